Background: an optimization exercise with open tools, aiming at small area, a short achievable clock period and few clock cycles per item. Do not read the settings as production practice.
Only simulation tests tie the RTL to the original design; equivalence was not proved.
The runs stand in the order in which they began. Some may have run side by side, so a run need not build on the results above it, and the first need not be the original design.
Some runs may be left out. An edit can pass the tests and still lose a function that they never use.

File: flow/run.sh
#!/bin/bash
# synth_recipe.tcl (not shown) runs the flow's synth.tcl, then flattens the netlist and writes it again
# the make line also repeats each setting of config.mk as NAME=value (left out here)
make -C /OpenROAD-flow-scripts/flow DESIGN_CONFIG=/design/flow/config.mk WORK_HOME=/design/flow/orfs CLKGATE_MAP_FILE= SYNTH_SCRIPT=/design/flow/synth_recipe.tcl finish
File: flow/config.mk
export PLATFORM = sky130hd
export DESIGN_NAME = luxconv
export DESIGN_NICKNAME = luxconv
export VERILOG_FILES = /design/flow/design.v
export SDC_FILE = /design/flow/constraint.sdc
export NUM_CORES = 4
export LEC_CHECK = 0
export CAP_MARGIN = 20
export CORE_MARGIN = 2
export CORE_UTILIZATION = 40
export SLEW_MARGIN = 20
export SYNTH_MEMORY_MAX_BITS = 65536
File: flow/constraint.sdc
create_clock -name core_clock -period 12.0 [get_ports {clk}]
set_input_delay 2.4000 -clock core_clock [delete_from_list [all_inputs] [get_ports {clk}]]
set_output_delay 2.4000 -clock core_clock [all_outputs]
set_load 0.01 [all_outputs]
File: flow/design.v
module luxconv_rom (
    input  wire [7:0]  cy,
    output reg  [23:0] s,
    output reg  [16:0] s107,
    output reg  [16:0] s115
);
    always @(*) begin
        case (cy)
            8'd0: begin s = 24'd0; s107 = 17'd0; s115 = 17'd0; end
            8'd1: begin s = 24'd9699328; s107 = 17'd90647; s115 = 17'd84341; end
            8'd2: begin s = 24'd4849664; s107 = 17'd45323; s115 = 17'd42170; end
            8'd3: begin s = 24'd3233109; s107 = 17'd30215; s115 = 17'd28113; end
            8'd4: begin s = 24'd2424832; s107 = 17'd22661; s115 = 17'd21085; end
            8'd5: begin s = 24'd1939865; s107 = 17'd18129; s115 = 17'd16868; end
            8'd6: begin s = 24'd1616554; s107 = 17'd15107; s115 = 17'd14056; end
            8'd7: begin s = 24'd1385618; s107 = 17'd12949; s115 = 17'd12048; end
            8'd8: begin s = 24'd1212416; s107 = 17'd11330; s115 = 17'd10542; end
            8'd9: begin s = 24'd1077703; s107 = 17'd10071; s115 = 17'd9371; end
            8'd10: begin s = 24'd969932; s107 = 17'd9064; s115 = 17'd8434; end
            8'd11: begin s = 24'd881757; s107 = 17'd8240; s115 = 17'd7667; end
            8'd12: begin s = 24'd808277; s107 = 17'd7553; s115 = 17'd7028; end
            8'd13: begin s = 24'd746102; s107 = 17'd6972; s115 = 17'd6487; end
            8'd14: begin s = 24'd692809; s107 = 17'd6474; s115 = 17'd6024; end
            8'd15: begin s = 24'd646621; s107 = 17'd6043; s115 = 17'd5622; end
            8'd16: begin s = 24'd606208; s107 = 17'd5665; s115 = 17'd5271; end
            8'd17: begin s = 24'd570548; s107 = 17'd5332; s115 = 17'd4961; end
            8'd18: begin s = 24'd538851; s107 = 17'd5035; s115 = 17'd4685; end
            8'd19: begin s = 24'd510490; s107 = 17'd4770; s115 = 17'd4439; end
            8'd20: begin s = 24'd484966; s107 = 17'd4532; s115 = 17'd4217; end
            8'd21: begin s = 24'd461872; s107 = 17'd4316; s115 = 17'd4016; end
            8'd22: begin s = 24'd440878; s107 = 17'd4120; s115 = 17'd3833; end
            8'd23: begin s = 24'd421709; s107 = 17'd3941; s115 = 17'd3667; end
            8'd24: begin s = 24'd404138; s107 = 17'd3776; s115 = 17'd3514; end
            8'd25: begin s = 24'd387973; s107 = 17'd3625; s115 = 17'd3373; end
            8'd26: begin s = 24'd373051; s107 = 17'd3486; s115 = 17'd3243; end
            8'd27: begin s = 24'd359234; s107 = 17'd3357; s115 = 17'd3123; end
            8'd28: begin s = 24'd346404; s107 = 17'd3237; s115 = 17'd3012; end
            8'd29: begin s = 24'd334459; s107 = 17'd3125; s115 = 17'd2908; end
            8'd30: begin s = 24'd323310; s107 = 17'd3021; s115 = 17'd2811; end
            8'd31: begin s = 24'd312881; s107 = 17'd2924; s115 = 17'd2720; end
            8'd32: begin s = 24'd303104; s107 = 17'd2832; s115 = 17'd2635; end
            8'd33: begin s = 24'd293919; s107 = 17'd2746; s115 = 17'd2555; end
            8'd34: begin s = 24'd285274; s107 = 17'd2666; s115 = 17'd2480; end
            8'd35: begin s = 24'd277123; s107 = 17'd2589; s115 = 17'd2409; end
            8'd36: begin s = 24'd269425; s107 = 17'd2517; s115 = 17'd2342; end
            8'd37: begin s = 24'd262144; s107 = 17'd2449; s115 = 17'd2279; end
            8'd38: begin s = 24'd255245; s107 = 17'd2385; s115 = 17'd2219; end
            8'd39: begin s = 24'd248700; s107 = 17'd2324; s115 = 17'd2162; end
            8'd40: begin s = 24'd242483; s107 = 17'd2266; s115 = 17'd2108; end
            8'd41: begin s = 24'd236568; s107 = 17'd2210; s115 = 17'd2057; end
            8'd42: begin s = 24'd230936; s107 = 17'd2158; s115 = 17'd2008; end
            8'd43: begin s = 24'd225565; s107 = 17'd2108; s115 = 17'd1961; end
            8'd44: begin s = 24'd220439; s107 = 17'd2060; s115 = 17'd1916; end
            8'd45: begin s = 24'd215540; s107 = 17'd2014; s115 = 17'd1874; end
            8'd46: begin s = 24'd210854; s107 = 17'd1970; s115 = 17'd1833; end
            8'd47: begin s = 24'd206368; s107 = 17'd1928; s115 = 17'd1794; end
            8'd48: begin s = 24'd202069; s107 = 17'd1888; s115 = 17'd1757; end
            8'd49: begin s = 24'd197945; s107 = 17'd1849; s115 = 17'd1721; end
            8'd50: begin s = 24'd193986; s107 = 17'd1812; s115 = 17'd1686; end
            8'd51: begin s = 24'd190182; s107 = 17'd1777; s115 = 17'd1653; end
            8'd52: begin s = 24'd186525; s107 = 17'd1743; s115 = 17'd1621; end
            8'd53: begin s = 24'd183006; s107 = 17'd1710; s115 = 17'd1591; end
            8'd54: begin s = 24'd179617; s107 = 17'd1678; s115 = 17'd1561; end
            8'd55: begin s = 24'd176351; s107 = 17'd1648; s115 = 17'd1533; end
            8'd56: begin s = 24'd173202; s107 = 17'd1618; s115 = 17'd1506; end
            8'd57: begin s = 24'd170163; s107 = 17'd1590; s115 = 17'd1479; end
            8'd58: begin s = 24'd167229; s107 = 17'd1562; s115 = 17'd1454; end
            8'd59: begin s = 24'd164395; s107 = 17'd1536; s115 = 17'd1429; end
            8'd60: begin s = 24'd161655; s107 = 17'd1510; s115 = 17'd1405; end
            8'd61: begin s = 24'd159005; s107 = 17'd1486; s115 = 17'd1382; end
            8'd62: begin s = 24'd156440; s107 = 17'd1462; s115 = 17'd1360; end
            8'd63: begin s = 24'd153957; s107 = 17'd1438; s115 = 17'd1338; end
            8'd64: begin s = 24'd151552; s107 = 17'd1416; s115 = 17'd1317; end
            8'd65: begin s = 24'd149220; s107 = 17'd1394; s115 = 17'd1297; end
            8'd66: begin s = 24'd146959; s107 = 17'd1373; s115 = 17'd1277; end
            8'd67: begin s = 24'd144766; s107 = 17'd1352; s115 = 17'd1258; end
            8'd68: begin s = 24'd142637; s107 = 17'd1333; s115 = 17'd1240; end
            8'd69: begin s = 24'd140569; s107 = 17'd1313; s115 = 17'd1222; end
            8'd70: begin s = 24'd138561; s107 = 17'd1294; s115 = 17'd1204; end
            8'd71: begin s = 24'd136610; s107 = 17'd1276; s115 = 17'd1187; end
            8'd72: begin s = 24'd134712; s107 = 17'd1258; s115 = 17'd1171; end
            8'd73: begin s = 24'd132867; s107 = 17'd1241; s115 = 17'd1155; end
            8'd74: begin s = 24'd131072; s107 = 17'd1224; s115 = 17'd1139; end
            8'd75: begin s = 24'd129324; s107 = 17'd1208; s115 = 17'd1124; end
            8'd76: begin s = 24'd127622; s107 = 17'd1192; s115 = 17'd1109; end
            8'd77: begin s = 24'd125965; s107 = 17'd1177; s115 = 17'd1095; end
            8'd78: begin s = 24'd124350; s107 = 17'd1162; s115 = 17'd1081; end
            8'd79: begin s = 24'd122776; s107 = 17'd1147; s115 = 17'd1067; end
            8'd80: begin s = 24'd121241; s107 = 17'd1133; s115 = 17'd1054; end
            8'd81: begin s = 24'd119744; s107 = 17'd1119; s115 = 17'd1041; end
            8'd82: begin s = 24'd118284; s107 = 17'd1105; s115 = 17'd1028; end
            8'd83: begin s = 24'd116859; s107 = 17'd1092; s115 = 17'd1016; end
            8'd84: begin s = 24'd115468; s107 = 17'd1079; s115 = 17'd1004; end
            8'd85: begin s = 24'd114109; s107 = 17'd1066; s115 = 17'd992; end
            8'd86: begin s = 24'd112782; s107 = 17'd1054; s115 = 17'd980; end
            8'd87: begin s = 24'd111486; s107 = 17'd1041; s115 = 17'd969; end
            8'd88: begin s = 24'd110219; s107 = 17'd1030; s115 = 17'd958; end
            8'd89: begin s = 24'd108981; s107 = 17'd1018; s115 = 17'd947; end
            8'd90: begin s = 24'd107770; s107 = 17'd1007; s115 = 17'd937; end
            8'd91: begin s = 24'd106586; s107 = 17'd996; s115 = 17'd926; end
            8'd92: begin s = 24'd105427; s107 = 17'd985; s115 = 17'd916; end
            8'd93: begin s = 24'd104293; s107 = 17'd974; s115 = 17'd906; end
            8'd94: begin s = 24'd103184; s107 = 17'd964; s115 = 17'd897; end
            8'd95: begin s = 24'd102098; s107 = 17'd954; s115 = 17'd887; end
            8'd96: begin s = 24'd101034; s107 = 17'd944; s115 = 17'd878; end
            8'd97: begin s = 24'd99993; s107 = 17'd934; s115 = 17'd869; end
            8'd98: begin s = 24'd98972; s107 = 17'd924; s115 = 17'd860; end
            8'd99: begin s = 24'd97973; s107 = 17'd915; s115 = 17'd851; end
            8'd100: begin s = 24'd96993; s107 = 17'd906; s115 = 17'd843; end
            8'd101: begin s = 24'd96032; s107 = 17'd897; s115 = 17'd835; end
            8'd102: begin s = 24'd95091; s107 = 17'd888; s115 = 17'd826; end
            8'd103: begin s = 24'd94168; s107 = 17'd880; s115 = 17'd818; end
            8'd104: begin s = 24'd93262; s107 = 17'd871; s115 = 17'd810; end
            8'd105: begin s = 24'd92374; s107 = 17'd863; s115 = 17'd803; end
            8'd106: begin s = 24'd91503; s107 = 17'd855; s115 = 17'd795; end
            8'd107: begin s = 24'd90647; s107 = 17'd847; s115 = 17'd788; end
            8'd108: begin s = 24'd89808; s107 = 17'd839; s115 = 17'd780; end
            8'd109: begin s = 24'd88984; s107 = 17'd831; s115 = 17'd773; end
            8'd110: begin s = 24'd88175; s107 = 17'd824; s115 = 17'd766; end
            8'd111: begin s = 24'd87381; s107 = 17'd816; s115 = 17'd759; end
            8'd112: begin s = 24'd86601; s107 = 17'd809; s115 = 17'd753; end
            8'd113: begin s = 24'd85834; s107 = 17'd802; s115 = 17'd746; end
            8'd114: begin s = 24'd85081; s107 = 17'd795; s115 = 17'd739; end
            8'd115: begin s = 24'd84341; s107 = 17'd788; s115 = 17'd733; end
            8'd116: begin s = 24'd83614; s107 = 17'd781; s115 = 17'd727; end
            8'd117: begin s = 24'd82900; s107 = 17'd774; s115 = 17'd720; end
            8'd118: begin s = 24'd82197; s107 = 17'd768; s115 = 17'd714; end
            8'd119: begin s = 24'd81506; s107 = 17'd761; s115 = 17'd708; end
            8'd120: begin s = 24'd80827; s107 = 17'd755; s115 = 17'd702; end
            8'd121: begin s = 24'd80159; s107 = 17'd749; s115 = 17'd697; end
            8'd122: begin s = 24'd79502; s107 = 17'd743; s115 = 17'd691; end
            8'd123: begin s = 24'd78856; s107 = 17'd736; s115 = 17'd685; end
            8'd124: begin s = 24'd78220; s107 = 17'd731; s115 = 17'd680; end
            8'd125: begin s = 24'd77594; s107 = 17'd725; s115 = 17'd674; end
            8'd126: begin s = 24'd76978; s107 = 17'd719; s115 = 17'd669; end
            8'd127: begin s = 24'd76372; s107 = 17'd713; s115 = 17'd664; end
            8'd128: begin s = 24'd75776; s107 = 17'd708; s115 = 17'd658; end
            8'd129: begin s = 24'd75188; s107 = 17'd702; s115 = 17'd653; end
            8'd130: begin s = 24'd74610; s107 = 17'd697; s115 = 17'd648; end
            8'd131: begin s = 24'd74040; s107 = 17'd691; s115 = 17'd643; end
            8'd132: begin s = 24'd73479; s107 = 17'd686; s115 = 17'd638; end
            8'd133: begin s = 24'd72927; s107 = 17'd681; s115 = 17'd634; end
            8'd134: begin s = 24'd72383; s107 = 17'd676; s115 = 17'd629; end
            8'd135: begin s = 24'd71846; s107 = 17'd671; s115 = 17'd624; end
            8'd136: begin s = 24'd71318; s107 = 17'd666; s115 = 17'd620; end
            8'd137: begin s = 24'd70798; s107 = 17'd661; s115 = 17'd615; end
            8'd138: begin s = 24'd70284; s107 = 17'd656; s115 = 17'd611; end
            8'd139: begin s = 24'd69779; s107 = 17'd652; s115 = 17'd606; end
            8'd140: begin s = 24'd69280; s107 = 17'd647; s115 = 17'd602; end
            8'd141: begin s = 24'd68789; s107 = 17'd642; s115 = 17'd598; end
            8'd142: begin s = 24'd68305; s107 = 17'd638; s115 = 17'd593; end
            8'd143: begin s = 24'd67827; s107 = 17'd633; s115 = 17'd589; end
            8'd144: begin s = 24'd67356; s107 = 17'd629; s115 = 17'd585; end
            8'd145: begin s = 24'd66891; s107 = 17'd625; s115 = 17'd581; end
            8'd146: begin s = 24'd66433; s107 = 17'd620; s115 = 17'd577; end
            8'd147: begin s = 24'd65981; s107 = 17'd616; s115 = 17'd573; end
            8'd148: begin s = 24'd65536; s107 = 17'd612; s115 = 17'd569; end
            8'd149: begin s = 24'd65096; s107 = 17'd608; s115 = 17'd566; end
            8'd150: begin s = 24'd64662; s107 = 17'd604; s115 = 17'd562; end
            8'd151: begin s = 24'd64233; s107 = 17'd600; s115 = 17'd558; end
            8'd152: begin s = 24'd63811; s107 = 17'd596; s115 = 17'd554; end
            8'd153: begin s = 24'd63394; s107 = 17'd592; s115 = 17'd551; end
            8'd154: begin s = 24'd62982; s107 = 17'd588; s115 = 17'd547; end
            8'd155: begin s = 24'd62576; s107 = 17'd584; s115 = 17'd544; end
            8'd156: begin s = 24'd62175; s107 = 17'd581; s115 = 17'd540; end
            8'd157: begin s = 24'd61779; s107 = 17'd577; s115 = 17'd537; end
            8'd158: begin s = 24'd61388; s107 = 17'd573; s115 = 17'd533; end
            8'd159: begin s = 24'd61002; s107 = 17'd570; s115 = 17'd530; end
            8'd160: begin s = 24'd60620; s107 = 17'd566; s115 = 17'd527; end
            8'd161: begin s = 24'd60244; s107 = 17'd563; s115 = 17'd523; end
            8'd162: begin s = 24'd59872; s107 = 17'd559; s115 = 17'd520; end
            8'd163: begin s = 24'd59505; s107 = 17'd556; s115 = 17'd517; end
            8'd164: begin s = 24'd59142; s107 = 17'd552; s115 = 17'd514; end
            8'd165: begin s = 24'd58783; s107 = 17'd549; s115 = 17'd511; end
            8'd166: begin s = 24'd58429; s107 = 17'd546; s115 = 17'd508; end
            8'd167: begin s = 24'd58079; s107 = 17'd542; s115 = 17'd505; end
            8'd168: begin s = 24'd57734; s107 = 17'd539; s115 = 17'd502; end
            8'd169: begin s = 24'd57392; s107 = 17'd536; s115 = 17'd499; end
            8'd170: begin s = 24'd57054; s107 = 17'd533; s115 = 17'd496; end
            8'd171: begin s = 24'd56721; s107 = 17'd530; s115 = 17'd493; end
            8'd172: begin s = 24'd56391; s107 = 17'd527; s115 = 17'd490; end
            8'd173: begin s = 24'd56065; s107 = 17'd523; s115 = 17'd487; end
            8'd174: begin s = 24'd55743; s107 = 17'd520; s115 = 17'd484; end
            8'd175: begin s = 24'd55424; s107 = 17'd517; s115 = 17'd481; end
            8'd176: begin s = 24'd55109; s107 = 17'd515; s115 = 17'd479; end
            8'd177: begin s = 24'd54798; s107 = 17'd512; s115 = 17'd476; end
            8'd178: begin s = 24'd54490; s107 = 17'd509; s115 = 17'd473; end
            8'd179: begin s = 24'd54186; s107 = 17'd506; s115 = 17'd471; end
            8'd180: begin s = 24'd53885; s107 = 17'd503; s115 = 17'd468; end
            8'd181: begin s = 24'd53587; s107 = 17'd500; s115 = 17'd465; end
            8'd182: begin s = 24'd53293; s107 = 17'd498; s115 = 17'd463; end
            8'd183: begin s = 24'd53001; s107 = 17'd495; s115 = 17'd460; end
            8'd184: begin s = 24'd52713; s107 = 17'd492; s115 = 17'd458; end
            8'd185: begin s = 24'd52428; s107 = 17'd489; s115 = 17'd455; end
            8'd186: begin s = 24'd52146; s107 = 17'd487; s115 = 17'd453; end
            8'd187: begin s = 24'd51868; s107 = 17'd484; s115 = 17'd451; end
            8'd188: begin s = 24'd51592; s107 = 17'd482; s115 = 17'd448; end
            8'd189: begin s = 24'd51319; s107 = 17'd479; s115 = 17'd446; end
            8'd190: begin s = 24'd51049; s107 = 17'd477; s115 = 17'd443; end
            8'd191: begin s = 24'd50781; s107 = 17'd474; s115 = 17'd441; end
            8'd192: begin s = 24'd50517; s107 = 17'd472; s115 = 17'd439; end
            8'd193: begin s = 24'd50255; s107 = 17'd469; s115 = 17'd437; end
            8'd194: begin s = 24'd49996; s107 = 17'd467; s115 = 17'd434; end
            8'd195: begin s = 24'd49740; s107 = 17'd464; s115 = 17'd432; end
            8'd196: begin s = 24'd49486; s107 = 17'd462; s115 = 17'd430; end
            8'd197: begin s = 24'd49235; s107 = 17'd460; s115 = 17'd428; end
            8'd198: begin s = 24'd48986; s107 = 17'd457; s115 = 17'd425; end
            8'd199: begin s = 24'd48740; s107 = 17'd455; s115 = 17'd423; end
            8'd200: begin s = 24'd48496; s107 = 17'd453; s115 = 17'd421; end
            8'd201: begin s = 24'd48255; s107 = 17'd450; s115 = 17'd419; end
            8'd202: begin s = 24'd48016; s107 = 17'd448; s115 = 17'd417; end
            8'd203: begin s = 24'd47779; s107 = 17'd446; s115 = 17'd415; end
            8'd204: begin s = 24'd47545; s107 = 17'd444; s115 = 17'd413; end
            8'd205: begin s = 24'd47313; s107 = 17'd442; s115 = 17'd411; end
            8'd206: begin s = 24'd47084; s107 = 17'd440; s115 = 17'd409; end
            8'd207: begin s = 24'd46856; s107 = 17'd437; s115 = 17'd407; end
            8'd208: begin s = 24'd46631; s107 = 17'd435; s115 = 17'd405; end
            8'd209: begin s = 24'd46408; s107 = 17'd433; s115 = 17'd403; end
            8'd210: begin s = 24'd46187; s107 = 17'd431; s115 = 17'd401; end
            8'd211: begin s = 24'd45968; s107 = 17'd429; s115 = 17'd399; end
            8'd212: begin s = 24'd45751; s107 = 17'd427; s115 = 17'd397; end
            8'd213: begin s = 24'd45536; s107 = 17'd425; s115 = 17'd395; end
            8'd214: begin s = 24'd45323; s107 = 17'd423; s115 = 17'd394; end
            8'd215: begin s = 24'd45113; s107 = 17'd421; s115 = 17'd392; end
            8'd216: begin s = 24'd44904; s107 = 17'd419; s115 = 17'd390; end
            8'd217: begin s = 24'd44697; s107 = 17'd417; s115 = 17'd388; end
            8'd218: begin s = 24'd44492; s107 = 17'd415; s115 = 17'd386; end
            8'd219: begin s = 24'd44289; s107 = 17'd413; s115 = 17'd385; end
            8'd220: begin s = 24'd44087; s107 = 17'd412; s115 = 17'd383; end
            8'd221: begin s = 24'd43888; s107 = 17'd410; s115 = 17'd381; end
            8'd222: begin s = 24'd43690; s107 = 17'd408; s115 = 17'd379; end
            8'd223: begin s = 24'd43494; s107 = 17'd406; s115 = 17'd378; end
            8'd224: begin s = 24'd43300; s107 = 17'd404; s115 = 17'd376; end
            8'd225: begin s = 24'd43108; s107 = 17'd402; s115 = 17'd374; end
            8'd226: begin s = 24'd42917; s107 = 17'd401; s115 = 17'd373; end
            8'd227: begin s = 24'd42728; s107 = 17'd399; s115 = 17'd371; end
            8'd228: begin s = 24'd42540; s107 = 17'd397; s115 = 17'd369; end
            8'd229: begin s = 24'd42355; s107 = 17'd395; s115 = 17'd368; end
            8'd230: begin s = 24'd42170; s107 = 17'd394; s115 = 17'd366; end
            8'd231: begin s = 24'd41988; s107 = 17'd392; s115 = 17'd365; end
            8'd232: begin s = 24'd41807; s107 = 17'd390; s115 = 17'd363; end
            8'd233: begin s = 24'd41628; s107 = 17'd389; s115 = 17'd361; end
            8'd234: begin s = 24'd41450; s107 = 17'd387; s115 = 17'd360; end
            8'd235: begin s = 24'd41273; s107 = 17'd385; s115 = 17'd358; end
            8'd236: begin s = 24'd41098; s107 = 17'd384; s115 = 17'd357; end
            8'd237: begin s = 24'd40925; s107 = 17'd382; s115 = 17'd355; end
            8'd238: begin s = 24'd40753; s107 = 17'd380; s115 = 17'd354; end
            8'd239: begin s = 24'd40582; s107 = 17'd379; s115 = 17'd352; end
            8'd240: begin s = 24'd40413; s107 = 17'd377; s115 = 17'd351; end
            8'd241: begin s = 24'd40246; s107 = 17'd376; s115 = 17'd349; end
            8'd242: begin s = 24'd40079; s107 = 17'd374; s115 = 17'd348; end
            8'd243: begin s = 24'd39914; s107 = 17'd373; s115 = 17'd347; end
            8'd244: begin s = 24'd39751; s107 = 17'd371; s115 = 17'd345; end
            8'd245: begin s = 24'd39589; s107 = 17'd369; s115 = 17'd344; end
            8'd246: begin s = 24'd39428; s107 = 17'd368; s115 = 17'd342; end
            8'd247: begin s = 24'd39268; s107 = 17'd366; s115 = 17'd341; end
            8'd248: begin s = 24'd39110; s107 = 17'd365; s115 = 17'd340; end
            8'd249: begin s = 24'd38953; s107 = 17'd364; s115 = 17'd338; end
            8'd250: begin s = 24'd38797; s107 = 17'd362; s115 = 17'd337; end
            8'd251: begin s = 24'd38642; s107 = 17'd361; s115 = 17'd336; end
            8'd252: begin s = 24'd38489; s107 = 17'd359; s115 = 17'd334; end
            8'd253: begin s = 24'd38337; s107 = 17'd358; s115 = 17'd333; end
            8'd254: begin s = 24'd38186; s107 = 17'd356; s115 = 17'd332; end
            8'd255: begin s = 24'd38036; s107 = 17'd355; s115 = 17'd330; end
        endcase
    end
endmodule
module luxconv (
    input  wire        clk,
    input  wire        rst,
    input  wire        req_valid,
    input  wire [1:0]  req_gain,
    input  wire [7:0]  req_cycles,
    input  wire [15:0] req_ch1,
    input  wire [15:0] req_ch0,
    output wire        req_ready,
    output wire        rsp_valid,
    output reg  [3:0]  rsp_status,
    output reg  [23:0] rsp_lux,
    output reg  [2:0]  obs_band,
    output wire [32:0] obs_ratio,
    output wire [23:0] obs_chn0,
    output wire [23:0] obs_chn1,
    output reg  [23:0] obs_scale0,
    output reg  [23:0] obs_scale1,
    output reg  [1:0]  phase
);
    localparam PH_IDLE = 2'd0, PH_BUSY = 2'd1, PH_DONE = 2'd2;
    localparam [3:0] ST_VALID  = 4'b0001,
                     ST_DEGEN  = 4'b0011,
                     ST_NEG    = 4'b0101,
                     ST_CFGERR = 4'b1001;
    localparam [15:0] B1 = 16'd8520,  M1 = 16'd15729;
    localparam [15:0] B2 = 16'd10807, M2 = 16'd23344;
    localparam [15:0] B3 = 16'd6383,  M3 = 16'd11705;
    localparam [15:0] B4 = 16'd4063,  M4 = 16'd6554;
    localparam [2:0] S_MUL0 = 3'd0,
                     S_MUL1 = 3'd1,
                     S_DIV  = 3'd2,
                     S_LUX1 = 3'd3,
                     S_LUX2 = 3'd4;
    reg  [2:0]  step;
    reg  [15:0] ch0, ch1;
    reg  [23:0] chn0, chn1;
    reg  [23:0] rem;
    reg  [35:0] quo;
    reg  [38:0] prod_m;
    reg         dinit;
    reg  [1:0]  dmode;       
    reg  [3:0]  dcnt;
    assign req_ready = (phase != PH_BUSY);
    assign rsp_valid = (phase == PH_DONE);
    assign obs_chn0  = chn0;
    assign obs_chn1  = chn1;
    assign obs_ratio = quo[33:1] + {32'd0, quo[0]};
    wire issue = req_valid && req_ready;
    wire [23:0] t_s;
    wire [16:0] t_s107, t_s115;
    luxconv_rom u_rom (.cy(req_cycles), .s(t_s), .s107(t_s107), .s115(t_s115));
    reg [23:0] sc0, sc1;
    always @(*) begin
        case (req_gain)
            2'd0:    begin sc0 = t_s;              sc1 = t_s;              end
            2'd1:    begin sc0 = {3'd0, t_s[23:3]}; sc1 = {3'd0, t_s[23:3]}; end
            2'd2:    begin sc0 = {4'd0, t_s[23:4]}; sc1 = {4'd0, t_s[23:4]}; end
            default: begin sc0 = {7'd0, t_s107};   sc1 = {7'd0, t_s115};   end
        endcase
    end
    wire q_hi0 = (quo[33:10] == 24'd0);
    wire le1 = q_hi0 && (quo[9:0] <= 10'd308);
    wire le2 = q_hi0 && (quo[9:0] <= 10'd390);
    wire le3 = q_hi0 && (quo[9:0] <= 10'd460);
    wire le4 = q_hi0 && (quo[9:0] <= 10'd552);
    reg [2:0]  band_c;
    reg [15:0] coef_m;
    always @(*) begin
        if (le1)      begin band_c = 3'd1; coef_m = M1; end
        else if (le2) begin band_c = 3'd2; coef_m = M2; end
        else if (le3) begin band_c = 3'd3; coef_m = M3; end
        else if (le4) begin band_c = 3'd4; coef_m = M4; end
        else          begin band_c = 3'd5; coef_m = 16'd0; end
    end
    reg [15:0] coef_b;
    always @(*) begin
        case (obs_band)
            3'd1:    coef_b = B1;
            3'd2:    coef_b = B2;
            3'd3:    coef_b = B3;
            3'd4:    coef_b = B4;
            default: coef_b = 16'd0;
        endcase
    end
    reg  [23:0] ma;
    reg  [15:0] mb;
    always @(*) begin
        case (step)
            S_MUL0:  begin ma = obs_scale0; mb = ch0;    end
            S_MUL1:  begin ma = obs_scale1; mb = ch1;    end
            S_LUX1:  begin ma = chn1;       mb = coef_m; end
            default: begin ma = chn0;       mb = coef_b; end
        endcase
    end
    wire        lux2 = (step == S_LUX2);
    wire [41:0] acc = {18'd0, ma} * {26'd0, mb}
                    + (lux2 ? 42'd32768 : 42'd0)
                    - (lux2 ? {3'd0, prod_m} : 42'd0);
    reg [23:0] r_in;
    reg [35:0] q_in;
    always @(*) begin
        if (dinit) begin
            case (dmode)
                2'd0:    begin r_in = {2'd0, chn1[23:2]};   q_in = {chn1[1:0], 34'd0};  end
                2'd1:    begin r_in = {14'd0, chn1[23:14]}; q_in = {chn1[13:0], 22'd0}; end
                default: begin r_in = 24'd0;                q_in = {2'd0, chn1, 10'd0}; end
            endcase
        end else begin
            r_in = rem;
            q_in = quo;
        end
    end
    reg [23:0] r_st [0:4];
    reg [35:0] q_st [0:4];
    reg [24:0] r_sh;
    reg [25:0] r_df;
    integer k;
    always @(*) begin
        r_st[0] = r_in;
        q_st[0] = q_in;
        for (k = 0; k < 4; k = k + 1) begin
            r_sh = {r_st[k], q_st[k][35]};
            r_df = {1'b0, r_sh} - {2'b00, chn0};
            r_st[k+1] = r_df[25] ? r_sh[23:0] : r_df[23:0];
            q_st[k+1] = {q_st[k][34:0], ~r_df[25]};
        end
    end
    wire fits12 = (chn1[23:2]  < chn0);
    wire fits24 = (chn1[23:14] < chn0);
    always @(posedge clk) begin
        if (rst) begin
            phase <= PH_IDLE;
        end else if (issue) begin
            ch0        <= req_ch0;
            ch1        <= req_ch1;
            obs_scale0 <= sc0;
            obs_scale1 <= sc1;
            chn0       <= 24'd0;
            chn1       <= 24'd0;
            quo        <= 36'd0;
            obs_band   <= 3'd0;
            rsp_lux    <= 24'd0;
            step       <= S_MUL0;
            if (req_cycles == 8'd0) begin
                phase      <= PH_DONE;
                rsp_status <= ST_CFGERR;
            end else begin
                phase      <= PH_BUSY;
                rsp_status <= 4'd0;
            end
        end else if (phase == PH_BUSY) begin
            case (step)
                S_MUL0: begin
                    chn0 <= acc[39:16];
                    step <= S_MUL1;
                end
                S_MUL1: begin
                    chn1  <= acc[39:16];
                    dinit <= 1'b1;
                    dmode <= 2'd0;
                    dcnt  <= 4'd3;
                    step  <= S_DIV;
                    if (chn0 == 24'd0) begin
                        phase      <= PH_DONE;
                        rsp_status <= ST_DEGEN;
                    end
                end
                S_DIV: begin
                    if (dinit && dmode == 2'd0 && !fits12) begin
                        dmode <= fits24 ? 2'd1 : 2'd2;
                        dcnt  <= fits24 ? 4'd6 : 4'd9;
                    end else begin
                        dinit <= 1'b0;
                        rem   <= r_st[4];
                        quo   <= q_st[4];
                        dcnt  <= dcnt - 4'd1;
                        if (dcnt == 4'd1)
                            step <= S_LUX1;
                    end
                end
                S_LUX1: begin
                    obs_band <= band_c;
                    prod_m   <= acc[38:0];
                    step     <= S_LUX2;
                end
                default: begin
                    phase <= PH_DONE;
                    if (acc[41]) begin
                        rsp_status <= ST_NEG;
                        rsp_lux    <= 24'd0;
                    end else begin
                        rsp_status <= ST_VALID;
                        rsp_lux    <= acc[39:16];
                    end
                end
            endcase
        end
    end
endmodule
==> out/results.ini, run 1 <==
[status]
status = finished clean

[global_routing]
grt_start_max_net_pins = 133
antenna_found_initial = 16
top_usage_layer = met2
grt_use_total_pct = 41.8
use_met1_pct = 53.0
grtUsageMet2_pct = 61.2
grt_pass1_vias = 41000
grt_pass1_wl_mm = 307
grtUsageMet3_pct = 13.1
grt_overflow = 0

[finish]
stdcell_count = 6399
final_cell_area_sq_um = 46000
fin_util_pct = 45.9
syn_to_final_growth_pct = 13.8
nets = 5786
layout-drive-gt1-share_pct = 8.75

[placed_design]
dp_cells = 6326
dp_hpwl_mm = 170
pre_cts_slack_ns = -0.583
placed_cell_area_sq_um = 44700
portBuffers = 208
place.gp.congestion = 1.05

[critical_path]
cp-start-kind = register
endpoint_kind = register
reg2reg_slack_ns = 0.61
critPathKind = reg2reg
slowest_delay_ns = 0.41
rr_startpoint = dmode[0]$_SDFFCE_PN0P_
r2r_end = rem[23]$_DFFE_PP_
crit_fanout = 25
ff2ff_path_depth = 44
required_ns = 12.39
crit_arrival_ns = 11.78
cp_slowest_cell = mux2i_2

[timing]
setup_viol = 0
finalHoldViolations = 0
clock.fmax_mhz = 87.8
skew_ns = 0.0512
worst_pin_slew_ns = 1.30
slew_headroom_pct = 13.5
fin_crit_sh_pct = 94.9
finalWorstSetupSlack_ns = 0.610
drv_slew = 0
grt_setup_unrepaired = no
period_needed_ns = 11.39

[yosys]
synth_nets = 5621
synth_async_sr_flop_share_pct = 0
ys_seq_area_share_pct = 19.3
netlist_instances = 4905
synthDistinctLibCells = 94
synth_most_common_cell = nor2_1
yosys.area.top_type = edfxtp_1
synthTopCellsByArea = edfxtp_1 (19%), fa_1 (17%), ha_1 (10%)
synth_edf_count = 258
ys_top_cells_by_count = nor2_1 (545), nand2_1 (494), inv_1 (419)
synth_warnings = 4
synthFlopType = edfxtp_1
synth.avg_cell_area_sq_um = 8.24
synth_seq_cells = 260
synth_top_cell_area_share_pct = 19.2
netlist_area_sq_um = 40400

[floorplanning]
die_area_sq_um = 104000
coreArea_sq_um = 100000
dieHeight_microns = 322
die_w_microns = 322
start_util_pct = 40.3
io_pins = 209
core.rowCount = 116

[cts]
cts.sinks = 260
cts.htree.levels = 2
clock_tree.buffer_depth = 3
clock_latency_ns = 0.62
tritoncts = done
cts_hold_buffers = 0
cts_buffers = 35
cts_root_buf = clkbuf_16
clkTransAtPathRegs_ns = 0.06

[hold_path]
min-delay-start = phase[0]$_SDFFE_PP0P_
holdPathStages = 2
hp-class = reg2reg
min_to = phase[0]$_SDFFE_PP0P_

[route]
vias_per_cell = 6.57
drt-initial-drc-count = 6057
vias = 42000
dr.pass1.iters = 8
drc = 0
routed_wl_mm = 219
ant_nets = 0
wl_per_cell_microns = 34.3

[run]
max-cap-violations = 0

-- timing repair --
| item | CTS | global route |
|---|---|---|
| setup buffers | 0 | 3 |
| endpoints found under the setup margin | 25 | 25 |
| pin swaps | 0 | 2 |
| resized for setup | 4 | 10 |
-- critical path: cells and delay by family, from the launching register on --
family,cells,cell delay (ns)
compound gates,21,4.74
flops,1,0.40
simple gates,8,1.39
xor+xnor,1,0.16
fa+ha+maj,4,1.38
buf+inv,5,1.28
mux,5,1.77
-- through the flow --
stage                     hold WS (ns)  setup TNS, ns
after floorplan                  0.500              0
after global placement           0.493          -6.77
after detailed placement         0.501         -11.32
after CTS                        0.513              0
after global routing             0.538              0
final                            0.510              0
-- cell type report --
type / count / area, sq um
repair buffers: 456 / 3960
clock inverters: 20 / 190
clock buffers: 42 / 932
diodes: 6 / 15.0
flip-flops and latches: 260 / 7790
inverters: 423 / 1590
multi-input cells: 3894 / 29900
fillers: 10100 / 54200
well taps: 1298 / 1620
-- cell families after synthesis --
| logic type | synth area share [%] |
|---|---|
| and+or+nand+nor | 18.4 |
| AOI/OAI and AO/OA | 21.8 |
| buffers and inverters | 7.16 |
| adders and majority gates | 27.3 |
| DFF | 19.3 |
| xor gates and xnor gates | 2.95 |
| muxes | 3.10 |
-- cells in the final DEF, fill, tap and decap left out, drive strengths merged, types with 38 or more instances in the layout --
cell / netlist / final
a211oi: 66 / 66
a21o: 75 / 75
ha: 322 / 322
a31oi: 58 / 58
nor2: 545 / 545
fa: 349 / 349
nand2b: 87 / 87
nand2: 494 / 494
a21oi: 345 / 345
buf: 76 / 252
clkdlybuf4s50: 0 / 202
nand3: 108 / 108
clkbuf: 252 / 44
o21ai: 312 / 312
o211ai: 63 / 63
xnor2: 97 / 97
edfxtp: 258 / 258
mux2: 39 / 39
xor2: 39 / 39
and3: 70 / 70
and2: 48 / 48
o22ai: 53 / 53
mux2i: 54 / 54
nor3: 96 / 96
nor2b: 52 / 52
o21a: 38 / 38
inv: 421 / 427
-- layer usage --
metal  wire [microns]  share of wire, %
met1            84400                38
met2            90700                41
met5               86             0.039
met3            26700                12
met4            17600               8.0
-- state kept, by name, indices dropped and copies added, names as in the netlist, 16 cells and up --
name	cells
ch1	16
obs_scale0	24
chn0	24
ch0	16
chn1	24
prod_m	39
rsp_lux	24
rem	24
quo	36
-- worst max-delay path by stage --
stage                      startpoint           endpoint  slack, ns  cells past startpoint
3_3_place_gp   dmode[1]$_SDFFCE_PN0P_   rem[5]$_DFFE_PP_      -0.40                     42
5_1_grt        dmode[1]$_SDFFCE_PN0P_  rem[23]$_DFFE_PP_      0.004                     42
4_1_cts        dmode[0]$_SDFFCE_PN0P_   rem[7]$_DFFE_PP_      0.006                     41
2_1_floorplan  dmode[1]$_SDFFCE_PN0P_  rem[23]$_DFFE_PP_       1.20                     50
6_report       dmode[0]$_SDFFCE_PN0P_  rem[23]$_DFFE_PP_       0.61                     44
3_5_place_dp   dmode[1]$_SDFFCE_PN0P_   rem[7]$_DFFE_PP_      -0.58                     41
Testbench counts, summed over its fixed seeds: cycles 11,929, items 1,600.
Power of run 1 is left out: the tool's default activity adds up to more than one toggle a clock period on the data nets, which glitch-free logic cannot reach.
==> inputs of run 2 (changes only) <==
--- a/flow/design.v
+++ b/flow/design.v
@@ -295,18 +295,21 @@
     localparam [15:0] B3 = 16'd6383,  M3 = 16'd11705;
     localparam [15:0] B4 = 16'd4063,  M4 = 16'd6554;
-    localparam [2:0] S_MUL0 = 3'd0,
-                     S_MUL1 = 3'd1,
-                     S_DIV  = 3'd2,
-                     S_LUX1 = 3'd3,
-                     S_LUX2 = 3'd4;
+    localparam [2:0] S_MUL0  = 3'd0,
+                     S_MUL1  = 3'd1,
+                     S_DIV   = 3'd2,
+                     S_LUX1  = 3'd3,
+                     S_LUX2  = 3'd4;
     reg  [2:0]  step;
     reg  [15:0] ch0, ch1;
     reg  [23:0] chn0, chn1;
     reg  [23:0] rem;
+    reg  [25:0] d3;          
     reg  [35:0] quo;
     reg  [38:0] prod_m;
-    reg         dinit;
-    reg  [1:0]  dmode;       
-    reg  [3:0]  dcnt;
+    reg         dinit;       
+    reg         dlong;       
+    reg         dwide;       
+    reg  [3:0]  dcnt;        
+    reg         op_mul0, op_mul1, op_lux1, op_lux2;
     assign req_ready = (phase != PH_BUSY);
     assign rsp_valid = (phase == PH_DONE);
@@ -321,79 +324,109 @@
     always @(*) begin
         case (req_gain)
-            2'd0:    begin sc0 = t_s;              sc1 = t_s;              end
+            2'd0:    begin sc0 = t_s;               sc1 = t_s;               end
             2'd1:    begin sc0 = {3'd0, t_s[23:3]}; sc1 = {3'd0, t_s[23:3]}; end
             2'd2:    begin sc0 = {4'd0, t_s[23:4]}; sc1 = {4'd0, t_s[23:4]}; end
-            default: begin sc0 = {7'd0, t_s107};   sc1 = {7'd0, t_s115};   end
+            default: begin sc0 = {7'd0, t_s107};    sc1 = {7'd0, t_s115};    end
         endcase
     end
-    wire q_hi0 = (quo[33:10] == 24'd0);
-    wire le1 = q_hi0 && (quo[9:0] <= 10'd308);
-    wire le2 = q_hi0 && (quo[9:0] <= 10'd390);
-    wire le3 = q_hi0 && (quo[9:0] <= 10'd460);
-    wire le4 = q_hi0 && (quo[9:0] <= 10'd552);
-    reg [2:0]  band_c;
-    reg [15:0] coef_m;
-    always @(*) begin
-        if (le1)      begin band_c = 3'd1; coef_m = M1; end
-        else if (le2) begin band_c = 3'd2; coef_m = M2; end
-        else if (le3) begin band_c = 3'd3; coef_m = M3; end
-        else if (le4) begin band_c = 3'd4; coef_m = M4; end
-        else          begin band_c = 3'd5; coef_m = 16'd0; end
-    end
-    reg [15:0] coef_b;
+    function [2:0] band_of;
+        input [35:0] q;
+        begin
+            if (q <= 36'd308)      band_of = 3'd1;
+            else if (q <= 36'd390) band_of = 3'd2;
+            else if (q <= 36'd460) band_of = 3'd3;
+            else if (q <= 36'd552) band_of = 3'd4;
+            else                   band_of = 3'd5;
+        end
+    endfunction
+    wire [2:0] band_fin = band_of(quo);
+    reg [15:0] coef_b, coef_m;
     always @(*) begin
         case (obs_band)
-            3'd1:    coef_b = B1;
-            3'd2:    coef_b = B2;
-            3'd3:    coef_b = B3;
-            3'd4:    coef_b = B4;
-            default: coef_b = 16'd0;
+            3'd1:    begin coef_b = B1; coef_m = M1; end
+            3'd2:    begin coef_b = B2; coef_m = M2; end
+            3'd3:    begin coef_b = B3; coef_m = M3; end
+            3'd4:    begin coef_b = B4; coef_m = M4; end
+            default: begin coef_b = 16'd0; coef_m = 16'd0; end
         endcase
     end
-    reg  [23:0] ma;
-    reg  [15:0] mb;
-    always @(*) begin
-        case (step)
-            S_MUL0:  begin ma = obs_scale0; mb = ch0;    end
-            S_MUL1:  begin ma = obs_scale1; mb = ch1;    end
-            S_LUX1:  begin ma = chn1;       mb = coef_m; end
-            default: begin ma = chn0;       mb = coef_b; end
-        endcase
+    wire [23:0] ma = ({24{op_mul0}} & obs_scale0) | ({24{op_mul1}} & obs_scale1)
+                   | ({24{op_lux1}} & chn1)       | ({24{op_lux2}} & chn0);
+    wire [15:0] mb = ({16{op_mul0}} & ch0)        | ({16{op_mul1}} & ch1)
+                   | ({16{op_lux1}} & coef_m)     | ({16{op_lux2}} & coef_b);
+    localparam [41:0] BOOTH_K = 42'h3FFFFFFFFFF - 42'h2AAAA000000 + 42'd1;
+    wire [18:0] bx = {2'b00, mb, 1'b0};
+    reg  [41:0] acc, negs;
+    reg  [2:0]  bt;
+    reg         b_one, b_two, b_neg;
+    reg  [25:0] b_mag, b_w;
+    integer i;
+    always @(*) begin
+        acc  = (op_lux2 ? (BOOTH_K + 42'd32769) : BOOTH_K)
+             + ({42{op_lux2}} & ~{3'd0, prod_m});
+        negs = 42'd0;
+        for (i = 0; i < 9; i = i + 1) begin
+            bt    = bx[2*i +: 3];
+            b_one = bt[0] ^ bt[1];
+            b_two = (bt == 3'b011) || (bt == 3'b100);
+            b_neg = bt[2] && !(bt[1] && bt[0]);
+            b_mag = b_one ? {2'b00, ma} : (b_two ? {1'b0, ma, 1'b0} : 26'd0);
+            b_w   = b_mag ^ {26{b_neg}};
+            acc   = acc + ({16'd0, ~b_neg, b_w[24:0]} << (2*i));
+            negs[2*i] = b_neg;
+        end
+        acc = acc + negs;
     end
-    wire        lux2 = (step == S_LUX2);
-    wire [41:0] acc = {18'd0, ma} * {26'd0, mb}
-                    + (lux2 ? 42'd32768 : 42'd0)
-                    - (lux2 ? {3'd0, prod_m} : 42'd0);
+    wire fits12 = (chn1[23:2]  < chn0);
+    wire fits24 = (chn1[23:14] < chn0);
     reg [23:0] r_in;
     reg [35:0] q_in;
     always @(*) begin
-        if (dinit) begin
-            case (dmode)
-                2'd0:    begin r_in = {2'd0, chn1[23:2]};   q_in = {chn1[1:0], 34'd0};  end
-                2'd1:    begin r_in = {14'd0, chn1[23:14]}; q_in = {chn1[13:0], 22'd0}; end
-                default: begin r_in = 24'd0;                q_in = {2'd0, chn1, 10'd0}; end
-            endcase
-        end else begin
+        if (!dinit) begin
             r_in = rem;
             q_in = quo;
+        end else if (!dlong) begin
+            r_in = {2'd0, chn1[23:2]};  q_in = {chn1[1:0], 34'd0};
+        end else if (dwide) begin
+            r_in = 24'd0;                q_in = {2'd0, chn1, 10'd0};
+        end else begin
+            r_in = {14'd0, chn1[23:14]}; q_in = {chn1[13:0], 22'd0};
         end
     end
-    reg [23:0] r_st [0:4];
-    reg [35:0] q_st [0:4];
-    reg [24:0] r_sh;
-    reg [25:0] r_df;
+    reg [23:0] r_st [0:2];
+    reg [35:0] q_st [0:2];
+    reg [25:0] r_sh;
+    reg [26:0] t1, t2, t3;
     integer k;
     always @(*) begin
         r_st[0] = r_in;
         q_st[0] = q_in;
-        for (k = 0; k < 4; k = k + 1) begin
-            r_sh = {r_st[k], q_st[k][35]};
-            r_df = {1'b0, r_sh} - {2'b00, chn0};
-            r_st[k+1] = r_df[25] ? r_sh[23:0] : r_df[23:0];
-            q_st[k+1] = {q_st[k][34:0], ~r_df[25]};
+        for (k = 0; k < 2; k = k + 1) begin
+            r_sh = {r_st[k], q_st[k][35:34]};
+            t1 = {1'b0, r_sh} - {3'b000, chn0};
+            t2 = {1'b0, r_sh} - {2'b00, chn0, 1'b0};
+            t3 = {1'b0, r_sh} - {1'b0, d3};
+            if (!t3[26]) begin
+                r_st[k+1] = t3[23:0]; q_st[k+1] = {q_st[k][33:0], 2'b11};
+            end else if (!t2[26]) begin
+                r_st[k+1] = t2[23:0]; q_st[k+1] = {q_st[k][33:0], 2'b10};
+            end else if (!t1[26]) begin
+                r_st[k+1] = t1[23:0]; q_st[k+1] = {q_st[k][33:0], 2'b01};
+            end else begin
+                r_st[k+1] = r_sh[23:0]; q_st[k+1] = {q_st[k][33:0], 2'b00};
+            end
         end
     end
-    wire fits12 = (chn1[23:2]  < chn0);
-    wire fits24 = (chn1[23:14] < chn0);
+    wire [35:0] q_out = q_st[2];
+    wire [3:0] dleft = dinit ? (!dlong ? 4'd2 : (dwide ? 4'd8 : 4'd5))
+                             : (dcnt - 4'd1);
+    wire w8_b1 = (q_out[27:0] == 28'd0);
+    wire w8_b5 = (q_out[27:2] != 26'd0) || (q_out[1:0] == 2'd3);
+    wire [2:0] band_guess = band_of({q_out[31:0], 4'd8});
+    always @(posedge clk) begin
+        prod_m <= acc[38:0];
+        rem    <= r_st[2];
+        d3     <= {2'd0, chn0} + {1'd0, chn0, 1'd0};
+    end
     always @(posedge clk) begin
         if (rst) begin
@@ -410,4 +443,8 @@
             rsp_lux    <= 24'd0;
             step       <= S_MUL0;
+            op_mul0    <= 1'b1;
+            op_mul1    <= 1'b0;
+            op_lux1    <= 1'b0;
+            op_lux2    <= 1'b0;
             if (req_cycles == 8'd0) begin
                 phase      <= PH_DONE;
@@ -420,13 +457,15 @@
             case (step)
                 S_MUL0: begin
-                    chn0 <= acc[39:16];
-                    step <= S_MUL1;
+                    chn0    <= acc[39:16];
+                    step    <= S_MUL1;
+                    op_mul0 <= 1'b0;
+                    op_mul1 <= 1'b1;
                 end
                 S_MUL1: begin
-                    chn1  <= acc[39:16];
-                    dinit <= 1'b1;
-                    dmode <= 2'd0;
-                    dcnt  <= 4'd3;
-                    step  <= S_DIV;
+                    chn1    <= acc[39:16];
+                    dinit   <= 1'b1;
+                    dlong   <= 1'b0;
+                    step    <= S_DIV;
+                    op_mul1 <= 1'b0;
                     if (chn0 == 24'd0) begin
                         phase      <= PH_DONE;
@@ -435,29 +474,57 @@
                 end
                 S_DIV: begin
-                    if (dinit && dmode == 2'd0 && !fits12) begin
-                        dmode <= fits24 ? 2'd1 : 2'd2;
-                        dcnt  <= fits24 ? 4'd6 : 4'd9;
+                    if (dinit && !dlong && !fits12) begin
+                        dlong <= 1'b1;
+                        dwide <= !fits24;
                     end else begin
                         dinit <= 1'b0;
-                        rem   <= r_st[4];
-                        quo   <= q_st[4];
-                        dcnt  <= dcnt - 4'd1;
-                        if (dcnt == 4'd1)
-                            step <= S_LUX1;
+                        quo   <= q_out;
+                        dcnt  <= dleft;
+                        op_lux1 <= 1'b0;
+                        op_lux2 <= op_lux1;
+                        if (dleft == 4'd2 && (w8_b1 || w8_b5)) begin
+                            op_lux1  <= 1'b1;
+                            obs_band <= w8_b1 ? 3'd1 : 3'd5;
+                        end
+                        if (dleft == 4'd1 && !op_lux1) begin
+                            op_lux1  <= 1'b1;
+                            obs_band <= band_guess;
+                        end
+                        if (dleft == 4'd0) begin
+                            if (op_lux2) begin
+                                phase <= PH_DONE;
+                                if (acc[41]) begin
+                                    rsp_status <= ST_NEG;
+                                    rsp_lux    <= 24'd0;
+                                end else begin
+                                    rsp_status <= ST_VALID;
+                                    rsp_lux    <= acc[39:16];
+                                end
+                            end else begin
+                                step <= S_LUX2;
+                            end
+                        end
                     end
                 end
                 S_LUX1: begin
-                    obs_band <= band_c;
-                    prod_m   <= acc[38:0];
-                    step     <= S_LUX2;
+                    step    <= S_LUX2;
+                    op_lux1 <= 1'b0;
+                    op_lux2 <= 1'b1;
                 end
                 default: begin
-                    phase <= PH_DONE;
-                    if (acc[41]) begin
-                        rsp_status <= ST_NEG;
-                        rsp_lux    <= 24'd0;
+                    op_lux2 <= 1'b0;
+                    if (band_fin == obs_band) begin
+                        phase <= PH_DONE;
+                        if (acc[41]) begin
+                            rsp_status <= ST_NEG;
+                            rsp_lux    <= 24'd0;
+                        end else begin
+                            rsp_status <= ST_VALID;
+                            rsp_lux    <= acc[39:16];
+                        end
                     end else begin
-                        rsp_status <= ST_VALID;
-                        rsp_lux    <= acc[39:16];
+                        obs_band <= band_fin;
+                        step     <= S_LUX1;
+                        op_lux1  <= 1'b1;
                     end
                 end
==> out/results.ini, run 2 <==
[global_routing]
grt_pass1_vias = 43200  ; +5.4%
grt_start_max_net_pins = 182  ; +37%
antenna_found_initial = 13  ; -3
grt_use_total_pct = 36.6  ; -5.2 points
grt_overflow = 0  ; unchanged
grt_pass1_wl_mm = 302  ; -1.8%

[placed_design]
dp_hpwl_mm = 155  ; -8.8%
place.gp.congestion = 1.08  ; +3.2%
portBuffers = 208  ; unchanged
placed_cell_area_sq_um = 46500  ; +3.9%
pre_cts_slack_ns = 2.05  ; +2.63 ns

[route]
wl_per_cell_microns = 30.3  ; -12%
ant_nets = 0  ; unchanged
drt-initial-drc-count = 7419  ; +22%
routed_wl_mm = 209  ; -4.9%
drc = 0  ; unchanged
vias = 45600  ; +8.5%
dr.pass1.iters = 7  ; -1
vias_per_cell = 6.62  ; +0.87%

[critical_path]
cp_slowest_cell = ha_1
crit_fanout = 25  ; unchanged
crit_buf_inv = 4  ; -1
endpoint_kind = register
rr_startpoint = obs_band[0]$_SDFFCE_PP0P_
slowest_delay_ns = 1.16  ; +0.75 ns
reg2reg_slack_ns = 1.87  ; +1.26 ns
crit_arrival_ns = 10.45  ; -1.33 ns
cp_top_family = adder cells
critPathKind = reg2reg
r2r_end = rsp_lux[1]$_SDFFCE_PP0P_
cp-start-kind = register
required_ns = 12.31  ; -0.08 ns
ff2ff_path_depth = 28  ; -36%

[yosys]
synth_seq_cells = 290  ; +12%
synth_async_sr_flop_share_pct = 0  ; unchanged
ys_seq_area_share_pct = 18.1  ; -1.2 points
ys_top_cells_by_count = a21oi_1 (490), nor2_1 (477), nand2_1 (460)
synth_warnings = 4  ; unchanged
synth.avg_cell_area_sq_um = 7.89  ; -4.2%
synthFlopType = edfxtp_1
synth_top_cell_area_share_pct = 13.9  ; -5.3 points
synth_edf_count = 199  ; -23%
synth_most_common_cell = a21oi_1
synth_nets = 6106  ; +8.6%
synthTopCellsByArea = edfxtp_1 (14%), ha_1 (12%), fa_1 (9.5%)
netlist_instances = 5454  ; +11%
yosys.area.top_type = edfxtp_1
netlist_area_sq_um = 43000  ; +6.5%
synthDistinctLibCells = 83  ; -12%

[finish]
layout-drive-gt1-share_pct = 5.85  ; -2.9 points
largest_reg_flops = 39  ; unchanged
final_common_cell = a21oi_1
nets = 6093  ; +5.3%
final_cell_mix = a21oi_1 (483), nor2_1 (465), nand2_1 (460)
syn_to_final_growth_pct = 10.9
final_cell_area_sq_um = 47700  ; +3.7%
reg_top3 = prod_m: 39 flops, quo: 36 flops, d3: 26 flops
regMostFlops = prod_m

[hold_path]
min-delay-start = phase[0]$_SDFFE_PP0P_
holdPathStages = 2  ; unchanged
hp-class = reg2reg
min_to = phase[0]$_SDFFE_PP0P_

[floorplanning]
coreArea_sq_um = 107000  ; +6.7%
die_w_microns = 332  ; +3.2%
io_pins = 209  ; unchanged
start_util_pct = 40.3  ; -0.090 points
dieHeight_microns = 332  ; +3.2%
die_area_sq_um = 110000  ; +6.4%
core.rowCount = 120  ; +3.4%

[run]
max-cap-violations = 0  ; unchanged

[cts]
cts_setup_buffers = 0  ; unchanged
clock_tree.buffer_depth = 3  ; unchanged
cts-resized-gates = 0  ; -4
clkTransAtPathRegs_ns = 0.06  ; about the same
cts_buffers = 36  ; +2.9%
cts.sinks = 290  ; +12%
tritoncts = done
cts_root_buf = clkbuf_16
cts.htree.levels = 2  ; unchanged
cts_hold_buffers = 0  ; unchanged
clock_latency_ns = 0.60  ; -0.02 ns

[timing]
fin_crit_sh_pct = 84.5  ; -10 points
drv_slew = 0  ; unchanged
worst_pin_slew_ns = 1.41  ; +0.113 ns
period_needed_ns = 10.13  ; -1.26 ns
setup_viol = 0  ; unchanged
final.setup.tns_ns = 0  ; unchanged
finalWorstSetupSlack_ns = 1.87  ; +1.26 ns
skew_ns = 0.0260  ; -0.0252 ns
clock.fmax_mhz = 98.7  ; +12%
slew_headroom_pct = 5.32  ; -8.2 points
grt_setup_unrepaired = no
finalHoldViolations = 0  ; unchanged

[status]
status = finished clean

-- run 2: metal layers --
metal	up-vias	share of wire [%]	wire length (microns)	track usage (%)
li1	19800	-	-	-
met3	700	13	27200	11.3
met2	3281	41	85600	53.2
met1	21800	39	81900	48.0
met5	-	0.013	27	0.0434
met4	4	6.7	14000	20.4
-- run 2: stage by stage --
step	hold WS [ns]	std cells	util, %
finish	0.519	6881	44.6
global route	0.569	6872	44.6
CTS	0.517	6871	44.6
detailed placement	0.505	6805	43.5
global placement	0.500	6804	43.5
floorplan	0.501	5454	-
-- run 2: worst max path at each step --
stage,startpoint,end,cells past startpoint
after floorplan,obs_band[1]$_SDFFCE_PP0P_,rsp_lux[10]$_SDFFCE_PP0P_,33
after global placement,obs_band[0]$_SDFFCE_PP0P_,rsp_lux[0]$_SDFFCE_PP0P_,29
after detailed placement,obs_band[0]$_SDFFCE_PP0P_,rsp_lux[4]$_SDFFCE_PP0P_,28
after CTS,obs_band[0]$_SDFFCE_PP0P_,rsp_lux[1]$_SDFFCE_PP0P_,28
after global routing,obs_band[0]$_SDFFCE_PP0P_,rsp_lux[1]$_SDFFCE_PP0P_,27
final,obs_band[0]$_SDFFCE_PP0P_,rsp_lux[1]$_SDFFCE_PP0P_,28
-- run 2: cell families (layout without fill, tap and decap cells) --
kind of cell	Yosys count	in the layout	share of synthesized area, %
other cells	0	9	0
fa+ha+maj	607	607	21.2
buf+inv	760	775	6.77
simple gates	1488	1488	15.7
xor+xnor	381	381	7.75
mux	95	95	2.82
flops	290	290	18.1
compound gates	1833	1833	27.6
-- run 2: worst reg2reg max path: cells and delay by family (launching register included) --
kind | cells | cell delay, ns
compound gates | 9 | 2.17
xor+xnor | 1 | 0.18
fa+ha+maj | 7 | 3.92
buf+inv | 4 | 0.66
flops | 1 | 0.62
mux | 1 | 0.53
simple gates | 6 | 1.78
-- run 2: layout make-up --
cell class                 instances  area [sq um]
antenna                            9          22.5
clock buffer                      55          1080
clock inverter                    11          98.8
fill                           10700         59200
inverter                         368          1380
multi-input combinational       4404         32500
sequential                       290          7800
tap                             1403          1760
timing repair buffer             341          3110
Testbench counts for the RTL of run 2, summed over its fixed seeds: cycles 9,832, items 1,600.
Power of run 2 is left out for the same reason.
==> inputs of run 3 (changes only) <==
==> flow/design.v (replaced) <==
module luxconv_rom (
    input  wire [7:0]  cy,
    input  wire [1:0]  gain,
    output wire [23:0] sc0,
    output wire [23:0] sc1
);
    reg [2:0] k;
    always @(*) begin
        casez (cy)
            8'b???????1: k = 3'd0;
            8'b??????10: k = 3'd1;
            8'b?????100: k = 3'd2;
            8'b????1000: k = 3'd3;
            8'b???10000: k = 3'd4;
            8'b??100000: k = 3'd5;
            8'b?1000000: k = 3'd6;
            default:     k = 3'd7;
        endcase
    end
    wire [7:0] m = cy >> k;
    reg [23:0] t_s;
    reg [16:0] t_s107, t_s115;
    always @(*) begin
        case (m[7:1])
            7'd0: begin t_s = 24'd9699328; t_s107 = 17'd90647; t_s115 = 17'd84341; end
            7'd1: begin t_s = 24'd3233109; t_s107 = 17'd30215; t_s115 = 17'd28113; end
            7'd2: begin t_s = 24'd1939865; t_s107 = 17'd18129; t_s115 = 17'd16868; end
            7'd3: begin t_s = 24'd1385618; t_s107 = 17'd12949; t_s115 = 17'd12048; end
            7'd4: begin t_s = 24'd1077703; t_s107 = 17'd10071; t_s115 = 17'd9371; end
            7'd5: begin t_s = 24'd881757; t_s107 = 17'd8240; t_s115 = 17'd7667; end
            7'd6: begin t_s = 24'd746102; t_s107 = 17'd6972; t_s115 = 17'd6487; end
            7'd7: begin t_s = 24'd646621; t_s107 = 17'd6043; t_s115 = 17'd5622; end
            7'd8: begin t_s = 24'd570548; t_s107 = 17'd5332; t_s115 = 17'd4961; end
            7'd9: begin t_s = 24'd510490; t_s107 = 17'd4770; t_s115 = 17'd4439; end
            7'd10: begin t_s = 24'd461872; t_s107 = 17'd4316; t_s115 = 17'd4016; end
            7'd11: begin t_s = 24'd421709; t_s107 = 17'd3941; t_s115 = 17'd3667; end
            7'd12: begin t_s = 24'd387973; t_s107 = 17'd3625; t_s115 = 17'd3373; end
            7'd13: begin t_s = 24'd359234; t_s107 = 17'd3357; t_s115 = 17'd3123; end
            7'd14: begin t_s = 24'd334459; t_s107 = 17'd3125; t_s115 = 17'd2908; end
            7'd15: begin t_s = 24'd312881; t_s107 = 17'd2924; t_s115 = 17'd2720; end
            7'd16: begin t_s = 24'd293919; t_s107 = 17'd2746; t_s115 = 17'd2555; end
            7'd17: begin t_s = 24'd277123; t_s107 = 17'd2589; t_s115 = 17'd2409; end
            7'd18: begin t_s = 24'd262144; t_s107 = 17'd2449; t_s115 = 17'd2279; end
            7'd19: begin t_s = 24'd248700; t_s107 = 17'd2324; t_s115 = 17'd2162; end
            7'd20: begin t_s = 24'd236568; t_s107 = 17'd2210; t_s115 = 17'd2057; end
            7'd21: begin t_s = 24'd225565; t_s107 = 17'd2108; t_s115 = 17'd1961; end
            7'd22: begin t_s = 24'd215540; t_s107 = 17'd2014; t_s115 = 17'd1874; end
            7'd23: begin t_s = 24'd206368; t_s107 = 17'd1928; t_s115 = 17'd1794; end
            7'd24: begin t_s = 24'd197945; t_s107 = 17'd1849; t_s115 = 17'd1721; end
            7'd25: begin t_s = 24'd190182; t_s107 = 17'd1777; t_s115 = 17'd1653; end
            7'd26: begin t_s = 24'd183006; t_s107 = 17'd1710; t_s115 = 17'd1591; end
            7'd27: begin t_s = 24'd176351; t_s107 = 17'd1648; t_s115 = 17'd1533; end
            7'd28: begin t_s = 24'd170163; t_s107 = 17'd1590; t_s115 = 17'd1479; end
            7'd29: begin t_s = 24'd164395; t_s107 = 17'd1536; t_s115 = 17'd1429; end
            7'd30: begin t_s = 24'd159005; t_s107 = 17'd1486; t_s115 = 17'd1382; end
            7'd31: begin t_s = 24'd153957; t_s107 = 17'd1438; t_s115 = 17'd1338; end
            7'd32: begin t_s = 24'd149220; t_s107 = 17'd1394; t_s115 = 17'd1297; end
            7'd33: begin t_s = 24'd144766; t_s107 = 17'd1352; t_s115 = 17'd1258; end
            7'd34: begin t_s = 24'd140569; t_s107 = 17'd1313; t_s115 = 17'd1222; end
            7'd35: begin t_s = 24'd136610; t_s107 = 17'd1276; t_s115 = 17'd1187; end
            7'd36: begin t_s = 24'd132867; t_s107 = 17'd1241; t_s115 = 17'd1155; end
            7'd37: begin t_s = 24'd129324; t_s107 = 17'd1208; t_s115 = 17'd1124; end
            7'd38: begin t_s = 24'd125965; t_s107 = 17'd1177; t_s115 = 17'd1095; end
            7'd39: begin t_s = 24'd122776; t_s107 = 17'd1147; t_s115 = 17'd1067; end
            7'd40: begin t_s = 24'd119744; t_s107 = 17'd1119; t_s115 = 17'd1041; end
            7'd41: begin t_s = 24'd116859; t_s107 = 17'd1092; t_s115 = 17'd1016; end
            7'd42: begin t_s = 24'd114109; t_s107 = 17'd1066; t_s115 = 17'd992; end
            7'd43: begin t_s = 24'd111486; t_s107 = 17'd1041; t_s115 = 17'd969; end
            7'd44: begin t_s = 24'd108981; t_s107 = 17'd1018; t_s115 = 17'd947; end
            7'd45: begin t_s = 24'd106586; t_s107 = 17'd996; t_s115 = 17'd926; end
            7'd46: begin t_s = 24'd104293; t_s107 = 17'd974; t_s115 = 17'd906; end
            7'd47: begin t_s = 24'd102098; t_s107 = 17'd954; t_s115 = 17'd887; end
            7'd48: begin t_s = 24'd99993; t_s107 = 17'd934; t_s115 = 17'd869; end
            7'd49: begin t_s = 24'd97973; t_s107 = 17'd915; t_s115 = 17'd851; end
            7'd50: begin t_s = 24'd96032; t_s107 = 17'd897; t_s115 = 17'd835; end
            7'd51: begin t_s = 24'd94168; t_s107 = 17'd880; t_s115 = 17'd818; end
            7'd52: begin t_s = 24'd92374; t_s107 = 17'd863; t_s115 = 17'd803; end
            7'd53: begin t_s = 24'd90647; t_s107 = 17'd847; t_s115 = 17'd788; end
            7'd54: begin t_s = 24'd88984; t_s107 = 17'd831; t_s115 = 17'd773; end
            7'd55: begin t_s = 24'd87381; t_s107 = 17'd816; t_s115 = 17'd759; end
            7'd56: begin t_s = 24'd85834; t_s107 = 17'd802; t_s115 = 17'd746; end
            7'd57: begin t_s = 24'd84341; t_s107 = 17'd788; t_s115 = 17'd733; end
            7'd58: begin t_s = 24'd82900; t_s107 = 17'd774; t_s115 = 17'd720; end
            7'd59: begin t_s = 24'd81506; t_s107 = 17'd761; t_s115 = 17'd708; end
            7'd60: begin t_s = 24'd80159; t_s107 = 17'd749; t_s115 = 17'd697; end
            7'd61: begin t_s = 24'd78856; t_s107 = 17'd736; t_s115 = 17'd685; end
            7'd62: begin t_s = 24'd77594; t_s107 = 17'd725; t_s115 = 17'd674; end
            7'd63: begin t_s = 24'd76372; t_s107 = 17'd713; t_s115 = 17'd664; end
            7'd64: begin t_s = 24'd75188; t_s107 = 17'd702; t_s115 = 17'd653; end
            7'd65: begin t_s = 24'd74040; t_s107 = 17'd691; t_s115 = 17'd643; end
            7'd66: begin t_s = 24'd72927; t_s107 = 17'd681; t_s115 = 17'd634; end
            7'd67: begin t_s = 24'd71846; t_s107 = 17'd671; t_s115 = 17'd624; end
            7'd68: begin t_s = 24'd70798; t_s107 = 17'd661; t_s115 = 17'd615; end
            7'd69: begin t_s = 24'd69779; t_s107 = 17'd652; t_s115 = 17'd606; end
            7'd70: begin t_s = 24'd68789; t_s107 = 17'd642; t_s115 = 17'd598; end
            7'd71: begin t_s = 24'd67827; t_s107 = 17'd633; t_s115 = 17'd589; end
            7'd72: begin t_s = 24'd66891; t_s107 = 17'd625; t_s115 = 17'd581; end
            7'd73: begin t_s = 24'd65981; t_s107 = 17'd616; t_s115 = 17'd573; end
            7'd74: begin t_s = 24'd65096; t_s107 = 17'd608; t_s115 = 17'd566; end
            7'd75: begin t_s = 24'd64233; t_s107 = 17'd600; t_s115 = 17'd558; end
            7'd76: begin t_s = 24'd63394; t_s107 = 17'd592; t_s115 = 17'd551; end
            7'd77: begin t_s = 24'd62576; t_s107 = 17'd584; t_s115 = 17'd544; end
            7'd78: begin t_s = 24'd61779; t_s107 = 17'd577; t_s115 = 17'd537; end
            7'd79: begin t_s = 24'd61002; t_s107 = 17'd570; t_s115 = 17'd530; end
            7'd80: begin t_s = 24'd60244; t_s107 = 17'd563; t_s115 = 17'd523; end
            7'd81: begin t_s = 24'd59505; t_s107 = 17'd556; t_s115 = 17'd517; end
            7'd82: begin t_s = 24'd58783; t_s107 = 17'd549; t_s115 = 17'd511; end
            7'd83: begin t_s = 24'd58079; t_s107 = 17'd542; t_s115 = 17'd505; end
            7'd84: begin t_s = 24'd57392; t_s107 = 17'd536; t_s115 = 17'd499; end
            7'd85: begin t_s = 24'd56721; t_s107 = 17'd530; t_s115 = 17'd493; end
            7'd86: begin t_s = 24'd56065; t_s107 = 17'd523; t_s115 = 17'd487; end
            7'd87: begin t_s = 24'd55424; t_s107 = 17'd517; t_s115 = 17'd481; end
            7'd88: begin t_s = 24'd54798; t_s107 = 17'd512; t_s115 = 17'd476; end
            7'd89: begin t_s = 24'd54186; t_s107 = 17'd506; t_s115 = 17'd471; end
            7'd90: begin t_s = 24'd53587; t_s107 = 17'd500; t_s115 = 17'd465; end
            7'd91: begin t_s = 24'd53001; t_s107 = 17'd495; t_s115 = 17'd460; end
            7'd92: begin t_s = 24'd52428; t_s107 = 17'd489; t_s115 = 17'd455; end
            7'd93: begin t_s = 24'd51868; t_s107 = 17'd484; t_s115 = 17'd451; end
            7'd94: begin t_s = 24'd51319; t_s107 = 17'd479; t_s115 = 17'd446; end
            7'd95: begin t_s = 24'd50781; t_s107 = 17'd474; t_s115 = 17'd441; end
            7'd96: begin t_s = 24'd50255; t_s107 = 17'd469; t_s115 = 17'd437; end
            7'd97: begin t_s = 24'd49740; t_s107 = 17'd464; t_s115 = 17'd432; end
            7'd98: begin t_s = 24'd49235; t_s107 = 17'd460; t_s115 = 17'd428; end
            7'd99: begin t_s = 24'd48740; t_s107 = 17'd455; t_s115 = 17'd423; end
            7'd100: begin t_s = 24'd48255; t_s107 = 17'd450; t_s115 = 17'd419; end
            7'd101: begin t_s = 24'd47779; t_s107 = 17'd446; t_s115 = 17'd415; end
            7'd102: begin t_s = 24'd47313; t_s107 = 17'd442; t_s115 = 17'd411; end
            7'd103: begin t_s = 24'd46856; t_s107 = 17'd437; t_s115 = 17'd407; end
            7'd104: begin t_s = 24'd46408; t_s107 = 17'd433; t_s115 = 17'd403; end
            7'd105: begin t_s = 24'd45968; t_s107 = 17'd429; t_s115 = 17'd399; end
            7'd106: begin t_s = 24'd45536; t_s107 = 17'd425; t_s115 = 17'd395; end
            7'd107: begin t_s = 24'd45113; t_s107 = 17'd421; t_s115 = 17'd392; end
            7'd108: begin t_s = 24'd44697; t_s107 = 17'd417; t_s115 = 17'd388; end
            7'd109: begin t_s = 24'd44289; t_s107 = 17'd413; t_s115 = 17'd385; end
            7'd110: begin t_s = 24'd43888; t_s107 = 17'd410; t_s115 = 17'd381; end
            7'd111: begin t_s = 24'd43494; t_s107 = 17'd406; t_s115 = 17'd378; end
            7'd112: begin t_s = 24'd43108; t_s107 = 17'd402; t_s115 = 17'd374; end
            7'd113: begin t_s = 24'd42728; t_s107 = 17'd399; t_s115 = 17'd371; end
            7'd114: begin t_s = 24'd42355; t_s107 = 17'd395; t_s115 = 17'd368; end
            7'd115: begin t_s = 24'd41988; t_s107 = 17'd392; t_s115 = 17'd365; end
            7'd116: begin t_s = 24'd41628; t_s107 = 17'd389; t_s115 = 17'd361; end
            7'd117: begin t_s = 24'd41273; t_s107 = 17'd385; t_s115 = 17'd358; end
            7'd118: begin t_s = 24'd40925; t_s107 = 17'd382; t_s115 = 17'd355; end
            7'd119: begin t_s = 24'd40582; t_s107 = 17'd379; t_s115 = 17'd352; end
            7'd120: begin t_s = 24'd40246; t_s107 = 17'd376; t_s115 = 17'd349; end
            7'd121: begin t_s = 24'd39914; t_s107 = 17'd373; t_s115 = 17'd347; end
            7'd122: begin t_s = 24'd39589; t_s107 = 17'd369; t_s115 = 17'd344; end
            7'd123: begin t_s = 24'd39268; t_s107 = 17'd366; t_s115 = 17'd341; end
            7'd124: begin t_s = 24'd38953; t_s107 = 17'd364; t_s115 = 17'd338; end
            7'd125: begin t_s = 24'd38642; t_s107 = 17'd361; t_s115 = 17'd336; end
            7'd126: begin t_s = 24'd38337; t_s107 = 17'd358; t_s115 = 17'd333; end
            7'd127: begin t_s = 24'd38036; t_s107 = 17'd355; t_s115 = 17'd330; end
        endcase
    end
    wire [3:0]  sh = {1'b0, k} + ((gain == 2'd1) ? 4'd3 : (gain == 2'd2) ? 4'd4 : 4'd0);
    wire [23:0] v0 = (gain == 2'd3) ? {7'd0, t_s107} : t_s;
    wire [23:0] v1 = (gain == 2'd3) ? {7'd0, t_s115} : t_s;
    wire        zero = (cy == 8'd0);
    assign sc0 = zero ? 24'd0 : (v0 >> sh);
    assign sc1 = zero ? 24'd0 : (v1 >> sh);
endmodule
module luxconv (
    input  wire        clk,
    input  wire        rst,
    input  wire        req_valid,
    input  wire [1:0]  req_gain,
    input  wire [7:0]  req_cycles,
    input  wire [15:0] req_ch1,
    input  wire [15:0] req_ch0,
    output wire        req_ready,
    output wire        rsp_valid,
    output reg  [3:0]  rsp_status,
    output reg  [23:0] rsp_lux,
    output reg  [2:0]  obs_band,
    output wire [32:0] obs_ratio,
    output wire [23:0] obs_chn0,
    output wire [23:0] obs_chn1,
    output reg  [23:0] obs_scale0,
    output reg  [23:0] obs_scale1,
    output reg  [1:0]  phase
);
    localparam PH_IDLE = 2'd0, PH_BUSY = 2'd1, PH_DONE = 2'd2;
    localparam [3:0] ST_VALID  = 4'b0001,
                     ST_DEGEN  = 4'b0011,
                     ST_NEG    = 4'b0101,
                     ST_CFGERR = 4'b1001;
    localparam [15:0] B1 = 16'd8520,  M1 = 16'd15729;
    localparam [15:0] B2 = 16'd10807, M2 = 16'd23344;
    localparam [15:0] B3 = 16'd6383,  M3 = 16'd11705;
    localparam [15:0] B4 = 16'd4063,  M4 = 16'd6554;
    localparam [2:0] S_MUL0  = 3'd0,
                     S_MUL1  = 3'd1,
                     S_DIV   = 3'd2,
                     S_LUX1  = 3'd3,
                     S_LUX2  = 3'd4;
    reg  [2:0]  step;
    reg  [15:0] ch1;
    reg  [23:0] chn0, chn1;
    reg  [23:0] rem;
    reg  [25:0] d3;          
    reg  [35:0] quo;
    reg  [38:0] prod_m;
    reg         dinit;       
    reg         dlong;       
    reg         dwide;       
    reg  [3:0]  dcnt;        
    reg         lux_done;    
    reg         op_lux1, op_lux2;
    reg  [23:0] ma;
    reg  [8:0]  bd_one, bd_two, bd_neg;
    assign req_ready = (phase != PH_BUSY);
    assign rsp_valid = (phase == PH_DONE);
    assign obs_chn0  = chn0;
    assign obs_chn1  = chn1;
    assign obs_ratio = quo[33:1] + {32'd0, quo[0]};
    wire issue = req_valid && req_ready;
    wire [23:0] sc0, sc1;
    luxconv_rom u_rom (.cy(req_cycles), .gain(req_gain), .sc0(sc0), .sc1(sc1));
    function [2:0] band_of;
        input [35:0] q;
        begin
            if (q <= 36'd308)      band_of = 3'd1;
            else if (q <= 36'd390) band_of = 3'd2;
            else if (q <= 36'd460) band_of = 3'd3;
            else if (q <= 36'd552) band_of = 3'd4;
            else                   band_of = 3'd5;
        end
    endfunction
    function [15:0] coef_m_of;
        input [2:0] band;
        begin
            case (band)
                3'd1:    coef_m_of = M1;
                3'd2:    coef_m_of = M2;
                3'd3:    coef_m_of = M3;
                3'd4:    coef_m_of = M4;
                default: coef_m_of = 16'd0;
            endcase
        end
    endfunction
    function [15:0] coef_b_of;
        input [2:0] band;
        begin
            case (band)
                3'd1:    coef_b_of = B1;
                3'd2:    coef_b_of = B2;
                3'd3:    coef_b_of = B3;
                3'd4:    coef_b_of = B4;
                default: coef_b_of = 16'd0;
            endcase
        end
    endfunction
    function [26:0] booth_enc;
        input [15:0] b;
        reg   [18:0] bx;
        reg   [2:0]  t;
        integer j;
        begin
            bx = {2'b00, b, 1'b0};
            for (j = 0; j < 9; j = j + 1) begin
                t = bx[2*j +: 3];
                booth_enc[j]      = t[0] ^ t[1];
                booth_enc[9 + j]  = (t == 3'b011) || (t == 3'b100);
                booth_enc[18 + j] = t[2] && !(t[1] && t[0]);
            end
        end
    endfunction
    localparam [41:0] BOOTH_K = 42'h3FFFFFFFFFF - 42'h2AAAA000000 + 42'd1;
    reg  [41:0] acc, negs;
    reg  [25:0] b_mag, b_w;
    integer i;
    always @(*) begin
        acc  = (op_lux2 ? (BOOTH_K + 42'd32769) : BOOTH_K)
             + ({42{op_lux2}} & ~{3'd0, prod_m});
        negs = 42'd0;
        for (i = 0; i < 9; i = i + 1) begin
            b_mag = bd_one[i] ? {2'b00, ma} : (bd_two[i] ? {1'b0, ma, 1'b0} : 26'd0);
            b_w   = b_mag ^ {26{bd_neg[i]}};
            acc   = acc + ({16'd0, ~bd_neg[i], b_w[24:0]} << (2*i));
            negs[2*i] = bd_neg[i];
        end
        acc = acc + negs;
    end
    wire fits12 = (chn1[23:2]  < chn0);
    wire fits24 = (chn1[23:14] < chn0);
    reg [23:0] r_in;
    reg [35:0] q_in;
    always @(*) begin
        if (!dinit) begin
            r_in = rem;
            q_in = quo;
        end else if (!dlong) begin
            r_in = {2'd0, chn1[23:2]};  q_in = {chn1[1:0], 34'd0};
        end else if (dwide) begin
            r_in = 24'd0;                q_in = {2'd0, chn1, 10'd0};
        end else begin
            r_in = {14'd0, chn1[23:14]}; q_in = {chn1[13:0], 22'd0};
        end
    end
    reg [23:0] r_st [0:2];
    reg [35:0] q_st [0:2];
    reg [25:0] r_sh;
    reg [26:0] t1, t2, t3;
    integer k;
    always @(*) begin
        r_st[0] = r_in;
        q_st[0] = q_in;
        for (k = 0; k < 2; k = k + 1) begin
            r_sh = {r_st[k], q_st[k][35:34]};
            t1 = {1'b0, r_sh} - {3'b000, chn0};
            t2 = {1'b0, r_sh} - {2'b00, chn0, 1'b0};
            t3 = {1'b0, r_sh} - {1'b0, d3};
            if (!t3[26]) begin
                r_st[k+1] = t3[23:0]; q_st[k+1] = {q_st[k][33:0], 2'b11};
            end else if (!t2[26]) begin
                r_st[k+1] = t2[23:0]; q_st[k+1] = {q_st[k][33:0], 2'b10};
            end else if (!t1[26]) begin
                r_st[k+1] = t1[23:0]; q_st[k+1] = {q_st[k][33:0], 2'b01};
            end else begin
                r_st[k+1] = r_sh[23:0]; q_st[k+1] = {q_st[k][33:0], 2'b00};
            end
        end
    end
    wire [3:0] dleft = dinit ? (!dlong ? 4'd2 : (dwide ? 4'd8 : 4'd5))
                             : (dcnt - 4'd1);
    wire cert_b1 = ({chn1, 2'd0} < {2'd0, chn0});
    wire cert_b5 = ({chn1, 2'd0} >= d3);
    wire [2:0] band_guess = band_of({q_st[1][29:0], 6'd32});
    wire [2:0] band_fin   = band_of(quo);
    wire       at_first = (step == S_DIV) && dinit && !dlong;
    wire [2:0] band_next = at_first ? (cert_b1 ? 3'd1 : 3'd5)
                         : (step == S_DIV) ? band_guess : band_fin;
    always @(posedge clk) begin
        if (issue) begin
            ma <= sc0;
            {bd_neg, bd_two, bd_one} <= booth_enc(req_ch0);
        end else if (step == S_MUL0) begin
            ma <= obs_scale1;
            {bd_neg, bd_two, bd_one} <= booth_enc(ch1);
        end else if (op_lux1) begin
            ma <= chn0;
            {bd_neg, bd_two, bd_one} <= booth_enc(coef_b_of(obs_band));
        end else begin
            ma <= chn1;
            {bd_neg, bd_two, bd_one} <= booth_enc(coef_m_of(band_next));
        end
    end
    always @(posedge clk) begin
        prod_m <= acc[38:0];
        rem    <= r_st[2];
        d3     <= {2'd0, chn0} + {1'd0, chn0, 1'd0};
    end
    always @(posedge clk) begin
        if (rst) begin
            phase <= PH_IDLE;
        end else if (issue) begin
            ch1        <= req_ch1;
            obs_scale0 <= sc0;
            obs_scale1 <= sc1;
            chn0       <= 24'd0;
            chn1       <= 24'd0;
            quo        <= 36'd0;
            obs_band   <= 3'd0;
            rsp_lux    <= 24'd0;
            step       <= S_MUL0;
            op_lux1    <= 1'b0;
            op_lux2    <= 1'b0;
            lux_done   <= 1'b0;
            if (req_cycles == 8'd0) begin
                phase      <= PH_DONE;
                rsp_status <= ST_CFGERR;
            end else begin
                phase      <= PH_BUSY;
                rsp_status <= 4'd0;
            end
        end else if (phase == PH_BUSY) begin
            if (op_lux2) begin
                if (acc[41]) begin
                    rsp_status <= ST_NEG;
                    rsp_lux    <= 24'd0;
                end else begin
                    rsp_status <= ST_VALID;
                    rsp_lux    <= acc[39:16];
                end
            end
            op_lux1 <= 1'b0;
            op_lux2 <= op_lux1;
            case (step)
                S_MUL0: begin
                    chn0 <= acc[39:16];
                    step <= S_MUL1;
                end
                S_MUL1: begin
                    chn1  <= acc[39:16];
                    dinit <= 1'b1;
                    dlong <= 1'b0;
                    step  <= S_DIV;
                    if (chn0 == 24'd0) begin
                        phase      <= PH_DONE;
                        rsp_status <= ST_DEGEN;
                    end
                end
                S_DIV: begin
                    if (op_lux2)
                        lux_done <= 1'b1;
                    if (at_first && (cert_b1 || cert_b5)) begin
                        op_lux1  <= 1'b1;
                        obs_band <= band_next;
                    end
                    if (dinit && !dlong && !fits12) begin
                        dlong <= 1'b1;
                        dwide <= !fits24;
                    end else begin
                        dinit <= 1'b0;
                        quo   <= q_st[2];
                        dcnt  <= dleft;
                        if (dleft == 4'd1 && !lux_done && !op_lux1 && !op_lux2) begin
                            op_lux1  <= 1'b1;
                            obs_band <= band_next;
                        end
                        if (dleft == 4'd0) begin
                            if (lux_done || op_lux2)
                                phase <= PH_DONE;
                            else
                                step  <= S_LUX2;
                        end
                    end
                end
                S_LUX1: begin
                    step <= S_LUX2;
                end
                default: begin
                    if (band_fin == obs_band) begin
                        phase <= PH_DONE;
                    end else begin
                        obs_band <= band_fin;
                        step     <= S_LUX1;
                        op_lux1  <= 1'b1;
                    end
                end
            endcase
        end
    end
endmodule
--- a/flow/config.mk
+++ b/flow/config.mk
@@ -9,4 +9,5 @@
 export CORE_MARGIN = 2
 export CORE_UTILIZATION = 40
+export SETUP_SLACK_MARGIN = 5
 export SLEW_MARGIN = 20
 export SYNTH_MEMORY_MAX_BITS = 65536
==> out/results.ini, run 3 <==
[status]
status = finished clean

[yosys]
synth_nets = 6204  ; +1.6%
synthDistinctLibCells = 105  ; +27%
ys_seq_area_share_pct = 19.0  ; +0.92 points
synth_top_cell_area_share_pct = 12.8  ; -1.1 points
synth_most_common_cell = nand2_1
yosys.area.top_type = edfxtp_1
netlist_instances = 5493  ; +0.72%
synth.avg_cell_area_sq_um = 8.19  ; +3.8%
synthTopCellsByArea = edfxtp_1 (13%), ha_1 (13%), fa_1 (9.3%)
ys_top_cells_by_count = nand2_1 (509), nor2_1 (468), ha_1 (458)
synth_edf_count = 192  ; -3.5%
synth_async_sr_flop_share_pct = 0  ; unchanged
netlist_area_sq_um = 45000  ; +4.6%
synth_warnings = 4  ; unchanged
synthFlopType = edfxtp_1
synth_seq_cells = 332  ; +14%

[cts]
tritoncts = done
cts.htree.levels = 2  ; unchanged
cts_buffers = 42  ; +17%
clock_latency_ns = 0.62  ; +0.02 ns
cts_root_buf = clkbuf_16
clkTransAtPathRegs_ns = 0.06  ; about the same
cts.sinks = 332  ; +14%
cts_hold_buffers = 0  ; unchanged
clock_tree.buffer_depth = 3  ; unchanged

[global_routing]
grt_pass1_wl_mm = 325  ; +7.8%
grt_overflow = 0  ; unchanged
grt_use_total_pct = 38.5  ; +1.9 points
antenna_found_initial = 10  ; -3
grt_pass1_vias = 44900  ; +3.8%
grt_start_max_net_pins = 101  ; -45%

[finish]
regMostFlops = prod_m
reg_top3 = prod_m: 39 flops, quo: 36 flops, d3: 26 flops
final_cell_mix = nand2_1 (501), nor2_1 (426), ha_1 (410)
final_common_cell = nand2_1
nFillCells = 10900  ; +1.2%
layout-drive-gt1-share_pct = 16.3  ; +10 points
stdcell_count = 7307  ; +6.2%
largest_reg_flops = 39  ; unchanged
syn_to_final_growth_pct = 22.1
nets = 6479  ; +6.3%

[critical_path]
crit_fanout = 78  ; +210%
cp-start-kind = input pin
cp_slowest_cell = a221oi_2
required_ns = 12.43  ; +0.12 ns
ff2ff_path_depth = 37  ; +32%
crit_path_end = obs_scale0[3]$_DFFE_PP_
crit_chain = clkdlybuf4s50_1, buf_4, a211o_1, o211a_4, buf_12, nand2_1, nand2_1, o211ai_1, o31ai_1, a221oi_2, o211a_1, nor2_1, mux4_2, mux2_2, o22ai_1
rr_startpoint = dlong$_DFFE_PP_
reg2reg_slack_ns = 5.04  ; +3.17 ns
slowest_delay_ns = 0.64  ; -0.52 ns
endpoint_kind = register
critPathKind = in2reg
crit_arrival_ns = 7.59  ; -2.86 ns
r2r_end = rem[1]$_DFF_P_
path_common_cell = nand2_1
crit_path_start = req_cycles[6]

[route]
drc = 0  ; unchanged
routed_wl_mm = 236  ; +13%
drt-initial-drc-count = 6435  ; -13%
vias_per_cell = 6.61  ; -0.29%
dr.pass1.iters = 10  ; +3
wl_per_cell_microns = 32.3  ; +6.5%
ant_nets = 0  ; unchanged
vias = 48300  ; +5.9%

[timing]
finalHoldViolations = 0  ; unchanged
setup_viol = 0  ; unchanged
worst_pin_slew_ns = 1.08  ; -0.326 ns
drv_slew = 0  ; unchanged
period_needed_ns = 7.17  ; -2.97 ns
fin_crit_sh_pct = 59.7  ; -25 points
slew_headroom_pct = 27.2  ; +22 points
clock.fmax_mhz = 139  ; +41%
final.setup.tns_ns = 0  ; unchanged
finalWorstSetupSlack_ns = 4.83  ; +2.97 ns
skew_ns = 0.0292  ; +0.00324 ns
grt_setup_unrepaired = yes

[placed_design]
place.gp.congestion = 1.07  ; -0.75%
pre_cts_slack_ns = 2.44  ; +0.396 ns
portBuffers = 208  ; unchanged
dp_cells = 7003  ; +2.9%
dp_hpwl_mm = 169  ; +9.3%

[floorplanning]
die_w_microns = 339  ; +2.2%
io_pins = 209  ; unchanged
die_area_sq_um = 115000  ; +4.5%
coreArea_sq_um = 112000  ; +4.8%
dieHeight_microns = 339  ; +2.2%
start_util_pct = 40.2  ; -0.092 points
core.rowCount = 123  ; +2.5%

[hold_path]
hp-class = reg2reg

[run]
max-cap-violations = 0  ; unchanged

==> run 3: changes by cell type after synthesis, moves of 42 or more <==
cell      delta
a21oi_1    -162
a22oi_1    -107
buf_2       +50
clkbuf_1    -66
dfxtp_1     +49
ha_1        +55
inv_1       -42
mux2i_1     +59
nand2_1     +49
==> run 3: worst min path at each step <==
stage | from | to | cells past startpoint
detailed placement | phase[1]$_SDFFE_PP0P_ | phase[1]$_SDFFE_PP0P_ | 2
CTS | phase[1]$_SDFFE_PP0P_ | phase[1]$_SDFFE_PP0P_ | 2
global route | prod_m[0]$_DFF_P_ | prod_m[0]$_DFF_P_ | 2
finish | phase[1]$_SDFFE_PP0P_ | phase[1]$_SDFFE_PP0P_ | 2
floorplan | ch1[0]$_DFFE_PP_ | bd_one[0]$_DFF_P_ | 2
global placement | phase[1]$_SDFFE_PP0P_ | phase[1]$_SDFFE_PP0P_ | 2
==> run 3: area by class of cell <==
| cell class | count | area (sq um) | area share [%] |
|---|---|---|---|
| Antenna cell | 5 | 12.5 | 0.0228 |
| Tap cell | 1500 | 1880 | 3.42 |
| Sequential cell | 332 | 8630 | 15.7 |
| Timing Repair Buffer | 585 | 5790 | 10.5 |
| Clock inverter | 20 | 164 | 0.298 |
| Multi-Input combinational cell | 4477 | 36000 | 65.5 |
| Inverter | 330 | 1320 | 2.40 |
| Clock buffer | 58 | 1170 | 2.14 |
==> run 3: routing by layer <==
layer  vias up  GRT usage, %  share of wire, %  wire length, microns
li1      20500             -                 -                     -
met1     23500          50.7                39                 92000
met2      3385          56.6                41                 97200
met3       827          11.0                13                 30300
met4         8          20.9               7.0                 16500
met5         -             0             0.014                    34
==> run 3: cells by family (layout without fill, tap and decap cells) <==
group / Yosys count / in the layout / synth area share (%)
compound gates: 1666 / 1668 / 25.0
simple gates: 1587 / 1589 / 16.2
buf+inv: 688 / 993 / 6.07
fa+ha+maj: 667 / 667 / 22.0
xor+xnor: 391 / 391 / 7.61
flops: 332 / 332 / 19.0
mux: 162 / 162 / 4.06
other cells: 0 / 5 / 0
==> run 3: stage by stage <==
stage          hold slack [ns]  utilization [%]  area (sq um)
6_report                 0.508             49.0         54900
5_1_grt                  0.564             49.0         54900
4_1_cts                  0.511             46.8         52400
3_5_place_dp             0.503             43.7         48900
3_3_place_gp             0.490             43.6         48900
2_1_floorplan            0.474                -         45000
==> run 3: timing repair <==
action	CTS	global route
setup buffers	92	106
pin swaps	57	116
resized for setup	330	284
cloned	7	16
endpoints found under the setup margin	185	121
==> run 3: critical path: cells and delay by family <==
kind | cells | cell delay, ns
compound gates | 7 | 2.41
buf+inv | 3 | 0.84
simple gates | 3 | 1.01
mux | 2 | 0.78
Testbench counts for the RTL of run 3, summed over its fixed seeds: cycles 9,906, items 1,600.
Power of run 3 is left out for the same reason.
==> inputs of run 4 (changes only) <==
--- a/flow/design.v
+++ b/flow/design.v
@@ -202,8 +202,10 @@
     reg  [38:0] prod_m;
     reg         dinit;       
-    reg         dlong;       
-    reg         dwide;       
+    reg         f_q256;      
+    reg         f_q4k;       
+    reg         f_q16m;      
     reg  [3:0]  dcnt;        
     reg         lux_done;    
+    reg         lux_try;     
     reg         op_lux1, op_lux2;
     reg  [23:0] ma;
@@ -282,6 +284,8 @@
         acc = acc + negs;
     end
-    wire fits12 = (chn1[23:2]  < chn0);
-    wire fits24 = (chn1[23:14] < chn0);
+    wire [23:0] chn1_new = acc[39:16];
+    wire n_q256 = ({chn1_new, 2'd0} < {2'd0, chn0});
+    wire n_q4k  = (chn1_new[23:2]  < chn0);
+    wire n_q16m = (chn1_new[23:14] < chn0);
     reg [23:0] r_in;
     reg [35:0] q_in;
@@ -290,10 +294,12 @@
             r_in = rem;
             q_in = quo;
-        end else if (!dlong) begin
-            r_in = {2'd0, chn1[23:2]};  q_in = {chn1[1:0], 34'd0};
-        end else if (dwide) begin
-            r_in = 24'd0;                q_in = {2'd0, chn1, 10'd0};
-        end else begin
+        end else if (f_q256) begin
+            r_in = {chn1[21:0], 2'd0};   q_in = 36'd0;
+        end else if (f_q4k) begin
+            r_in = {2'd0, chn1[23:2]};   q_in = {chn1[1:0], 34'd0};
+        end else if (f_q16m) begin
             r_in = {14'd0, chn1[23:14]}; q_in = {chn1[13:0], 22'd0};
+        end else begin
+            r_in = 24'd0;                q_in = {2'd0, chn1, 10'd0};
         end
     end
@@ -322,12 +328,17 @@
         end
     end
-    wire [3:0] dleft = dinit ? (!dlong ? 4'd2 : (dwide ? 4'd8 : 4'd5))
+    wire [3:0] dleft = dinit ? (f_q256 ? 4'd1 : f_q4k ? 4'd2 : f_q16m ? 4'd5 : 4'd8)
                              : (dcnt - 4'd1);
-    wire cert_b1 = ({chn1, 2'd0} < {2'd0, chn0});
-    wire cert_b5 = ({chn1, 2'd0} >= d3);
-    wire [2:0] band_guess = band_of({q_st[1][29:0], 6'd32});
+    wire q512 = ({chn1, 1'd0} < {1'd0, chn0});
+    wire q768 = ({chn1, 2'd0} >= d3);
+    wire [2:0] band_first = q768 ? 3'd5 : q512 ? 3'd2 : 3'd5;
+    wire [29:0] qw = q_st[1][29:0];
+    wire try_ok = (band_of({qw, 6'd0}) == obs_band) && (band_of({qw, 6'd63}) == obs_band);
+    wire [2:0] band_guess = band_of({qw, 6'd32});
     wire [2:0] band_fin   = band_of(quo);
-    wire       at_first = (step == S_DIV) && dinit && !dlong;
-    wire [2:0] band_next = at_first ? (cert_b1 ? 3'd1 : 3'd5)
+    wire       try_fail   = op_lux1 && lux_try && !try_ok;
+    wire       at_first = (step == S_DIV) && dinit;
+    wire       lux_again = at_first && !f_q256;
+    wire [2:0] band_next = at_first ? band_first
                          : (step == S_DIV) ? band_guess : band_fin;
     always @(posedge clk) begin
@@ -338,5 +349,8 @@
             ma <= obs_scale1;
             {bd_neg, bd_two, bd_one} <= booth_enc(ch1);
-        end else if (op_lux1) begin
+        end else if (step == S_MUL1) begin
+            ma <= chn1_new;
+            {bd_neg, bd_two, bd_one} <= booth_enc(M1);
+        end else if (op_lux1 && !try_fail && !lux_again) begin
             ma <= chn0;
             {bd_neg, bd_two, bd_one} <= booth_enc(coef_b_of(obs_band));
@@ -392,11 +406,17 @@
                 end
                 S_MUL1: begin
-                    chn1  <= acc[39:16];
-                    dinit <= 1'b1;
-                    dlong <= 1'b0;
-                    step  <= S_DIV;
+                    chn1     <= chn1_new;
+                    f_q256   <= n_q256;
+                    f_q4k    <= n_q4k;
+                    f_q16m   <= n_q16m;
+                    dinit    <= 1'b1;
+                    step     <= S_DIV;
+                    op_lux1  <= 1'b1;
+                    obs_band <= 3'd1;
+                    lux_try  <= 1'b0;
                     if (chn0 == 24'd0) begin
                         phase      <= PH_DONE;
                         rsp_status <= ST_DEGEN;
+                        obs_band   <= 3'd0;
                     end
                 end
@@ -404,25 +424,24 @@
                     if (op_lux2)
                         lux_done <= 1'b1;
-                    if (at_first && (cert_b1 || cert_b5)) begin
+                    if (lux_again) begin
+                        op_lux1  <= 1'b1;
+                        op_lux2  <= 1'b0;
+                        obs_band <= band_next;
+                        lux_try  <= !q768;
+                    end
+                    if (try_fail) begin
                         op_lux1  <= 1'b1;
+                        op_lux2  <= 1'b0;
+                        lux_try  <= 1'b0;
                         obs_band <= band_next;
                     end
-                    if (dinit && !dlong && !fits12) begin
-                        dlong <= 1'b1;
-                        dwide <= !fits24;
-                    end else begin
-                        dinit <= 1'b0;
-                        quo   <= q_st[2];
-                        dcnt  <= dleft;
-                        if (dleft == 4'd1 && !lux_done && !op_lux1 && !op_lux2) begin
-                            op_lux1  <= 1'b1;
-                            obs_band <= band_next;
-                        end
-                        if (dleft == 4'd0) begin
-                            if (lux_done || op_lux2)
-                                phase <= PH_DONE;
-                            else
-                                step  <= S_LUX2;
-                        end
+                    dinit <= 1'b0;
+                    quo   <= q_st[2];
+                    dcnt  <= dleft;
+                    if (dleft == 4'd0) begin
+                        if (lux_done || op_lux2)
+                            phase <= PH_DONE;
+                        else
+                            step  <= S_LUX2;
                     end
                 end
==> out/results.ini, run 4 <==
[yosys]
synthTopCellsByArea = ha_1 (13%), edfxtp_1 (13%), fa_1 (9.1%)
synth_nets = 6392  ; +3.0%
synth-simple-area-share_pct = 16.1  ; -0.16 points
synth_edf_count = 194  ; +1.0%
synth_compound_area_share_pct = 26.3  ; +1.4 points
synth_fa_ha_area_share_pct = 22.3  ; +0.29 points
yosys.area.top_type = ha_1
synth_comb_area_leader = compound AO/OA/AOI/OAI gates
synth-xor-area-share_pct = 7.58  ; -0.028 points
synth.avg_cell_area_sq_um = 8.08  ; -1.3%
synth_top_cell_area_share_pct = 13.2  ; +0.35 points
netlist_instances = 5658  ; +3.0%
synthFlopType = edfxtp_1
synth_seq_cells = 334  ; +0.60%
synth_async_sr_flop_share_pct = 0  ; unchanged
ys_top_cells_by_count = ha_1 (481), nor2_1 (481), nand2_1 (458)
synth_warnings = 4  ; unchanged
netlist_area_sq_um = 45700  ; +1.6%
ys_seq_area_share_pct = 18.9  ; -0.18 points
synth_mux_area_share_pct = 2.04  ; -2.0 points
synthDistinctLibCells = 119  ; +13%

[cts]
cts.htree.levels = 2  ; unchanged
cts_hold_buffers = 0  ; unchanged
cts_buffers = 44  ; +4.8%
clock_latency_ns = 0.65  ; +0.03 ns
tritoncts = done
cts_root_buf = clkbuf_16
clock_tree.buffer_depth = 3  ; unchanged
cts.sinks = 334  ; +0.60%
clkTransAtPathRegs_ns = 0.06  ; about the same

[critical_path]
required_ns = 12.55  ; +0.12 ns
crit_path_start = chn1[20]$_SDFFCE_PP0P_
cp-start-kind = register
slowest_delay_ns = 0.99  ; +0.35 ns
crit_fanout = 8  ; -90%
cp_slowest_cell = edfxtp_1
endpoint_kind = register
rr_startpoint = chn1[20]$_SDFFCE_PP0P_
critPathKind = reg2reg
crit_arrival_ns = 8.08  ; +0.49 ns

[floorplanning]
coreArea_sq_um = 114000  ; +1.6%
dieHeight_microns = 342  ; +0.81%
start_util_pct = 40.2  ; about the same
io_pins = 209  ; unchanged
core.rowCount = 124  ; +0.81%
die_w_microns = 342  ; +0.81%
die_area_sq_um = 117000  ; +1.6%

[route]
wl_per_cell_microns = 31.0  ; -4.0%
vias = 49900  ; +3.3%
drt-initial-drc-count = 6906  ; +7.3%
drc = 0  ; unchanged
vias_per_cell = 6.60  ; about the same
dr.pass1.iters = 9  ; -1
ant_nets = 0  ; unchanged
routed_wl_mm = 234  ; -0.83%

[timing]
finalHoldViolations = 0  ; unchanged
period_needed_ns = 7.53  ; +0.358 ns
fin_crit_sh_pct = 62.7  ; +3.0 points
setup_viol = 0  ; unchanged
drv_slew = 0  ; unchanged
clock.fmax_mhz = 133  ; -4.8%
skew_ns = 0.0636  ; +0.0344 ns
grt_setup_unrepaired = yes
worst_pin_slew_ns = 1.16  ; +0.0752 ns
slew_headroom_pct = 22.4  ; -4.8 points
final.setup.tns_ns = 0  ; unchanged

[finish]
final_common_cell = nand2_1
nets = 6731  ; +3.9%
final_cell_mix = nand2_1 (444), ha_1 (427), nor2_1 (425)
layout-drive-gt1-share_pct = 18.5  ; +2.2 points
syn_to_final_growth_pct = 25.5
regMostFlops = prod_m
largest_reg_flops = 39  ; unchanged
reg_top3 = prod_m: 39 flops, quo: 36 flops, d3: 26 flops
nFillCells = 10800  ; -0.37%

[hold_path]
min-delay-start = obs_scale1[17]$_SDFFCE_PP0P_
hp-class = reg2reg

[global_routing]
grt_start_max_net_pins = 111  ; +9.9%
antenna_found_initial = 9  ; -1
grt_pass1_vias = 46400  ; +3.3%
grt_overflow = 0  ; unchanged
grt_use_total_pct = 38.2  ; -0.31 points
grt_pass1_wl_mm = 329  ; +1.2%

[run]
max-cap-violations = 0  ; unchanged

[placed_design]
place.gp.congestion = 1.12  ; +5.0%
dp_hpwl_mm = 166  ; -1.8%
portBuffers = 208  ; unchanged

[status]
status = finished clean

-- run 4: layout make-up --
| type | count | area, sq um | area share, % |
|---|---|---|---|
| Multi-Input combinational cell | 4554 | 37000 | 64.5 |
| Sequential cell | 334 | 8750 | 15.2 |
| Timing Repair Buffer | 662 | 6580 | 11.5 |
| Tap cell | 1512 | 1890 | 3.30 |
| Inverter | 401 | 1590 | 2.78 |
| Clock buffer | 55 | 1170 | 2.04 |
| Clock inverter | 27 | 368 | 0.641 |
| Antenna cell | 5 | 12.5 | 0.0218 |
-- run 4: per-layer routing --
layer | global-route usage (%) | wire, microns | share of wire, %
met5 | 0 | 72 | 0.031
met2 | 53.7 | 94400 | 40
met4 | 20.9 | 15600 | 6.7
met3 | 13.4 | 32700 | 14
met1 | 50.7 | 91300 | 39
-- run 4: cells by family after synthesis --
family	after synthesis
flip-flops	334
buffers and inverters	781
AO/OA/AOI/OAI	1794
AND/OR/NAND/NOR	1576
adder cells (fa/ha/maj)	691
multiplexers	86
XOR/XNOR	396
-- run 4: worst max-delay path, delay by kind of cell, from the launching register on --
| kind | cells | cell delay [ns] |
|---|---|---|
| adder cells (fa/ha/maj) | 2 | 0.57 |
| AND/OR/NAND/NOR | 7 | 1.72 |
| flip-flops | 1 | 0.99 |
| AO/OA/AOI/OAI | 14 | 3.46 |
| buffers and inverters | 3 | 0.72 |
-- run 4: what timing repair did --
| item | 4_1_cts | 5_1_grt |
|---|---|---|
| pin swaps | 194 | 126 |
| setup buffers | 180 | 94 |
| resized for setup | 483 | 251 |
| endpoints found under the setup margin | 175 | 121 |
| gates cloned | 21 | 7 |
-- run 4: final timing paths --
check	to	slack (ns)	depth (start not counted)
max	rem[10]$_DFF_P_	4.47	26
min reg2reg	ma[17]$_DFF_P_	0.51	2
min	ma[17]$_DFF_P_	0.51	2
max reg2reg	rem[10]$_DFF_P_	4.47	26
-- run 4: per-stage QoR --
step / hold WS, ns / setup slack (ns) / std cells / area (sq um) / util [%]
floorplan: 0.494 / 4.95 / 5658 / 46300 / -
global placement: 0.517 / 2.41 / 7158 / 49900 / 43.8
detailed placement: 0.535 / 2.40 / 7160 / 49900 / 43.8
CTS: 0.500 / 4.49 / 7443 / 55400 / 48.7
global route: 0.567 / 4.14 / 7545 / 57400 / 50.4
finish: 0.512 / 4.47 / 7550 / 57400 / 50.4
Testbench counts for the RTL of run 4, summed over its fixed seeds: cycles 9,111, items 1,600.
Power of run 4 is left out for the same reason.
==> inputs of run 5 (changes only) <==
--- a/flow/design.v
+++ b/flow/design.v
@@ -202,7 +202,6 @@
     reg  [38:0] prod_m;
     reg         dinit;       
-    reg         f_q256;      
-    reg         f_q4k;       
-    reg         f_q16m;      
+    reg         dlong;       
+    reg         dwide;       
     reg  [3:0]  dcnt;        
     reg         lux_done;    
@@ -284,8 +283,6 @@
         acc = acc + negs;
     end
-    wire [23:0] chn1_new = acc[39:16];
-    wire n_q256 = ({chn1_new, 2'd0} < {2'd0, chn0});
-    wire n_q4k  = (chn1_new[23:2]  < chn0);
-    wire n_q16m = (chn1_new[23:14] < chn0);
+    wire fits12 = (chn1[23:2]  < chn0);
+    wire fits24 = (chn1[23:14] < chn0);
     reg [23:0] r_in;
     reg [35:0] q_in;
@@ -294,12 +291,10 @@
             r_in = rem;
             q_in = quo;
-        end else if (f_q256) begin
-            r_in = {chn1[21:0], 2'd0};   q_in = 36'd0;
-        end else if (f_q4k) begin
-            r_in = {2'd0, chn1[23:2]};   q_in = {chn1[1:0], 34'd0};
-        end else if (f_q16m) begin
-            r_in = {14'd0, chn1[23:14]}; q_in = {chn1[13:0], 22'd0};
-        end else begin
+        end else if (!dlong) begin
+            r_in = {2'd0, chn1[23:2]};  q_in = {chn1[1:0], 34'd0};
+        end else if (dwide) begin
             r_in = 24'd0;                q_in = {2'd0, chn1, 10'd0};
+        end else begin
+            r_in = {14'd0, chn1[23:14]}; q_in = {chn1[13:0], 22'd0};
         end
     end
@@ -328,9 +323,10 @@
         end
     end
-    wire [3:0] dleft = dinit ? (f_q256 ? 4'd1 : f_q4k ? 4'd2 : f_q16m ? 4'd5 : 4'd8)
+    wire [3:0] dleft = dinit ? (!dlong ? 4'd2 : (dwide ? 4'd8 : 4'd5))
                              : (dcnt - 4'd1);
-    wire q512 = ({chn1, 1'd0} < {1'd0, chn0});
-    wire q768 = ({chn1, 2'd0} >= d3);
-    wire [2:0] band_first = q768 ? 3'd5 : q512 ? 3'd2 : 3'd5;
+    wire cert_b1 = ({chn1, 2'd0} < {2'd0, chn0});
+    wire lt512   = ({chn1, 1'd0} < {1'd0, chn0});
+    wire cert_b5 = ({chn1, 2'd0} >= d3);
+    wire [2:0] band_first = cert_b1 ? 3'd1 : (cert_b5 || !lt512) ? 3'd5 : 3'd2;
     wire [29:0] qw = q_st[1][29:0];
     wire try_ok = (band_of({qw, 6'd0}) == obs_band) && (band_of({qw, 6'd63}) == obs_band);
@@ -338,6 +334,5 @@
     wire [2:0] band_fin   = band_of(quo);
     wire       try_fail   = op_lux1 && lux_try && !try_ok;
-    wire       at_first = (step == S_DIV) && dinit;
-    wire       lux_again = at_first && !f_q256;
+    wire       at_first = (step == S_DIV) && dinit && !dlong;
     wire [2:0] band_next = at_first ? band_first
                          : (step == S_DIV) ? band_guess : band_fin;
@@ -349,8 +344,5 @@
             ma <= obs_scale1;
             {bd_neg, bd_two, bd_one} <= booth_enc(ch1);
-        end else if (step == S_MUL1) begin
-            ma <= chn1_new;
-            {bd_neg, bd_two, bd_one} <= booth_enc(M1);
-        end else if (op_lux1 && !try_fail && !lux_again) begin
+        end else if (op_lux1 && !try_fail) begin
             ma <= chn0;
             {bd_neg, bd_two, bd_one} <= booth_enc(coef_b_of(obs_band));
@@ -406,17 +398,11 @@
                 end
                 S_MUL1: begin
-                    chn1     <= chn1_new;
-                    f_q256   <= n_q256;
-                    f_q4k    <= n_q4k;
-                    f_q16m   <= n_q16m;
-                    dinit    <= 1'b1;
-                    step     <= S_DIV;
-                    op_lux1  <= 1'b1;
-                    obs_band <= 3'd1;
-                    lux_try  <= 1'b0;
+                    chn1  <= acc[39:16];
+                    dinit <= 1'b1;
+                    dlong <= 1'b0;
+                    step  <= S_DIV;
                     if (chn0 == 24'd0) begin
                         phase      <= PH_DONE;
                         rsp_status <= ST_DEGEN;
-                        obs_band   <= 3'd0;
                     end
                 end
@@ -424,9 +410,8 @@
                     if (op_lux2)
                         lux_done <= 1'b1;
-                    if (lux_again) begin
+                    if (at_first) begin
                         op_lux1  <= 1'b1;
-                        op_lux2  <= 1'b0;
                         obs_band <= band_next;
-                        lux_try  <= !q768;
+                        lux_try  <= !(cert_b1 || cert_b5);
                     end
                     if (try_fail) begin
@@ -436,12 +421,17 @@
                         obs_band <= band_next;
                     end
-                    dinit <= 1'b0;
-                    quo   <= q_st[2];
-                    dcnt  <= dleft;
-                    if (dleft == 4'd0) begin
-                        if (lux_done || op_lux2)
-                            phase <= PH_DONE;
-                        else
-                            step  <= S_LUX2;
+                    if (dinit && !dlong && !fits12) begin
+                        dlong <= 1'b1;
+                        dwide <= !fits24;
+                    end else begin
+                        dinit <= 1'b0;
+                        quo   <= q_st[2];
+                        dcnt  <= dleft;
+                        if (dleft == 4'd0) begin
+                            if (lux_done || op_lux2)
+                                phase <= PH_DONE;
+                            else
+                                step  <= S_LUX2;
+                        end
                     end
                 end
==> out/results.ini, run 5 <==
[floorplanning]
die_area_sq_um = 117000  ; +0.23%
core.rowCount = 124  ; unchanged
io_pins = 209  ; unchanged
die_w_microns = 343  ; +0.12%
coreArea_sq_um = 114000  ; +0.14%
start_util_pct = 40.2  ; about the same
dieHeight_microns = 343  ; +0.12%

[route]
wl_per_cell_microns = 29.8  ; -3.9%
vias = 47500  ; -4.7%
dr.pass1.iters = 9  ; unchanged
drt-initial-drc-count = 6263  ; -9.3%
drc = 0  ; unchanged
ant_nets = 0  ; unchanged
vias_per_cell = 6.51  ; -1.4%
routed_wl_mm = 218  ; -7.1%

[yosys]
synthDistinctLibCells = 112  ; -5.9%
ys_seq_area_share_pct = 18.8  ; -0.11 points
synth_fa_ha_area_share_pct = 22.2  ; -0.095 points
synth_nets = 6291  ; -1.6%
synthTopCellsByArea = ha_1 (13%), edfxtp_1 (13%), fa_1 (9.1%)
synth-simple-area-share_pct = 16.1  ; +0.050 points
ys_top_cells_by_count = nor2_1 (487), ha_1 (481), nand2_1 (424)
synth_async_sr_flop_share_pct = 0  ; unchanged
yosys.area.top_type = ha_1
netlist_instances = 5557  ; -1.8%
synth_compound_area_share_pct = 25.5  ; -0.84 points
synth_mux_area_share_pct = 3.54  ; +1.5 points
synth_warnings = 4  ; unchanged
synthFlopType = edfxtp_1
synth_comb_area_leader = compound AO/OA/AOI/OAI gates
synth_edf_count = 193  ; -0.52%
netlist_area_sq_um = 45800  ; +0.23%
synth_top_cell_area_share_pct = 13.1  ; -0.031 points
synth_seq_cells = 333  ; -0.30%
synth_most_common_cell = nor2_1
synth.avg_cell_area_sq_um = 8.25  ; +2.1%
synth-xor-area-share_pct = 7.58  ; about the same

[finish]
final_common_cell = nor2_1
final_cell_mix = nor2_1 (463), ha_1 (457), nand2_1 (423)
nets = 6484  ; -3.7%
nFillCells = 11100  ; +2.1%
reg_top3 = prod_m: 39 flops, quo: 36 flops, d3: 26 flops
regMostFlops = prod_m
final_cell_area_sq_um = 54700  ; -4.7%
largest_reg_flops = 39  ; unchanged
layout-drive-gt1-share_pct = 14.0  ; -4.5 points
syn_to_final_growth_pct = 19.3

[global_routing]
antenna_found_initial = 15  ; +6
grt_pass1_vias = 44600  ; -3.9%
grt_pass1_wl_mm = 311  ; -5.6%
grt_use_total_pct = 35.7  ; -2.5 points
grt_start_max_net_pins = 113  ; +1.8%
grt_overflow = 0  ; unchanged

[cts]
cts_hold_buffers = 0  ; unchanged
cts.sinks = 333  ; -0.30%
cts_buffers = 41  ; -6.8%
clock_latency_ns = 0.63  ; -0.02 ns
clkTransAtPathRegs_ns = 0.06  ; about the same
clock_tree.buffer_depth = 3  ; unchanged
cts.htree.levels = 2  ; unchanged
tritoncts = done
cts_root_buf = clkbuf_16

[timing]
grt_setup_unrepaired = no
period_needed_ns = 7.01  ; -0.522 ns
clock.fmax_mhz = 143  ; +7.4%
final.setup.tns_ns = 0  ; unchanged
worst_pin_slew_ns = 1.28  ; +0.122 ns
fin_crit_sh_pct = 58.4  ; -4.3 points
setup_viol = 0  ; unchanged
drv_slew = 0  ; unchanged
slew_headroom_pct = 13.4  ; -9.0 points
finalHoldViolations = 0  ; unchanged
skew_ns = 0.0419  ; -0.0217 ns

[critical_path]
endpoint_kind = register
crit_arrival_ns = 7.39  ; -0.69 ns
crit_fanout = 16  ; +8
ff2ff_path_depth = 27  ; +3.8%
critPathKind = in2reg
cp-start-kind = input pin
required_ns = 12.38  ; -0.17 ns

[status]
status = finished clean

[placed_design]
dp_hpwl_mm = 158  ; -4.8%
place.gp.congestion = 1.06  ; -5.8%
placed_cell_area_sq_um = 49600  ; -0.63%
portBuffers = 208  ; unchanged

[hold_path]
holdPathStages = 2  ; unchanged
hp-class = reg2reg

[run]
max-cap-violations = 0  ; unchanged

[run 5: cell count changes after synthesis, sizes merged, moves of 18 or more]
cell / before / now
o21ai: 379 / 325
a21oi: 388 / 343
nand2: 461 / 425
nand3: 125 / 107
inv: 396 / 320
a21o: 105 / 130
mux2i: 63 / 111
[run 5: worst paths after layout]
| kind | startpoint | end | slack [ns] |
|---|---|---|---|
| setup reg to reg | dlong$_DFFE_PP_ | rem[8]$_DFF_P_ | 5.13 |
| hold reg to reg | phase[1]$_SDFFE_PP0P_ | phase[1]$_SDFFE_PP0P_ | 0.50 |
| setup / recovery | req_cycles[1] | obs_scale0[0]$_DFFE_PP_ | 4.99 |
| hold / removal | phase[1]$_SDFFE_PP0P_ | phase[1]$_SDFFE_PP0P_ | 0.50 |
[run 5: repair_timing]
action	4_1_cts	5_1_grt
cloned	15	7
gates resized for setup	269	241
setup buffers	90	63
setup endpoints to repair	189	133
pin swaps	50	84
[run 5: stage by stage]
step                worst slack, ns  hold WS [ns]  instances  util, %
floorplan                      5.00         0.503       5557        -
global placement               2.52         0.499       7042     43.4
detailed placement             2.37         0.491       7044     43.5
CTS                            4.94         0.500       7225     46.5
global route                   4.90         0.541       7297     47.9
finish                         4.99         0.499       7300     48.0
[run 5: cell families after synthesis]
group,Yosys count
compound gates,1710
xor+xnor,397
fa+ha+maj,689
buf+inv,714
flops,333
mux,150
simple gates,1564
[run 5: worst max-delay path: stages]
cell,delay [ns]
clkdlybuf4s18_2,0.34
nor2_1,0.37
a2111oi_4,0.15
or3_4,0.52
a31oi_4,0.34
inv_8,0.13
ha_1,0.22
buf_4,0.23
nor2_2,0.55
mux2i_1,0.18
o21ai_0,0.35
a31oi_1,0.25
a31o_1,0.27
mux4_2,0.50
mux2_4,0.31
a22o_1,0.24
[run 5: per-layer routing]
layer / vias up / wire [microns] / global-route usage, %
met5: - / 155 / 0
met4: 16 / 14600 / 20.2
met3: 751 / 24900 / 9.10
met2: 3009 / 90600 / 52.5
met1: 23000 / 87300 / 47.5
li1: 20700 / - / -
[run 5: area by class of cell]
type	count	area, sq um	area share [%]
diodes	5	12.5	0.0229
clock inverters	25	235	0.430
repair inverters	2	10.0	0.0183
multi-input cells	4515	36300	66.4
flip-flops and latches	333	8640	15.8
inverters	325	1280	2.34
repair buffers	532	5180	9.48
clock buffers	51	1090	2.00
well taps	1512	1890	3.46
Testbench counts for the RTL of run 5, summed over its fixed seeds: cycles 9,608, items 1,600.
Power of run 5 is left out for the same reason.
==> inputs of run 6 (changes only) <==
--- a/flow/design.v
+++ b/flow/design.v
@@ -199,4 +199,5 @@
     reg  [23:0] rem;
     reg  [25:0] d3;          
+    reg  [23:0] dvs;         
     reg  [35:0] quo;
     reg  [38:0] prod_m;
@@ -285,18 +286,7 @@
     wire fits12 = (chn1[23:2]  < chn0);
     wire fits24 = (chn1[23:14] < chn0);
-    reg [23:0] r_in;
-    reg [35:0] q_in;
-    always @(*) begin
-        if (!dinit) begin
-            r_in = rem;
-            q_in = quo;
-        end else if (!dlong) begin
-            r_in = {2'd0, chn1[23:2]};  q_in = {chn1[1:0], 34'd0};
-        end else if (dwide) begin
-            r_in = 24'd0;                q_in = {2'd0, chn1, 10'd0};
-        end else begin
-            r_in = {14'd0, chn1[23:14]}; q_in = {chn1[13:0], 22'd0};
-        end
-    end
+    wire [23:0] chn1_new = acc[39:16];
+    wire [23:0] r_in = rem;
+    wire [35:0] q_in = quo;
     reg [23:0] r_st [0:2];
     reg [35:0] q_st [0:2];
@@ -309,6 +299,6 @@
         for (k = 0; k < 2; k = k + 1) begin
             r_sh = {r_st[k], q_st[k][35:34]};
-            t1 = {1'b0, r_sh} - {3'b000, chn0};
-            t2 = {1'b0, r_sh} - {2'b00, chn0, 1'b0};
+            t1 = {1'b0, r_sh} - {3'b000, dvs};
+            t2 = {1'b0, r_sh} - {2'b00, dvs, 1'b0};
             t3 = {1'b0, r_sh} - {1'b0, d3};
             if (!t3[26]) begin
@@ -352,8 +342,15 @@
         end
     end
+    wire restart = (step == S_DIV) && dinit && !dlong && !fits12;
     always @(posedge clk) begin
         prod_m <= acc[38:0];
-        rem    <= r_st[2];
+        dvs    <= chn0;
         d3     <= {2'd0, chn0} + {1'd0, chn0, 1'd0};
+        if (step == S_MUL1)
+            rem <= {2'd0, chn1_new[23:2]};
+        else if (restart)
+            rem <= fits24 ? {14'd0, chn1[23:14]} : 24'd0;
+        else
+            rem <= r_st[2];
     end
     always @(posedge clk) begin
@@ -398,5 +395,6 @@
                 end
                 S_MUL1: begin
-                    chn1  <= acc[39:16];
+                    chn1  <= chn1_new;
+                    quo   <= (chn0 == 24'd0) ? 36'd0 : {chn1_new[1:0], 34'd0};
                     dinit <= 1'b1;
                     dlong <= 1'b0;
@@ -421,7 +419,8 @@
                         obs_band <= band_next;
                     end
-                    if (dinit && !dlong && !fits12) begin
+                    if (restart) begin
                         dlong <= 1'b1;
                         dwide <= !fits24;
+                        quo   <= fits24 ? {chn1[13:0], 22'd0} : {2'd0, chn1, 10'd0};
                     end else begin
                         dinit <= 1'b0;
--- a/flow/config.mk
+++ b/flow/config.mk
@@ -8,5 +8,5 @@
 export CAP_MARGIN = 20
 export CORE_MARGIN = 2
-export CORE_UTILIZATION = 40
+export CORE_UTILIZATION = 35
 export SETUP_SLACK_MARGIN = 5
 export SLEW_MARGIN = 20
==> out/results.ini, run 6 <==
[status]
status = finished clean

[yosys]
yosys.area.top_type = ha_1
synth_async_sr_flop_share_pct = 0  ; unchanged
synth_most_common_cell = nand2_1
synth_edf_count = 193  ; unchanged
ys_top_cells_by_count = nand2_1 (511), ha_1 (482), inv_1 (431)
synth.avg_cell_area_sq_um = 8.18  ; -0.82%
synth_top_cell_area_share_pct = 13.0  ; -0.089 points
synth_warnings = 4  ; unchanged
netlist_instances = 5653  ; +1.7%
synthDistinctLibCells = 111  ; -0.89%
ys_seq_area_share_pct = 19.6  ; +0.83 points
synthTopCellsByArea = ha_1 (13%), edfxtp_1 (13%), fa_1 (9.0%)
synth_nets = 6388  ; +1.5%
synthFlopType = edfxtp_1
synth_seq_cells = 356  ; +6.9%
netlist_area_sq_um = 46300  ; +0.89%

[floorplanning]
die_w_microns = 368  ; +7.3%
io_pins = 209  ; unchanged
coreArea_sq_um = 131000  ; +15%
dieHeight_microns = 368  ; +7.3%
die_area_sq_um = 135000  ; +15%
start_util_pct = 35.2  ; -5.0 points
core.rowCount = 133  ; +7.3%

[timing]
worst_pin_slew_ns = 1.20  ; -0.0826 ns
clock.fmax_mhz = 142  ; -0.23%
final.setup.tns_ns = 0  ; unchanged
finalHoldViolations = 0  ; unchanged
finalWorstSetupSlack_ns = 4.98  ; -0.0163 ns
setup_viol = 0  ; unchanged
grt_setup_unrepaired = no
fin_crit_sh_pct = 58.5  ; +0.14 points
drv_slew = 0  ; unchanged
slew_headroom_pct = 19.9  ; +6.4 points
period_needed_ns = 7.02  ; +0.0163 ns
skew_ns = 0.0157  ; -0.0261 ns

[finish]
largest_reg_flops = 39  ; unchanged
nFillCells = 13200  ; +19%
layout-drive-gt1-share_pct = 12.5  ; -1.5 points
fin_util_pct = 41.7  ; -6.2 points
nets = 6588  ; +1.6%
final_cell_mix = nand2_1 (499), ha_1 (465), inv_1 (424)
reg_top3 = prod_m: 39 flops, quo: 36 flops, d3: 25 flops
final_common_cell = nand2_1
regMostFlops = prod_m
syn_to_final_growth_pct = 18.5

[global_routing]
grt_use_total_pct = 32.5  ; -3.2 points
grt_start_max_net_pins = 104  ; -8.0%
antenna_found_initial = 8  ; -7
grt_pass1_vias = 44500  ; -0.076%
grt_overflow = 0  ; unchanged
grt_pass1_wl_mm = 324  ; +4.2%

[route]
drc = 0  ; unchanged
vias = 47500  ; +0.023%
routed_wl_mm = 231  ; +6.1%
dr.pass1.iters = 7  ; -2
drt-initial-drc-count = 6197  ; -1.1%
wl_per_cell_microns = 30.2  ; +1.3%
vias_per_cell = 6.22  ; -4.5%
ant_nets = 0  ; unchanged

[cts]
clock_latency_ns = 0.61  ; -0.02 ns
clock_tree.buffer_depth = 3  ; unchanged
cts_buffers = 44  ; +7.3%
cts_root_buf = clkbuf_16
clkTransAtPathRegs_ns = 0.06  ; about the same
tritoncts = done
cts.sinks = 356  ; +6.9%
cts.htree.levels = 2  ; unchanged

[critical_path]
required_ns = 12.43  ; +0.05 ns
crit_fanout = 52  ; +36
endpoint_kind = register
critPathKind = in2reg
crit_arrival_ns = 7.45  ; +0.06 ns
cp-start-kind = input pin

[hold_path]
hp-class = reg2reg

[placed_design]
pre_cts_slack_ns = 2.50  ; +0.133 ns
place.gp.congestion = 1.05  ; -0.77%
dp_hpwl_mm = 173  ; +9.4%
portBuffers = 208  ; unchanged

[run]
max-cap-violations = 0  ; unchanged

[run 6: cell count changes in the layout (fill, tap and decap cells not counted), sizes merged, moves of 20 or more]
cell / change
a21oi: +22
a22oi: -26
and3: -26
nor2: -74
inv: +122
o21ai: +69
nand2: +88
a21o: +20
dfxtp: +23
[run 6: per-stage QoR]
stage	cells	hold slack, ns	instance area (sq um)
after detailed placement	7410	0.509	50400
after floorplan	5653	0.485	46300
final	7645	0.536	54800
after global placement	7407	0.509	50300
after CTS	7536	0.522	53000
after global routing	7645	0.549	54800
[run 6: area by class of cell]
class                           instances  area [sq um]  area share [%]
Multi-Input combinational cell       4493         35400            64.6
Sequential cell                       356          9150            16.7
Timing Repair Buffer                  513          4780            8.71
Tap cell                             1755          2200            4.01
Inverter                              445          1740            3.17
Clock buffer                           57          1250            2.29
Clock inverter                         25           280           0.511
Antenna cell                            1          2.50         0.00457
[run 6: per-layer routing]
metal | vias up | part of all wire, % | global-route usage, %
met5 | - | 0.013 | 0
met4 | 4 | 7.7 | 20.5
met3 | 665 | 9.0 | 5.59
met2 | 2749 | 43 | 49.3
met1 | 23300 | 40 | 42.7
li1 | 20800 | - | -
[run 6: path summary, 6_finish.rpt]
check,startpoint,cells past startpoint,slack [ns],to
hold / removal,prod_m[0]$_DFF_P_,2,0.54,prod_m[0]$_DFF_P_
setup reg to reg,bd_one[4]$_DFF_P_,27,5.15,chn0[23]$_SDFFCE_PP0P_
setup / recovery,req_cycles[1],16,4.98,obs_scale0[0]$_DFFE_PP_
hold reg to reg,prod_m[0]$_DFF_P_,2,0.54,prod_m[0]$_DFF_P_
[run 6: kinds of logic (layout without fill, tap and decap cells)]
| kind of cell | count (synthesis) | in the layout | share of synthesized area, % |
|---|---|---|---|
| flip-flops | 356 | 356 | 19.6 |
| XOR/XNOR | 393 | 393 | 7.46 |
| AO/OA/AOI/OAI | 1770 | 1771 | 25.8 |
| buffers and inverters | 805 | 1040 | 7.04 |
| adder cells (fa/ha/maj) | 690 | 690 | 22.0 |
| multiplexers | 121 | 121 | 2.88 |
| other | 0 | 1 | 0 |
| AND/OR/NAND/NOR | 1518 | 1518 | 15.2 |
[run 6: critical path: stages]
cell and delay (ns):
clkdlybuf4s15_2 0.31, or4_4 0.62, a21oi_4 0.22, a21oi_4 0.06, bufinv_8 0.49, ha_1 0.47
buf_4 0.43, nand2_1 0.26, o211ai_1 0.24, a211oi_1 0.18, a41oi_1 0.49, a22oi_1 0.34
mux4_2 0.53, nor2_1 0.13, a21oi_2 0.06, o22ai_1 0.15
[run 6: repair_timing]
action,4_1_cts,5_1_grt
pin swaps,26,89
cloned,2,5
gates resized for setup,216,192
hold buffers,0,0
hold endpoints to repair,0,0
setup endpoints to repair,184,135
setup buffers,42,102
Testbench counts for the RTL of run 6, summed over its fixed seeds: cycles 9,608, items 1,600.
Power of run 6 is left out for the same reason.
==> inputs of run 7 (changes only) <==
--- a/flow/design.v
+++ b/flow/design.v
@@ -156,7 +156,6 @@
     wire [23:0] v0 = (gain == 2'd3) ? {7'd0, t_s107} : t_s;
     wire [23:0] v1 = (gain == 2'd3) ? {7'd0, t_s115} : t_s;
-    wire        zero = (cy == 8'd0);
-    assign sc0 = zero ? 24'd0 : (v0 >> sh);
-    assign sc1 = zero ? 24'd0 : (v1 >> sh);
+    assign sc0 = v0 >> sh;
+    assign sc1 = v1 >> sh;
 endmodule
 module luxconv (
@@ -171,11 +170,11 @@
     output wire        rsp_valid,
     output reg  [3:0]  rsp_status,
-    output reg  [23:0] rsp_lux,
+    output wire [23:0] rsp_lux,
     output reg  [2:0]  obs_band,
     output wire [32:0] obs_ratio,
     output wire [23:0] obs_chn0,
     output wire [23:0] obs_chn1,
-    output reg  [23:0] obs_scale0,
-    output reg  [23:0] obs_scale1,
+    output wire [23:0] obs_scale0,
+    output wire [23:0] obs_scale1,
     output reg  [1:0]  phase
 );
@@ -213,6 +212,11 @@
     assign req_ready = (phase != PH_BUSY);
     assign rsp_valid = (phase == PH_DONE);
-    assign obs_chn0  = chn0;
-    assign obs_chn1  = chn1;
+    reg  [23:0] scale0, scale1, lux;
+    wire        cfgerr = rsp_status[3];
+    assign obs_chn0   = cfgerr ? 24'd0 : chn0;
+    assign obs_chn1   = cfgerr ? 24'd0 : chn1;
+    assign obs_scale0 = cfgerr ? 24'd0 : scale0;
+    assign obs_scale1 = cfgerr ? 24'd0 : scale1;
+    assign rsp_lux    = (rsp_status == ST_VALID) ? lux : 24'd0;
     assign obs_ratio = quo[33:1] + {32'd0, quo[0]};
     wire issue = req_valid && req_ready;
@@ -332,5 +336,5 @@
             {bd_neg, bd_two, bd_one} <= booth_enc(req_ch0);
         end else if (step == S_MUL0) begin
-            ma <= obs_scale1;
+            ma <= scale1;
             {bd_neg, bd_two, bd_one} <= booth_enc(ch1);
         end else if (op_lux1 && !try_fail) begin
@@ -359,11 +363,8 @@
         end else if (issue) begin
             ch1        <= req_ch1;
-            obs_scale0 <= sc0;
-            obs_scale1 <= sc1;
-            chn0       <= 24'd0;
-            chn1       <= 24'd0;
+            scale0     <= sc0;
+            scale1     <= sc1;
             quo        <= 36'd0;
             obs_band   <= 3'd0;
-            rsp_lux    <= 24'd0;
             step       <= S_MUL0;
             op_lux1    <= 1'b0;
@@ -379,11 +380,6 @@
         end else if (phase == PH_BUSY) begin
             if (op_lux2) begin
-                if (acc[41]) begin
-                    rsp_status <= ST_NEG;
-                    rsp_lux    <= 24'd0;
-                end else begin
-                    rsp_status <= ST_VALID;
-                    rsp_lux    <= acc[39:16];
-                end
+                rsp_status <= acc[41] ? ST_NEG : ST_VALID;
+                lux        <= acc[39:16];
             end
             op_lux1 <= 1'b0;
==> out/results.ini, run 7 <==
[status]
status = finished clean

[cts]
cts_hold_buffers = 0  ; unchanged
cts.htree.levels = 2  ; unchanged
clock_tree.buffer_depth = 3  ; unchanged
cts_root_buf = clkbuf_16
tritoncts = done
cts.sinks = 346  ; -2.8%
cts_buffers = 45  ; +2.3%
clock_latency_ns = 0.65  ; +0.04 ns
clkTransAtPathRegs_ns = 0.06  ; about the same

[timing]
drv_slew = 0  ; unchanged
final.setup.tns_ns = 0  ; unchanged
period_needed_ns = 7.01  ; -0.0127 ns
fin_crit_sh_pct = 58.4  ; -0.11 points
skew_ns = 0.0374  ; +0.0216 ns
clock.fmax_mhz = 143  ; +0.18%
finalHoldViolations = 0  ; unchanged
worst_pin_slew_ns = 1.26  ; +0.0559 ns
whs_ns = 0.453  ; -0.0824 ns
finalWorstSetupSlack_ns = 4.99  ; +0.0127 ns
grt_setup_unrepaired = yes
setup_viol = 0  ; unchanged
slew_headroom_pct = 16.0  ; -3.9 points

[finish]
nFillCells = 13000  ; -0.93%
fin_util_pct = 41.8  ; +0.054 points
reg_top3 = prod_m: 39 flops, quo: 36 flops, d3: 25 flops
final_cell_mix = nand2_1 (497), ha_1 (466), inv_1 (377)
nets = 6510  ; -1.2%
syn_to_final_growth_pct = 18.3
final_common_cell = nand2_1
largest_reg_flops = 39  ; unchanged
regMostFlops = prod_m
layout-drive-gt1-share_pct = 12.3  ; -0.17 points

[yosys]
synth_nets = 6336  ; -0.81%
synthTopCellsByArea = ha_1 (13%), edfxtp_1 (12%), fa_1 (8.9%)
synth_async_sr_flop_share_pct = 0  ; unchanged
synth_seq_cells = 346  ; -2.8%
netlist_area_sq_um = 45900  ; -0.85%
synth-xor-area-share_pct = 7.60  ; +0.14 points
netlist_instances = 5606  ; -0.83%
synth_comb_area_leader = compound AO/OA/AOI/OAI gates
synth-simple-area-share_pct = 16.3  ; +1.1 points
yosys.area.top_type = ha_1
synthDistinctLibCells = 115  ; +3.6%
synthFlopType = edfxtp_1
ys_seq_area_share_pct = 19.1  ; -0.49 points
synth_top_cell_area_share_pct = 13.1  ; +0.057 points
synth_fa_ha_area_share_pct = 22.0  ; about the same
synth_mux_area_share_pct = 3.35  ; +0.47 points
ys_top_cells_by_count = nand2_1 (507), ha_1 (480), nor2_1 (391)
synth.avg_cell_area_sq_um = 8.18  ; about the same
synth_compound_area_share_pct = 24.8  ; -1.0 points
synth_edf_count = 183  ; -5.2%
synth_warnings = 4  ; unchanged
synth_most_common_cell = nand2_1

[floorplanning]
coreArea_sq_um = 130000  ; -1.1%
die_area_sq_um = 134000  ; -0.84%
die_w_microns = 366  ; -0.42%
core.rowCount = 132  ; -0.75%
dieHeight_microns = 366  ; -0.42%
start_util_pct = 35.3  ; +0.10 points
io_pins = 209  ; unchanged

[global_routing]
grt_use_total_pct = 32.4  ; -0.043 points
antenna_found_initial = 9  ; +1
grt_pass1_vias = 44700  ; +0.36%
grt_pass1_wl_mm = 322  ; -0.56%
grt_start_max_net_pins = 109  ; +4.8%
grt_overflow = 0  ; unchanged

[critical_path]
r2r_end = rsp_status[2]$_SDFFCE_PP0P_
cp_slowest_cell = a31oi_2
ff2ff_path_depth = 28  ; +3.7%
reg2reg_slack_ns = 5.13  ; -0.02 ns
crit_path_end = scale0[7]$_DFFE_PP_
crit_chain = dlygate4sd2_1, nor3b_1, a311oi_4, inv_2, buf_4, nand3_1, a31oi_2, o21ai_0, nand4_1, o2111ai_1, o41ai_4, buf_4, mux2i_1, mux2i_1, nor2_1, a211oi_1, nor2_1
required_ns = 12.37  ; -0.06 ns
rr_startpoint = bd_one[3]$_DFF_P_
critPathKind = in2reg
slowest_delay_ns = 0.99  ; +0.37 ns
endpoint_kind = register
crit_fanout = 23  ; -56%
crit_path_start = req_cycles[5]
cp-start-kind = input pin
crit_arrival_ns = 7.38  ; -0.07 ns

[placed_design]
portBuffers = 208  ; unchanged
pre_cts_slack_ns = 2.86  ; +0.364 ns
dp_hpwl_mm = 170  ; -1.8%
place.gp.congestion = 1.04  ; -0.73%

[route]
drt-initial-drc-count = 5634  ; -9.1%
drc = 0  ; unchanged
ant_nets = 0  ; unchanged
dr.pass1.iters = 6  ; -1
routed_wl_mm = 229  ; -0.75%
vias = 46900  ; -1.3%
wl_per_cell_microns = 30.3  ; +0.37%
vias_per_cell = 6.21  ; -0.14%

[run]
max-cap-violations = 0  ; unchanged

[hold_path]
hp-class = reg2reg
min-delay-start = chn0[17]$_DFFE_PP_

## run 7: cell types whose count changed in the layout (fill, tap and decap cells not counted), sizes merged, moves of 18 or more
cell	previous run	this run
a21o	150	128
a21oi	365	331
and2	46	71
buf	302	282
inv	441	399
mux2	16	34
nor2	416	395
nor2b	45	118
o211ai	95	69
## run 7: final cells by class
type                       instances  area, sq um  share of cell area (%)
clock buffer                      56         1220                    2.25
tap                             1742         2180                    4.02
clock inverter                    28          368                   0.678
multi-input combinational       4489        35300                    65.0
timing repair buffer             500         4820                    8.88
antenna                            1         2.50                 0.00461
sequential                       346         8850                    16.3
inverter                         398         1560                    2.87
## run 7: how the worst min path moves through the flow
stage | end | slack [ns] | cells after the start
6_report | dvs[17]$_DFF_P_ | 0.45 | 0
5_1_grt | dvs[17]$_DFF_P_ | 0.46 | 0
4_1_cts | dvs[17]$_DFF_P_ | 0.45 | 0
3_5_place_dp | dvs[17]$_DFF_P_ | 0.43 | 0
3_3_place_gp | dvs[17]$_DFF_P_ | 0.43 | 0
2_1_floorplan | dvs[16]$_DFF_P_ | 0.40 | 0
## run 7: per-stage QoR
step | instance area (sq um) | instances
global route | 54300 | 7559
detailed placement | 49800 | 7333
floorplan | 45900 | 5606
finish | 54300 | 7560
CTS | 52600 | 7459
global placement | 49800 | 7331
## run 7: logic make-up after synthesis
family / after synthesis
compound gates: 1679
simple gates: 1583
buf+inv: 772
fa+ha+maj: 685
xor+xnor: 397
flops: 346
mux: 144
## run 7: per-layer routing
layer	wire, microns	GRT usage [%]	vias to the layer above
li1	-	-	20600
met1	93000	42.3	23000
met2	98800	50.0	2632
met3	21100	6.21	701
met4	16100	18.6	2
met5	12	0	-
## run 7: critical path: cells and delay by family
kind | cells | cell delay [ns]
compound gates | 6 | 2.17
buf+inv | 4 | 1.47
simple gates | 5 | 0.90
mux | 2 | 0.41
## run 7: what timing repair did
item / CTS / global route
setup buffers: 37 / 91
gates cloned: 5 / 9
resized for setup: 194 / 198
pin swaps: 17 / 96
endpoints found under the setup margin: 176 / 108
Testbench counts for the RTL of run 7, summed over its fixed seeds: cycles 9,608, items 1,600.
Power of run 7 is left out for the same reason.
==> inputs of run 8 (changes only) <==
==> flow/design.v (replaced) <==
module luxconv_rom (
    input  wire [7:0]  cy,
    input  wire [1:0]  gain,
    output wire [23:0] sc0,
    output wire [23:0] sc1
);
    reg [2:0] k;
    always @(*) begin
        casez (cy)
            8'b???????1: k = 3'd0;
            8'b??????10: k = 3'd1;
            8'b?????100: k = 3'd2;
            8'b????1000: k = 3'd3;
            8'b???10000: k = 3'd4;
            8'b??100000: k = 3'd5;
            8'b?1000000: k = 3'd6;
            default:     k = 3'd7;
        endcase
    end
    wire [7:0] m = cy >> k;
    wire [6:0] mi = m[7:1];
    wire [23:0] t_s;
    wire [16:0] t_s107;
    wire [16:0] t_s115;
    localparam [127:0] C_T_S_0 = 128'h54643875cc6e4be412a35654f923d8b6;
    assign t_s[0] = C_T_S_0[mi];
    localparam [127:0] C_T_S_1 = 128'h23848035470cd1bc5930aa1a3e036258;
    assign t_s[1] = C_T_S_1[mi];
    localparam [127:0] C_T_S_2 = 128'h8dd9801bf10d025d96b25c63ce6919f2;
    assign t_s[2] = C_T_S_2[mi];
    localparam [127:0] C_T_S_3 = 128'h12721993bb0c8f1671492ee66d394aa4;
    assign t_s[3] = C_T_S_3[mi];
    localparam [127:0] C_T_S_4 = 128'ha1745a54e43f62e7d6fbbe865d79c7ee;
    assign t_s[4] = C_T_S_4[mi];
    localparam [127:0] C_T_S_5 = 128'h3f27cc3842123acb0a065e2bb3c8c540;
    assign t_s[5] = C_T_S_5[mi];
    localparam [127:0] C_T_S_6 = 128'h6a47c55fd40bed848f98eb038e4868f2;
    assign t_s[6] = C_T_S_6[mi];
    localparam [127:0] C_T_S_7 = 128'he6d2966032ac1afd045b95891e42119c;
    assign t_s[7] = C_T_S_7[mi];
    localparam [127:0] C_T_S_8 = 128'h4b64e7800e65530357cc5dbec1683896;
    assign t_s[8] = C_T_S_8[mi];
    localparam [127:0] C_T_S_9 = 128'h26d252aaab499c00cd6fc991268afa40;
    assign t_s[9] = C_T_S_9[mi];
    localparam [127:0] C_T_S_10 = 128'he1ce31999924b555698fc4df43918daa;
    assign t_s[10] = C_T_S_10[mi];
    localparam [127:0] C_T_S_11 = 128'h1fc1f07878e38cccdb5a96e0d45b7e84;
    assign t_s[11] = C_T_S_11[mi];
    localparam [127:0] C_T_S_12 = 128'hffc00ff807e07c3c38c64daa983361b6;
    assign t_s[12] = C_T_S_12[mi];
    localparam [127:0] C_T_S_13 = 128'h003ffff8001ffc03f83e3c664aa33978;
    assign t_s[13] = C_T_S_13[mi];
    localparam [127:0] C_T_S_14 = 128'h00000007fffffc0007fe03e1c669baf2;
    assign t_s[14] = C_T_S_14[mi];
    localparam [127:0] C_T_S_15 = 128'hfffffffffffffc000001ffe03e189384;
    assign t_s[15] = C_T_S_15[mi];
    localparam [127:0] C_T_S_16 = 128'h00000000000003ffffffffe001f876ee;
    assign t_s[16] = C_T_S_16[mi];
    localparam [127:0] C_T_S_17 = 128'h00000000000000000000001ffff80e40;
    assign t_s[17] = C_T_S_17[mi];
    localparam [127:0] C_T_S_18 = 128'h0000000000000000000000000007fe2d;
    assign t_s[18] = C_T_S_18[mi];
    localparam [127:0] C_T_S_19 = 128'h000000000000000000000000000001e4;
    assign t_s[19] = C_T_S_19[mi];
    localparam [127:0] C_T_S_20 = 128'h0000000000000000000000000000001f;
    assign t_s[20] = C_T_S_20[mi];
    localparam [127:0] C_T_S_21 = 128'h00000000000000000000000000000002;
    assign t_s[21] = C_T_S_21[mi];
    localparam [127:0] C_T_S_22 = 128'h00000000000000000000000000000000;
    assign t_s[22] = C_T_S_22[mi];
    localparam [127:0] C_T_S_23 = 128'h00000000000000000000000000000001;
    assign t_s[23] = C_T_S_23[mi];
    localparam [127:0] C_T_S107_0 = 128'ha6b63f8958c5419ed87609d40306789f;
    assign t_s107[0] = C_T_S107_0[mi];
    localparam [127:0] C_T_S107_1 = 128'hc8c7c078ca69804b0573d581d4510293;
    assign t_s107[1] = C_T_S107_1[mi];
    localparam [127:0] C_T_S107_2 = 128'h5a52aaad6c8e003956716308d46aed5b;
    assign t_s107[2] = C_T_S107_2[mi];
    localparam [127:0] C_T_S107_3 = 128'h39ce6664da5aaaad9870d5fac5e3b4c0;
    assign t_s107[3] = C_T_S107_3[mi];
    localparam [127:0] C_T_S107_4 = 128'h07c1e1e3c639999b4ada99f99b6f65fd;
    assign t_s107[4] = C_T_S107_4[mi];
    localparam [127:0] C_T_S107_5 = 128'hffc01fe03e07878739c9b4ad1f31da60;
    assign t_s107[5] = C_T_S107_5[mi];
    localparam [127:0] C_T_S107_6 = 128'hffc0001ffe007f80f838739b4a408d14;
    assign t_s107[6] = C_T_S107_6[mi];
    localparam [127:0] C_T_S107_7 = 128'h003ffffffe00007ff807f078c6d5078c;
    assign t_s107[7] = C_T_S107_7[mi];
    localparam [127:0] C_T_S107_8 = 128'hfffffffffe00000007fff007c1cca8d0;
    assign t_s107[8] = C_T_S107_8[mi];
    localparam [127:0] C_T_S107_9 = 128'h0000000001fffffffffff0003fc39adf;
    assign t_s107[9] = C_T_S107_9[mi];
    localparam [127:0] C_T_S107_10 = 128'h000000000000000000000fffffc07996;
    assign t_s107[10] = C_T_S107_10[mi];
    localparam [127:0] C_T_S107_11 = 128'h000000000000000000000000003ff840;
    assign t_s107[11] = C_T_S107_11[mi];
    localparam [127:0] C_T_S107_12 = 128'h000000000000000000000000000007ca;
    assign t_s107[12] = C_T_S107_12[mi];
    localparam [127:0] C_T_S107_13 = 128'h0000000000000000000000000000003b;
    assign t_s107[13] = C_T_S107_13[mi];
    localparam [127:0] C_T_S107_14 = 128'h00000000000000000000000000000007;
    assign t_s107[14] = C_T_S107_14[mi];
    localparam [127:0] C_T_S107_15 = 128'h00000000000000000000000000000000;
    assign t_s107[15] = C_T_S107_15[mi];
    localparam [127:0] C_T_S107_16 = 128'h00000000000000000000000000000001;
    assign t_s107[16] = C_T_S107_16[mi];
    localparam [127:0] C_T_S115_0 = 128'h4b5a67f9b6ff539332d799d93f373b73;
    assign t_s115[0] = C_T_S115_0[mi];
    localparam [127:0] C_T_S115_1 = 128'h926387f872559c76419ef0ded4cd2af0;
    assign t_s115[1] = C_T_S115_1[mi];
    localparam [127:0] C_T_S115_2 = 128'h492952ad5b661ff12ae1a0647e0452c5;
    assign t_s115[2] = C_T_S115_2[mi];
    localparam [127:0] C_T_S115_3 = 128'hc718ce64c92d4aa5b3006a8289335010;
    assign t_s115[3] = C_T_S115_3[mi];
    localparam [127:0] C_T_S115_4 = 128'h3f07c1e3c71cc66c96aab301af496efb;
    assign t_s115[4] = C_T_S115_4[mi];
    localparam [127:0] C_T_S115_5 = 128'h00ffc01fc0fc3e1c719996aacf2fb5a5;
    assign t_s115[5] = C_T_S115_5[mi];
    localparam [127:0] C_T_S115_6 = 128'hffffc0003ffc01fc0f878e665a4f4be7;
    assign t_s115[6] = C_T_S115_6[mi];
    localparam [127:0] C_T_S115_7 = 128'h00003ffffffc0003ff807e1e392584b6;
    assign t_s115[7] = C_T_S115_7[mi];
    localparam [127:0] C_T_S115_8 = 128'hfffffffffffc0000007ffe01f8e357ef;
    assign t_s115[8] = C_T_S115_8[mi];
    localparam [127:0] C_T_S115_9 = 128'h000000000003fffffffffe0007e0cd08;
    assign t_s115[9] = C_T_S115_9[mi];
    localparam [127:0] C_T_S115_10 = 128'h0000000000000000000001ffffe03cba;
    assign t_s115[10] = C_T_S115_10[mi];
    localparam [127:0] C_T_S115_11 = 128'h000000000000000000000000001ffc6b;
    assign t_s115[11] = C_T_S115_11[mi];
    localparam [127:0] C_T_S115_12 = 128'h000000000000000000000000000003e0;
    assign t_s115[12] = C_T_S115_12[mi];
    localparam [127:0] C_T_S115_13 = 128'h0000000000000000000000000000001a;
    assign t_s115[13] = C_T_S115_13[mi];
    localparam [127:0] C_T_S115_14 = 128'h00000000000000000000000000000007;
    assign t_s115[14] = C_T_S115_14[mi];
    localparam [127:0] C_T_S115_15 = 128'h00000000000000000000000000000000;
    assign t_s115[15] = C_T_S115_15[mi];
    localparam [127:0] C_T_S115_16 = 128'h00000000000000000000000000000001;
    assign t_s115[16] = C_T_S115_16[mi];
    wire [3:0]  sh = {1'b0, k} + ((gain == 2'd1) ? 4'd3 : (gain == 2'd2) ? 4'd4 : 4'd0);
    wire [23:0] v0 = (gain == 2'd3) ? {7'd0, t_s107} : t_s;
    wire [23:0] v1 = (gain == 2'd3) ? {7'd0, t_s115} : t_s;
    assign sc0 = v0 >> sh;
    assign sc1 = v1 >> sh;
endmodule
module luxconv (
    input  wire        clk,
    input  wire        rst,
    input  wire        req_valid,
    input  wire [1:0]  req_gain,
    input  wire [7:0]  req_cycles,
    input  wire [15:0] req_ch1,
    input  wire [15:0] req_ch0,
    output wire        req_ready,
    output wire        rsp_valid,
    output reg  [3:0]  rsp_status,
    output wire [23:0] rsp_lux,
    output reg  [2:0]  obs_band,
    output wire [32:0] obs_ratio,
    output wire [23:0] obs_chn0,
    output wire [23:0] obs_chn1,
    output wire [23:0] obs_scale0,
    output wire [23:0] obs_scale1,
    output reg  [1:0]  phase
);
    localparam PH_IDLE = 2'd0, PH_BUSY = 2'd1, PH_DONE = 2'd2;
    localparam [3:0] ST_VALID  = 4'b0001,
                     ST_DEGEN  = 4'b0011,
                     ST_NEG    = 4'b0101,
                     ST_CFGERR = 4'b1001;
    localparam [15:0] B1 = 16'd8520,  M1 = 16'd15729;
    localparam [15:0] B2 = 16'd10807, M2 = 16'd23344;
    localparam [15:0] B3 = 16'd6383,  M3 = 16'd11705;
    localparam [15:0] B4 = 16'd4063,  M4 = 16'd6554;
    localparam [2:0] S_MUL0  = 3'd0,
                     S_MUL1  = 3'd1,
                     S_DIV   = 3'd2,
                     S_LUX1  = 3'd3,
                     S_LUX2  = 3'd4;
    reg  [2:0]  step;
    reg  [15:0] ch1;
    reg  [23:0] chn0, chn1;
    reg  [23:0] rem;
    reg  [25:0] d3;          
    reg  [23:0] dvs;         
    reg  [35:0] quo;
    reg  [38:0] prod_m;
    reg         dinit;       
    reg         dlong;       
    reg         dwide;       
    reg  [3:0]  dcnt;        
    reg         lux_done;    
    reg         lux_try;     
    reg         op_lux1, op_lux2;
    reg  [23:0] ma;
    reg  [8:0]  bd_one, bd_two, bd_neg;
    assign req_ready = (phase != PH_BUSY);
    assign rsp_valid = (phase == PH_DONE);
    reg  [23:0] scale0, scale1, lux;
    wire        cfgerr = rsp_status[3];
    assign obs_chn0   = cfgerr ? 24'd0 : chn0;
    assign obs_chn1   = cfgerr ? 24'd0 : chn1;
    assign obs_scale0 = cfgerr ? 24'd0 : scale0;
    assign obs_scale1 = cfgerr ? 24'd0 : scale1;
    assign rsp_lux    = (rsp_status == ST_VALID) ? lux : 24'd0;
    assign obs_ratio = quo[33:1] + {32'd0, quo[0]};
    wire issue = req_valid && req_ready;
    wire [23:0] sc0, sc1;
    luxconv_rom u_rom (.cy(req_cycles), .gain(req_gain), .sc0(sc0), .sc1(sc1));
    function [2:0] band_of;
        input [35:0] q;
        begin
            if (q <= 36'd308)      band_of = 3'd1;
            else if (q <= 36'd390) band_of = 3'd2;
            else if (q <= 36'd460) band_of = 3'd3;
            else if (q <= 36'd552) band_of = 3'd4;
            else                   band_of = 3'd5;
        end
    endfunction
    function [15:0] coef_m_of;
        input [2:0] band;
        begin
            case (band)
                3'd1:    coef_m_of = M1;
                3'd2:    coef_m_of = M2;
                3'd3:    coef_m_of = M3;
                3'd4:    coef_m_of = M4;
                default: coef_m_of = 16'd0;
            endcase
        end
    endfunction
    function [15:0] coef_b_of;
        input [2:0] band;
        begin
            case (band)
                3'd1:    coef_b_of = B1;
                3'd2:    coef_b_of = B2;
                3'd3:    coef_b_of = B3;
                3'd4:    coef_b_of = B4;
                default: coef_b_of = 16'd0;
            endcase
        end
    endfunction
    function [26:0] booth_enc;
        input [15:0] b;
        reg   [18:0] bx;
        reg   [2:0]  t;
        integer j;
        begin
            bx = {2'b00, b, 1'b0};
            for (j = 0; j < 9; j = j + 1) begin
                t = bx[2*j +: 3];
                booth_enc[j]      = t[0] ^ t[1];
                booth_enc[9 + j]  = (t == 3'b011) || (t == 3'b100);
                booth_enc[18 + j] = t[2] && !(t[1] && t[0]);
            end
        end
    endfunction
    localparam [41:0] BOOTH_K = 42'h3FFFFFFFFFF - 42'h2AAAA000000 + 42'd1;
    reg  [41:0] acc, negs;
    reg  [25:0] b_mag, b_w;
    integer i;
    always @(*) begin
        acc  = (op_lux2 ? (BOOTH_K + 42'd32769) : BOOTH_K)
             + ({42{op_lux2}} & ~{3'd0, prod_m});
        negs = 42'd0;
        for (i = 0; i < 9; i = i + 1) begin
            b_mag = bd_one[i] ? {2'b00, ma} : (bd_two[i] ? {1'b0, ma, 1'b0} : 26'd0);
            b_w   = b_mag ^ {26{bd_neg[i]}};
            acc   = acc + ({16'd0, ~bd_neg[i], b_w[24:0]} << (2*i));
            negs[2*i] = bd_neg[i];
        end
        acc = acc + negs;
    end
    wire fits12 = (chn1[23:2]  < chn0);
    wire fits24 = (chn1[23:14] < chn0);
    wire [23:0] chn1_new = acc[39:16];
    wire [23:0] r_in = rem;
    wire [35:0] q_in = quo;
    reg [23:0] r_st [0:2];
    reg [35:0] q_st [0:2];
    reg [25:0] r_sh;
    reg [26:0] t1, t2, t3;
    integer k;
    always @(*) begin
        r_st[0] = r_in;
        q_st[0] = q_in;
        for (k = 0; k < 2; k = k + 1) begin
            r_sh = {r_st[k], q_st[k][35:34]};
            t1 = {1'b0, r_sh} - {3'b000, dvs};
            t2 = {1'b0, r_sh} - {2'b00, dvs, 1'b0};
            t3 = {1'b0, r_sh} - {1'b0, d3};
            if (!t3[26]) begin
                r_st[k+1] = t3[23:0]; q_st[k+1] = {q_st[k][33:0], 2'b11};
            end else if (!t2[26]) begin
                r_st[k+1] = t2[23:0]; q_st[k+1] = {q_st[k][33:0], 2'b10};
            end else if (!t1[26]) begin
                r_st[k+1] = t1[23:0]; q_st[k+1] = {q_st[k][33:0], 2'b01};
            end else begin
                r_st[k+1] = r_sh[23:0]; q_st[k+1] = {q_st[k][33:0], 2'b00};
            end
        end
    end
    wire [3:0] dleft = dinit ? (!dlong ? 4'd2 : (dwide ? 4'd8 : 4'd5))
                             : (dcnt - 4'd1);
    wire cert_b1 = ({chn1, 2'd0} < {2'd0, chn0});
    wire lt512   = ({chn1, 1'd0} < {1'd0, chn0});
    wire cert_b5 = ({chn1, 2'd0} >= d3);
    wire [2:0] band_first = cert_b1 ? 3'd1 : (cert_b5 || !lt512) ? 3'd5 : 3'd2;
    wire [29:0] qw = q_st[1][29:0];
    wire try_ok = (band_of({qw, 6'd0}) == obs_band) && (band_of({qw, 6'd63}) == obs_band);
    wire [2:0] band_guess = band_of({qw, 6'd32});
    wire [2:0] band_fin   = band_of(quo);
    wire       try_fail   = op_lux1 && lux_try && !try_ok;
    wire       at_first = (step == S_DIV) && dinit && !dlong;
    wire [2:0] band_next = at_first ? band_first
                         : (step == S_DIV) ? band_guess : band_fin;
    always @(posedge clk) begin
        if (issue) begin
            ma <= sc0;
            {bd_neg, bd_two, bd_one} <= booth_enc(req_ch0);
        end else if (step == S_MUL0) begin
            ma <= scale1;
            {bd_neg, bd_two, bd_one} <= booth_enc(ch1);
        end else if (op_lux1 && !try_fail) begin
            ma <= chn0;
            {bd_neg, bd_two, bd_one} <= booth_enc(coef_b_of(obs_band));
        end else begin
            ma <= chn1;
            {bd_neg, bd_two, bd_one} <= booth_enc(coef_m_of(band_next));
        end
    end
    wire restart = (step == S_DIV) && dinit && !dlong && !fits12;
    always @(posedge clk) begin
        prod_m <= acc[38:0];
        dvs    <= chn0;
        d3     <= {2'd0, chn0} + {1'd0, chn0, 1'd0};
        if (step == S_MUL1)
            rem <= {2'd0, chn1_new[23:2]};
        else if (restart)
            rem <= fits24 ? {14'd0, chn1[23:14]} : 24'd0;
        else
            rem <= r_st[2];
    end
    always @(posedge clk) begin
        if (rst) begin
            phase <= PH_IDLE;
        end else if (issue) begin
            ch1        <= req_ch1;
            scale0     <= sc0;
            scale1     <= sc1;
            quo        <= 36'd0;
            obs_band   <= 3'd0;
            step       <= S_MUL0;
            op_lux1    <= 1'b0;
            op_lux2    <= 1'b0;
            lux_done   <= 1'b0;
            if (req_cycles == 8'd0) begin
                phase      <= PH_DONE;
                rsp_status <= ST_CFGERR;
            end else begin
                phase      <= PH_BUSY;
                rsp_status <= 4'd0;
            end
        end else if (phase == PH_BUSY) begin
            if (op_lux2) begin
                rsp_status <= acc[41] ? ST_NEG : ST_VALID;
                lux        <= acc[39:16];
            end
            op_lux1 <= 1'b0;
            op_lux2 <= op_lux1;
            case (step)
                S_MUL0: begin
                    chn0 <= acc[39:16];
                    step <= S_MUL1;
                end
                S_MUL1: begin
                    chn1  <= chn1_new;
                    quo   <= (chn0 == 24'd0) ? 36'd0 : {chn1_new[1:0], 34'd0};
                    dinit <= 1'b1;
                    dlong <= 1'b0;
                    step  <= S_DIV;
                    if (chn0 == 24'd0) begin
                        phase      <= PH_DONE;
                        rsp_status <= ST_DEGEN;
                    end
                end
                S_DIV: begin
                    if (op_lux2)
                        lux_done <= 1'b1;
                    if (at_first) begin
                        op_lux1  <= 1'b1;
                        obs_band <= band_next;
                        lux_try  <= !(cert_b1 || cert_b5);
                    end
                    if (try_fail) begin
                        op_lux1  <= 1'b1;
                        op_lux2  <= 1'b0;
                        lux_try  <= 1'b0;
                        obs_band <= band_next;
                    end
                    if (restart) begin
                        dlong <= 1'b1;
                        dwide <= !fits24;
                        quo   <= fits24 ? {chn1[13:0], 22'd0} : {2'd0, chn1, 10'd0};
                    end else begin
                        dinit <= 1'b0;
                        quo   <= q_st[2];
                        dcnt  <= dleft;
                        if (dleft == 4'd0) begin
                            if (lux_done || op_lux2)
                                phase <= PH_DONE;
                            else
                                step  <= S_LUX2;
                        end
                    end
                end
                S_LUX1: begin
                    step <= S_LUX2;
                end
                default: begin
                    if (band_fin == obs_band) begin
                        phase <= PH_DONE;
                    end else begin
                        obs_band <= band_fin;
                        step     <= S_LUX1;
                        op_lux1  <= 1'b1;
                    end
                end
            endcase
        end
    end
endmodule
--- a/flow/config.mk
+++ b/flow/config.mk
@@ -11,3 +11,2 @@
 export SETUP_SLACK_MARGIN = 5
 export SLEW_MARGIN = 20
-export SYNTH_MEMORY_MAX_BITS = 65536
==> out/results.ini, run 8 <==
[cts]
clock_tree.buffer_depth = 3  ; unchanged
cts_root_buf = clkbuf_16
cts_hold_buffers = 0  ; unchanged
cts_buffers = 39  ; -13%
clkTransAtPathRegs_ns = 0.06  ; about the same
cts.htree.levels = 2  ; unchanged
cts.sinks = 346  ; unchanged
tritoncts = done
clock_latency_ns = 0.61  ; -0.04 ns

[critical_path]
rr_startpoint = ma[12]$_DFF_P_
critPathKind = in2reg
ff2ff_path_depth = 23  ; -18%
cp-start-kind = input pin
cp_top_family = simple AND/OR/NAND/NOR gates
r2r_end = rem[16]$_DFF_P_
cp_slowest_cell = nor2_1
path_common_cell = buf_4
required_ns = 12.33  ; -0.04 ns
reg2reg_slack_ns = 5.02  ; -0.11 ns
slowest_delay_ns = 0.53  ; -0.46 ns
crit_buf_inv = 5  ; +1
crit_fanout = 13  ; -43%
endpoint_kind = register
crit_arrival_ns = 7.38  ; about the same
crit_chain = clkdlybuf4s15_2, nand2b_1, a21oi_1, o211ai_1, o211ai_1, buf_4, nand2_4, ha_4, inv_1, buf_4, nor2_1, buf_4, nor3_1, nor3_1, a31oi_1, nand4b_1, mux4_2, a21oi_2, o221ai_1

[global_routing]
grt_pass1_wl_mm = 346  ; +7.5%
grt_use_total_pct = 35.4  ; +2.9 points
grt_overflow = 0  ; unchanged
antenna_found_initial = 18  ; +9
grt_pass1_vias = 45900  ; +2.7%
grt_start_max_net_pins = 81  ; -26%

[placed_design]
pre_cts_slack_ns = 2.59  ; -0.274 ns
dp_hpwl_mm = 186  ; +9.5%
place.gp.congestion = 1.09  ; +5.0%
portBuffers = 208  ; unchanged

[finish]
regMostFlops = prod_m
largest_reg_flops = 39  ; unchanged
nets = 6474  ; -0.55%
final_cell_mix = ha_1 (454), nand2_1 (402), inv_1 (380)
final_common_cell = ha_1
reg_top3 = prod_m: 39 flops, quo: 36 flops, d3: 25 flops
syn_to_final_growth_pct = 18.0
layout-drive-gt1-share_pct = 12.7  ; +0.37 points

[timing]
finalWorstSetupSlack_ns = 4.95  ; -0.0415 ns
worst_pin_slew_ns = 1.24  ; -0.0193 ns
fin_crit_sh_pct = 58.8  ; +0.35 points
final.setup.tns_ns = 0  ; unchanged
setup_viol = 0  ; unchanged
clock.fmax_mhz = 142  ; -0.59%
finalHoldViolations = 0  ; unchanged
grt_setup_unrepaired = yes
period_needed_ns = 7.05  ; +0.0415 ns
skew_ns = 0.0469  ; +0.00955 ns
slew_headroom_pct = 17.4  ; +1.4 points
drv_slew = 0  ; unchanged

[route]
drc = 0  ; unchanged
ant_nets = 0  ; unchanged
wl_per_cell_microns = 33.0  ; +8.8%
dr.pass1.iters = 6  ; unchanged
vias = 47400  ; +1.1%
routed_wl_mm = 249  ; +8.5%
vias_per_cell = 6.29  ; +1.3%
drt-initial-drc-count = 5517  ; -2.1%

[hold_path]
hp-class = reg2reg
min-delay-start = phase[1]$_SDFFE_PP0P_
holdPathStages = 2  ; +2
min_to = phase[1]$_SDFFE_PP0P_

[floorplanning]
dieHeight_microns = 367  ; +0.19%
coreArea_sq_um = 131000  ; +0.89%
core.rowCount = 133  ; +0.76%
die_area_sq_um = 134000  ; +0.39%
io_pins = 209  ; unchanged
die_w_microns = 367  ; +0.19%
start_util_pct = 35.2  ; -0.17 points

[yosys]
synth_seq_cells = 346  ; unchanged
synthTopCellsByArea = ha_1 (13%), edfxtp_1 (12%), fa_1 (8.9%)
netlist_instances = 5552  ; -0.96%
netlist_area_sq_um = 46000  ; +0.39%
synth_edf_count = 183  ; unchanged
synth.avg_cell_area_sq_um = 8.29  ; +1.4%
ys_seq_area_share_pct = 19.0  ; -0.074 points
synthFlopType = edfxtp_1
synth_warnings = 4  ; unchanged
synth_nets = 6275  ; -0.96%
ys_top_cells_by_count = ha_1 (473), nand2_1 (408), inv_1 (388)
synthDistinctLibCells = 116  ; +0.87%
synth_top_cell_area_share_pct = 12.9  ; -0.24 points
yosys.area.top_type = ha_1
synth_async_sr_flop_share_pct = 0  ; unchanged
synth_most_common_cell = ha_1

[run]
max-cap-violations = 0  ; unchanged

[status]
status = finished clean

run 8: cell types whose count changed after synthesis, moves of 16 or more:
cell,delta
clkbuf_1,+19
nor2_1,-38
nand2_1,-99
a21oi_1,+18
a22oi_1,+16
a21o_1,+21
run 8: cell families (layout without fill, tap and decap cells):
family | count (synthesis) | in the layout | share of synthesized area (%)
compound gates | 1764 | 1764 | 26.2
xor+xnor | 402 | 402 | 7.65
fa+ha+maj | 679 | 679 | 21.8
buf+inv | 775 | 1002 | 6.83
flops | 346 | 346 | 19.0
mux | 123 | 123 | 3.02
other cells | 0 | 5 | 0
simple gates | 1463 | 1465 | 15.5
run 8: timing repair:
item,CTS,global route
setup buffers,61,43
gates cloned,4,9
setup endpoints to repair,149,112
pin swaps,25,69
resized for setup,219,134
run 8: cell type report:
class	instances	area (sq um)
fill	13200	76600
multi-input combinational	4433	35400
sequential	346	8820
timing repair buffer	535	5080
tap	1755	2200
inverter	396	1520
clock buffer	48	1050
clock inverter	23	241
antenna	5	12.5
run 8: worst min-delay path, stage by stage (launching register included):
cell	delay, ns
dfxtp_1	0.31
inv_1	0.07
a211oi_1	0.06
run 8: how the worst max path moves through the flow:
stage | slack, ns | to | depth (start not counted) | startpoint
final | 4.95 | scale0[0]$_DFFE_PP_ | 19 | req_cycles[6]
after floorplan | 5.05 | scale1[7]$_DFFE_PP_ | 23 | req_cycles[4]
after CTS | 5.01 | scale0[0]$_DFFE_PP_ | 19 | req_cycles[1]
after global placement | 2.64 | ma[3]$_DFF_P_ | 16 | req_cycles[2]
after detailed placement | 2.59 | ma[3]$_DFF_P_ | 16 | req_cycles[2]
after global routing | 4.86 | rem[18]$_DFF_P_ | 23 | ma[12]$_DFF_P_
run 8: stage by stage:
step                instances  util (%)  hold slack (ns)  cell area (sq um)
floorplan                5552         -            0.421              46000
global route             7536      41.5            0.533              54300
global placement         7346      38.6            0.485              50500
finish                   7541      41.5            0.503              54300
CTS                      7483      40.7            0.506              53200
detailed placement       7347      38.6            0.498              50500
run 8: layer usage:
layer,track usage [%],vias up,wire length [microns]
li1,-,20600,-
met1,44.7,23500,97600
met2,55.8,2654,110000
met3,5.71,689,21100
met4,22.9,12,19800
met5,0,-,79
Testbench counts for the RTL of run 8, summed over its fixed seeds: cycles 9,608, items 1,600.
Power of run 8 is left out for the same reason.

-- re-timing with driven ports --
How much do the figures lean on ideal ports? The routed layouts below were timed once more, with nothing changed but the port constraints. Step 1, drivers: a clkbuf_16 drives clk and a buf_2 each remaining input, both assumed. Step 2 adds t to the input delays and takes it off the output delays; t is the mean of the earliest and latest rising clock arrival at the registers after step 1. Input paths then give back, and output paths get back, about the clock's delay inside the block. a / b / c = no drivers / after step 1 / after step 2; a / b = the first two.
run	t (ns)	setup slack, ns	clock arrival spread, ns	worst data-port slew with drivers (ns)	cell pins on the clock port's net
run 1	0.679	0.610 / 0.610 / 0.610	0.051 / 0.051	0.07	1
run 2	0.661	1.866 / 1.866 / 1.866	0.028 / 0.027	0.07	1
run 3	0.686	4.831 / 4.892 / 4.206	0.034 / 0.034	0.11	1
run 4	0.698	4.473 / 4.473 / 4.336	0.066 / 0.066	0.05	1
run 5	0.690	4.995 / 5.051 / 4.361	0.042 / 0.042	0.06	1
run 6	0.665	4.979 / 5.022 / 4.357	0.016 / 0.016	0.10	1
run 7	0.699	4.991 / 5.045 / 4.347	0.037 / 0.037	0.07	1
run 8	0.659	4.950 / 5.002 / 4.343	0.047 / 0.048	0.16	1
After both steps every run listed still meets setup and hold. For run 7, which loses most, drivers alone change the setup slack by +0.054 ns; drivers and shift together by -0.644 ns.
